Source: an optimization exercise on an open RTL-to-GDS flow (aim: small area, a short achievable clock period and few clock cycles per item). Production flows keep margins and buffers that such runs may drop. Where RTL was checked, it was by simulation tests only, not by an equivalence proof against the original. Runs are listed by start time; runs that overlapped did not see each other's results, and the first one shown may already differ from the original design. Some runs may be left out. An edit can pass the tests and still lose a function that they never use. Function not checked in runs 2 to 4, 6 to 9 and 11: the RTL went through the layout flow alone.

--- flow/config.mk ---
export PLATFORM = sky130hd
export DESIGN_NAME = cxu_hexw
export DESIGN_NICKNAME = cxu_hexw
export VERILOG_FILES = /design/flow/design.v
export SDC_FILE = /design/flow/constraint.sdc
export NUM_CORES = 4
export LEC_CHECK = 0
export CAP_MARGIN = 20
export CORE_MARGIN = 2
export CORE_UTILIZATION = 40
export SLEW_MARGIN = 20
--- flow/constraint.sdc ---
create_clock -name core_clock -period 40.0 [get_ports {clk}]
set_input_delay 8.0000 -clock core_clock [delete_from_list [all_inputs] [get_ports {clk}]]
set_output_delay 8.0000 -clock core_clock [all_outputs]
set_load 0.01 [all_outputs]
--- flow/design.v ---
module cxu_hexw (
    input  wire         clk,
    input  wire         rst,         
    input  wire         cmd_valid,
    output wire         cmd_ready,
    input  wire [1:0]   layout,      
    input  wire [127:0] x,           
    input  wire         pv,          
    input  wire [31:0]  prec,        
    input  wire [63:0]  first,
    input  wire [63:0]  last,
    output reg          mem_we,
    output reg  [63:0]  mem_addr,
    output reg  [7:0]   mem_wdata,
    input  wire         mem_ack,
    output reg          done,
    output reg  [3:0]   status,
    output reg  [63:0]  cursor
);
    localparam [3:0] ST_NONE = 4'h0;
    localparam [3:0] ST_OK   = 4'h1;
    localparam [3:0] ST_VTL  = 4'h2;
    localparam [2:0] S_IDLE  = 3'd0;
    localparam [2:0] S_PREP  = 3'd1;
    localparam [2:0] S_CHECK = 3'd2;
    localparam [2:0] S_EMIT  = 3'd3;
    localparam [2:0] P_SIGN  = 3'd0;
    localparam [2:0] P_LEAD  = 3'd1;
    localparam [2:0] P_DOT   = 3'd2;
    localparam [2:0] P_FRAC  = 3'd3;
    localparam [2:0] P_P     = 3'd4;
    localparam [2:0] P_ESIGN = 3'd5;
    localparam [2:0] P_EXP   = 3'd6;
    reg [2:0]   state;
    reg [2:0]   piece;
    reg [1:0]   lay_q;
    reg [127:0] x_q;
    reg         pv_q;
    reg [31:0]  prec_q;
    reg [63:0]  first_q;
    reg [63:0]  last_q;
    reg         s;
    reg [14:0]  ebits;
    reg         j;
    reg [111:0] frac;        
    reg [4:0]   nhex;
    reg [14:0]  bias;
    always @(*) begin
        case (lay_q)
            2'd0: begin
                s     = x_q[31];
                ebits = {7'd0, x_q[30:23]};
                j     = (x_q[30:23] != 8'd0);
                frac  = {x_q[22:0], 89'd0};
                nhex  = 5'd6;
                bias  = 15'd127;
            end
            2'd1: begin
                s     = x_q[63];
                ebits = {4'd0, x_q[62:52]};
                j     = (x_q[62:52] != 11'd0);
                frac  = {x_q[51:0], 60'd0};
                nhex  = 5'd13;
                bias  = 15'd1023;
            end
            2'd2: begin
                s     = x_q[79];
                ebits = x_q[78:64];
                j     = x_q[63];
                frac  = {x_q[62:0], 49'd0};
                nhex  = 5'd16;
                bias  = 15'd16383;
            end
            default: begin
                s     = x_q[127];
                ebits = x_q[126:112];
                j     = (x_q[126:112] != 15'd0);
                frac  = x_q[111:0];
                nhex  = 5'd28;
                bias  = 15'd16383;
            end
        endcase
    end
    wire [15:0] eeff = (ebits == 15'd0) ? 16'd1 : {1'b0, ebits};
    wire [15:0] e    = eeff - {1'b0, bias};           
    wire        eneg = e[15];
    wire [14:0] emag = eneg ? (15'd0 - e[14:0]) : e[14:0];
    wire [113:0] q = {1'b0, j, frac};
    reg  [113:0] qr;
    reg  [31:0]  nf;
    reg  [7:0]   drop;
    reg  [113:0] dmask;
    reg  [113:0] rem;
    reg  [113:0] half;
    reg          up;
    reg  [5:0]   tz;         
    integer      k;
    always @(*) begin
        qr    = q;
        drop  = 8'd0;
        dmask = 114'd0;
        rem   = 114'd0;
        half  = 114'd0;
        up    = 1'b0;
        tz    = 6'd0;
        if (!pv_q) begin
            for (k = 0; k < 28; k = k + 1)
                if (frac[4*k +: 4] == 4'd0 && tz == k[5:0])
                    tz = tz + 6'd1;
            nf = 32'd28 - {26'd0, tz};
        end else if (prec_q >= {27'd0, nhex}) begin
            nf = prec_q;
        end else begin
            nf    = prec_q;
            drop  = 8'd112 - {prec_q[5:0], 2'b00};
            dmask = (114'd1 << drop) - 114'd1;
            rem   = q & dmask;
            half  = 114'd1 << (drop - 8'd1);
            up    = (rem > half) || (rem == half && q[drop]);
            qr    = (q & ~dmask) + (up ? (114'd1 << drop) : 114'd0);
        end
    end
    function [19:0] to_bcd;
        input [14:0] v;
        integer i;
        reg [19:0] b;
        begin
            b = 20'd0;
            for (i = 14; i >= 0; i = i - 1) begin
                if (b[3:0]   >= 4'd5) b[3:0]   = b[3:0]   + 4'd3;
                if (b[7:4]   >= 4'd5) b[7:4]   = b[7:4]   + 4'd3;
                if (b[11:8]  >= 4'd5) b[11:8]  = b[11:8]  + 4'd3;
                if (b[15:12] >= 4'd5) b[15:12] = b[15:12] + 4'd3;
                if (b[19:16] >= 4'd5) b[19:16] = b[19:16] + 4'd3;
                b = {b[18:0], v[i]};
            end
            to_bcd = b;
        end
    endfunction
    wire [19:0] bcd = to_bcd(emag);
    wire [2:0]  nd  = (bcd[19:16] != 4'd0) ? 3'd5 :
                      (bcd[15:12] != 4'd0) ? 3'd4 :
                      (bcd[11:8]  != 4'd0) ? 3'd3 :
                      (bcd[7:4]   != 4'd0) ? 3'd2 : 3'd1;
    wire [34:0] len = {34'd0, s} + 35'd1 + ((nf != 32'd0) ? {3'd0, nf} + 35'd1 : 35'd0)
                      + 35'd2 + {32'd0, nd};
    reg         s_r;
    reg [1:0]   lead_r;
    reg [111:0] fsh_r;       
    reg [31:0]  nf_r;
    reg         eneg_r;
    reg [19:0]  esh_r;       
    reg [2:0]   nd_r;
    reg [34:0]  len_r;
    reg [31:0]  cnt;         
    wire [63:0] span = last_q - first_q;
    function [7:0] hexdig;
        input [3:0] v;
        hexdig = (v < 4'd10) ? (8'h30 + {4'd0, v}) : (8'h61 + {4'd0, v} - 8'd10);
    endfunction
    assign cmd_ready = (state == S_IDLE);
    always @(*) begin
        mem_we    = (state == S_EMIT);
        mem_addr  = cursor;
        case (piece)
            P_SIGN:  mem_wdata = 8'h2D;
            P_LEAD:  mem_wdata = hexdig({2'b00, lead_r});
            P_DOT:   mem_wdata = 8'h2E;
            P_FRAC:  mem_wdata = hexdig(fsh_r[111:108]);
            P_P:     mem_wdata = 8'h70;
            P_ESIGN: mem_wdata = eneg_r ? 8'h2D : 8'h2B;
            default: mem_wdata = 8'h30 + {4'd0, esh_r[19:16]};
        endcase
    end
    always @(posedge clk) begin
        if (rst) begin
            state   <= S_IDLE;
            piece   <= P_SIGN;
            done    <= 1'b0;
            status  <= ST_NONE;
            cursor  <= 64'd0;
            lay_q   <= 2'd0;
            x_q     <= 128'd0;
            pv_q    <= 1'b0;
            prec_q  <= 32'd0;
            first_q <= 64'd0;
            last_q  <= 64'd0;
            s_r     <= 1'b0;
            lead_r  <= 2'd0;
            fsh_r   <= 112'd0;
            nf_r    <= 32'd0;
            eneg_r  <= 1'b0;
            esh_r   <= 20'd0;
            nd_r    <= 3'd0;
            len_r   <= 35'd0;
            cnt     <= 32'd0;
        end else begin
            done <= 1'b0;
            case (state)
                S_IDLE: begin
                    if (cmd_valid) begin
                        lay_q   <= layout;
                        x_q     <= x;
                        pv_q    <= pv;
                        prec_q  <= prec;
                        first_q <= first;
                        last_q  <= last;
                        state   <= S_PREP;
                    end
                end
                S_PREP: begin
                    s_r    <= s;
                    lead_r <= qr[113:112];
                    fsh_r  <= qr[111:0];
                    nf_r   <= nf;
                    eneg_r <= eneg;
                    esh_r  <= bcd << (4 * (5 - nd));
                    nd_r   <= nd;
                    len_r  <= len;
                    state  <= S_CHECK;
                end
                S_CHECK: begin
                    if ({29'd0, len_r} > span) begin
                        status <= ST_VTL;
                        cursor <= last_q;
                        done   <= 1'b1;
                        state  <= S_IDLE;
                    end else begin
                        cursor <= first_q;
                        piece  <= s_r ? P_SIGN : P_LEAD;
                        state  <= S_EMIT;
                    end
                end
                S_EMIT: begin
                    if (mem_ack) begin
                        cursor <= cursor + 64'd1;
                        case (piece)
                            P_SIGN: piece <= P_LEAD;
                            P_LEAD: piece <= (nf_r != 32'd0) ? P_DOT : P_P;
                            P_DOT: begin
                                piece <= P_FRAC;
                                cnt   <= nf_r;
                            end
                            P_FRAC: begin
                                fsh_r <= {fsh_r[107:0], 4'd0};
                                cnt   <= cnt - 32'd1;
                                if (cnt == 32'd1) piece <= P_P;
                            end
                            P_P:     piece <= P_ESIGN;
                            P_ESIGN: begin
                                piece <= P_EXP;
                                cnt   <= {29'd0, nd_r};
                            end
                            default: begin
                                esh_r <= {esh_r[15:0], 4'd0};
                                cnt   <= cnt - 32'd1;
                                if (cnt == 32'd1) begin
                                    status <= ST_OK;
                                    done   <= 1'b1;
                                    state  <= S_IDLE;
                                end
                            end
                        endcase
                    end
                end
                default: state <= S_IDLE;
            endcase
        end
    end
endmodule
--- flow/run.sh ---
#!/bin/bash
# synth_recipe.tcl (not shown) runs the flow's synth.tcl, then flattens the netlist and writes it again
# the make line also repeats each setting of config.mk as NAME=value (left out here)
make -C /OpenROAD-flow-scripts/flow DESIGN_CONFIG=/design/flow/config.mk WORK_HOME=/design/flow/orfs CLKGATE_MAP_FILE= SYNTH_SCRIPT=/design/flow/synth_recipe.tcl finish
==> results of run 1 <==
[state kept, by name, summed over array words and instances (netlist names), 2 cells and up]
| register | flops |
|---|---|
| cnt | 32 |
| piece | 3 |
| nf_r | 32 |
| last_q | 64 |
| state | 2 |
| fsh_r | 112 |
| cursor | 64 |
| prec_q | 32 |
| lead_r | 2 |
| esh_r | 20 |
| lay_q | 2 |
| x_q | 128 |
| nd_r | 3 |
| first_q | 64 |
| status | 2 |
| len_r | 34 |
[cells in the mapped netlist, types with 33 or more instances]
master / n / area, um2
a31oi_1: 102 / 638
a22oi_1: 39 / 293
xor2_1: 56 / 490
a211oi_1: 73 / 548
a211o_1: 34 / 298
o211ai_1: 64 / 480
nand3_1: 192 / 961
nand2_1: 1140 / 4280
nand4_1: 73 / 457
buf_1: 33 / 124
dfxtp_1: 600 / 12000
inv_1: 266 / 998
nor3_1: 192 / 961
a21oi_1: 797 / 3990
buf_4: 73 / 548
clkbuf_1: 384 / 1440
nor2_1: 631 / 2370
and2_1: 75 / 469
and3_1: 86 / 538
o21ai_0: 418 / 2090
a221oi_1: 56 / 490
mux2i_1: 110 / 1100
o22ai_1: 74 / 463
or3_1: 37 / 231
nand2b_1: 57 / 357
a21o_1: 51 / 383
ha_1: 292 / 3650
mux4_2: 39 / 878
nor4_1: 107 / 669
nor2b_1: 77 / 482
xnor2_1: 102 / 893
mux2_2: 44 / 495
o31ai_1: 37 / 278
o21a_1: 37 / 278
[metal layers]
layer	wire (um)	vias up	track usage [%]
met5	60	-	0
met4	7470	10	10.9
met3	17100	371	5.54
met2	84200	2302	44.7
met1	87500	25457	42.1
li1	-	25374	-
[worst paths after layout]
path	cells past startpoint	end	slack, ns
max	149	len_r[25]	2.85
min	2	first_q[35]	0.45
max reg2reg	149	len_r[25]	2.85
min reg2reg	2	first_q[35]	0.45
[layout make-up]
type                            instances  area, um2
Tap cell                             1625       2030
Inverter                              276       1040
Multi-Input combinational cell       5599      34200
Clock buffer                           95       2070
Timing Repair Buffer                  529       5070
Sequential cell                       600      12000
Clock inverter                         42        613
Antenna cell                            8       20.0
Fill cell                           12487      65000
[logic make-up (layout without fill, tap and decap cells)]
family / count (synthesis) / in the layout / synth area share, %
simple gates: 2816 / 2816 / 26.4
compound gates: 2131 / 2131 / 27.3
buf+inv: 774 / 942 / 6.47
flops: 600 / 600 / 24.4
fa+ha+maj: 294 / 294 / 7.49
mux: 194 / 194 / 5.04
xor+xnor: 159 / 159 / 2.85
other cells: 2 / 13 / 0.0152
[worst max-delay path: cells and delay by family, from the launching register on]
family	cells	cell delay [ns]
adder cells (fa/ha/maj)	28	6.29
multiplexers	2	0.62
buffers and inverters	8	0.90
AO/OA/AOI/OAI	45	10.88
flip-flops	1	0.44
XOR/XNOR	3	0.73
AND/OR/NAND/NOR	63	17.17
[per-stage QoR]
stage	hold WS [ns]	cell area (um2)
floorplan	0.428	49300
global placement	0.440	54400
detailed placement	0.446	54400
CTS	0.455	57100
global route	0.472	57100
finish	0.453	57100
==> run_results.csv, run 1 <==
group,metric,value,unit
timing,fmax,26.9,MHz
clock_tree,cts_sinks,600,
timing,rsz0062_at_grt,"no",
setup_path,max_stage_delay,0.83,ns
final_layout,syn2layout_area_growth,15.8,%
timing,period_share,92.9,%
die,pin_count,438,
yosys,postSynthAreaPerCell,7.07,um2
detailed_routing,ant_nets,0,
clock_tree,max-clock-path-buffers,3,
setup_path,worstSetupPathType,"flip-flop to flip-flop",
die,die_h,355,um
global_route,grt_antenna_before_repair,14,
clock_tree,cts_tree,"done",
placed_design,io_buffers,433,
clock_tree,h-tree-depth,3,
run_status,status,"complete, no violations",
yosys,synth_cell_types,125,
yosys,synth-async-reset-ratio,0,%
setup_path,crit_top_cell,"ha_1",
die,die-width,355,um
detailed_routing,drc,0,
detailed_routing,wl_per_cell,22.4,um
job,cap_violations,0,
clock_tree,cts_buffers,74,
yosys,yosysSeqAreaShare,24.4,%
final_layout,final_cell_mix,"nand2_1, a21oi_1, nor2_1, dfxtp_1, clkdlybuf4s50_1",
timing,slew_headroom,20.9,%
detailed_routing,via_per_inst,6.10,
timing,period_minus_slack,37.15,ns
clock_tree,cts-root-buf,"clkbuf_16",
clock_tree,worstSkewPairLatency,0.70,ns
global_route,grt_first_pass_wirelength,297000,um
final_layout,instances_no_fill,8774,
placed_design,place_congestion,1.02,
yosys,synth_edf_count,0,
setup_path,cp.required,40.62,ns
final_layout,fin_nets,7669,
global_route,grt_overflow_total,0,
detailed_routing,vias,53514,
placed_design,dp_hpwl,148000,um
detailed_routing,drt_iter0_markers,6256,
timing,setup_ws,2.85,ns
global_route,grt_max_degree,111,
die,rows,128,
timing,finalMaxSlewViolations,0,
detailed_routing,finalWirelength,196000,um
yosys,synth_ff_type,"dfxtp_1",
die,initial_utilization,40.4,%
setup_path,critPathMaxFanout,16,
clock_tree,hold_buffers,0,
timing,fin_setup_tns,0,ns
yosys,syn_area,0.0493,mm2
final_layout,drive_gt1_share,6.48,%
timing,setup_viol,0,
timing,hold_viol_final,0,
placed_design,dp_cells,8629,
yosys,synthCells,6970,
die,die_area,0.126,mm2
global_route,grt_pass1_vias,49054,
setup_path,r2r_start,"x_q[5]",
setup_path,cp-end-kind,"flip-flop",
yosys,ys_warn_count,1,
timing,tightestPinTransition,1.17,ns
clock_tree,cts_setup_buffers,0,
clock_tree,cts_resized,0,
worst_hold_path,hold_start,"first_q[35]",
clock_tree,clk_transition_reported_paths,0.07,ns
setup_path,critPathLaunch,"x_q[5]",
yosys,synth_seq_cells,600,
worst_hold_path,hp-class,"flip-flop to flip-flop",
setup_path,crit_slowest_cell,"nor2b_1",
global_route,grt_use_total,29.7,%
final_layout,layout_commonest_cell,"nand2_1",
detailed_routing,drtPass1Iterations,8,
timing,skew,0.0653,ns
die,core,0.122,mm2
setup_path,cp_data_arrival_time,37.77,ns
final_layout,final_core_util,46.8,%
setup_path,critPathLaunchType,"flip-flop",
placed_design,place_ws,3.76,ns
Testbench counts, summed over its fixed seeds: cycles 57,326, items 3,200.
Power of run 1 is not shown: default switching activity piles up to over one toggle a cycle in this logic, so the estimate is an artifact.
==> inputs of run 2 (changes only) <==
==> flow/design.v (replaced) <==
module cxu_hexw (
    input  wire         clk,
    input  wire         rst,         
    input  wire         cmd_valid,
    output wire         cmd_ready,
    input  wire [1:0]   layout,      
    input  wire [127:0] x,           
    input  wire         pv,          
    input  wire [31:0]  prec,        
    input  wire [63:0]  first,
    input  wire [63:0]  last,
    output reg          mem_we,
    output wire [63:0]  mem_addr,
    output wire [7:0]   mem_wdata,
    input  wire         mem_ack,
    output reg          done,
    output wire [3:0]   status,
    output reg  [63:0]  cursor
);
    localparam [1:0] S_IDLE = 2'd0;
    localparam [1:0] S_MEAS = 2'd1;      
    localparam [1:0] S_RND  = 2'd2;      
    localparam [1:0] S_EMIT = 2'd3;
    localparam [2:0] P_SIGN  = 3'd0;
    localparam [2:0] P_LEAD  = 3'd1;
    localparam [2:0] P_DOT   = 3'd2;
    localparam [2:0] P_FRAC  = 3'd3;
    localparam [2:0] P_P     = 3'd4;
    localparam [2:0] P_ESIGN = 3'd5;
    localparam [2:0] P_EXP   = 3'd6;
    reg [1:0]   st;
    reg [2:0]   pc;
    reg [127:0] xq;
    reg [1:0]   lq;
    reg         pvq;
    reg [31:0]  cq;          
    reg [63:0]  aq;          
    reg [1:0]   stq;
    reg [4:0]   jq;          
    reg         zf;          
    reg [4:0]   tq;          
    reg         up;          
    reg         rg;          
    reg         rupa;        
    reg [2:0]   kq;          
    reg [6:0]   wd;
    wire rdy = (st == S_IDLE);
    assign cmd_ready = rdy;
    assign mem_addr  = aq;
    assign mem_wdata = {1'b0, wd};
    assign status    = {2'b00, stq};
    reg         s, jb, sh;
    reg [4:0]   nn;
    reg [14:0]  ef;
    always @(*) begin
        case (lq)
            2'd0: begin s = xq[31];  ef = {7'd0, xq[30:23]}; jb = |xq[30:23];   sh = 1'b1; nn = 5'd6;  end
            2'd1: begin s = xq[63];  ef = {4'd0, xq[62:52]}; jb = |xq[62:52];   sh = 1'b0; nn = 5'd13; end
            2'd2: begin s = xq[79];  ef = xq[78:64];         jb = xq[63];       sh = 1'b1; nn = 5'd16; end
            default: begin s = xq[127]; ef = xq[126:112];    jb = |xq[126:112]; sh = 1'b0; nn = 5'd28; end
        endcase
    end
    wire [14:0] em = (ef == 15'd0) ? 15'd1 : ef;
    wire        etop = (lq == 2'd0) ? em[7] : (lq == 2'd1) ? em[10] : em[14];
    wire [13:0] lmask = (lq == 2'd0) ? 14'h007F : (lq == 2'd1) ? 14'h03FF : 14'h3FFF;
    wire [13:0] elow = em[13:0] & lmask;
    wire [13:0] ae = etop ? elow + 14'd1 : elow ^ lmask;
    wire        eneg = !etop && (ae != 14'd0);
    function [19:0] to_bcd;
        input [13:0] v;
        integer i;
        reg [19:0] b;
        begin
            b = 20'd0;
            for (i = 13; i >= 0; i = i - 1) begin
                if (b[3:0]   >= 4'd5) b[3:0]   = b[3:0]   + 4'd3;
                if (b[7:4]   >= 4'd5) b[7:4]   = b[7:4]   + 4'd3;
                if (b[11:8]  >= 4'd5) b[11:8]  = b[11:8]  + 4'd3;
                if (b[15:12] >= 4'd5) b[15:12] = b[15:12] + 4'd3;
                b = {b[18:0], v[i]};
            end
            to_bcd = b;
        end
    endfunction
    wire [19:0] bcd = to_bcd(ae);
    wire [2:0]  nd  = (ae >= 14'd10000) ? 3'd5 : (ae >= 14'd1000) ? 3'd4 :
                      (ae >= 14'd100)   ? 3'd3 : (ae >= 14'd10)   ? 3'd2 : 3'd1;
    reg  [3:0]  edig;
    always @(*) begin
        case (kq)
            3'd0: edig = bcd[3:0];
            3'd1: edig = bcd[7:4];
            3'd2: edig = bcd[11:8];
            3'd3: edig = bcd[15:12];
            default: edig = bcd[19:16];
        endcase
    end
    wire [111:0] mf = sh ? {xq[110:0], 1'b0} : xq[111:0];
    reg  [28:0]  nzv;        
    reg  [27:0]  isf;        
    integer      k;
    always @(*) begin
        for (k = 0; k < 28; k = k + 1) begin
            nzv[k] = (k >= nn) || (mf[4*k +: 4] != 4'd0);
            isf[k] = (mf[4*k +: 4] == 4'hF);
        end
        nzv[28] = 1'b1;
    end
    reg [4:0] tz;            
    always @(*) begin
        tz = 5'd28;
        for (k = 27; k >= 0; k = k - 1)
            if (nzv[k]) tz = k[4:0];
    end
    wire        lt   = pvq && (cq[31:5] == 27'd0) && (cq[4:0] < nn);
    wire [4:0]  dd   = nn - cq[4:0];          
    wire [31:0] nf   = pvq ? cq : {27'd0, nn - tz};
    wire        nfnz = pvq ? (cq != 32'd0) : (tz != nn);
    wire [33:0] len  = {33'd0, s} + 34'd3 + {31'd0, nd} + (nfnz ? {2'd0, nf} + 34'd1 : 34'd0);
    wire [63:0] span = cursor - aq;          
    wire        fit  = (span[63:34] != 30'd0) || (span[33:0] >= len);
    wire [4:0]  ridx = (st == S_MEAS) ? dd - 5'd1 : jq;
    wire [3:0]  qn   = mf[4*ridx +: 4];
    reg [4:0] tc;
    always @(*) begin
        tc = 5'd31;
        for (k = 27; k >= 0; k = k - 1)
            if (!isf[k] && k >= dd && k < nn) tc = k[4:0];
    end
    wire upc  = rupa || (rg && ((dd == nn) ? jb : qn[0]));
    wire cl   = (st == S_RND)  ? (upc && tc == 5'd31) :
                (st == S_EMIT) && up && tq == 5'd31;
    wire [1:0] lead = {1'b0, jb} + {1'b0, cl};
    wire [3:0] fdig = zf ? 4'd0 :
                      (up && jq < tq) ? 4'd0 :
                      (up && jq == tq) ? qn + 4'd1 : qn;
    function [6:0] hexd;
        input [3:0] v;
        hexd = (v < 4'd10) ? (7'h30 + {3'd0, v}) : (7'h57 + {3'd0, v});
    endfunction
    wire [6:0] byte0 = s ? 7'h2D : hexd({2'b00, lead});
    wire [63:0] anext = aq + 64'd1;
    always @(posedge clk) begin
        if (rdy) begin
            xq  <= x;
            lq  <= layout;
            pvq <= pv;
            cq  <= prec;
            aq  <= first;
        end
        if (rst) begin
            st     <= S_IDLE;
            mem_we <= 1'b0;
            done   <= 1'b0;
            stq    <= 2'd0;
            cursor <= 64'd0;
        end else begin
            done <= 1'b0;
            case (st)
                S_IDLE: begin
                    if (cmd_valid) begin
                        cursor <= last;
                        st     <= S_MEAS;
                    end
                end
                S_MEAS: begin
                    cq   <= nf;
                    zf   <= 1'b0;
                    up   <= 1'b0;
                    tq   <= 5'd31;
                    kq   <= nd - 3'd1;
                    rg   <= qn[3];
                    rupa <= qn[3] && ((qn[2:0] != 3'd0) || (tz < ridx));
                    if (!fit) begin
                        stq  <= 2'd2;
                        done <= 1'b1;
                        st   <= S_IDLE;
                    end else if (lt) begin
                        jq <= dd;
                        st <= S_RND;
                    end else begin
                        jq     <= nn - 5'd1;
                        mem_we <= 1'b1;
                        wd     <= byte0;
                        pc     <= s ? P_SIGN : P_LEAD;
                        st     <= S_EMIT;
                    end
                end
                S_RND: begin
                    up     <= upc;
                    tq     <= tc;
                    jq     <= nn - 5'd1;
                    mem_we <= 1'b1;
                    wd     <= byte0;
                    pc     <= s ? P_SIGN : P_LEAD;
                    st     <= S_EMIT;
                end
                default: begin   
                    if (mem_ack) begin
                        aq <= anext;
                        case (pc)
                            P_SIGN: begin
                                pc <= P_LEAD;
                                wd <= hexd({2'b00, lead});
                            end
                            P_LEAD: begin
                                if (cq != 32'd0) begin
                                    pc <= P_DOT;
                                    wd <= 7'h2E;
                                end else begin
                                    pc <= P_P;
                                    wd <= 7'h70;
                                end
                            end
                            P_DOT, P_FRAC: begin
                                if (pc == P_DOT || cq != 32'd0) begin
                                    pc <= P_FRAC;
                                    wd <= hexd(fdig);
                                    cq <= cq - 32'd1;
                                    jq <= jq - 5'd1;
                                    if (jq == 5'd0) zf <= 1'b1;
                                end else begin
                                    pc <= P_P;
                                    wd <= 7'h70;
                                end
                            end
                            P_P: begin
                                pc <= P_ESIGN;
                                wd <= eneg ? 7'h2D : 7'h2B;
                            end
                            default: begin   
                                if (pc == P_EXP && kq == 3'd7) begin
                                    mem_we <= 1'b0;
                                    done   <= 1'b1;
                                    stq    <= 2'd1;
                                    cursor <= anext;
                                    st     <= S_IDLE;
                                end else begin
                                    pc <= P_EXP;
                                    wd <= 7'h30 + {3'd0, edig};
                                    kq <= kq - 3'd1;
                                end
                            end
                        endcase
                    end
                end
            endcase
        end
    end
endmodule
==> run 2 against run 1 <==
  * Worst setup slack gained 23 ns
  * Routed wire length down 44%
  * First-iteration DRC count down 51%
  * Clock skew down 0.031 ns
  * Core utilization up 2.3 points
  * Non-clock buffer count decreased by 64
  * Sequential share of layout area increased by 1.0 points
  * Synthesized cell count down 46%
  * Final area decreased by 36%
  * Worst hold slack better by 0.028 ns
  * Global-route usage shrank 2.5 points
  * Critical path type unchanged
  * Highest routed layer unchanged
==> run_results.csv, run 2 <==
group,metric,value,unit
run_status,status,"complete, no violations",
yosys,synthCells,3782,
placed_design,dpl_cell_area,0.0352,mm2
global_route,grt_pass1_vias,27803,
setup_path,crit_top_cell,"ha_1",
final_layout,finalInstanceArea,0.0365,mm2
detailed_routing,via_per_inst,5.91,
clock_tree,worstSkewPairLatency,0.58,ns
clock_tree,h-tree-depth,2,
yosys,synth_edf_count,158,
setup_path,r2r_slack,26.17,ns
yosys,ys_warn_count,1,
yosys,synth_cell_types,119,
timing,period_share,34.6,%
die,die-width,278,um
yosys,synth_adder_area_share,7.70,%
final_layout,syn2layout_area_growth,21.3,%
detailed_routing,vias,30109,
timing,hold_viol_final,0,
yosys,ys_top_cells_by_area,"edfxtp_1, dfxtp_1, ha_1, nor2_1, xnor2_1",
detailed_routing,drc,0,
yosys,yosysSeqAreaShare,26.8,%
placed_design,dp_hpwl,85000,um
detailed_routing,drt_iter0_markers,3038,
detailed_routing,wl_met3,7300,um
clock_tree,cts_tree,"done",
yosys,syn_area,0.0301,mm2
die,pin_count,438,
worst_hold_path,whs_path_depth,2,
yosys,synth-xor-area-share,7.00,%
detailed_routing,wl_per_cell,21.6,um
detailed_routing,finalWirelength,110000,um
clock_tree,hold_buffers,0,
die,rows,100,
detailed_routing,met1_length,48000,um
yosys,synth_comb_area_leader,"simple AND/OR/NAND/NOR gates",
setup_path,crit_slowest_cell,"buf_4",
timing,setup_viol,0,
yosys,synth_ff_type,"dfxtp_1",
final_layout,regMostFlops,"xq",
yosys,synth-async-reset-ratio,0,%
yosys,synthSimpleGateAreaFrac,22.3,%
detailed_routing,ant_nets,0,
timing,skew,0.0339,ns
timing,tightestPinTransition,1.14,ns
timing,slew_headroom,23.9,%
global_route,grt_antenna_before_repair,5,
die,die_h,278,um
setup_path,r2r_cells,57,
yosys,synth_top_cell_area_share,15.8,%
final_layout,final_cell_mix,"nor2_1, clkdlybuf4s50_1, nand2_1, a21oi_1, o21ai_0",
setup_path,cp-end-kind,"flip-flop",
timing,period_minus_slack,13.83,ns
timing,finalMaxSlewViolations,0,
global_route,grt_use_total,27.2,%
final_layout,fin_nets,4569,
clock_tree,cts_buffers,41,
yosys,synth.area.mux_share,9.10,%
clock_tree,clk_transition_reported_paths,0.06,ns
placed_design,io_buffers,434,
placed_design,place_congestion,0.975,
clock_tree,max-clock-path-buffers,3,
detailed_routing,wl_met2,51100,um
yosys,postSynthAreaPerCell,7.96,um2
setup_path,critPathLaunchType,"flip-flop",
setup_path,cp_data_arrival_time,14.12,ns
setup_path,critPathMaxFanout,69,
timing,fmax,72.3,MHz
clock_tree,cts_setup_buffers,0,
yosys,yosys-top-cells-count,"nor2_1, nand2_1, a21oi_1",
global_route,grt_max_degree,159,
die,initial_utilization,40.4,%
timing,fin_setup_tns,0,ns
setup_path,cp.required,40.29,ns
clock_tree,cts_sinks,324,
timing,rsz0062_at_grt,"no",
final_layout,top_regs,"xq (128), aq (64), cursor (64)",
detailed_routing,highest_layer,"met5",
clock_tree,cts_resized,0,
detailed_routing,drtPass1Iterations,6,
yosys,synth_compound_area_share,21.9,%
global_route,grt_overflow_total,0,
yosys,synth_seq_cells,324,
final_layout,largest_reg_flops,128,
clock_tree,cts-root-buf,"clkbuf_16",
worst_hold_path,hp-class,"flip-flop to flip-flop",
die,core,0.0744,mm2
final_layout,layout_commonest_cell,"nor2_1",
final_layout,drive_gt1_share,6.57,%
job,cap_violations,0,
setup_path,worstSetupPathType,"flip-flop to flip-flop",
global_route,grt_first_pass_wirelength,168000,um
setup_path,max_stage_delay,0.82,ns
die,die_area,0.0775,mm2
yosys,synth_top_cell_by_area,"edfxtp_1",
yosys,synth_most_common_cell,"nor2_1",
[run 2: path summary, 6_finish.rpt]
| path | startpoint | end |
|---|---|---|
| setup / recovery | lq[0] | wd[1] |
| hold / removal | stq[1] | stq[1] |
| setup reg to reg | lq[0] | wd[1] |
| hold reg to reg | stq[1] | stq[1] |
[run 2: kinds of logic (layout without fill, tap and decap cells)]
group | count (synthesis) | after routing
and+or+nand+nor | 1425 | 1425
adders and majority gates | 183 | 183
buffers and inverters | 405 | 744
muxes | 206 | 206
xor gates and xnor gates | 233 | 233
other | 2 | 9
DFF | 324 | 324
AOI/OAI and AO/OA | 1004 | 1004
[run 2: cell type report]
type | instances | area, um2
fill | 7219 | 37900
multi-input combinational | 3056 | 20500
sequential | 324 | 8070
timing repair buffer | 465 | 4610
tap | 969 | 1210
clock buffer | 56 | 1160
inverter | 204 | 766
clock inverter | 19 | 149
antenna | 4 | 10.0
[run 2: routing by layer]
layer	vias up	track usage (%)
met5	-	0
met4	2	8.72
met3	192	3.63
met2	1167	45.3
met1	14262	36.6
li1	14486	-
[run 2: stage by stage]
| stage | std cells | hold WS [ns] | util, % | setup WS, ns |
|---|---|---|---|---|
| 2_1_floorplan | 3785 | 0.490 | - | 27.73 |
| 3_3_place_gp | 5017 | 0.464 | 47.2 | 26.56 |
| 3_5_place_dp | 5017 | 0.472 | 47.2 | 26.37 |
| 4_1_cts | 5092 | 0.482 | 49.0 | 26.30 |
| 5_1_grt | 5096 | 0.498 | 49.0 | 24.97 |
| 6_report | 5097 | 0.481 | 49.0 | 26.17 |
[run 2: critical path, delay by kind of cell (launching register included)]
family,cells,cell delay [ns]
and+or+nand+nor,15,2.61
AOI/OAI and AO/OA,17,4.18
adders and majority gates,8,1.60
DFF,1,0.32
muxes,2,0.49
xor gates and xnor gates,5,2.14
buffers and inverters,10,2.08
Power of run 2 is left out for the same reason.
==> inputs of run 3 (changes only) <==
--- a/flow/design.v
+++ b/flow/design.v
@@ -28,6 +28,58 @@
     localparam [2:0] P_P     = 3'd4;
     localparam [2:0] P_ESIGN = 3'd5;
     localparam [2:0] P_EXP   = 3'd6;
+    function ge_k14;
+        input [13:0] a;
+        input [13:0] k;
+        integer i;
+        reg r;
+        begin
+            r = 1'b1;
+            for (i = 0; i < 14; i = i + 1)
+                r = k[i] ? (a[i] & r) : (a[i] | r);
+            ge_k14 = r;
+        end
+    endfunction
+    function lt5;
+        input [4:0] a;
+        input [4:0] b;
+        integer i;
+        reg r;
+        begin
+            r = 1'b0;
+            for (i = 0; i < 5; i = i + 1)
+                r = (~a[i] & b[i]) | (~(a[i] ^ b[i]) & r);
+            lt5 = r;
+        end
+    endfunction
+    function [3:0] a3;
+        input [3:0] d;
+        case (d)
+            4'd5: a3 = 4'd8;
+            4'd6: a3 = 4'd9;
+            4'd7: a3 = 4'd10;
+            4'd8: a3 = 4'd11;
+            4'd9: a3 = 4'd12;
+            4'd10, 4'd11, 4'd12, 4'd13, 4'd14, 4'd15: a3 = 4'bxxxx;
+            default: a3 = d;
+        endcase
+    endfunction
+    function [19:0] to_bcd;
+        input [13:0] v;
+        integer i;
+        reg [19:0] b;
+        begin
+            b = 20'd0;
+            for (i = 13; i >= 0; i = i - 1) begin
+                b[3:0]   = a3(b[3:0]);
+                b[7:4]   = a3(b[7:4]);
+                b[11:8]  = a3(b[11:8]);
+                b[15:12] = a3(b[15:12]);
+                b = {b[18:0], v[i]};
+            end
+            to_bcd = b;
+        end
+    endfunction
     reg [1:0]   st;
     reg [2:0]   pc;
     reg [127:0] xq;
@@ -52,39 +104,36 @@
     reg         s, jb, sh;
     reg [4:0]   nn;
     reg [14:0]  ef;
+    reg [27:0]  vmask;       
     always @(*) begin
         case (lq)
-            2'd0: begin s = xq[31];  ef = {7'd0, xq[30:23]}; jb = |xq[30:23];   sh = 1'b1; nn = 5'd6;  end
-            2'd1: begin s = xq[63];  ef = {4'd0, xq[62:52]}; jb = |xq[62:52];   sh = 1'b0; nn = 5'd13; end
-            2'd2: begin s = xq[79];  ef = xq[78:64];         jb = xq[63];       sh = 1'b1; nn = 5'd16; end
-            default: begin s = xq[127]; ef = xq[126:112];    jb = |xq[126:112]; sh = 1'b0; nn = 5'd28; end
+            2'd0: begin s = xq[31];  ef = {7'd0, xq[30:23]}; jb = |xq[30:23];   sh = 1'b1; nn = 5'd6;  vmask = 28'h000003F; end
+            2'd1: begin s = xq[63];  ef = {4'd0, xq[62:52]}; jb = |xq[62:52];   sh = 1'b0; nn = 5'd13; vmask = 28'h0001FFF; end
+            2'd2: begin s = xq[79];  ef = xq[78:64];         jb = xq[63];       sh = 1'b1; nn = 5'd16; vmask = 28'h000FFFF; end
+            default: begin s = xq[127]; ef = xq[126:112];    jb = |xq[126:112]; sh = 1'b0; nn = 5'd28; vmask = 28'hFFFFFFF; end
         endcase
     end
-    wire [14:0] em = (ef == 15'd0) ? 15'd1 : ef;
-    wire        etop = (lq == 2'd0) ? em[7] : (lq == 2'd1) ? em[10] : em[14];
+    wire [14:0] em    = {ef[14:1], ef[0] | (ef == 15'd0)};
+    wire        etop  = (lq == 2'd0) ? em[7] : (lq == 2'd1) ? em[10] : em[14];
     wire [13:0] lmask = (lq == 2'd0) ? 14'h007F : (lq == 2'd1) ? 14'h03FF : 14'h3FFF;
-    wire [13:0] elow = em[13:0] & lmask;
-    wire [13:0] ae = etop ? elow + 14'd1 : elow ^ lmask;
+    wire [13:0] elow  = em[13:0] & lmask;
+    reg  [13:0] ae;
+    reg         ecy;
+    integer     k;
+    always @(*) begin
+        ecy = etop;
+        for (k = 0; k < 14; k = k + 1) begin
+            ae[k] = etop ? (elow[k] ^ ecy) : (~elow[k] & lmask[k]);
+            ecy   = ecy & elow[k];
+        end
+    end
     wire        eneg = !etop && (ae != 14'd0);
-    function [19:0] to_bcd;
-        input [13:0] v;
-        integer i;
-        reg [19:0] b;
-        begin
-            b = 20'd0;
-            for (i = 13; i >= 0; i = i - 1) begin
-                if (b[3:0]   >= 4'd5) b[3:0]   = b[3:0]   + 4'd3;
-                if (b[7:4]   >= 4'd5) b[7:4]   = b[7:4]   + 4'd3;
-                if (b[11:8]  >= 4'd5) b[11:8]  = b[11:8]  + 4'd3;
-                if (b[15:12] >= 4'd5) b[15:12] = b[15:12] + 4'd3;
-                b = {b[18:0], v[i]};
-            end
-            to_bcd = b;
-        end
-    endfunction
     wire [19:0] bcd = to_bcd(ae);
-    wire [2:0]  nd  = (ae >= 14'd10000) ? 3'd5 : (ae >= 14'd1000) ? 3'd4 :
-                      (ae >= 14'd100)   ? 3'd3 : (ae >= 14'd10)   ? 3'd2 : 3'd1;
+    wire        ge10 = ge_k14(ae, 14'd10);
+    wire        ge100 = ge_k14(ae, 14'd100);
+    wire        ge1000 = ge_k14(ae, 14'd1000);
+    wire        ge10000 = ge_k14(ae, 14'd10000);
+    wire [2:0]  nd = ge10000 ? 3'd5 : ge1000 ? 3'd4 : ge100 ? 3'd3 : ge10 ? 3'd2 : 3'd1;
     reg  [3:0]  edig;
     always @(*) begin
         case (kq)
@@ -95,51 +144,87 @@
             default: edig = bcd[19:16];
         endcase
     end
-    wire [111:0] mf = sh ? {xq[110:0], 1'b0} : xq[111:0];
-    reg  [28:0]  nzv;        
-    reg  [27:0]  isf;        
-    integer      k;
+    wire [112:0] xe = {xq[111:0], 1'b0};     
+    reg  [27:0]  mnz, isf;
     always @(*) begin
         for (k = 0; k < 28; k = k + 1) begin
-            nzv[k] = (k >= nn) || (mf[4*k +: 4] != 4'd0);
-            isf[k] = (mf[4*k +: 4] == 4'hF);
-        end
-        nzv[28] = 1'b1;
-    end
-    reg [4:0] tz;            
+            if (k < 16) begin
+                mnz[k] = (|xq[4*k+2 -: 3]) | (sh ? xe[4*k] : xq[4*k+3]);
+                isf[k] = (&xq[4*k+2 -: 3]) & (sh ? xe[4*k] : xq[4*k+3]);
+            end else begin
+                mnz[k] = |xq[4*k+3 -: 4];
+                isf[k] = &xq[4*k+3 -: 4];
+            end
+        end
+    end
+    wire [28:0] nzv = {1'b1, (mnz & vmask) | ~vmask};
+    reg  [4:0]  tz;
     always @(*) begin
         tz = 5'd28;
         for (k = 27; k >= 0; k = k - 1)
             if (nzv[k]) tz = k[4:0];
     end
-    wire        lt   = pvq && (cq[31:5] == 27'd0) && (cq[4:0] < nn);
-    wire [4:0]  dd   = nn - cq[4:0];          
-    wire [31:0] nf   = pvq ? cq : {27'd0, nn - tz};
+    wire        plo  = (cq[31:5] == 27'd0);
+    wire        lt   = pvq && plo && lt5(cq[4:0], nn);
+    wire [4:0]  dd   = nn - cq[4:0];         
+    wire [4:0]  nf0  = nn - tz;
     wire        nfnz = pvq ? (cq != 32'd0) : (tz != nn);
-    wire [33:0] len  = {33'd0, s} + 34'd3 + {31'd0, nd} + (nfnz ? {2'd0, nf} + 34'd1 : 34'd0);
-    wire [63:0] span = cursor - aq;          
-    wire        fit  = (span[63:34] != 30'd0) || (span[33:0] >= len);
+    wire [5:0]  lsml = (pvq ? {5'd0, nfnz} : (nfnz ? {1'b0, nf0} + 6'd1 : 6'd0))
+                        + {5'd0, s} + 6'd3 + {3'd0, nd};
+    wire [33:0] len   = (pvq ? {2'd0, cq} : 34'd0) + {28'd0, lsml};
+    wire [64:0] fd    = {1'b0, cursor} - {1'b0, aq} - {31'd0, len};
+    wire        fit   = !fd[64];
     wire [4:0]  ridx = (st == S_MEAS) ? dd - 5'd1 : jq;
-    wire [3:0]  qn   = mf[4*ridx +: 4];
-    reg [4:0] tc;
-    always @(*) begin
+    reg  [4:0]  win;
+    always @(*) begin
+        win = 5'd0;
+        for (k = 0; k < 28; k = k + 1)
+            if (ridx == k) win = xe[4*k +: 5];
+    end
+    wire [3:0]  qn = sh ? win[3:0] : win[4:1];
+    reg [27:0] keep;         
+    reg [4:0]  tc;
+    always @(*) begin
+        for (k = 0; k < 28; k = k + 1)
+            keep[k] = !lt5(k[4:0], dd);
         tc = 5'd31;
         for (k = 27; k >= 0; k = k - 1)
-            if (!isf[k] && k >= dd && k < nn) tc = k[4:0];
+            if (!isf[k] && keep[k] && vmask[k]) tc = k[4:0];
     end
     wire upc  = rupa || (rg && ((dd == nn) ? jb : qn[0]));
     wire cl   = (st == S_RND)  ? (upc && tc == 5'd31) :
                 (st == S_EMIT) && up && tq == 5'd31;
     wire [1:0] lead = {1'b0, jb} + {1'b0, cl};
+    wire       jlt = lt5(jq, tq);
+    wire [3:0] qn1 = {qn[3] ^ (&qn[2:0]), qn[2] ^ (&qn[1:0]), qn[1] ^ qn[0], ~qn[0]};
     wire [3:0] fdig = zf ? 4'd0 :
-                      (up && jq < tq) ? 4'd0 :
-                      (up && jq == tq) ? qn + 4'd1 : qn;
+                      (up && jlt) ? 4'd0 :
+                      (up && jq == tq) ? qn1 : qn;
     function [6:0] hexd;
         input [3:0] v;
-        hexd = (v < 4'd10) ? (7'h30 + {3'd0, v}) : (7'h57 + {3'd0, v});
+        hexd = (v[3] & (v[2] | v[1])) ? {3'b110, 1'b0, v[2:0] - 3'd1} : {3'b011, v};
     endfunction
     wire [6:0] byte0 = s ? 7'h2D : hexd({2'b00, lead});
-    wire [63:0] anext = aq + 64'd1;
+    reg [63:0] anext;
+    reg [31:0] cdec;
+    reg        acy, cbw;
+    always @(*) begin
+        acy = 1'b1;
+        for (k = 0; k < 32; k = k + 1) begin
+            anext[k] = aq[k] ^ acy;
+            acy      = acy & aq[k];
+        end
+        acy = &aq[31:0];
+        for (k = 32; k < 64; k = k + 1) begin
+            anext[k] = aq[k] ^ acy;
+            acy      = acy & aq[k];
+        end
+        cbw = 1'b1;
+        for (k = 0; k < 32; k = k + 1) begin
+            cdec[k] = cq[k] ^ cbw;
+            cbw     = cbw & ~cq[k];
+        end
+    end
     always @(posedge clk) begin
         if (rdy) begin
             xq  <= x;
@@ -164,13 +249,13 @@
                     end
                 end
                 S_MEAS: begin
-                    cq   <= nf;
+                    if (!pvq) cq <= {27'd0, nf0};
                     zf   <= 1'b0;
                     up   <= 1'b0;
                     tq   <= 5'd31;
                     kq   <= nd - 3'd1;
                     rg   <= qn[3];
-                    rupa <= qn[3] && ((qn[2:0] != 3'd0) || (tz < ridx));
+                    rupa <= qn[3] && ((qn[2:0] != 3'd0) || lt5(tz, ridx));
                     if (!fit) begin
                         stq  <= 2'd2;
                         done <= 1'b1;
@@ -216,7 +301,7 @@
                                 if (pc == P_DOT || cq != 32'd0) begin
                                     pc <= P_FRAC;
                                     wd <= hexd(fdig);
-                                    cq <= cq - 32'd1;
+                                    cq <= cdec;
                                     jq <= jq - 5'd1;
                                     if (jq == 5'd0) zf <= 1'b1;
                                 end else begin
@@ -237,7 +322,7 @@
                                     st     <= S_IDLE;
                                 end else begin
                                     pc <= P_EXP;
-                                    wd <= 7'h30 + {3'd0, edig};
+                                    wd <= {3'b011, edig};
                                     kq <= kq - 3'd1;
                                 end
                             end
==> flow/flow/run.sh (new file) <==
#!/bin/bash
# Standard layout, with the timing repair steps asked to aim for a large setup slack
# (the clock and I/O constraints are unchanged).
set -euo pipefail
export SETUP_SLACK_MARGIN=${MARGIN:-30}
bash standard.sh > standard.log 2>&1
==> flow/standard.sh (new file) <==
#!/bin/bash
# synth_recipe.tcl (not shown) runs the flow's synth.tcl, then flattens the netlist and writes it again
# the make line also repeats each setting of config.mk as NAME=value (left out here)
make -C /OpenROAD-flow-scripts/flow DESIGN_CONFIG=/design/flow/config.mk WORK_HOME=/design/flow/orfs CLKGATE_MAP_FILE= SYNTH_SCRIPT=/design/flow/synth_recipe.tcl "${@:-finish}"
--- a/flow/config.mk
+++ b/flow/config.mk
@@ -5,7 +5,8 @@
 export SDC_FILE = /design/flow/constraint.sdc
 export NUM_CORES = 4
 export LEC_CHECK = 0
+export ABC_AREA = 1
 export CAP_MARGIN = 20
 export CORE_MARGIN = 2
-export CORE_UTILIZATION = 40
+export CORE_UTILIZATION = 55
 export SLEW_MARGIN = 20
removed: flow/run.sh
==> run 3 against run 2 <==
  * Via count down 13%
  * Final area down 12%
  * Sequential share of layout area up 2.8 points
  * Core utilization up 22 points
  * Clock-buffer cell count down 5
  * Register-to-register slack better by 4.2 ns
  * Highest routed layer unchanged
==> run_results.csv, run 3 <==
group,metric,value,unit
run_status,status,"complete, no violations",
yosys,syn_area,0.0254,mm2
setup_path,worstSetupPathType,"primary input to flip-flop",
global_route,grt_use_total,34.8,%
setup_path,critPathMaxFanout,110,
yosys,synth_top_cell_area_share,18.6,%
detailed_routing,drc,0,
yosys,postSynthAreaPerCell,7.21,um2
setup_path,cp.required,40.48,ns
yosys,synth_ff_type,"dfxtp_1",
yosys,synth_edf_count,157,
clock_tree,h-tree-depth,2,
final_layout,largest_reg_flops,128,
clock_tree,max-clock-path-buffers,3,
timing,tightestPinTransition,1.12,ns
final_layout,top_regs,"xq (128), aq (64), cursor (64)",
detailed_routing,drt_iter0_markers,2688,
detailed_routing,finalWirelength,86400,um
final_layout,layout_commonest_cell,"nand2_1",
placed_design,io_buffers,433,
clock_tree,cts_sinks,323,
die,pin_count,438,
global_route,grt_overflow_total,0,
timing,period_minus_slack,9.86,ns
die,core,0.0455,mm2
die,die_area,0.0479,mm2
timing,period_share,24.6,%
job,cap_violations,0,
setup_path,cp_data_arrival_time,10.34,ns
clock_tree,cts-root-buf,"clkbuf_16",
timing,fin_setup_tns,0,ns
yosys,synth_seq_cells,323,
yosys,synth_cell_types,64,
final_layout,final_cell_mix,"nand2_1, inv_1, clkdlybuf4s50_1, nor2_1, ha_1",
yosys,yosys-top-cells-count,"nand2_1, inv_1, nor2_1",
detailed_routing,ant_nets,0,
detailed_routing,drtPass1Iterations,7,
placed_design,dpl_cell_area,0.0301,mm2
timing,rsz0062_at_grt,"no",
global_route,grt_antenna_before_repair,3,
die,die-width,219,um
global_route,grt_max_degree,117,
yosys,synthCells,3523,
setup_path,cp-end-kind,"flip-flop",
worst_hold_path,hp-class,"flip-flop to flip-flop",
setup_path,critPathLaunchType,"primary input",
timing,finalMaxSlewViolations,0,
detailed_routing,vias,26320,
detailed_routing,wl_per_cell,18.9,um
die,initial_utilization,55.8,%
clock_tree,cts_tree,"done",
yosys,ys_warn_count,1,
die,rows,78,
clock_tree,cts_buffers,38,
final_layout,drive_gt1_share,6.66,%
final_layout,fin_nets,4547,
yosys,synth_most_common_cell,"nand2_1",
clock_tree,worstSkewPairLatency,0.57,ns
yosys,synth-async-reset-ratio,0,%
yosys,ys_top_cells_by_area,"edfxtp_1, ha_1, dfxtp_1, nand2_1, inv_1",
timing,fmax,101,MHz
placed_design,place_congestion,1.03,
global_route,grt_pass1_vias,24661,
timing,hold_viol_final,0,
yosys,yosysSeqAreaShare,31.7,%
global_route,grt_first_pass_wirelength,131000,um
die,die_h,219,um
final_layout,syn2layout_area_growth,27.1,%
timing,skew,0.0169,ns
yosys,synth_top_cell_by_area,"edfxtp_1",
placed_design,dp_hpwl,66100,um
timing,slew_headroom,25.6,%
final_layout,regMostFlops,"xq",
detailed_routing,via_per_inst,5.76,
clock_tree,clk_transition_reported_paths,0.06,ns
final_layout,finalInstanceArea,0.0323,mm2
timing,setup_viol,0,
[run 3: worst paths after layout]
kind	start	end	slack (ns)	depth (start not counted)
worst max-delay path	rst	aq[55]	30.14	7
worst min register to register	cursor[63]	cursor[63]	0.48	2
worst max register to register	lq[0]	jq[4]	30.39	55
worst min-delay path	cursor[63]	cursor[63]	0.48	2
[run 3: cell type report]
type	instances	area, um2
Timing Repair Buffer	485	4850
Clock inverter	16	185
Fill cell	3626	13200
Clock buffer	51	1060
Timing Repair inverter	1	5.00
Antenna cell	1	2.50
Sequential cell	323	8040
Multi-Input combinational cell	2507	15100
Inverter	582	2230
Tap cell	600	751
[run 3: what timing repair did]
item	CTS	global route
hold buffers	0	0
gates cloned	3	6
pin swaps	6	34
gates resized for setup	37	75
setup endpoints to repair	51	29
setup buffers	7	26
[run 3: kinds of logic (layout without fill, tap and decap cells)]
| logic type | Yosys count | count (layout) | share of synthesized area, % |
|---|---|---|---|
| AO/OA/AOI/OAI | 577 | 577 | 13.2 |
| XOR/XNOR | 21 | 21 | 0.725 |
| adder cells (fa/ha/maj) | 314 | 314 | 16.7 |
| buffers and inverters | 698 | 1135 | 10.6 |
| flip-flops | 323 | 323 | 31.7 |
| other | 2 | 5 | 0.0296 |
| AND/OR/NAND/NOR | 1588 | 1591 | 27.1 |
[run 3: per-stage QoR]
stage / setup WS [ns] / utilization (%) / instances / hold WS (ns)
after floorplan: 30.46 / - / 3525 / 0.488
after global placement: 28.78 / 66.2 / 4456 / 0.454
after detailed placement: 28.40 / 66.2 / 4456 / 0.474
after CTS: 30.00 / 69.4 / 4533 / 0.485
after global routing: 29.90 / 71.0 / 4566 / 0.509
final: 30.14 / 71.0 / 4566 / 0.481
[run 3: routing by layer]
layer | part of all wire (%) | vias up | track usage (%)
met3 | 8.7 | 276 | 5.47
met1 | 40 | 12127 | 45.3
li1 | - | 12561 | -
met5 | 0.029 | - | 0
met4 | 4.7 | 4 | 14.6
met2 | 46 | 1352 | 57.7
[run 3: critical path, stage by stage]
cell and delay, ns:
clkdlybuf4s50_1 0.46, buf_4 0.41, nor3_1 0.16, clkinv_2 0.22
buf_6 0.60, nor2_1 0.14, a31oi_1 0.19
Power of run 3 is left out for the same reason.
==> inputs of run 4 (changes only) <==
==> flow/run.sh (new file) <==
#!/bin/bash
# synth_recipe.tcl (not shown) runs the flow's synth.tcl, then flattens the netlist and writes it again
# the make line also repeats each setting of config.mk as NAME=value (left out here)
make -C /OpenROAD-flow-scripts/flow DESIGN_CONFIG=/design/flow/config.mk WORK_HOME=/design/flow/orfs CLKGATE_MAP_FILE= SYNTH_SCRIPT=/design/flow/synth_recipe.tcl finish
removed: flow/flow/run.sh
removed: flow/standard.sh
==> run 4 against run 3 <==
  * Highest routed layer unchanged
  * Sequential cell count did not move
  * Area after synthesis did not move
  * Routed wire length fell by 2.7%
  * Critical endpoint is now wd[3]
  * Register-to-register slack got worse by 2.2 ns
  * Worst hold slack got worse by 0.0025 ns
  * Clock skew rose by 0.017 ns
==> run_results.csv, run 4 <==
group,metric,value,unit
final_layout,drive_gt1_share,4.29,%
yosys,yosysSeqAreaShare,31.7,%
die,die-width,219,um
final_layout,syn2layout_area_growth,23.5,%
global_route,grt_overflow_total,0,
yosys,ys_top_cells_by_area,"edfxtp_1, ha_1, dfxtp_1, nand2_1, inv_1",
yosys,synth_most_common_cell,"nand2_1",
final_layout,fin_nets,4502,
placed_design,dp_hpwl,66000,um
clock_tree,clk_transition_reported_paths,0.06,ns
placed_design,io_buffers,433,
final_layout,instances_no_fill,4521,
clock_tree,cts_tree,"done",
yosys,synth_ff_type,"dfxtp_1",
yosys,yosys-top-cells-count,"nand2_1, inv_1, nor2_1",
die,die_area,0.0479,mm2
worst_hold_path,whs_path_depth,2,
setup_path,crit_slowest_cell,"inv_1",
clock_tree,cts_sinks,323,
setup_path,critPathMaxFanout,43,
setup_path,crit_top_cell,"ha_1",
final_layout,fillers,3766,
clock_tree,hold_buffers,0,
job,cap_violations,0,
final_layout,top_regs,"xq (128), aq (64), cursor (64)",
timing,finalMaxSlewViolations,0,
yosys,synth_cell_types,64,
placed_design,dp_cells,4454,
setup_path,max_stage_delay,0.74,ns
setup_path,worstSetupPathType,"flip-flop to flip-flop",
worst_hold_path,hp-class,"flip-flop to flip-flop",
setup_path,cp.required,40.17,ns
yosys,synth_top_cell_by_area,"edfxtp_1",
detailed_routing,drt_iter0_markers,2736,
setup_path,r2r_cells,56,
setup_path,rr_endpoint,"wd[3]",
timing,rsz0062_at_grt,"no",
final_layout,multi_input_area,0.0147,mm2
timing,period_minus_slack,11.86,ns
setup_path,cp_data_arrival_time,12.03,ns
setup_path,r2r_start,"lq[0]",
detailed_routing,ant_nets,0,
yosys,synth_seq_cells,323,
run_status,status,"complete, no violations",
placed_design,place_congestion,1.04,
global_route,grt_max_degree,224,
clock_tree,max-clock-path-buffers,3,
die,pin_count,438,
yosys,synth_edf_count,157,
detailed_routing,via_per_inst,5.76,
final_layout,final_cell_mix,"nand2_1, inv_1, clkdlybuf4s50_1, nor2_1, ha_1",
worst_hold_path,min_to,"cursor[63]",
clock_tree,cts_buffers,37,
detailed_routing,wl_per_cell,18.6,um
setup_path,critPathLaunchType,"flip-flop",
timing,slew_headroom,26.9,%
detailed_routing,vias,26048,
die,initial_utilization,55.8,%
setup_path,r2r_slack,28.14,ns
timing,fin_setup_tns,0,ns
detailed_routing,drtPass1Iterations,7,
clock_tree,h-tree-depth,2,
timing,setup_viol,0,
global_route,grt_pass1_vias,24742,
yosys,synth_top_cell_area_share,18.6,%
global_route,grt_antenna_before_repair,4,
die,rows,78,
timing,hold_viol_final,0,
final_layout,largest_reg_flops,128,
timing,period_share,29.6,%
die,core,0.0455,mm2
global_route,grt_use_total,34.4,%
clock_tree,cts_resized,0,
clock_tree,worstSkewPairLatency,0.57,ns
detailed_routing,finalWirelength,84000,um
final_layout,regMostFlops,"xq",
final_layout,layout_commonest_cell,"nand2_1",
final_layout,regArea,0.00804,mm2
clock_tree,cts-root-buf,"clkbuf_16",
setup_path,cp-end-kind,"flip-flop",
timing,fmax,84.3,MHz
yosys,ys_warn_count,1,
yosys,synthCells,3523,
yosys,postSynthAreaPerCell,7.21,um2
timing,tightestPinTransition,1.08,ns
worst_hold_path,hold_start,"cursor[63]",
yosys,synth-async-reset-ratio,0,%
global_route,grt_first_pass_wirelength,130000,um
yosys,syn_area,0.0254,mm2
detailed_routing,drc,0,
timing,skew,0.0338,ns
die,die_h,219,um
clock_tree,cts_setup_buffers,0,
-- run 4: cells by family after synthesis --
logic type | synth area share, %
AOI/OAI and AO/OA | 13.2
xor gates and xnor gates | 0.725
adders and majority gates | 16.7
buffers and inverters | 10.6
DFF | 31.7
other | 0.0296
and+or+nand+nor | 27.1
-- run 4: area by class of cell --
type	instances	share of cell area, %
Antenna cell	3	0.0240
Clock buffer	48	3.31
Clock inverter	16	0.623
Inverter	582	7.00
Multi-Input combinational cell	2504	46.9
Sequential cell	323	25.6
Tap cell	600	2.40
Timing Repair Buffer	445	14.2
-- run 4: through the flow --
step	hold slack (ns)	util [%]	instance area (um2)	setup slack (ns)
2_1_floorplan	0.488	-	25400	28.35
3_3_place_gp	0.454	66.2	30100	28.77
3_5_place_dp	0.471	66.2	30100	28.37
4_1_cts	0.480	68.9	31300	28.26
5_1_grt	0.494	68.9	31300	27.17
6_report	0.479	68.9	31300	28.14
-- run 4: layer usage --
layer  up-vias  global-route usage [%]  routed length, um
li1      12454                       -                  -
met1     12074                    44.6              34100
met2      1282                    57.6              39200
met3       236                    5.60               7270
met4         2                    13.2               3470
met5         -                       0                 12
-- run 4: worst max-delay path, delay by kind of cell, from the launching register on --
kind | cells | cell delay (ns)
AO/OA/AOI/OAI | 6 | 0.95
buffers and inverters | 7 | 1.69
flip-flops | 1 | 0.32
AND/OR/NAND/NOR | 24 | 3.79
adder cells (fa/ha/maj) | 17 | 4.23
XOR/XNOR | 2 | 0.44
-- run 4: worst max-delay path by stage --
stage / from / end / slack, ns / depth (start not counted)
after floorplan: st[0] / cmd_ready / 28.35 / 2
after global placement: lq[0] / wd[0] / 28.77 / 56
after detailed placement: lq[0] / wd[0] / 28.37 / 56
after CTS: lq[0] / wd[0] / 28.26 / 56
after global routing: lq[0] / wd[3] / 27.17 / 56
final: lq[0] / wd[3] / 28.14 / 56
Power of run 4 is left out for the same reason.
==> inputs of run 5 (changes only) <==
--- a/flow/design.v
+++ b/flow/design.v
@@ -40,6 +40,18 @@
             ge_k14 = r;
         end
     endfunction
+    function ge_k15;
+        input [14:0] a;
+        input [14:0] k;
+        integer i;
+        reg r;
+        begin
+            r = 1'b1;
+            for (i = 0; i < 15; i = i + 1)
+                r = k[i] ? (a[i] & r) : (a[i] | r);
+            ge_k15 = r;
+        end
+    endfunction
     function lt5;
         input [4:0] a;
         input [4:0] b;
@@ -83,7 +95,9 @@
     reg [1:0]   st;
     reg [2:0]   pc;
     reg [127:0] xq;
-    reg [1:0]   lq;
+    reg [3:0]   lq;          
+    reg         shq;         
+    reg         rdyq;        
     reg         pvq;
     reg [31:0]  cq;          
     reg [63:0]  aq;          
@@ -96,26 +110,23 @@
     reg         rupa;        
     reg [2:0]   kq;          
     reg [6:0]   wd;
-    wire rdy = (st == S_IDLE);
-    assign cmd_ready = rdy;
-    assign mem_addr  = aq;
+    wire rdy = (st == S_IDLE);     
+    assign cmd_ready = rdyq;
+    assign mem_addr  = cursor;
     assign mem_wdata = {1'b0, wd};
     assign status    = {2'b00, stq};
-    reg         s, jb, sh;
-    reg [4:0]   nn;
-    reg [14:0]  ef;
-    reg [27:0]  vmask;       
-    always @(*) begin
-        case (lq)
-            2'd0: begin s = xq[31];  ef = {7'd0, xq[30:23]}; jb = |xq[30:23];   sh = 1'b1; nn = 5'd6;  vmask = 28'h000003F; end
-            2'd1: begin s = xq[63];  ef = {4'd0, xq[62:52]}; jb = |xq[62:52];   sh = 1'b0; nn = 5'd13; vmask = 28'h0001FFF; end
-            2'd2: begin s = xq[79];  ef = xq[78:64];         jb = xq[63];       sh = 1'b1; nn = 5'd16; vmask = 28'h000FFFF; end
-            default: begin s = xq[127]; ef = xq[126:112];    jb = |xq[126:112]; sh = 1'b0; nn = 5'd28; vmask = 28'hFFFFFFF; end
-        endcase
-    end
+    wire        sh = shq;
+    wire        s  = (lq[0] & xq[31]) | (lq[1] & xq[63]) | (lq[2] & xq[79]) | (lq[3] & xq[127]);
+    wire        jb = (lq[0] & (|xq[30:23])) | (lq[1] & (|xq[62:52])) | (lq[2] & xq[63]) |
+                     (lq[3] & (|xq[126:112]));
+    wire [14:0] ef = ({15{lq[0]}} & {7'd0, xq[30:23]}) | ({15{lq[1]}} & {4'd0, xq[62:52]}) |
+                     ({15{lq[2]}} & xq[78:64]) | ({15{lq[3]}} & xq[126:112]);
+    wire [4:0]  nn = ({5{lq[0]}} & 5'd6) | ({5{lq[1]}} & 5'd13) | ({5{lq[2]}} & 5'd16) | ({5{lq[3]}} & 5'd28);
+    wire [27:0] vmask = {{12{lq[3]}}, {3{lq[3] | lq[2]}}, lq[3] | lq[2] | lq[1],
+                         {6{~lq[0]}}, 6'h3F};    
     wire [14:0] em    = {ef[14:1], ef[0] | (ef == 15'd0)};
-    wire        etop  = (lq == 2'd0) ? em[7] : (lq == 2'd1) ? em[10] : em[14];
-    wire [13:0] lmask = (lq == 2'd0) ? 14'h007F : (lq == 2'd1) ? 14'h03FF : 14'h3FFF;
+    wire        etop  = (lq[0] & em[7]) | (lq[1] & em[10]) | ((lq[2] | lq[3]) & em[14]);
+    wire [13:0] lmask = {{4{lq[2] | lq[3]}}, {3{~lq[0]}}, 7'h7F};
     wire [13:0] elow  = em[13:0] & lmask;
     reg  [13:0] ae;
     reg         ecy;
@@ -129,10 +140,18 @@
     end
     wire        eneg = !etop && (ae != 14'd0);
     wire [19:0] bcd = to_bcd(ae);
-    wire        ge10 = ge_k14(ae, 14'd10);
-    wire        ge100 = ge_k14(ae, 14'd100);
-    wire        ge1000 = ge_k14(ae, 14'd1000);
-    wire        ge10000 = ge_k14(ae, 14'd10000);
+    wire [14:0] e8 = {7'd0, xq[30:23]};
+    wire [14:0] e11 = {4'd0, xq[62:52]};
+    wire [14:0] e15 = lq[2] ? xq[78:64] : xq[126:112];
+    wire        ge10 = (lq[0] & (ge_k15(e8, 137) | ~ge_k15(e8, 118))) |
+                       (lq[1] & (ge_k15(e11, 1033) | ~ge_k15(e11, 1014))) |
+                       (~lq[0] & ~lq[1] & (ge_k15(e15, 16393) | ~ge_k15(e15, 16374)));
+    wire        ge100 = (lq[0] & (ge_k15(e8, 227) | ~ge_k15(e8, 28))) |
+                        (lq[1] & (ge_k15(e11, 1123) | ~ge_k15(e11, 924))) |
+                        (~lq[0] & ~lq[1] & (ge_k15(e15, 16483) | ~ge_k15(e15, 16284)));
+    wire        ge1000 = (lq[1] & (ge_k15(e11, 2023) | ~ge_k15(e11, 24))) |
+                         (~lq[0] & ~lq[1] & (ge_k15(e15, 17383) | ~ge_k15(e15, 15384)));
+    wire        ge10000 = ~lq[0] & ~lq[1] & (ge_k15(e15, 26383) | ~ge_k15(e15, 6384));
     wire [2:0]  nd = ge10000 ? 3'd5 : ge1000 ? 3'd4 : ge100 ? 3'd3 : ge10 ? 3'd2 : 3'd1;
     reg  [3:0]  edig;
     always @(*) begin
@@ -168,12 +187,29 @@
     wire        lt   = pvq && plo && lt5(cq[4:0], nn);
     wire [4:0]  dd   = nn - cq[4:0];         
     wire [4:0]  nf0  = nn - tz;
+    wire [4:0]  tzm1 = tz - 5'd1;
     wire        nfnz = pvq ? (cq != 32'd0) : (tz != nn);
     wire [5:0]  lsml = (pvq ? {5'd0, nfnz} : (nfnz ? {1'b0, nf0} + 6'd1 : 6'd0))
                         + {5'd0, s} + 6'd3 + {3'd0, nd};
     wire [33:0] len   = (pvq ? {2'd0, cq} : 34'd0) + {28'd0, lsml};
-    wire [64:0] fd    = {1'b0, cursor} - {1'b0, aq} - {31'd0, len};
-    wire        fit   = !fd[64];
+    reg  [63:0] fs, fk;
+    reg         fcy;
+    always @(*) begin
+        for (k = 0; k < 64; k = k + 1) begin
+            if (k < 34) begin
+                fs[k] = cursor[k] ^ len[k] ^ ~aq[k];
+                fk[k] = (cursor[k] & len[k]) | ((cursor[k] | len[k]) & ~aq[k]);
+            end else begin
+                fs[k] = cursor[k] ^ ~aq[k];
+                fk[k] = cursor[k] & ~aq[k];
+            end
+        end
+        fcy = 1'b0;
+        for (k = 0; k < 64; k = k + 1)
+            fcy = (fs[k] & ((k == 0) ? 1'b0 : fk[k-1])) | ((fs[k] | ((k == 0) ? 1'b0 : fk[k-1])) & fcy);
+        fcy = fcy | fk[63];
+    end
+    wire        fit   = !fcy;
     wire [4:0]  ridx = (st == S_MEAS) ? dd - 5'd1 : jq;
     reg  [4:0]  win;
     always @(*) begin
@@ -204,6 +240,7 @@
         input [3:0] v;
         hexd = (v[3] & (v[2] | v[1])) ? {3'b110, 1'b0, v[2:0] - 3'd1} : {3'b011, v};
     endfunction
+    wire       fmore = pvq ? (cq != 32'd0) : (jq != tzm1);
     wire [6:0] byte0 = s ? 7'h2D : hexd({2'b00, lead});
     reg [63:0] anext;
     reg [31:0] cdec;
@@ -211,13 +248,13 @@
     always @(*) begin
         acy = 1'b1;
         for (k = 0; k < 32; k = k + 1) begin
-            anext[k] = aq[k] ^ acy;
-            acy      = acy & aq[k];
+            anext[k] = cursor[k] ^ acy;
+            acy      = acy & cursor[k];
         end
-        acy = &aq[31:0];
+        acy = &cursor[31:0];
         for (k = 32; k < 64; k = k + 1) begin
-            anext[k] = aq[k] ^ acy;
-            acy      = acy & aq[k];
+            anext[k] = cursor[k] ^ acy;
+            acy      = acy & cursor[k];
         end
         cbw = 1'b1;
         for (k = 0; k < 32; k = k + 1) begin
@@ -228,13 +265,18 @@
     always @(posedge clk) begin
         if (rdy) begin
             xq  <= x;
-            lq  <= layout;
+            lq  <= {layout == 2'd3, layout == 2'd2, layout == 2'd1, layout == 2'd0};
+            shq <= ~layout[0];
             pvq <= pv;
-            cq  <= prec;
-            aq  <= first;
+            aq  <= last;
         end
+        if (rdy)
+            cq <= prec;
+        else if (st == S_EMIT && mem_ack && (pc == P_DOT || pc == P_FRAC) && fmore)
+            cq <= cdec;
         if (rst) begin
             st     <= S_IDLE;
+            rdyq   <= 1'b1;
             mem_we <= 1'b0;
             done   <= 1'b0;
             stq    <= 2'd0;
@@ -243,13 +285,13 @@
             done <= 1'b0;
             case (st)
                 S_IDLE: begin
-                    if (cmd_valid) begin
-                        cursor <= last;
+                    if (cmd_valid && rdyq) begin
+                        cursor <= first;
+                        rdyq   <= 1'b0;
                         st     <= S_MEAS;
                     end
                 end
                 S_MEAS: begin
-                    if (!pvq) cq <= {27'd0, nf0};
                     zf   <= 1'b0;
                     up   <= 1'b0;
                     tq   <= 5'd31;
@@ -257,9 +299,11 @@
                     rg   <= qn[3];
                     rupa <= qn[3] && ((qn[2:0] != 3'd0) || lt5(tz, ridx));
                     if (!fit) begin
-                        stq  <= 2'd2;
-                        done <= 1'b1;
-                        st   <= S_IDLE;
+                        stq    <= 2'd2;
+                        cursor <= aq;
+                        done   <= 1'b1;
+                        rdyq   <= 1'b1;
+                        st     <= S_IDLE;
                     end else if (lt) begin
                         jq <= dd;
                         st <= S_RND;
@@ -282,14 +326,14 @@
                 end
                 default: begin   
                     if (mem_ack) begin
-                        aq <= anext;
+                        cursor <= anext;
                         case (pc)
                             P_SIGN: begin
                                 pc <= P_LEAD;
                                 wd <= hexd({2'b00, lead});
                             end
                             P_LEAD: begin
-                                if (cq != 32'd0) begin
+                                if (pvq ? (cq != 32'd0) : (tz != nn)) begin
                                     pc <= P_DOT;
                                     wd <= 7'h2E;
                                 end else begin
@@ -298,10 +342,9 @@
                                 end
                             end
                             P_DOT, P_FRAC: begin
-                                if (pc == P_DOT || cq != 32'd0) begin
+                                if (fmore) begin
                                     pc <= P_FRAC;
                                     wd <= hexd(fdig);
-                                    cq <= cdec;
                                     jq <= jq - 5'd1;
                                     if (jq == 5'd0) zf <= 1'b1;
                                 end else begin
@@ -318,7 +361,7 @@
                                     mem_we <= 1'b0;
                                     done   <= 1'b1;
                                     stq    <= 2'd1;
-                                    cursor <= anext;
+                                    rdyq   <= 1'b1;
                                     st     <= S_IDLE;
                                 end else begin
                                     pc <= P_EXP;
==> run 5 against run 4 <==
  * Area after synthesis down 1.6%
  * Synthesized cell count down 7.5%
  * Worst hold slack worse by 0.022 ns
  * Routed wire length down 6.1%
  * Register-to-register slack worse by 1.9 ns
  * Worst setup slack worse by 1.9 ns
  * First-iteration DRC count down 13%
  * Critical path type unchanged
  * Critical endpoint is now cursor[33]
  * Largest cell class unchanged
==> run_results.csv, run 5 <==
group,metric,value,unit
die,pin_count,438,
detailed_routing,via_per_inst,5.70,
setup_path,critPathLaunchType,"flip-flop",
timing,period_share,34.3,%
clock_tree,h-tree-depth,2,
detailed_routing,finalWirelength,78900,um
global_route,grt_first_pass_wirelength,123000,um
final_layout,regMostFlops,"xq",
yosys,yosysSeqAreaShare,36.5,%
final_layout,layout_commonest_cell,"nand2_1",
timing,slew_headroom,22.0,%
placed_design,dpl_cell_area,0.0294,mm2
detailed_routing,wl_per_cell,18.6,um
setup_path,crit_slowest_cell,"buf_6",
placed_design,io_buffers,433,
timing,finalMaxSlewViolations,0,
yosys,syn_area,0.0250,mm2
timing,fin_setup_tns,0,ns
timing,skew,0.0240,ns
final_layout,finalInstanceArea,0.0306,mm2
setup_path,rr_endpoint,"cursor[33]",
setup_path,max_stage_delay,0.67,ns
clock_tree,cts_setup_buffers,0,
yosys,synth-async-reset-ratio,0,%
global_route,grt_pass1_vias,23301,
setup_path,worstSetupPathType,"flip-flop to flip-flop",
timing,hold_viol_final,0,
yosys,synthCells,3260,
setup_path,r2r_cells,107,
placed_design,dp_hpwl,61600,um
yosys,postSynthAreaPerCell,7.66,um2
timing,period_minus_slack,13.73,ns
clock_tree,cts_sinks,327,
setup_path,crit_top_cell,"nand2_1",
die,core,0.0451,mm2
worst_hold_path,whs_path_depth,2,
placed_design,place_congestion,0.957,
final_layout,fillers,3710,
worst_hold_path,hp-class,"flip-flop to flip-flop",
die,die-width,217,um
yosys,synth_cell_types,75,
detailed_routing,vias,24169,
die,rows,78,
setup_path,cp_data_arrival_time,14.17,ns
setup_path,cp.required,40.44,ns
clock_tree,worstSkewPairLatency,0.57,ns
yosys,ys_top_cells_by_area,"edfxtp_1, nand2_1, ha_1, inv_1, dfxtp_1",
run_status,status,"complete, no violations",
worst_hold_path,min_to,"stq[1]",
yosys,synth_ff_type,"edfxtp_1",
final_layout,syn2layout_area_growth,22.6,%
timing,tightestPinTransition,1.17,ns
die,die_h,217,um
detailed_routing,drc,0,
detailed_routing,ant_nets,0,
job,cap_violations,0,
setup_path,r2r_slack,26.27,ns
final_layout,final_cell_mix,"nand2_1, inv_1, clkdlybuf4s50_1, nor2_1, edfxtp_1",
yosys,ys_warn_count,1,
die,die_area,0.0471,mm2
yosys,synth_top_cell_area_share,30.8,%
final_layout,largest_reg_flops,128,
global_route,grt_overflow_total,0,
yosys,yosys-top-cells-count,"nand2_1, inv_1, nor2_1",
yosys,synth_edf_count,256,
clock_tree,max-clock-path-buffers,3,
final_layout,fin_nets,4125,
final_layout,top_regs,"xq (128), aq (64), cursor (64)",
yosys,synth_top_cell_by_area,"edfxtp_1",
clock_tree,cts_buffers,38,
clock_tree,cts_resized,0,
timing,setup_viol,0,
clock_tree,clk_transition_reported_paths,0.06,ns
global_route,grt_use_total,33.0,%
worst_hold_path,hold_start,"stq[1]",
yosys,synth_seq_cells,327,
detailed_routing,drtPass1Iterations,6,
setup_path,r2r_start,"lq[3]",
clock_tree,hold_buffers,0,
final_layout,drive_gt1_share,4.93,%
setup_path,cp-end-kind,"flip-flop",
timing,fmax,72.8,MHz
global_route,grt_antenna_before_repair,6,
global_route,grt_max_degree,126,
yosys,synth_most_common_cell,"nand2_1",
clock_tree,cts_tree,"done",
clock_tree,cts-root-buf,"clkbuf_16",
die,initial_utilization,55.4,%
timing,rsz0062_at_grt,"no",
detailed_routing,drt_iter0_markers,2374,
setup_path,critPathMaxFanout,125,
## run 5: cell families (layout without fill, tap and decap cells)
group,Yosys count,count (layout),share of synthesized area [%]
AO/OA/AOI/OAI,595,595,14.3
other,2,11,0.0301
buffers and inverters,655,1026,11.0
XOR/XNOR,55,55,1.93
adder cells (fa/ha/maj),226,226,12.4
flip-flops,327,327,36.5
AND/OR/NAND/NOR,1400,1400,23.8
## run 5: cell type report
cell class	instances	area (um2)	area share, %
multi-input combinational	2280	13100	42.9
sequential	327	9110	29.7
timing repair buffer	451	4470	14.6
inverter	506	1920	6.25
clock buffer	51	1090	3.57
tap	600	751	2.45
clock inverter	18	130	0.425
antenna	7	17.5	0.0572
## run 5: per-layer routing
| metal | GRT usage [%] | up-vias | routed length [um] |
|---|---|---|---|
| met5 | 0 | - | 9 |
| met1 | 40.9 | 11205 | 31000 |
| met2 | 56.7 | 1198 | 37800 |
| met3 | 5.38 | 216 | 6380 |
| met4 | 15.0 | 2 | 3760 |
| li1 | - | 11548 | - |
## run 5: critical path, delay by kind of cell (launching register included)
kind                     cells  cell delay (ns)
AO/OA/AOI/OAI               14             1.78
XOR/XNOR                     2             0.39
adder cells (fa/ha/maj)      6             2.02
buffers and inverters       11             1.93
flip-flops                   1             0.33
AND/OR/NAND/NOR             74             7.04
## run 5: how the worst max path moves through the flow
stage	slack (ns)	depth (start not counted)	from	endpoint
2_1_floorplan	28.59	105	lq[3]	pc[0]
3_3_place_gp	26.83	108	lq[3]	cursor[9]
3_5_place_dp	26.24	108	lq[3]	cursor[12]
4_1_cts	26.11	108	lq[3]	cursor[33]
5_1_grt	24.50	108	lq[3]	cursor[33]
6_report	26.27	107	lq[3]	cursor[33]
## run 5: stage by stage
step / hold slack [ns] / std cells / utilization [%] / setup WS, ns
floorplan: 0.469 / 3262 / - / 28.59
global placement: 0.438 / 4164 / 65.2 / 26.83
detailed placement: 0.442 / 4164 / 65.2 / 26.24
CTS: 0.460 / 4233 / 67.9 / 26.11
global route: 0.468 / 4237 / 67.9 / 24.50
finish: 0.457 / 4240 / 67.9 / 26.27
Testbench counts for the RTL of run 5, summed over its fixed seeds: cycles 54,462, items 3,200.
Power of run 5 is left out for the same reason.
==> inputs of run 6 (changes only) <==
--- a/flow/design.v
+++ b/flow/design.v
@@ -192,8 +192,10 @@
     wire [5:0]  lsml = (pvq ? {5'd0, nfnz} : (nfnz ? {1'b0, nf0} + 6'd1 : 6'd0))
                         + {5'd0, s} + 6'd3 + {3'd0, nd};
     wire [33:0] len   = (pvq ? {2'd0, cq} : 34'd0) + {28'd0, lsml};
-    reg  [63:0] fs, fk;
+    reg  [63:0] fs, fk, fg, fp;
+    reg  [7:0]  bg, bp;
     reg         fcy;
+    integer     b;
     always @(*) begin
         for (k = 0; k < 64; k = k + 1) begin
             if (k < 34) begin
@@ -204,9 +206,21 @@
                 fk[k] = cursor[k] & ~aq[k];
             end
         end
+        for (k = 0; k < 64; k = k + 1) begin
+            fg[k] = fs[k] & ((k == 0) ? 1'b0 : fk[k-1]);
+            fp[k] = fs[k] | ((k == 0) ? 1'b0 : fk[k-1]);
+        end
+        for (b = 0; b < 8; b = b + 1) begin
+            bg[b] = 1'b0;
+            bp[b] = 1'b1;
+            for (k = 8*b; k < 8*b + 8; k = k + 1) begin
+                bg[b] = fg[k] | (fp[k] & bg[b]);
+                bp[b] = bp[b] & fp[k];
+            end
+        end
         fcy = 1'b0;
-        for (k = 0; k < 64; k = k + 1)
-            fcy = (fs[k] & ((k == 0) ? 1'b0 : fk[k-1])) | ((fs[k] | ((k == 0) ? 1'b0 : fk[k-1])) & fcy);
+        for (b = 0; b < 8; b = b + 1)
+            fcy = bg[b] | (bp[b] & fcy);
         fcy = fcy | fk[63];
     end
     wire        fit   = !fcy;
==> flow/flow/run.sh (new file) <==
#!/bin/bash
# The standard layout (standard.sh: ORFS synthesis through finish), with two changes
# to how the layout is made; the clock, I/O delays and loads are unchanged:
#  - the timing repair steps aim for a large setup slack, so they work towards a short
#    achieved period instead of stopping once the 40 ns clock is met;
#  - every input and output port still gets its own buffer, but a plain buf_1 rather than
#    the delay cell buffer_ports picks by default.
# The make output goes to standard.log; ORFS's per-step logs stay under orfs/logs.
set -euo pipefail
export SETUP_SLACK_MARGIN=31
export BUFFER_PORTS_ARGS="-buffer_cell sky130_fd_sc_hd__buf_1"
bash standard.sh > standard.log 2>&1
==> flow/standard.sh (new file) <==
#!/bin/bash
# synth_recipe.tcl (not shown) runs the flow's synth.tcl, then flattens the netlist and writes it again
# the make line also repeats each setting of config.mk as NAME=value (left out here)
make -C /OpenROAD-flow-scripts/flow DESIGN_CONFIG=/design/flow/config.mk WORK_HOME=/design/flow/orfs CLKGATE_MAP_FILE= SYNTH_SCRIPT=/design/flow/synth_recipe.tcl "${@:-finish}"
removed: flow/run.sh
==> run 6 against run 5 <==
  * Still clean on timing, DRC and antenna
  * Sequential share of layout area shrank 0.14 points
  * Maximum frequency grew 39%
  * Critical path depth shrank 39
  * Synthesized cell count shrank 0.28%
  * Final area grew 3.1%
  * Non-clock buffer count grew 132
  * Critical endpoint is now cursor[19]
  * Highest routed layer is now met4
==> run_results.csv, run 6 <==
group,metric,value,unit
clock_tree,h-tree-depth,2,
timing,hold_viol_final,0,
clock_tree,cts_sinks,327,
setup_path,r2r_slack,30.14,ns
placed_design,dp_hpwl,62000,um
detailed_routing,vias,25895,
placed_design,place_ws,28.10,ns
timing,skew,0.0312,ns
setup_path,cp_data_arrival_time,10.31,ns
clock_tree,worstSkewPairLatency,0.58,ns
die,die_h,218,um
detailed_routing,drt_iter0_markers,2903,
timing,finalMaxSlewViolations,0,
timing,fin_setup_tns,0,ns
detailed_routing,via_per_inst,5.93,
placed_design,place_congestion,1.04,
yosys,yosys-top-cells-count,"nand2_1, inv_1, o21ai_0",
worst_hold_path,hp-class,"flip-flop to flip-flop",
setup_path,crit_top_cell,"nand2_1",
detailed_routing,finalWirelength,89400,um
yosys,ys_top_cells_by_area,"edfxtp_1, nand2_1, ha_1, inv_1, dfxtp_1",
final_layout,fillers,3486,
setup_path,r2r_cells,68,
yosys,postSynthAreaPerCell,7.72,um2
worst_hold_path,min_to,"stq[0]",
die,rows,78,
placed_design,io_buffers,433,
final_layout,regMostFlops,"xq",
yosys,synth_most_common_cell,"nand2_1",
final_layout,syn2layout_area_growth,25.8,%
yosys,synth_ff_type,"edfxtp_1",
final_layout,drive_gt1_share,18.5,%
global_route,grt_pass1_vias,24795,
detailed_routing,wl_per_cell,20.5,um
placed_design,dpl_cell_area,0.0268,mm2
yosys,synth_edf_count,256,
run_status,status,"complete, no violations",
clock_tree,cts_tree,"done",
global_route,grt_overflow_total,0,
setup_path,cp.required,40.45,ns
timing,period_share,24.7,%
timing,setup_ws,30.14,ns
timing,rsz0062_at_grt,"yes",
yosys,ys_warn_count,1,
detailed_routing,drtPass1Iterations,6,
die,pin_count,438,
timing,fmax,101,MHz
yosys,synth-async-reset-ratio,0,%
final_layout,fin_nets,4250,
final_layout,final_cell_mix,"nand2_1, inv_1, buf_1, edfxtp_1, nor2_1",
final_layout,top_regs,"xq (128), aq (64), cursor (64)",
timing,slew_headroom,33.7,%
setup_path,critPathLaunchType,"flip-flop",
clock_tree,cts-root-buf,"clkbuf_16",
detailed_routing,ant_nets,0,
detailed_routing,drc,0,
setup_path,cp-end-kind,"flip-flop",
timing,period_minus_slack,9.86,ns
timing,setup_viol,0,
yosys,synthCells,3251,
clock_tree,cts_buffers,38,
yosys,synth_cell_types,74,
yosys,yosysSeqAreaShare,36.3,%
setup_path,crit_slowest_cell,"fa_2",
setup_path,worstSetupPathType,"flip-flop to flip-flop",
die,initial_utilization,55.6,%
global_route,grt_max_degree,103,
final_layout,finalInstanceArea,0.0316,mm2
clock_tree,clk_transition_reported_paths,0.06,ns
final_layout,layout_commonest_cell,"nand2_1",
clock_tree,max-clock-path-buffers,3,
timing,tightestPinTransition,0.995,ns
setup_path,critPathMaxFanout,9,
global_route,grt_first_pass_wirelength,132000,um
global_route,grt_antenna_before_repair,0,
job,cap_violations,0,
die,core,0.0452,mm2
setup_path,max_stage_delay,0.57,ns
yosys,synth_top_cell_by_area,"edfxtp_1",
die,die-width,218,um
final_layout,largest_reg_flops,128,
global_route,grt_use_total,35.4,%
worst_hold_path,hold_start,"stq[0]",
setup_path,r2r_start,"lq[3]",
yosys,synth_seq_cells,327,
setup_path,rr_endpoint,"cursor[19]",
worst_hold_path,whs_path_depth,2,
die,die_area,0.0474,mm2
yosys,syn_area,0.0251,mm2
yosys,synth_top_cell_area_share,30.6,%
==> run 6: cell families after synthesis <==
kind of cell / synth area share (%)
adder cells (fa/ha/maj): 12.3
buffers and inverters: 10.1
other: 0.0299
AO/OA/AOI/OAI: 14.7
flip-flops: 36.3
AND/OR/NAND/NOR: 24.6
XOR/XNOR: 1.92
==> run 6: how the worst max path moves through the flow <==
stage,start,to,slack (ns),depth (start not counted)
after CTS,lq[3],wd[3],30.33,70
after floorplan,mem_ack,cq[0],31.00,2
after global routing,lq[3],cursor[19],29.70,69
final,lq[3],cursor[19],30.14,68
after global placement,lq[3],cursor[19],28.61,67
after detailed placement,lq[3],cursor[18],28.10,67
==> run 6: routing by layer <==
layer	vias to the layer above	GRT usage, %	share of wire, %
met3	363	5.80	9.0
met1	12057	45.4	39
met4	0	16.1	5.3
met5	-	0	0
met2	1513	58.6	47
li1	11962	-	-
==> run 6: area by class of cell <==
type	instances	area, um2	area share, %
Clock inverter	22	216	0.686
Tap cell	600	751	2.38
Multi-Input combinational cell	2325	14400	45.6
Inverter	452	1740	5.51
Clock buffer	48	1020	3.23
Timing Repair inverter	3	43.8	0.139
Timing Repair Buffer	583	4050	12.8
Sequential cell	327	9340	29.6
Antenna cell	4	10.0	0.0317
==> run 6: through the flow <==
| step | cells | utilization, % | hold WS (ns) |
|---|---|---|---|
| finish | 4364 | 69.9 | 0.509 |
| CTS | 4335 | 67.8 | 0.488 |
| detailed placement | 4151 | 59.3 | 0.476 |
| global placement | 4151 | 59.3 | 0.470 |
| floorplan | 3253 | - | 0.483 |
| global route | 4360 | 69.9 | 0.519 |
==> run 6: worst max-delay path: cells and delay by family, from the launching register on <==
kind                       cells  cell delay [ns]
and+or+nand+nor               25             2.71
adders and majority gates      7             2.23
buffers and inverters         12             1.35
DFF                            1             0.44
AOI/OAI and AO/OA             22             2.69
xor gates and xnor gates       2             0.29
==> run 6: timing repair <==
action | in CTS | in global routing
setup buffers | 105 | 21
endpoints found under the setup margin | 225 | 233
gates cloned | 9 | 3
gates resized for setup | 505 | 222
pin swaps | 64 | 61
hold buffers | 0 | 0
Power of run 6 is left out for the same reason.
==> inputs of run 7 (changes only) <==
--- a/flow/design.v
+++ b/flow/design.v
@@ -15,7 +15,7 @@
     input  wire         mem_ack,
     output reg          done,
     output wire [3:0]   status,
-    output reg  [63:0]  cursor
+    output wire [63:0]  cursor
 );
     localparam [1:0] S_IDLE = 2'd0;
     localparam [1:0] S_MEAS = 2'd1;      
@@ -101,6 +101,8 @@
     reg         pvq;
     reg [31:0]  cq;          
     reg [63:0]  aq;          
+    reg [63:0]  ad;          
+    reg         zc;          
     reg [1:0]   stq;
     reg [4:0]   jq;          
     reg         zf;          
@@ -112,7 +114,8 @@
     reg [6:0]   wd;
     wire rdy = (st == S_IDLE);     
     assign cmd_ready = rdyq;
-    assign mem_addr  = cursor;
+    assign mem_addr  = ad;
+    assign cursor    = zc ? 64'd0 : ad;
     assign mem_wdata = {1'b0, wd};
     assign status    = {2'b00, stq};
     wire        sh = shq;
@@ -199,11 +202,11 @@
     always @(*) begin
         for (k = 0; k < 64; k = k + 1) begin
             if (k < 34) begin
-                fs[k] = cursor[k] ^ len[k] ^ ~aq[k];
-                fk[k] = (cursor[k] & len[k]) | ((cursor[k] | len[k]) & ~aq[k]);
+                fs[k] = ad[k] ^ len[k] ^ ~aq[k];
+                fk[k] = (ad[k] & len[k]) | ((ad[k] | len[k]) & ~aq[k]);
             end else begin
-                fs[k] = cursor[k] ^ ~aq[k];
-                fk[k] = cursor[k] & ~aq[k];
+                fs[k] = ad[k] ^ ~aq[k];
+                fk[k] = ad[k] & ~aq[k];
             end
         end
         for (k = 0; k < 64; k = k + 1) begin
@@ -262,13 +265,13 @@
     always @(*) begin
         acy = 1'b1;
         for (k = 0; k < 32; k = k + 1) begin
-            anext[k] = cursor[k] ^ acy;
-            acy      = acy & cursor[k];
+            anext[k] = ad[k] ^ acy;
+            acy      = acy & ad[k];
         end
-        acy = &cursor[31:0];
+        acy = &ad[31:0];
         for (k = 32; k < 64; k = k + 1) begin
-            anext[k] = cursor[k] ^ acy;
-            acy      = acy & cursor[k];
+            anext[k] = ad[k] ^ acy;
+            acy      = acy & ad[k];
         end
         cbw = 1'b1;
         for (k = 0; k < 32; k = k + 1) begin
@@ -294,13 +297,14 @@
             mem_we <= 1'b0;
             done   <= 1'b0;
             stq    <= 2'd0;
-            cursor <= 64'd0;
+            zc     <= 1'b1;
         end else begin
             done <= 1'b0;
             case (st)
                 S_IDLE: begin
                     if (cmd_valid && rdyq) begin
-                        cursor <= first;
+                        ad <= first;
+                        zc     <= 1'b0;
                         rdyq   <= 1'b0;
                         st     <= S_MEAS;
                     end
@@ -314,7 +318,7 @@
                     rupa <= qn[3] && ((qn[2:0] != 3'd0) || lt5(tz, ridx));
                     if (!fit) begin
                         stq    <= 2'd2;
-                        cursor <= aq;
+                        ad <= aq;
                         done   <= 1'b1;
                         rdyq   <= 1'b1;
                         st     <= S_IDLE;
@@ -340,7 +344,7 @@
                 end
                 default: begin   
                     if (mem_ack) begin
-                        cursor <= anext;
+                        ad <= anext;
                         case (pc)
                             P_SIGN: begin
                                 pc <= P_LEAD;
==> run 7 against run 6 <==
  * Still clean on timing, DRC and antenna
  * Critical path depth up 3
  * Maximum frequency down 2.1%
  * Register-to-register slack worse by 0.21 ns
  * Via count up 3.2%
  * Sequential share of layout area up 1.0 points
  * Global-route usage up 1.9 points
  * Largest cell class unchanged
  * Critical path type unchanged
  * Non-clock buffer count up 29
  * Core utilization up 0.73 points
==> run_results.csv, run 7 <==
group,metric,value,unit
run_status,status,"complete, no violations",
clock_tree,hold_buffers,0,
setup_path,cp-end-kind,"flip-flop",
yosys,ys_warn_count,1,
yosys,synth_ff_type,"edfxtp_1",
timing,setup_viol,0,
global_route,grt_antenna_before_repair,4,
yosys,yosys-top-cells-count,"nand2_1, inv_1, edfxtp_1",
die,core,0.0453,mm2
timing,fin_setup_tns,0,ns
timing,skew,0.0367,ns
timing,tightestPinTransition,1.14,ns
placed_design,place_congestion,1.00,
die,die-width,218,um
timing,hold_viol_final,0,
setup_path,critPathTopFamily,"simple AND/OR/NAND/NOR gates",
detailed_routing,wl_per_cell,22.0,um
final_layout,top_regs,"xq (128), ad (64), aq (64)",
final_layout,syn2layout_area_growth,27.2,%
yosys,syn_area,0.0251,mm2
yosys,synth_seq_cells,328,
detailed_routing,drtPass1Iterations,6,
final_layout,layout_commonest_cell,"nand2_1",
global_route,grt_pass1_vias,24711,
job,cap_violations,0,
detailed_routing,drc,0,
clock_tree,cts_sinks,328,
timing,rsz0062_at_grt,"yes",
detailed_routing,drt_iter0_markers,3396,
clock_tree,clk_transition_reported_paths,0.06,ns
global_route,grt_max_degree,94,
yosys,yosysSeqAreaShare,38.9,%
timing,period_share,25.2,%
detailed_routing,vias,26718,
setup_path,critPathMaxFanout,8,
die,die_h,218,um
die,rows,78,
worst_hold_path,hp-class,"flip-flop to flip-flop",
yosys,synth_edf_count,320,
clock_tree,worstSkewPairLatency,0.59,ns
final_layout,largest_reg_flops,128,
yosys,synth_top_cell_area_share,38.2,%
yosys,synthCells,3189,
setup_path,crit_slowest_cell,"fa_2",
clock_tree,max-clock-path-buffers,3,
final_layout,drive_gt1_share,16.6,%
yosys,synth-async-reset-ratio,0,%
setup_path,critPathLaunchType,"flip-flop",
global_route,grt_first_pass_wirelength,136000,um
clock_tree,cts_tree,"done",
setup_path,max_stage_delay,0.60,ns
yosys,synth_cell_types,68,
timing,period_minus_slack,10.07,ns
setup_path,cp.buffers_inverters,10,
yosys,synth_top_cell_by_area,"edfxtp_1",
placed_design,io_buffers,433,
final_layout,fin_nets,4294,
timing,fmax,99.3,MHz
setup_path,worstSetupPathType,"flip-flop to flip-flop",
detailed_routing,ant_nets,0,
timing,finalMaxSlewViolations,0,
clock_tree,cts-root-buf,"clkbuf_16",
global_route,grt_use_total,37.3,%
die,pin_count,438,
timing,slew_headroom,24.1,%
yosys,ys_top_cells_by_area,"edfxtp_1, nand2_1, ha_1, inv_1, nor2_1",
clock_tree,h-tree-depth,2,
die,initial_utilization,55.5,%
clock_tree,cts_buffers,38,
yosys,postSynthAreaPerCell,7.88,um2
final_layout,final_cell_mix,"nand2_1, inv_1, edfxtp_1, buf_1, nor2_1",
final_layout,regMostFlops,"xq",
global_route,grt_overflow_total,0,
die,die_area,0.0474,mm2
placed_design,dp_hpwl,66000,um
detailed_routing,finalWirelength,96900,um
setup_path,crit_top_cell,"nand3_2",
setup_path,cp.required,40.29,ns
setup_path,cp_data_arrival_time,10.36,ns
detailed_routing,via_per_inst,6.06,
yosys,synth_most_common_cell,"nand2_1",
==> run 7: changes by cell type in the layout (fill, tap and decap cells not counted), moves of 26 or more <==
cell	previous run	this run
a22oi_1	3	67
inv_1	410	497
nor2_4	9	71
o21ai_2	40	14
nand3_1	143	169
clkbuf_2	4	31
dfxtp_4	60	2
edfxtp_1	256	320
a21oi_1	201	88
buf_6	139	107
==> run 7: path summary, 6_finish.rpt <==
check	startpoint	endpoint	slack (ns)	depth (start not counted)
max	xq[97]	ad[60]	29.93	71
min	stq[1]	stq[1]	0.46	2
max reg2reg	xq[97]	ad[60]	29.93	71
min reg2reg	stq[1]	stq[1]	0.46	2
==> run 7: final cells by class <==
cell class,instances,area (um2)
inverters,550,2080
diodes,2,5.00
clock buffers,51,1020
well taps,600,751
fillers,3402,13300
repair buffers,612,4170
multi-input cells,2244,14000
flip-flops and latches,328,9780
clock inverters,19,173
==> run 7: cells by family after synthesis <==
family / Yosys count / share of synthesized area [%]
other cells: 2 / 0.0299
xor+xnor: 52 / 1.81
compound gates: 531 / 12.8
fa+ha+maj: 225 / 12.3
flops: 328 / 38.9
simple gates: 1432 / 24.8
buf+inv: 619 / 9.38
==> run 7: worst register-to-register path, delay by kind of cell (launching register included) <==
family | cells | cell delay (ns)
flops | 1 | 0.39
compound gates | 16 | 2.01
xor+xnor | 1 | 0.12
buf+inv | 10 | 0.89
simple gates | 37 | 4.04
fa+ha+maj | 7 | 2.39
==> run 7: timing repair <==
item                                    CTS  global route
setup buffers                           122            27
cloned                                   14             0
pin swaps                               104            59
resized for setup                       322           185
endpoints found under the setup margin  224           230
==> run 7: metal layers <==
layer	wire length, um	vias up	track usage [%]
li1	-	11937	-
met1	37700	12471	51.5
met2	42900	1865	58.4
met3	10900	439	5.45
met4	5280	6	16.8
met5	41	-	0
==> run 7: per-stage QoR <==
stage               setup slack, ns  hold WS, ns  util (%)  cell area [um2]  std cells
global placement              29.21        0.439      60.6            27500       4171
detailed placement            28.89        0.442      60.6            27500       4171
floorplan                     30.28        0.465         -            25200       3191
finish                        29.93        0.458      70.6            32000       4406
CTS                           30.26        0.456      68.6            31100       4377
global route                  29.30        0.482      70.6            32000       4405
Power of run 7 is left out for the same reason.
==> inputs of run 8 (changes only) <==
--- a/flow/design.v
+++ b/flow/design.v
@@ -192,9 +192,21 @@
     wire [4:0]  nf0  = nn - tz;
     wire [4:0]  tzm1 = tz - 5'd1;
     wire        nfnz = pvq ? (cq != 32'd0) : (tz != nn);
-    wire [5:0]  lsml = (pvq ? {5'd0, nfnz} : (nfnz ? {1'b0, nf0} + 6'd1 : 6'd0))
-                        + {5'd0, s} + 6'd3 + {3'd0, nd};
-    wire [33:0] len   = (pvq ? {2'd0, cq} : 34'd0) + {28'd0, lsml};
+    wire [5:0]  sm0  = (nfnz ? {1'b0, nf0} + 6'd1 : 6'd0) + {5'd0, s} + 6'd3 + {3'd0, nd};
+    wire [3:0]  sm1  = {3'd0, nfnz} + {3'd0, s} + 4'd3 + {1'd0, nd};
+    wire [4:0]  len1l = {1'b0, cq[3:0]} + {1'b0, sm1};
+    reg  [28:0] cqhi1;
+    reg         cqc;
+    always @(*) begin
+        cqc = 1'b1;
+        for (k = 4; k < 32; k = k + 1) begin
+            cqhi1[k-4] = cq[k] ^ cqc;
+            cqc        = cqc & cq[k];
+        end
+        cqhi1[28] = cqc;
+    end
+    wire [33:0] len1 = {len1l[4] ? cqhi1 : {1'b0, cq[31:4]}, len1l[3:0]};
+    wire [33:0] len  = (st == S_RND) ? len1 : {28'd0, sm0};
     reg  [63:0] fs, fk, fg, fp;
     reg  [7:0]  bg, bp;
     reg         fcy;
@@ -245,7 +257,7 @@
             if (!isf[k] && keep[k] && vmask[k]) tc = k[4:0];
     end
     wire upc  = rupa || (rg && ((dd == nn) ? jb : qn[0]));
-    wire cl   = (st == S_RND)  ? (upc && tc == 5'd31) :
+    wire cl   = (st == S_RND)  ? (lt && upc && tc == 5'd31) :
                 (st == S_EMIT) && up && tq == 5'd31;
     wire [1:0] lead = {1'b0, jb} + {1'b0, cl};
     wire       jlt = lt5(jq, tq);
@@ -316,15 +328,15 @@
                     kq   <= nd - 3'd1;
                     rg   <= qn[3];
                     rupa <= qn[3] && ((qn[2:0] != 3'd0) || lt5(tz, ridx));
-                    if (!fit) begin
+                    if (pvq) begin
+                        jq <= dd;
+                        st <= S_RND;
+                    end else if (!fit) begin
                         stq    <= 2'd2;
-                        ad <= aq;
+                        ad     <= aq;
                         done   <= 1'b1;
                         rdyq   <= 1'b1;
                         st     <= S_IDLE;
-                    end else if (lt) begin
-                        jq <= dd;
-                        st <= S_RND;
                     end else begin
                         jq     <= nn - 5'd1;
                         mem_we <= 1'b1;
@@ -334,13 +346,21 @@
                     end
                 end
                 S_RND: begin
-                    up     <= upc;
+                    up     <= lt && upc;
                     tq     <= tc;
                     jq     <= nn - 5'd1;
-                    mem_we <= 1'b1;
-                    wd     <= byte0;
-                    pc     <= s ? P_SIGN : P_LEAD;
-                    st     <= S_EMIT;
+                    if (!fit) begin
+                        stq    <= 2'd2;
+                        ad     <= aq;
+                        done   <= 1'b1;
+                        rdyq   <= 1'b1;
+                        st     <= S_IDLE;
+                    end else begin
+                        mem_we <= 1'b1;
+                        wd     <= byte0;
+                        pc     <= s ? P_SIGN : P_LEAD;
+                        st     <= S_EMIT;
+                    end
                 end
                 default: begin   
                     if (mem_ack) begin
==> run 8 against run 7 <==
  * Still clean on timing, DRC and antenna
  * Final area decreased by 5.4%
  * Critical path depth down 68
  * Die area rose by 0.45%
  * Final cell count down 1.2%
  * Area after synthesis rose by 0.45%
  * Worst hold slack improved by 0.0073 ns
  * Routed wire length shrank 9.3%
  * Worst setup slack better by 0.55 ns
  * Highest routed layer unchanged
==> run_results.csv, run 8 <==
group,metric,value,unit
run_status,status,"complete, no violations",
clock_tree,cts-root-buf,"clkbuf_16",
global_route,grt_first_pass_wirelength,131000,um
timing,tightestPinTransition,1.06,ns
yosys,yosys-top-cells-count,"nand2_1, inv_1, nor2_1",
final_layout,fin_nets,4268,
timing,hold_viol_final,0,
global_route,use_met3,5.48,%
die,initial_utilization,55.6,%
setup_path,crit_chain,"clkbuf_16 -> nor2_2 -> buf_2",
timing,fmax,105,MHz
yosys,synth_top_cell_by_area,"edfxtp_1",
clock_tree,cts_sinks,328,
global_route,busiest_layer,"met2",
global_route,grt_max_degree,92,
final_layout,largest_reg_flops,128,
global_route,gr-usage-met1,48.4,%
final_layout,layout_commonest_cell,"nand2_1",
clock_tree,max-clock-path-buffers,3,
yosys,postSynthAreaPerCell,7.83,um2
timing,finalMaxSlewViolations,0,
setup_path,cp-end-kind,"output pin",
global_route,grt_overflow_total,0,
setup_path,cp_data_arrival_time,1.53,ns
timing,skew,0.0199,ns
detailed_routing,wl_per_cell,20.2,um
setup_path,worstSetupPathType,"flip-flop to output pin",
timing,period_minus_slack,9.53,ns
global_route,grt_antenna_before_repair,4,
global_route,met2_usage,56.5,%
detailed_routing,drt_iter0_markers,2892,
final_layout,regMostFlops,"xq",
detailed_routing,drtPass1Iterations,6,
detailed_routing,finalWirelength,87900,um
detailed_routing,via_per_inst,5.85,
placed_design,io_buffers,433,
global_route,grt_pass1_vias,24090,
setup_path,cp.required,32.00,ns
final_layout,syn2layout_area_growth,19.8,%
global_route,grt_use_total,35.3,%
die,core,0.0454,mm2
detailed_routing,ant_nets,0,
die,die-width,218,um
timing,setup_viol,0,
timing,period_share,23.8,%
worst_hold_path,hp-class,"flip-flop to flip-flop",
final_layout,top_regs,"xq (128), ad (64), aq (64)",
clock_tree,worstSkewPairLatency,0.58,ns
yosys,synth_edf_count,320,
timing,slew_headroom,29.1,%
job,cap_violations,0,
die,rows,78,
setup_path,critPathMaxFanout,16,
yosys,synth_ff_type,"edfxtp_1",
timing,rsz0062_at_grt,"yes",
die,pin_count,438,
placed_design,place_congestion,0.959,
yosys,ys_top_cells_by_area,"edfxtp_1, ha_1, nand2_1, inv_1, nor2_1",
yosys,synth_seq_cells,328,
clock_tree,cts_tree,"done",
yosys,ys_warn_count,1,
setup_path,max_stage_delay,0.40,ns
clock_tree,clk_transition_reported_paths,0.06,ns
timing,fin_setup_tns,0,ns
yosys,synth_cell_types,66,
die,die_area,0.0476,mm2
setup_path,critPathTopFamily,"flip-flops",
detailed_routing,drc,0,
final_layout,final_cell_mix,"nand2_1, inv_1, nor2_1, buf_1, edfxtp_1",
clock_tree,h-tree-depth,2,
setup_path,crit_slowest_cell,"dfxtp_4",
final_layout,drive_gt1_share,12.1,%
yosys,synth_most_common_cell,"nand2_1",
setup_path,cp.buffers_inverters,2,
yosys,yosysSeqAreaShare,38.7,%
placed_design,dp_hpwl,65200,um
die,die_h,218,um
setup_path,critPathLaunchType,"flip-flop",
clock_tree,cts_buffers,38,
detailed_routing,vias,25462,
yosys,synth-async-reset-ratio,0,%
yosys,syn_area,0.0252,mm2
yosys,synth_top_cell_area_share,38.1,%
yosys,synthCells,3226,
run 8: cell count changes after synthesis, moves of 11 or more:
| cell | previous run | this run |
|---|---|---|
| clkbuf_1 | 60 | 71 |
| o211ai_1 | 21 | 35 |
| xnor2_1 | 21 | 9 |
| a21oi_1 | 98 | 243 |
| ha_1 | 189 | 218 |
| o21ai_0 | 218 | 155 |
| nand2_1 | 696 | 719 |
| inv_1 | 516 | 453 |
| nand3_1 | 180 | 151 |
| xor2_1 | 31 | 13 |
| nor3_1 | 53 | 37 |
| a22oi_1 | 68 | 10 |
| o221ai_1 | 6 | 17 |
| nor2_1 | 308 | 381 |
run 8: area by class of cell:
cell class | count | area [um2]
antenna | 5 | 12.5
clock buffer | 50 | 1020
fill | 3891 | 15100
multi-input combinational | 2327 | 13700
tap | 600 | 751
inverter | 490 | 1880
sequential | 328 | 9780
timing repair buffer | 533 | 2920
clock inverter | 19 | 219
run 8: per-stage QoR:
step                cells  util (%)  setup WS [ns]  area (um2)  hold slack, ns
global route         4350      66.6          30.48       30200           0.475
finish               4352      66.6          30.47       30200           0.465
detailed placement   4190      60.4          30.03       27400           0.450
CTS                  4311      65.1          30.50       29500           0.463
global placement     4190      60.4          30.14       27400           0.444
floorplan            3228         -          30.31       25300           0.471
run 8: worst paths after layout:
check	start	endpoint	slack, ns	depth (start not counted)
worst max-delay path	zc	cursor[11]	30.47	3
worst min-delay path	stq[1]	stq[1]	0.47	2
worst max register to register	lq[3]	ad[2]	31.31	61
worst min register to register	stq[1]	stq[1]	0.47	2
run 8: timing repair:
item,CTS,global route
setup buffers,46,31
pin swaps,13,40
setup endpoints to repair,243,246
endpoints found under the hold margin,0,0
hold buffers,0,0
gates resized for setup,147,120
cloned,6,5
run 8: logic make-up after synthesis:
| group | share of synthesized area (%) |
|---|---|
| AO/OA/AOI/OAI | 12.9 |
| adder cells (fa/ha/maj) | 13.8 |
| flip-flops | 38.7 |
| AND/OR/NAND/NOR | 25.1 |
| other | 0.0297 |
| XOR/XNOR | 0.763 |
| buffers and inverters | 8.68 |
run 8: worst min-delay path, cell delays in order (launching register included):
cell	delay [ns]
dfxtp_2	0.32
inv_1	0.05
a21oi_1	0.05
run 8: layer usage:
| metal | up-vias | wire, um |
|---|---|---|
| li1 | 11904 | - |
| met1 | 11933 | 36400 |
| met4 | 2 | 3310 |
| met2 | 1403 | 40000 |
| met5 | - | 14 |
| met3 | 220 | 8250 |
Power of run 8 is left out for the same reason.
==> inputs of run 9 (changes only) <==
--- a/flow/config.mk
+++ b/flow/config.mk
@@ -10,3 +10,4 @@
 export CORE_MARGIN = 2
 export CORE_UTILIZATION = 55
 export SLEW_MARGIN = 20
+export TNS_END_PERCENT = 0
==> run 9 against run 8 <==
  * Still clean
  * First-iteration DRC count shrank 9.9%
  * Area after synthesis unchanged
  * Clock skew is 0.012 ns higher
  * Via count shrank 1.6%
  * Worst setup slack improved by 0.0075 ns
  * Final cell count is 1.4% lower
  * Sequential cell count unchanged
  * Routed wire length down 2.1%
  * Worst hold slack lost 0.010 ns
  * Critical path type unchanged
  * Largest cell class unchanged
==> run_results.csv, run 9 <==
group,metric,value,unit
run_status,status,"complete, no violations",
global_route,grt_overflow_total,0,
yosys,synth_seq_cells,328,
clock_tree,cts-root-buf,"clkbuf_16",
die,core,0.0454,mm2
yosys,synth_top_cell_area_share,38.1,%
setup_path,r2r_slack,30.98,ns
clock_tree,hold_buffers,0,
timing,setup_viol,0,
setup_path,cp-end-kind,"output pin",
timing,finalMaxSlewViolations,0,
die,die_h,218,um
timing,fmax,105,MHz
yosys,yosys-top-cells-count,"nand2_1, inv_1, nor2_1",
global_route,grt_max_degree,93,
detailed_routing,ant_nets,0,
setup_path,worstSetupPathType,"flip-flop to output pin",
setup_path,critPathMaxFanout,16,
yosys,yosysSeqAreaShare,38.7,%
timing,hold_viol_final,0,
yosys,synthCells,3226,
global_route,grt_antenna_before_repair,5,
placed_design,io_buffers,433,
timing,fin_setup_tns,0,ns
clock_tree,cts_tree,"done",
final_layout,layout_commonest_cell,"nand2_1",
die,pin_count,438,
detailed_routing,wl_per_cell,20.0,um
final_layout,fin_nets,4208,
final_layout,final_cell_mix,"nand2_1, inv_1, buf_1, nor2_1, edfxtp_1",
clock_tree,cts_sinks,328,
timing,slew_headroom,28.1,%
setup_path,crit_slowest_cell,"dfxtp_4",
setup_path,cp.buffers_inverters,2,
job,cap_violations,0,
timing,period_share,23.8,%
yosys,ys_warn_count,1,
detailed_routing,drc,0,
die,initial_utilization,55.6,%
setup_path,critPathLaunchType,"flip-flop",
die,die-width,218,um
yosys,synth_most_common_cell,"nand2_1",
die,rows,78,
final_layout,drive_gt1_share,7.11,%
detailed_routing,finalWirelength,86100,um
setup_path,cp_data_arrival_time,1.52,ns
yosys,synth_top_cell_by_area,"edfxtp_1",
timing,rsz0062_at_grt,"yes",
clock_tree,h-tree-depth,2,
final_layout,top_regs,"xq (128), ad (64), aq (64)",
clock_tree,clk_transition_reported_paths,0.06,ns
yosys,ys_top_cells_by_area,"edfxtp_1, ha_1, nand2_1, inv_1, nor2_1",
detailed_routing,drt_iter0_markers,2606,
setup_path,critPathTopFamily,"flip-flops",
detailed_routing,via_per_inst,5.84,
detailed_routing,vias,25063,
placed_design,place_congestion,1.01,
setup_path,max_stage_delay,0.47,ns
setup_path,crit_chain,"buf_8 -> nor2_1 -> buf_1",
timing,period_minus_slack,9.52,ns
yosys,postSynthAreaPerCell,7.83,um2
yosys,synth_ff_type,"edfxtp_1",
global_route,grt_pass1_vias,23515,
timing,skew,0.0316,ns
final_layout,regMostFlops,"xq",
yosys,syn_area,0.0252,mm2
die,die_area,0.0476,mm2
clock_tree,max-clock-path-buffers,3,
placed_design,dp_hpwl,65400,um
clock_tree,worstSkewPairLatency,0.57,ns
final_layout,syn2layout_area_growth,16.0,%
setup_path,cp.required,32.00,ns
global_route,grt_use_total,34.3,%
yosys,synth-async-reset-ratio,0,%
final_layout,largest_reg_flops,128,
clock_tree,cts_buffers,38,
yosys,synth_cell_types,66,
timing,tightestPinTransition,1.08,ns
worst_hold_path,hp-class,"flip-flop to flip-flop",
detailed_routing,drtPass1Iterations,8,
yosys,synth_edf_count,320,
global_route,grt_first_pass_wirelength,127000,um
final_layout,fillers,3966,
==> run 9: cell types whose count changed in the layout (fill, tap and decap cells not counted), moves of 7 or more <==
cell,previous run,this run
clkbuf_2,30,16
buf_6,18,4
buf_1,322,416
buf_4,78,23
nor2_1,360,372
buf_2,66,1
nand2_1,705,712
nor2_2,21,13
==> run 9: tightest hold or removal path: cells and delay by family (launching register included) <==
kind,cells,cell delay [ns]
buf+inv,1,0.05
compound gates,1,0.05
flops,1,0.31
==> run 9: path summary, 6_finish.rpt <==
path         startpoint    endpoint  cells after the start
max                  zc  cursor[23]                      3
max reg2reg       lq[3]       ad[5]                     61
min              stq[1]      stq[1]                      2
min reg2reg      stq[1]      stq[1]                      2
==> run 9: kinds of logic after synthesis <==
family	after synthesis	share of synthesized area [%]
buffers and inverters	574	8.68
DFF	328	38.7
xor gates and xnor gates	22	0.763
other	2	0.0297
and+or+nand+nor	1480	25.1
AOI/OAI and AO/OA	563	12.9
adders and majority gates	257	13.8
==> run 9: metal layers <==
metal	part of all wire, %	wire [um]	global-route usage [%]
met4	3.6	3060	12.6
met1	42	35800	46.8
met2	45	38800	54.5
met3	9.7	8360	6.36
met5	0.031	27	0
==> run 9: final cells by class <==
cell class | instances | area [um2] | area share (%)
Multi-Input combinational cell | 2326 | 13500 | 46.1
Sequential cell | 328 | 9770 | 33.4
Timing Repair Buffer | 474 | 2180 | 7.46
Inverter | 490 | 1860 | 6.35
Clock buffer | 48 | 1010 | 3.45
Tap cell | 600 | 751 | 2.56
Clock inverter | 21 | 204 | 0.696
Antenna cell | 6 | 15.0 | 0.0512
==> run 9: metrics by stage <==
step / util [%] / setup slack (ns) / area (um2) / hold WS [ns] / cells
finish: 64.6 / 30.48 / 29300 / 0.455 / 4293
CTS: 63.3 / 30.51 / 28700 / 0.451 / 4262
global route: 64.5 / 30.39 / 29300 / 0.483 / 4290
detailed placement: 60.4 / 29.96 / 27400 / 0.453 / 4190
global placement: 60.4 / 30.19 / 27400 / 0.441 / 4190
floorplan: - / 30.31 / 25300 / 0.471 / 3228
==> run 9: repair_timing <==
action                                  in CTS  in global routing
gates cloned                                 1                 11
endpoints found under the setup margin     251                262
resized for setup                           17                 74
setup buffers                                2                 14
pin swaps                                    0                 26
Power of run 9 is left out for the same reason.
==> inputs of run 10 (changes only) <==
--- a/flow/design.v
+++ b/flow/design.v
@@ -108,6 +108,7 @@
     reg         zf;          
     reg [4:0]   tq;          
     reg         up;          
+    reg         scan;        
     reg         rg;          
     reg         rupa;        
     reg [2:0]   kq;          
@@ -167,15 +168,13 @@
         endcase
     end
     wire [112:0] xe = {xq[111:0], 1'b0};     
-    reg  [27:0]  mnz, isf;
+    reg  [27:0]  mnz;
     always @(*) begin
         for (k = 0; k < 28; k = k + 1) begin
             if (k < 16) begin
                 mnz[k] = (|xq[4*k+2 -: 3]) | (sh ? xe[4*k] : xq[4*k+3]);
-                isf[k] = (&xq[4*k+2 -: 3]) & (sh ? xe[4*k] : xq[4*k+3]);
             end else begin
                 mnz[k] = |xq[4*k+3 -: 4];
-                isf[k] = &xq[4*k+3 -: 4];
             end
         end
     end
@@ -247,17 +246,14 @@
             if (ridx == k) win = xe[4*k +: 5];
     end
     wire [3:0]  qn = sh ? win[3:0] : win[4:1];
-    reg [27:0] keep;         
-    reg [4:0]  tc;
-    always @(*) begin
-        for (k = 0; k < 28; k = k + 1)
-            keep[k] = !lt5(k[4:0], dd);
-        tc = 5'd31;
-        for (k = 27; k >= 0; k = k - 1)
-            if (!isf[k] && keep[k] && vmask[k]) tc = k[4:0];
-    end
     wire upc  = rupa || (rg && ((dd == nn) ? jb : qn[0]));
-    wire cl   = (st == S_RND)  ? (lt && upc && tc == 5'd31) :
+    wire upv  = scan ? up : (lt && upc);
+    wire jtop = (jq == nn);                  
+    wire jlst = (jq == nn - 5'd1);
+    wire qf   = &qn;
+    wire rcy  = upv && (jtop || (qf && jlst));      
+    wire rmore = upv && !jtop && qf && !jlst;       
+    wire cl   = (st == S_RND)  ? rcy :
                 (st == S_EMIT) && up && tq == 5'd31;
     wire [1:0] lead = {1'b0, jb} + {1'b0, cl};
     wire       jlt = lt5(jq, tq);
@@ -328,6 +324,7 @@
                     kq   <= nd - 3'd1;
                     rg   <= qn[3];
                     rupa <= qn[3] && ((qn[2:0] != 3'd0) || lt5(tz, ridx));
+                    scan <= 1'b0;
                     if (pvq) begin
                         jq <= dd;
                         st <= S_RND;
@@ -346,16 +343,17 @@
                     end
                 end
                 S_RND: begin
-                    up     <= lt && upc;
-                    tq     <= tc;
-                    jq     <= nn - 5'd1;
-                    if (!fit) begin
+                    up     <= upv;
+                    scan   <= 1'b1;
+                    tq     <= rcy ? 5'd31 : jq;
+                    jq     <= rmore ? jq + 5'd1 : nn - 5'd1;
+                    if (!fit && !scan) begin
                         stq    <= 2'd2;
                         ad     <= aq;
                         done   <= 1'b1;
                         rdyq   <= 1'b1;
                         st     <= S_IDLE;
-                    end else begin
+                    end else if (!rmore) begin
                         mem_we <= 1'b1;
                         wd     <= byte0;
                         pc     <= s ? P_SIGN : P_LEAD;
--- a/flow/config.mk
+++ b/flow/config.mk
@@ -10,4 +10,3 @@
 export CORE_MARGIN = 2
 export CORE_UTILIZATION = 55
 export SLEW_MARGIN = 20
-export TNS_END_PERCENT = 0
==> run 10 against run 9 <==
  * Still clean on timing, DRC and antenna
  * Critical path depth is the same
  * Global-route usage decreased by 2.0 points
  * Worst hold slack improved by 0.0024 ns
  * Clock-buffer cell count shrank 4
  * Sequential share of layout area down 0.45 points
  * Critical endpoint is now cursor[40]
==> run_results.csv, run 10 <==
group,metric,value,unit
global_route,grt_antenna_before_repair,3,
die,die-width,216,um
die,rows,77,
yosys,postSynthAreaPerCell,8.03,um2
timing,period_share,23.7,%
die,die_area,0.0468,mm2
setup_path,cp_data_arrival_time,1.46,ns
die,die_h,216,um
timing,finalMaxSlewViolations,0,
setup_path,r2r_start,"lq[3]",
setup_path,critPathTopFamily,"flip-flops",
detailed_routing,via_per_inst,5.70,
timing,rsz0062_at_grt,"yes",
setup_path,critPathLaunchType,"flip-flop",
clock_tree,h-tree-depth,2,
job,cap_violations,0,
timing,slew_headroom,15.9,%
yosys,synth-async-reset-ratio,0,%
setup_path,critPathMaxFanout,17,
setup_path,r2r_slack,31.29,ns
yosys,synth_cell_types,66,
yosys,syn_area,0.0248,mm2
run_status,status,"complete, no violations",
clock_tree,cts_buffers,39,
detailed_routing,drc,0,
yosys,synth_seq_cells,329,
setup_path,max_stage_delay,0.39,ns
setup_path,r2r_cells,53,
global_route,grt_first_pass_wirelength,120000,um
yosys,synth_compound_area_share,13.0,%
detailed_routing,finalWirelength,79400,um
die,core,0.0444,mm2
detailed_routing,vias,24030,
final_layout,fin_nets,4134,
yosys,synth_comb_area_leader,"simple AND/OR/NAND/NOR gates",
setup_path,crit_chain,"buf_12 -> nor2_2 -> buf_2",
clock_tree,max-clock-path-buffers,3,
yosys,ys_top_cells_by_area,"edfxtp_1, ha_1, nand2_1, inv_1, nor2_1",
yosys,yosys-top-cells-count,"nand2_1, inv_1, nor2_1",
final_layout,regMostFlops,"xq",
yosys,synth_ff_type,"edfxtp_1",
yosys,ys_warn_count,1,
setup_path,cp.buffers_inverters,2,
placed_design,place_congestion,0.970,
timing,skew,0.0238,ns
yosys,synth-xor-area-share,1.20,%
yosys,synthCells,3091,
global_route,grt_use_total,32.3,%
final_layout,syn2layout_area_growth,20.1,%
worst_hold_path,hold_start,"stq[0]",
global_route,grt_max_degree,199,
clock_tree,hold_buffers,0,
global_route,grt_pass1_vias,22763,
yosys,synth_most_common_cell,"nand2_1",
die,initial_utilization,55.9,%
yosys,synthSimpleGateAreaFrac,24.2,%
final_layout,largest_reg_flops,128,
timing,fin_setup_tns,0,ns
yosys,yosysSeqAreaShare,39.5,%
placed_design,io_buffers,433,
timing,setup_ws,30.54,ns
setup_path,cp-end-kind,"output pin",
yosys,synth_edf_count,321,
setup_path,rr_endpoint,"ad[62]",
setup_path,cp.required,32.00,ns
die,pin_count,438,
placed_design,place_ws,29.65,ns
detailed_routing,drtPass1Iterations,6,
clock_tree,cts_sinks,329,
detailed_routing,ant_nets,0,
worst_hold_path,min_to,"stq[0]",
global_route,grt_overflow_total,0,
worst_hold_path,hp-class,"flip-flop to flip-flop",
yosys,synth_top_cell_by_area,"edfxtp_1",
final_layout,layout_commonest_cell,"nand2_1",
final_layout,final_cell_mix,"nand2_1, inv_1, nor2_1, buf_1, edfxtp_1",
final_layout,drive_gt1_share,13.2,%
detailed_routing,drt_iter0_markers,2420,
timing,period_minus_slack,9.46,ns
yosys,synth.area.mux_share,0,%
yosys,synth_top_cell_area_share,38.8,%
yosys,synth_adder_area_share,13.8,%
clock_tree,worstSkewPairLatency,0.57,ns
placed_design,dp_hpwl,58400,um
setup_path,crit_slowest_cell,"dfxtp_4",
worst_hold_path,whs_path_depth,2,
timing,hold_viol_final,0,
detailed_routing,wl_per_cell,18.8,um
clock_tree,cts-root-buf,"clkbuf_16",
clock_tree,cts_tree,"done",
timing,setup_viol,0,
final_layout,top_regs,"xq (128), ad (64), aq (64)",
setup_path,worstSetupPathType,"flip-flop to output pin",
timing,fmax,106,MHz
timing,tightestPinTransition,1.26,ns
clock_tree,clk_transition_reported_paths,0.06,ns
run 10: area by class of cell:
type                    count  area (um2)
clock buffers              44        1020
repair buffers            537        2880
multi-input cells        2226       13400
flip-flops and latches    329        9810
well taps                 592         741
diodes                      6        15.0
clock inverters            28         262
inverters                 453        1720
fillers                  3728       14600
repair inverters            1        5.00
run 10: worst min-delay path: stages, from the launching register on:
cell and delay (ns):
dfxtp_2 0.32, inv_1 0.04, a21oi_1 0.05
run 10: repair_timing:
action | 4_1_cts | 5_1_grt
resized for setup | 133 | 123
cloned | 5 | 5
setup endpoints to repair | 224 | 265
setup buffers | 46 | 36
pin swaps | 9 | 38
run 10: worst max-delay path by stage:
| stage | cells after the start | slack, ns | start | to |
|---|---|---|---|---|
| 2_1_floorplan | 3 | 29.83 | mem_ack | ad[0] |
| 3_3_place_gp | 52 | 29.89 | lq[3] | ad[18] |
| 3_5_place_dp | 51 | 29.65 | lq[3] | ad[18] |
| 4_1_cts | 3 | 30.55 | zc | cursor[6] |
| 5_1_grt | 3 | 30.51 | zc | cursor[40] |
| 6_report | 3 | 30.54 | zc | cursor[40] |
run 10: cell families (layout without fill, tap and decap cells):
family          count (synthesis)  in the layout
fa+ha+maj                     252            252
buf+inv                       538           1063
flops                         329            329
xor+xnor                       34             34
compound gates                549            549
other cells                     2             10
simple gates                 1387           1387
run 10: per-layer routing:
layer	global-route usage, %	share of wire [%]	up-vias
met5	0	0.016	-
met4	10.6	3.0	2
met3	4.24	7.5	171
met2	53.3	48	1047
met1	44.1	42	11338
li1	-	-	11472
run 10: metrics by stage:
step / hold slack, ns / util (%) / std cells / instance area [um2]
after floorplan: 0.465 / - / 3093 / 24900
after global placement: 0.436 / 60.9 / 4046 / 27000
after detailed placement: 0.446 / 60.9 / 4046 / 27000
after CTS: 0.458 / 65.4 / 4169 / 29100
after global routing: 0.476 / 67.1 / 4212 / 29800
final: 0.457 / 67.1 / 4216 / 29800
Testbench counts for the RTL of run 10, summed over its fixed seeds: cycles 55,038, items 3,200.
Power of run 10 is left out for the same reason.
==> inputs of run 11 (changes only) <==
--- a/flow/design.v
+++ b/flow/design.v
@@ -136,26 +136,17 @@
     reg         ecy;
     integer     k;
     always @(*) begin
-        ecy = etop;
         for (k = 0; k < 14; k = k + 1) begin
+            ecy   = &(elow | ~((14'd1 << k) - 14'd1));     
             ae[k] = etop ? (elow[k] ^ ecy) : (~elow[k] & lmask[k]);
-            ecy   = ecy & elow[k];
         end
     end
     wire        eneg = !etop && (ae != 14'd0);
     wire [19:0] bcd = to_bcd(ae);
-    wire [14:0] e8 = {7'd0, xq[30:23]};
-    wire [14:0] e11 = {4'd0, xq[62:52]};
-    wire [14:0] e15 = lq[2] ? xq[78:64] : xq[126:112];
-    wire        ge10 = (lq[0] & (ge_k15(e8, 137) | ~ge_k15(e8, 118))) |
-                       (lq[1] & (ge_k15(e11, 1033) | ~ge_k15(e11, 1014))) |
-                       (~lq[0] & ~lq[1] & (ge_k15(e15, 16393) | ~ge_k15(e15, 16374)));
-    wire        ge100 = (lq[0] & (ge_k15(e8, 227) | ~ge_k15(e8, 28))) |
-                        (lq[1] & (ge_k15(e11, 1123) | ~ge_k15(e11, 924))) |
-                        (~lq[0] & ~lq[1] & (ge_k15(e15, 16483) | ~ge_k15(e15, 16284)));
-    wire        ge1000 = (lq[1] & (ge_k15(e11, 2023) | ~ge_k15(e11, 24))) |
-                         (~lq[0] & ~lq[1] & (ge_k15(e15, 17383) | ~ge_k15(e15, 15384)));
-    wire        ge10000 = ~lq[0] & ~lq[1] & (ge_k15(e15, 26383) | ~ge_k15(e15, 6384));
+    wire        ge10 = ge_k14(ae, 14'd10);
+    wire        ge100 = ge_k14(ae, 14'd100);
+    wire        ge1000 = ge_k14(ae, 14'd1000);
+    wire        ge10000 = ge_k14(ae, 14'd10000);
     wire [2:0]  nd = ge10000 ? 3'd5 : ge1000 ? 3'd4 : ge100 ? 3'd3 : ge10 ? 3'd2 : 3'd1;
     reg  [3:0]  edig;
     always @(*) begin
@@ -205,7 +196,9 @@
         cqhi1[28] = cqc;
     end
     wire [33:0] len1 = {len1l[4] ? cqhi1 : {1'b0, cq[31:4]}, len1l[3:0]};
-    wire [33:0] len  = (st == S_RND) ? len1 : {28'd0, sm0};
+    wire [5:0]  sm1p = cq[5:0] + {2'd0, sm1};      
+    wire        pshort = (cq[31:6] == 26'd0) && !cq[5] && !lt;
+    wire [33:0] len  = (st == S_RND) ? len1 : {28'd0, pvq ? sm1p : sm0};
     reg  [63:0] fs, fk, fg, fp;
     reg  [7:0]  bg, bp;
     reg         fcy;
@@ -325,7 +318,7 @@
                     rg   <= qn[3];
                     rupa <= qn[3] && ((qn[2:0] != 3'd0) || lt5(tz, ridx));
                     scan <= 1'b0;
-                    if (pvq) begin
+                    if (pvq && !pshort) begin
                         jq <= dd;
                         st <= S_RND;
                     end else if (!fit) begin
--- a/flow/config.mk
+++ b/flow/config.mk
@@ -10,3 +10,4 @@
 export CORE_MARGIN = 2
 export CORE_UTILIZATION = 55
 export SLEW_MARGIN = 20
+export TNS_END_PERCENT = 0
==> run 11 against run 10 <==
  * Routed wire length fell by 5.9%
  * Die area shrank 1.7%
  * Still clean
  * Non-clock buffer count decreased by 28
  * Worst setup slack better by 0.089 ns
  * Sequential cell count unchanged
  * Final cell count decreased by 2.6%
==> run_results.csv, run 11 <==
group,metric,value,unit
die,core,0.0440,mm2
detailed_routing,drt_iter0_markers,2128,
final_layout,final_cell_mix,"nand2_1, inv_1, buf_1, nor2_1, edfxtp_1",
die,die_h,215,um
global_route,grt_use_total,31.5,%
yosys,synth-async-reset-ratio,0,%
global_route,grt_pass1_vias,22085,
yosys,synth_most_common_cell,"nand2_1",
clock_tree,hold_buffers,0,
timing,fin_hold_ws,0.445,ns
setup_path,critPathMaxFanout,3,
timing,finalMaxSlewViolations,0,
timing,period_share,23.4,%
detailed_routing,drtPass1Iterations,6,
yosys,ys_warn_count,1,
yosys,ys_top_cells_by_area,"edfxtp_1, ha_1, nand2_1, inv_1, nor2_1",
setup_path,cp_data_arrival_time,1.37,ns
die,die_area,0.0460,mm2
timing,tightestPinTransition,1.30,ns
timing,period_minus_slack,9.37,ns
final_layout,drive_gt1_share,10.3,%
yosys,yosys-top-cells-count,"nand2_1, inv_1, nor2_1",
final_layout,syn2layout_area_growth,18.5,%
yosys,synth_edf_count,321,
detailed_routing,finalWirelength,74700,um
timing,skew,0.0172,ns
clock_tree,h-tree-depth,2,
detailed_routing,vias,23170,
setup_path,worstSetupPathType,"flip-flop to output pin",
final_layout,layout_commonest_cell,"nand2_1",
setup_path,cp-end-kind,"output pin",
yosys,postSynthAreaPerCell,8.08,um2
yosys,synthCells,3016,
yosys,synth_seq_cells,329,
yosys,synth_top_cell_by_area,"edfxtp_1",
global_route,grt_antenna_before_repair,1,
timing,fmax,107,MHz
yosys,synth_cell_types,66,
setup_path,critPathLaunchType,"flip-flop",
placed_design,dp_hpwl,56200,um
timing,setup_viol,0,
global_route,grt_first_pass_wirelength,116000,um
global_route,grt_max_degree,220,
job,cap_violations,0,
final_layout,top_regs,"xq (128), ad (64), aq (64)",
worst_hold_path,hp-class,"flip-flop to flip-flop",
global_route,grt_overflow_total,0,
timing,hold_viol_final,0,
clock_tree,worstSkewPairLatency,0.56,ns
final_layout,regMostFlops,"xq",
yosys,synth_top_cell_area_share,39.5,%
die,pin_count,438,
final_layout,fin_nets,4027,
run_status,status,"complete, no violations",
yosys,syn_area,0.0244,mm2
placed_design,dp_cells,3977,
clock_tree,clk_transition_reported_paths,0.06,ns
yosys,yosysSeqAreaShare,40.2,%
yosys,synth_ff_type,"edfxtp_1",
timing,slew_headroom,13.5,%
detailed_routing,ant_nets,0,
placed_design,place_congestion,0.973,
clock_tree,max-clock-path-buffers,3,
die,die-width,215,um
die,initial_utilization,55.4,%
setup_path,cp.required,32.00,ns
final_layout,instances_no_fill,4108,
detailed_routing,drc,0,
die,rows,77,
placed_design,io_buffers,433,
detailed_routing,wl_per_cell,18.2,um
setup_path,r2r_cells,52,
final_layout,largest_reg_flops,128,
clock_tree,cts_buffers,38,
clock_tree,cts_sinks,329,
clock_tree,cts-root-buf,"clkbuf_16",
clock_tree,cts_tree,"done",
worst_hold_path,whs_path_depth,2,
timing,fin_setup_tns,0,ns
timing,rsz0062_at_grt,"yes",
detailed_routing,via_per_inst,5.64,
run 11: cell count changes after synthesis, sizes merged, moves of 7 or more:
cell,before,now
a21oi,253,231
a221oi,11,4
a31oi,9,16
buf,15,23
clkbuf,70,58
inv,446,420
nand3,130,144
nand3b,3,10
nor2,376,356
o211ai,36,25
run 11: critical path, stage by stage (launching register included):
cell	delay, ns
edfxtp_1	0.43
inv_1	0.19
nor2_1	0.07
buf_2	0.14
run 11: repair_timing:
item                       4_1_cts  5_1_grt
setup endpoints to repair      224      226
setup buffers                   23       31
gates cloned                     3        4
pin swaps                        2       38
gates resized for setup        115       68
run 11: final cells by class:
class | count | area [um2]
repair buffers | 509 | 2490
well taps | 592 | 741
clock buffers | 48 | 1010
clock inverters | 19 | 224
diodes | 3 | 7.51
inverters | 426 | 1620
flip-flops and latches | 329 | 9800
fillers | 3834 | 15100
multi-input cells | 2182 | 13000
run 11: logic make-up (layout without fill, tap and decap cells):
family          count (synthesis)  after routing  synth area share (%)
fa+ha+maj                     248            248                  13.8
compound gates                507            507                  11.9
buf+inv                       507           1002                  8.04
mux                             1              1                0.0411
simple gates                 1382           1382                  24.5
xor+xnor                       40             40                  1.44
other cells                     2              7                0.0308
flops                         329            329                  40.2
run 11: layer usage:
metal | track usage (%) | share of wire (%)
met1 | 43.2 | 43
met2 | 51.9 | 46
met3 | 4.31 | 8.2
met4 | 10.2 | 3.0
met5 | 0 | 0
run 11: final timing paths:
check	end	from	slack [ns]
worst max-delay path	cursor[17]	ad[17]	30.63
worst min-delay path	stq[0]	stq[0]	0.45
worst max register to register	ad[42]	shq	31.00
worst min register to register	stq[0]	stq[0]	0.45
run 11: stage by stage:
stage               instance area (um2)  setup WS, ns  utilization (%)
floorplan                         24400         29.76                -
global placement                  26600         29.54             60.3
detailed placement                26600         29.29             60.4
CTS                               28300         30.63             64.4
global route                      28900         30.41             65.6
finish                            28900         30.63             65.6
Power of run 11 is left out for the same reason.
==> inputs of run 12 (changes only) <==
--- a/flow/design.v
+++ b/flow/design.v
@@ -102,7 +102,6 @@
     reg [31:0]  cq;          
     reg [63:0]  aq;          
     reg [63:0]  ad;          
-    reg         zc;          
     reg [1:0]   stq;
     reg [4:0]   jq;          
     reg         zf;          
@@ -116,7 +115,7 @@
     wire rdy = (st == S_IDLE);     
     assign cmd_ready = rdyq;
     assign mem_addr  = ad;
-    assign cursor    = zc ? 64'd0 : ad;
+    assign cursor    = ad;
     assign mem_wdata = {1'b0, wd};
     assign status    = {2'b00, stq};
     wire        sh = shq;
@@ -298,14 +297,13 @@
             mem_we <= 1'b0;
             done   <= 1'b0;
             stq    <= 2'd0;
-            zc     <= 1'b1;
+            ad     <= 64'd0;
         end else begin
             done <= 1'b0;
             case (st)
                 S_IDLE: begin
                     if (cmd_valid && rdyq) begin
                         ad <= first;
-                        zc     <= 1'b0;
                         rdyq   <= 1'b0;
                         st     <= S_MEAS;
                     end
--- a/flow/flow/run.sh
+++ b/flow/flow/run.sh
@@ -7,6 +7,6 @@
 #    the delay cell buffer_ports picks by default.
 # The make output goes to standard.log; ORFS's per-step logs stay under orfs/logs.
 set -euo pipefail
-export SETUP_SLACK_MARGIN=31
+export SETUP_SLACK_MARGIN=32
 export BUFFER_PORTS_ARGS="-buffer_cell sky130_fd_sc_hd__buf_1"
 bash standard.sh > standard.log 2>&1
==> run 12 against run 11 <==
  * Still clean
  * Routed wire length grew 4.5%
  * Core utilization grew 0.79 points
  * Sequential share of layout area shrank 2.1 points
==> run_results.csv, run 12 <==
group,metric,value,unit
detailed_routing,drc,0,
worst_hold_path,hold_start,"stq[1]",
clock_tree,clk_transition_reported_paths,0.06,ns
placed_design,dp_hpwl,56000,um
die,rows,77,
yosys,yosys-top-cells-count,"nand2_1, inv_1, edfxtp_1",
global_route,grt_max_degree,112,
setup_path,cp-end-kind,"output pin",
clock_tree,cts-root-buf,"clkbuf_16",
placed_design,place_congestion,0.972,
yosys,synth_seq_cells,328,
timing,rsz0062_at_grt,"yes",
placed_design,io_buffers,433,
detailed_routing,drtPass1Iterations,8,
timing,fin_setup_tns,0,ns
detailed_routing,ant_nets,0,
final_layout,layout_commonest_cell,"nand2_1",
worst_hold_path,min_to,"stq[1]",
setup_path,rr_endpoint,"ad[7]",
worst_hold_path,hp-class,"flip-flop to flip-flop",
clock_tree,cts_tree,"done",
yosys,synth_cell_types,70,
setup_path,critPathLaunch,"mem_we",
global_route,grt_pass1_vias,22751,
final_layout,final_cell_mix,"nand2_1, inv_1, buf_1, edfxtp_1, nor2_1",
yosys,synth-async-reset-ratio,0,%
timing,period_minus_slack,9.07,ns
die,initial_utilization,55.6,%
clock_tree,cts_buffers,38,
setup_path,cp.buffers_inverters,1,
yosys,synth_top_cell_area_share,31.4,%
placed_design,dp_cells,3943,
final_layout,regMostFlops,"xq",
yosys,synthCells,3062,
timing,fmax,110,MHz
detailed_routing,vias,23502,
final_layout,syn2layout_area_growth,19.3,%
yosys,synth_edf_count,257,
run_status,status,"complete, no violations",
timing,setup_viol,0,
setup_path,cp.required,32.00,ns
setup_path,critPathTopFamily,"flip-flops",
final_layout,drive_gt1_share,16.3,%
yosys,syn_area,0.0245,mm2
global_route,grt_overflow_total,0,
final_layout,top_regs,"xq (128), ad (64), aq (64)",
yosys,synth_most_common_cell,"nand2_1",
die,core,0.0441,mm2
yosys,synth_ff_type,"edfxtp_1",
clock_tree,h-tree-depth,2,
yosys,ys_top_cells_by_area,"edfxtp_1, nand2_1, ha_1, dfxtp_1, inv_1",
setup_path,r2r_slack,31.04,ns
final_layout,instances_no_fill,4101,
timing,finalMaxSlewViolations,0,
yosys,ys_warn_count,1,
setup_path,critPathLaunchType,"flip-flop",
die,die-width,215,um
timing,period_share,22.7,%
detailed_routing,wl_per_cell,19.0,um
setup_path,crit_slowest_cell,"dfxtp_1",
detailed_routing,finalWirelength,78100,um
timing,slew_headroom,28.8,%
yosys,yosysSeqAreaShare,37.2,%
global_route,grt_first_pass_wirelength,121000,um
clock_tree,max-clock-path-buffers,3,
final_layout,final_core_util,66.4,%
job,cap_violations,0,
yosys,postSynthAreaPerCell,8.02,um2
setup_path,critPathMaxFanout,2,
detailed_routing,via_per_inst,5.73,
final_layout,fillers,3835,
timing,hold_viol_final,0,
worst_hold_path,whs_path_depth,2,
die,die_area,0.0463,mm2
final_layout,fin_nets,4016,
setup_path,worstSetupPathType,"flip-flop to output pin",
timing,tightestPinTransition,1.07,ns
detailed_routing,drt_iter0_markers,2062,
timing,skew,0.0177,ns
setup_path,max_stage_delay,0.35,ns
setup_path,crit_chain,"buf_1",
setup_path,r2r_start,"lq[3]",
global_route,grt_use_total,32.7,%
die,die_h,215,um
clock_tree,worstSkewPairLatency,0.56,ns
clock_tree,cts_sinks,328,
setup_path,cp_data_arrival_time,1.07,ns
yosys,synth_top_cell_by_area,"edfxtp_1",
setup_path,r2r_cells,69,
final_layout,largest_reg_flops,128,
global_route,grt_antenna_before_repair,2,
timing,fin_hold_ws,0.480,ns
die,pin_count,438,
run 12: what timing repair did:
| action | CTS | global route |
|---|---|---|
| pin swaps | 26 | 42 |
| resized for setup | 334 | 48 |
| hold buffers | 0 | 0 |
| setup endpoints to repair | 282 | 307 |
| setup buffers | 57 | 15 |
| cloned | 10 | 1 |
run 12: area by class of cell:
cell class              count  area (um2)  area share (%)
inverters                 383        1500            5.11
clock buffers              48        1040            3.55
well taps                 592         741            2.53
diodes                      5        12.5          0.0427
clock inverters            21         225           0.769
multi-input cells        2192       13500            46.1
flip-flops and latches    328        9320            31.8
repair buffers            532        2950            10.1
run 12: routing by layer:
layer / up-vias / share of wire, % / global-route usage (%)
li1: 11257 / - / -
met1: 11079 / 43 / 44.7
met2: 1002 / 46 / 53.4
met3: 164 / 8.5 / 5.36
met4: 0 / 2.8 / 10.1
met5: - / 0 / 0
run 12: logic make-up (layout without fill, tap and decap cells):
kind of cell               Yosys count  after routing  synth area share (%)
buffers and inverters              544            984                  9.48
xor gates and xnor gates            43             43                  1.53
AOI/OAI and AO/OA                  570            570                  14.0
DFF                                328            328                  37.2
adders and majority gates          247            247                  13.7
and+or+nand+nor                   1328           1328                  24.0
other                                2              9                0.0306
run 12: worst max-delay path by stage:
stage / end / slack (ns) / cells past startpoint
global route: ad[59] / 30.28 / 69
finish: mem_we / 30.93 / 1
global placement: rdyq / 29.23 / 70
CTS: mem_addr[15] / 30.91 / 1
detailed placement: rdyq / 28.72 / 70
floorplan: pc[0] / 30.90 / 6
run 12: tightest hold or removal path: stages, from the launching register on:
cell and delay, ns:
dfxtp_1 0.31, nand2_1 0.06, a21oi_1 0.06
run 12: through the flow:
step	setup slack (ns)	cell area, um2
2_1_floorplan	30.90	24600
3_3_place_gp	29.23	26200
3_5_place_dp	28.72	26200
4_1_cts	30.91	28900
5_1_grt	30.28	29300
6_report	30.93	29300
Testbench counts for the RTL of run 12, summed over its fixed seeds: cycles 54,901, items 3,200.
Power of run 12 is left out for the same reason.
==> inputs of run 13 (changes only) <==
--- a/flow/flow/run.sh
+++ b/flow/flow/run.sh
@@ -7,6 +7,6 @@
 #    the delay cell buffer_ports picks by default.
 # The make output goes to standard.log; ORFS's per-step logs stay under orfs/logs.
 set -euo pipefail
-export SETUP_SLACK_MARGIN=32
+export SETUP_SLACK_MARGIN=31
 export BUFFER_PORTS_ARGS="-buffer_cell sky130_fd_sc_hd__buf_1"
 bash standard.sh > standard.log 2>&1
--- a/flow/config.mk
+++ b/flow/config.mk
@@ -8,6 +8,6 @@
 export ABC_AREA = 1
 export CAP_MARGIN = 20
 export CORE_MARGIN = 2
-export CORE_UTILIZATION = 55
+export CORE_UTILIZATION = 65
 export SLEW_MARGIN = 20
 export TNS_END_PERCENT = 0
==> run 13 against run 12 <==
  * Core utilization increased by 10 points
  * Register-to-register slack got worse by 0.15 ns
  * Critical endpoint is now mem_addr[39]
  * Routed wire length is 1.3% higher
  * Global-route usage increased by 6.0 points
  * Worst hold slack lost 0.0086 ns
  * Critical path depth did not move
  * Clock skew is 0.0048 ns higher
  * Final area decreased by 2.2%
  * Clock-buffer cell count unchanged
==> run_results.csv, run 13 <==
group,metric,value,unit
detailed_routing,vias,24409,
setup_path,max_stage_delay,0.38,ns
yosys,synth.area.mux_share,0,%
timing,tightestPinTransition,1.08,ns
global_route,grt_antenna_before_repair,3,
yosys,syn_area,0.0245,mm2
placed_design,dp_cells,3860,
timing,period_share,22.9,%
final_layout,largest_reg_flops,128,
yosys,ys_top_cells_by_area,"edfxtp_1, nand2_1, ha_1, dfxtp_1, inv_1",
clock_tree,hold_buffers,0,
timing,period_minus_slack,9.16,ns
setup_path,crit_slowest_cell,"dfxtp_2",
worst_hold_path,hp-class,"flip-flop to flip-flop",
setup_path,worstSetupPathType,"flip-flop to output pin",
setup_path,r2r_slack,30.89,ns
final_layout,fin_nets,3981,
yosys,synth_compound_area_share,14.0,%
die,rows,71,
timing,setup_viol,0,
setup_path,cp-end-kind,"output pin",
yosys,synth_adder_area_share,13.7,%
final_layout,syn2layout_area_growth,16.8,%
clock_tree,worstSkewPairLatency,0.57,ns
run_status,status,"complete, no violations",
final_layout,final_cell_mix,"nand2_1, buf_1, inv_1, edfxtp_1, nor2_1",
clock_tree,cts-root-buf,"clkbuf_16",
clock_tree,cts_sinks,328,
yosys,synth_top_cell_area_share,31.4,%
setup_path,cp.buffers_inverters,1,
final_layout,final_core_util,76.6,%
global_route,grt_pass1_vias,22987,
yosys,synth_top_cell_by_area,"edfxtp_1",
setup_path,cp_data_arrival_time,1.16,ns
yosys,synth_cell_types,70,
timing,finalMaxSlewViolations,0,
final_layout,regMostFlops,"xq",
yosys,synth_ff_type,"edfxtp_1",
placed_design,dp_hpwl,55400,um
setup_path,crit_chain,"buf_1",
yosys,yosys-top-cells-count,"nand2_1, inv_1, edfxtp_1",
detailed_routing,wl_per_cell,19.9,um
detailed_routing,drt_iter0_markers,2900,
yosys,synthCells,3062,
die,die_h,198,um
clock_tree,h-tree-depth,2,
setup_path,endpoint,"mem_addr[39]",
global_route,grt_max_degree,103,
setup_path,rr_endpoint,"wd[0]",
detailed_routing,via_per_inst,6.13,
final_layout,top_regs,"xq (128), ad (64), aq (64)",
final_layout,drive_gt1_share,12.1,%
global_route,grt_overflow_total,0,
setup_path,r2r_start,"lq[0]",
clock_tree,cts_tree,"done",
job,cap_violations,0,
clock_tree,cts_buffers,37,
yosys,ys_warn_count,1,
yosys,postSynthAreaPerCell,8.02,um2
yosys,synthSimpleGateAreaFrac,24.0,%
setup_path,cp.required,32.00,ns
setup_path,critPathLaunchType,"flip-flop",
detailed_routing,ant_nets,0,
yosys,synth-xor-area-share,1.53,%
yosys,synth_edf_count,257,
global_route,grt_use_total,38.8,%
final_layout,layout_commonest_cell,"nand2_1",
yosys,yosysSeqAreaShare,37.2,%
setup_path,critPathTopFamily,"flip-flops",
global_route,grt_first_pass_wirelength,120000,um
setup_path,critPathLaunch,"ad[39]",
yosys,synth_seq_cells,328,
setup_path,critPathMaxFanout,5,
timing,rsz0062_at_grt,"yes",
detailed_routing,finalWirelength,79200,um
die,initial_utilization,65.6,%
setup_path,cp_num_cells,1,
die,pin_count,438,
die,die-width,198,um
clock_tree,clk_transition_reported_paths,0.06,ns
timing,slew_headroom,27.9,%
die,core,0.0374,mm2
yosys,synth_comb_area_leader,"simple AND/OR/NAND/NOR gates",
clock_tree,max-clock-path-buffers,3,
detailed_routing,drtPass1Iterations,8,
setup_path,r2r_cells,41,
final_layout,instances_no_fill,3982,
timing,fin_setup_tns,0,ns
timing,hold_viol_final,0,
die,die_area,0.0393,mm2
placed_design,io_buffers,433,
placed_design,place_congestion,1.01,
timing,skew,0.0225,ns
yosys,synth-async-reset-ratio,0,%
timing,fin_hold_ws,0.471,ns
detailed_routing,drc,0,
yosys,synth_most_common_cell,"nand2_1",
timing,fmax,109,MHz
[run 13: cell count changes in the layout (fill, tap and decap cells not counted), moves of 5 or more]
cell,delta
o21ai_0,+7
buf_2,-86
o21ai_2,-8
buf_6,-8
buf_1,+102
buf_4,-41
dfxtp_2,+22
dfxtp_4,-27
dfxtp_1,+5
[run 13: repair_timing]
action | in CTS | in global routing
setup buffers | 26 | 14
cloned | 9 | 3
resized for setup | 181 | 42
endpoints found under the setup margin | 224 | 229
pin swaps | 38 | 29
[run 13: layer usage]
| layer | up-vias | share of wire [%] | GRT usage [%] |
|---|---|---|---|
| li1 | 11194 | - | - |
| met1 | 11243 | 38 | 51.1 |
| met2 | 1665 | 45 | 62.2 |
| met3 | 307 | 12 | 8.04 |
| met4 | 0 | 4.5 | 16.3 |
| met5 | - | 0 | 0 |
[run 13: how the worst min path moves through the flow]
stage,start,to,slack (ns),depth (start not counted)
2_1_floorplan,mem_we,mem_we,0.48,2
3_3_place_gp,mem_we,mem_we,0.45,2
3_5_place_dp,stq[1],stq[1],0.46,2
4_1_cts,stq[1],stq[1],0.47,2
5_1_grt,stq[1],stq[1],0.51,2
6_report,stq[1],stq[1],0.47,2
[run 13: area by class of cell]
class                      instances  area (um2)
multi-input combinational       2192       13500
clock buffer                      48        1060
inverter                         383        1460
sequential                       328        9240
timing repair buffer             498        2480
tap                              511         639
antenna                            4        10.0
clock inverter                    18         251
fill                            2684        8740
[run 13: logic make-up (layout without fill, tap and decap cells)]
| logic type | Yosys count | count (layout) |
|---|---|---|
| fa+ha+maj | 247 | 247 |
| xor+xnor | 43 | 43 |
| simple gates | 1328 | 1328 |
| compound gates | 570 | 570 |
| flops | 328 | 328 |
| buf+inv | 544 | 947 |
| other cells | 2 | 8 |
[run 13: worst min-delay path, cell delays in order, from the launching register on]
cell and delay (ns):
dfxtp_1 0.31, nand2_1 0.06, a21oi_1 0.05
[run 13: per-stage QoR]
stage	cell area (um2)	setup WS, ns
6_report	28700	30.84
5_1_grt	28700	30.46
4_1_cts	28300	30.86
3_5_place_dp	26100	28.69
3_3_place_gp	26100	29.21
2_1_floorplan	24600	30.83
Power of run 13 is left out for the same reason.
==> inputs of run 14 (changes only) <==
--- a/flow/config.mk
+++ b/flow/config.mk
@@ -8,6 +8,7 @@
 export ABC_AREA = 1
 export CAP_MARGIN = 20
 export CORE_MARGIN = 2
-export CORE_UTILIZATION = 65
+export CORE_UTILIZATION = 55
+export CTS_BUF_LIST = sky130_fd_sc_hd__clkbuf_4
 export SLEW_MARGIN = 20
 export TNS_END_PERCENT = 0
==> run 14 against run 13 <==
  * Non-clock buffer count increased by 23
  * Clock skew is 0.035 ns higher
  * Core utilization is 11 points lower
  * Final cell count grew 5.1%
  * Routed wire length shrank 0.78%
  * Worst setup slack worse by 0.21 ns
  * Synthesized cell count is the same
  * Critical path type unchanged
==> run_results.csv, run 14 <==
group,metric,value,unit
global_route,grt_pass1_vias,22827,
final_layout,layout_commonest_cell,"nand2_1",
clock_tree,hold_buffers,0,
setup_path,r2r_start,"lq[0]",
yosys,synthCells,3062,
global_route,grt_antenna_before_repair,8,
yosys,postSynthAreaPerCell,8.02,um2
detailed_routing,wl_per_cell,18.8,um
clock_tree,cts-root-buf,"clkbuf_4",
setup_path,r2r_slack,30.81,ns
timing,skew,0.0573,ns
yosys,syn_area,0.0245,mm2
die,die-width,215,um
final_layout,syn2layout_area_growth,17.7,%
timing,fin_setup_tns,0,ns
yosys,synth_edf_count,257,
timing,hold_viol_final,0,
setup_path,r2r_cells,49,
timing,finalMaxSlewViolations,0,
global_route,grt_max_degree,203,
timing,fmax,107,MHz
placed_design,io_buffers,433,
setup_path,cp.required,32.00,ns
die,die_h,215,um
clock_tree,cts_buffers,89,
yosys,ys_top_cells_by_area,"edfxtp_1, nand2_1, ha_1, dfxtp_1, inv_1",
clock_tree,h-tree-depth,3,
setup_path,critPathTopFamily,"flip-flops",
clock_tree,cts_sinks,328,
worst_hold_path,hold_start,"stq[1]",
yosys,yosysSeqAreaShare,37.2,%
setup_path,max_stage_delay,0.38,ns
worst_hold_path,whs_path_depth,2,
setup_path,rr_endpoint,"pc[1]",
final_layout,final_cell_mix,"nand2_1, inv_1, buf_1, edfxtp_1, nor2_1",
job,cap_violations,0,
detailed_routing,ant_nets,0,
final_layout,largest_reg_flops,128,
yosys,synth-async-reset-ratio,0,%
setup_path,cp-end-kind,"output pin",
setup_path,crit_chain,"buf_2",
final_layout,drive_gt1_share,17.0,%
die,core,0.0441,mm2
detailed_routing,drt_iter0_markers,2191,
placed_design,place_congestion,1.05,
setup_path,crit_slowest_cell,"dfxtp_2",
die,die_area,0.0463,mm2
placed_design,dp_hpwl,56200,um
final_layout,top_regs,"xq (128), ad (64), aq (64)",
final_layout,finalInstanceArea,0.0289,mm2
yosys,synth_ff_type,"edfxtp_1",
die,pin_count,438,
final_layout,regMostFlops,"xq",
detailed_routing,drtPass1Iterations,6,
clock_tree,cts_tree,"done",
setup_path,cp_data_arrival_time,1.37,ns
clock_tree,worstSkewPairLatency,0.85,ns
worst_hold_path,min_to,"stq[1]",
global_route,grt_overflow_total,0,
yosys,synth_most_common_cell,"nand2_1",
detailed_routing,via_per_inst,5.69,
timing,period_share,23.4,%
yosys,synth_seq_cells,328,
clock_tree,clk_transition_reported_paths,0.07,ns
detailed_routing,drc,0,
worst_hold_path,hp-class,"flip-flop to flip-flop",
run_status,status,"complete, no violations",
global_route,grt_use_total,32.3,%
setup_path,critPathLaunchType,"flip-flop",
timing,setup_viol,0,
detailed_routing,vias,23797,
timing,rsz0062_at_grt,"yes",
placed_design,dpl_cell_area,0.0262,mm2
timing,period_minus_slack,9.37,ns
clock_tree,max-clock-path-buffers,3,
yosys,yosys-top-cells-count,"nand2_1, inv_1, edfxtp_1",
yosys,synth_cell_types,70,
die,rows,77,
timing,slew_headroom,28.2,%
setup_path,critPathMaxFanout,5,
yosys,ys_warn_count,1,
timing,tightestPinTransition,1.08,ns
global_route,grt_first_pass_wirelength,119000,um
setup_path,worstSetupPathType,"flip-flop to output pin",
die,initial_utilization,55.6,%
detailed_routing,finalWirelength,78500,um
final_layout,fin_nets,4056,
yosys,synth_top_cell_by_area,"edfxtp_1",
setup_path,cp.buffers_inverters,1,
yosys,synth_top_cell_area_share,31.4,%
final_layout,fillers,3944,
-- run 14: changes by cell type in the layout (fill, tap and decap cells not counted), moves of 14 or more --
| cell | before | now |
|---|---|---|
| dfxtp_4 | 12 | 40 |
| dfxtp_2 | 48 | 25 |
| buf_4 | 43 | 71 |
| clkinv_1 | 10 | 25 |
| clkbuf_16 | 44 | 9 |
| buf_1 | 410 | 314 |
| buf_2 | 23 | 101 |
| clkbuf_4 | 0 | 131 |
| buf_6 | 4 | 18 |
-- run 14: stage by stage --
step	setup slack [ns]	util, %	cells	hold WS, ns
2_1_floorplan	30.83	-	3064	0.483
3_3_place_gp	29.16	59.3	3941	0.453
3_5_place_dp	28.80	59.3	3941	0.457
4_1_cts	30.58	64.3	4150	0.467
5_1_grt	30.13	65.5	4183	0.477
6_report	30.63	65.5	4184	0.469
-- run 14: worst max path at each step --
stage / cells after the start / start / slack [ns] / end
after floorplan: 6 / mem_ack / 30.83 / pc[0]
after global placement: 70 / lq[3] / 29.16 / rdyq
after detailed placement: 70 / lq[3] / 28.80 / rdyq
after CTS: 1 / ad[14] / 30.58 / mem_addr[14]
after global routing: 50 / lq[1] / 30.13 / pc[1]
final: 1 / ad[39] / 30.63 / cursor[39]
-- run 14: timing repair --
item | 4_1_cts | 5_1_grt
endpoints found under the setup margin | 224 | 226
setup buffers | 46 | 16
resized for setup | 278 | 53
cloned | 2 | 11
pin swaps | 7 | 42
-- run 14: cell families (layout without fill, tap and decap cells) --
logic type,count (synthesis),after routing,share of synthesized area (%)
AOI/OAI and AO/OA,570,570,14.0
xor gates and xnor gates,43,43,1.53
adders and majority gates,247,247,13.7
buffers and inverters,544,1065,9.48
DFF,328,328,37.2
other,2,11,0.0306
and+or+nand+nor,1328,1328,24.0
-- run 14: area by class of cell --
| type | instances | area (um2) | area share [%] |
|---|---|---|---|
| Antenna cell | 7 | 17.5 | 0.0606 |
| Clock buffer | 131 | 983 | 3.40 |
| Clock inverter | 30 | 205 | 0.710 |
| Inverter | 383 | 1450 | 5.03 |
| Multi-Input combinational cell | 2192 | 13400 | 46.2 |
| Sequential cell | 328 | 9320 | 32.2 |
| Tap cell | 592 | 741 | 2.56 |
| Timing Repair Buffer | 521 | 2820 | 9.77 |
-- run 14: metal layers --
| metal | track usage [%] | vias up | part of all wire (%) |
|---|---|---|---|
| li1 | - | 11393 | - |
| met1 | 43.2 | 11099 | 43 |
| met2 | 51.4 | 1125 | 45 |
| met3 | 6.69 | 180 | 9.2 |
| met4 | 13.0 | 0 | 3.0 |
| met5 | 0 | - | 0 |
-- run 14: tightest hold or removal path: cells and delay by family (launching register included) --
family | cells | cell delay, ns
flops | 1 | 0.31
compound gates | 1 | 0.05
simple gates | 1 | 0.06
Power of run 14 is left out for the same reason.
==> inputs of run 15 (changes only) <==
--- a/flow/config.mk
+++ b/flow/config.mk
@@ -9,6 +9,6 @@
 export CAP_MARGIN = 20
 export CORE_MARGIN = 2
 export CORE_UTILIZATION = 55
-export CTS_BUF_LIST = sky130_fd_sc_hd__clkbuf_4
+export CTS_BUF_LIST = sky130_fd_sc_hd__clkbuf_8
 export SLEW_MARGIN = 20
 export TNS_END_PERCENT = 0
==> run 15 against run 14 <==
  * Clock skew is 0.021 ns lower
  * Still clean on timing, DRC and antenna
  * Synthesized cell count unchanged
  * Area after synthesis unchanged
  * Worst hold slack lost 0.0033 ns
==> run_results.csv, run 15 <==
group,metric,value,unit
run_status,status,"complete, no violations",
placed_design,place_ws,28.80,ns
placed_design,io_buffers,433,
setup_path,cp.buffers_inverters,1,
global_route,grt_pass1_vias,22535,
final_layout,finalInstanceArea,0.0289,mm2
timing,skew,0.0367,ns
detailed_routing,drc,0,
die,core,0.0441,mm2
clock_tree,cts-root-buf,"clkbuf_8",
detailed_routing,ant_nets,0,
detailed_routing,drtPass1Iterations,7,
final_layout,multi_input_area,0.0134,mm2
yosys,ys_warn_count,1,
setup_path,worstSetupPathType,"flip-flop to output pin",
global_route,grt_overflow_total,0,
detailed_routing,via_per_inst,5.70,
setup_path,r2r_cells,52,
die,rows,77,
clock_tree,hold_buffers,0,
timing,rsz0062_at_grt,"yes",
global_route,grt_use_total,32.4,%
final_layout,regMostFlops,"xq",
global_route,grt_first_pass_wirelength,120000,um
setup_path,rr_endpoint,"ad[11]",
timing,fin_setup_tns,0,ns
yosys,synth_cell_types,70,
setup_path,cp.required,32.00,ns
setup_path,crit_slowest_cell,"dfxtp_2",
detailed_routing,drt_iter0_markers,2182,
setup_path,r2r_start,"shq",
final_layout,regArea,0.00931,mm2
global_route,grt_antenna_before_repair,3,
final_layout,syn2layout_area_growth,17.6,%
final_layout,drive_gt1_share,15.9,%
timing,finalMaxSlewViolations,0,
yosys,yosysSeqAreaShare,37.2,%
worst_hold_path,hold_start,"stq[1]",
final_layout,top_regs,"xq (128), ad (64), aq (64)",
detailed_routing,wl_per_cell,18.8,um
die,die_h,215,um
global_route,grt_max_degree,203,
yosys,synthCells,3062,
detailed_routing,vias,23506,
yosys,yosys-top-cells-count,"nand2_1, inv_1, edfxtp_1",
clock_tree,worstSkewPairLatency,0.66,ns
yosys,syn_area,0.0245,mm2
placed_design,place_congestion,1.05,
placed_design,dpl_cell_area,0.0262,mm2
yosys,postSynthAreaPerCell,8.02,um2
final_layout,final_cell_mix,"nand2_1, inv_1, buf_1, edfxtp_1, nor2_1",
timing,fmax,109,MHz
detailed_routing,finalWirelength,77400,um
worst_hold_path,whs_path_depth,2,
timing,setup_ws,30.82,ns
setup_path,max_stage_delay,0.37,ns
final_layout,largest_reg_flops,128,
setup_path,crit_chain,"buf_2",
timing,period_share,23.0,%
clock_tree,h-tree-depth,2,
yosys,synth_ff_type,"edfxtp_1",
yosys,synth_top_cell_area_share,31.4,%
timing,setup_viol,0,
yosys,synth_seq_cells,328,
job,cap_violations,0,
setup_path,r2r_slack,30.99,ns
worst_hold_path,hp-class,"flip-flop to flip-flop",
timing,slew_headroom,29.5,%
yosys,synth_edf_count,257,
yosys,synth-async-reset-ratio,0,%
die,die-width,215,um
clock_tree,cts_tree,"done",
worst_hold_path,min_to,"stq[1]",
die,initial_utilization,55.6,%
final_layout,layout_commonest_cell,"nand2_1",
die,die_area,0.0463,mm2
final_layout,fillers,3908,
yosys,synth_most_common_cell,"nand2_1",
yosys,ys_top_cells_by_area,"edfxtp_1, nand2_1, ha_1, dfxtp_1, inv_1",
setup_path,cp-end-kind,"output pin",
timing,period_minus_slack,9.18,ns
setup_path,critPathMaxFanout,5,
die,pin_count,438,
setup_path,critPathLaunchType,"flip-flop",
clock_tree,cts_sinks,328,
clock_tree,clk_transition_reported_paths,0.06,ns
yosys,synth_top_cell_by_area,"edfxtp_1",
placed_design,dp_hpwl,56200,um
setup_path,cp_data_arrival_time,1.18,ns
clock_tree,max-clock-path-buffers,3,
clock_tree,cts_buffers,58,
timing,tightestPinTransition,1.06,ns
final_layout,fin_nets,4019,
timing,hold_viol_final,0,
setup_path,critPathTopFamily,"flip-flops",
run 15: worst max path at each step:
stage,start,to,cells after the start
2_1_floorplan,mem_ack,pc[0],6
3_3_place_gp,lq[3],rdyq,70
3_5_place_dp,lq[3],rdyq,70
4_1_cts,ad[45],cursor[45],1
5_1_grt,lq[3],ad[12],70
6_report,ad[33],mem_addr[33],1
run 15: cell families (layout without fill, tap and decap cells):
kind of cell | count (synthesis) | in the layout | synth area share, %
and+or+nand+nor | 1328 | 1328 | 24.0
AOI/OAI and AO/OA | 570 | 570 | 14.0
buffers and inverters | 544 | 1006 | 9.48
DFF | 328 | 328 | 37.2
adders and majority gates | 247 | 247 | 13.7
xor gates and xnor gates | 43 | 43 | 1.53
other | 2 | 7 | 0.0306
run 15: layout make-up:
class | instances | area share, %
Timing Repair Buffer | 515 | 9.46
Multi-Input combinational cell | 2192 | 46.4
Inverter | 383 | 5.04
Tap cell | 592 | 2.57
Sequential cell | 328 | 32.2
Clock buffer | 70 | 3.34
Clock inverter | 38 | 0.975
Antenna cell | 3 | 0.0260
run 15: tightest hold or removal path, cell delays in order, from the launching register on:
cell and delay, ns:
dfxtp_1 0.31, nand2_1 0.06, a21oi_1 0.05
run 15: layer usage:
layer | vias up | global-route usage [%] | routed length, um
li1 | 11261 | - | -
met1 | 11030 | 44.4 | 32900
met2 | 1041 | 52.0 | 35300
met3 | 174 | 5.83 | 6840
met4 | 0 | 10.9 | 2360
met5 | - | 0 | 0
run 15: what timing repair did:
item                       4_1_cts  5_1_grt
setup endpoints to repair      224      225
resized for setup              284       62
pin swaps                       17       37
setup buffers                   47       12
gates cloned                     7        3
run 15: per-stage QoR:
step / hold WS, ns / utilization [%] / cells
6_report: 0.465 / 65.4 / 4121
5_1_grt: 0.476 / 65.4 / 4121
4_1_cts: 0.465 / 64.7 / 4103
3_5_place_dp: 0.457 / 59.3 / 3941
3_3_place_gp: 0.453 / 59.3 / 3941
2_1_floorplan: 0.483 / - / 3064
Power of run 15 is left out for the same reason.
==> inputs of run 16 (changes only) <==
--- a/flow/config.mk
+++ b/flow/config.mk
@@ -9,6 +9,5 @@
 export CAP_MARGIN = 20
 export CORE_MARGIN = 2
 export CORE_UTILIZATION = 55
-export CTS_BUF_LIST = sky130_fd_sc_hd__clkbuf_8
 export SLEW_MARGIN = 20
 export TNS_END_PERCENT = 0
==> run 16 against run 15 <==
  * Routed wire length up 0.17%
  * Synthesized cell count stayed put
  * Area after synthesis stayed put
==> run_results.csv, run 16 <==
group,metric,value,unit
final_layout,drive_gt1_share,15.0,%
global_route,grt_first_pass_wirelength,119000,um
setup_path,critPathLaunchType,"flip-flop",
yosys,synth.area.mux_share,0,%
setup_path,cp_num_cells,1,
timing,hold_viol_final,0,
clock_tree,hold_buffers,0,
setup_path,critPathMaxFanout,5,
final_layout,regArea,0.00930,mm2
yosys,synth_edf_count,257,
global_route,grt_antenna_before_repair,6,
die,die_h,215,um
setup_path,r2r_cells,55,
timing,setup_viol,0,
timing,fin_hold_ws,0.468,ns
timing,slew_headroom,29.7,%
yosys,ys_warn_count,1,
setup_path,cp_data_arrival_time,1.09,ns
final_layout,multi_input_area,0.0134,mm2
global_route,grt_max_degree,203,
final_layout,largest_reg_flops,128,
final_layout,top_regs,"xq (128), ad (64), aq (64)",
global_route,grt_pass1_vias,22346,
die,rows,77,
detailed_routing,ant_nets,0,
yosys,synth_top_cell_area_share,31.4,%
detailed_routing,vias,23337,
detailed_routing,drc,0,
die,pin_count,438,
yosys,syn_area,0.0245,mm2
detailed_routing,drtPass1Iterations,6,
timing,finalMaxSlewViolations,0,
yosys,synth_most_common_cell,"nand2_1",
clock_tree,worstSkewPairLatency,0.57,ns
yosys,synth_adder_area_share,13.7,%
setup_path,cp.required,32.00,ns
yosys,ys_top_cells_by_area,"edfxtp_1, nand2_1, ha_1, dfxtp_1, inv_1",
yosys,synth_compound_area_share,14.0,%
setup_path,crit_slowest_cell,"dfxtp_2",
timing,period_minus_slack,9.09,ns
clock_tree,max-clock-path-buffers,3,
global_route,grt_use_total,32.3,%
setup_path,max_stage_delay,0.37,ns
final_layout,fin_nets,3994,
yosys,synth_top_cell_by_area,"edfxtp_1",
die,die-width,215,um
clock_tree,cts_sinks,328,
detailed_routing,wl_per_cell,19.0,um
yosys,synthCells,3062,
setup_path,critPathTopFamily,"flip-flops",
placed_design,io_buffers,433,
placed_design,dp_hpwl,56200,um
job,cap_violations,0,
worst_hold_path,hp-class,"flip-flop to flip-flop",
setup_path,worstSetupPathType,"flip-flop to output pin",
worst_hold_path,whs_path_depth,2,
die,die_area,0.0463,mm2
timing,fmax,110,MHz
clock_tree,cts_buffers,38,
setup_path,cp.buffers_inverters,1,
final_layout,final_cell_mix,"nand2_1, inv_1, buf_1, edfxtp_1, nor2_1",
die,core,0.0441,mm2
run_status,status,"complete, no violations",
setup_path,cp-end-kind,"output pin",
clock_tree,cts-root-buf,"clkbuf_16",
yosys,postSynthAreaPerCell,8.02,um2
yosys,yosys-top-cells-count,"nand2_1, inv_1, edfxtp_1",
yosys,synth_cell_types,70,
clock_tree,cts_tree,"done",
global_route,grt_overflow_total,0,
final_layout,syn2layout_area_growth,17.6,%
yosys,synthSimpleGateAreaFrac,24.0,%
detailed_routing,via_per_inst,5.72,
timing,skew,0.0252,ns
timing,period_share,22.7,%
yosys,synth-async-reset-ratio,0,%
clock_tree,h-tree-depth,2,
yosys,synth_ff_type,"edfxtp_1",
final_layout,fillers,3891,
final_layout,layout_commonest_cell,"nand2_1",
timing,fin_setup_tns,0,ns
placed_design,place_congestion,1.05,
timing,rsz0062_at_grt,"yes",
yosys,synth_seq_cells,328,
final_layout,regMostFlops,"xq",
detailed_routing,drt_iter0_markers,2228,
clock_tree,clk_transition_reported_paths,0.06,ns
die,initial_utilization,55.6,%
yosys,synth-xor-area-share,1.53,%
yosys,yosysSeqAreaShare,37.2,%
detailed_routing,finalWirelength,77500,um
setup_path,crit_chain,"buf_1",
yosys,synth_comb_area_leader,"simple AND/OR/NAND/NOR gates",
timing,tightestPinTransition,1.05,ns
-- run 16: changes by cell type in the layout (fill, tap and decap cells not counted), moves of 5 or more --
cell,previous run,this run
clkbuf_8,70,2
clkbuf_16,3,44
inv_1,351,335
o21ai_1,35,28
buf_4,61,55
clkbuf_1,0,6
buf_1,308,313
buf_2,120,115
o21ai_0,191,196
-- run 16: logic make-up after synthesis --
family / after synthesis
AND/OR/NAND/NOR: 1328
other: 2
XOR/XNOR: 43
adder cells (fa/ha/maj): 247
AO/OA/AOI/OAI: 570
flip-flops: 328
buffers and inverters: 544
-- run 16: metrics by stage --
stage	area, um2	util [%]	setup WS [ns]	cells
after floorplan	24600	-	30.83	3064
after global placement	26200	59.3	29.16	3941
after detailed placement	26200	59.3	28.80	3941
after CTS	28400	64.5	30.91	4058
after global routing	28900	65.4	30.22	4080
final	28900	65.4	30.91	4081
-- run 16: layout make-up --
type / count / area share, %
multi-input combinational: 2192 / 46.5
sequential: 328 / 32.2
antenna: 6 / 0.0520
timing repair buffer: 510 / 9.51
inverter: 383 / 5.09
clock inverter: 23 / 0.563
tap: 592 / 2.57
clock buffer: 47 / 3.55
-- run 16: path summary, 6_finish.rpt --
path         startpoint         end  slack [ns]
min              stq[1]      stq[1]        0.47
max              ad[29]  cursor[29]       30.91
min reg2reg      stq[1]      stq[1]        0.47
max reg2reg       lq[1]      ad[31]       30.92
-- run 16: repair_timing --
item | CTS | global route
resized for setup | 282 | 55
gates cloned | 7 | 6
setup buffers | 40 | 11
setup endpoints to repair | 224 | 225
pin swaps | 21 | 44
-- run 16: per-layer routing --
layer,vias up,wire [um],GRT usage [%]
met3,168,6640,5.41
met4,2,2330,10.2
met2,987,35300,52.4
met1,10969,33300,44.3
met5,-,13,0
li1,11211,-,-
Power of run 16 is left out for the same reason.
==> inputs of run 17 (changes only) <==
--- a/flow/config.mk
+++ b/flow/config.mk
@@ -9,5 +9,6 @@
 export CAP_MARGIN = 20
 export CORE_MARGIN = 2
 export CORE_UTILIZATION = 55
+export GPL_TIMING_DRIVEN = 1
 export SLEW_MARGIN = 20
 export TNS_END_PERCENT = 0
==> run 17 against run 16 <==
  * Still clean on timing, DRC and antenna
  * Sequential share of layout area unchanged
  * First-iteration DRC count unchanged
  * Critical path depth unchanged
  * Die area unchanged
  * Clock skew unchanged
  * Sequential cell count unchanged
==> run_results.csv, run 17 <==
group,metric,value,unit
timing,skew,0.0252,ns
final_layout,final_cell_mix,"nand2_1, inv_1, buf_1, edfxtp_1, nor2_1",
yosys,synthCells,3062,
final_layout,layout_commonest_cell,"nand2_1",
clock_tree,clk_transition_reported_paths,0.06,ns
clock_tree,h-tree-depth,2,
global_route,grt_pass1_vias,22346,
final_layout,drive_gt1_share,15.0,%
run_status,status,"complete, no violations",
global_route,grt_antenna_before_repair,6,
clock_tree,cts_tree,"done",
setup_path,crit_chain,"buf_1",
yosys,synth_edf_count,257,
yosys,yosysSeqAreaShare,37.2,%
die,die_area,0.0463,mm2
detailed_routing,drc,0,
detailed_routing,ant_nets,0,
clock_tree,worstSkewPairLatency,0.57,ns
setup_path,crit_slowest_cell,"dfxtp_2",
final_layout,fin_nets,3994,
timing,finalMaxSlewViolations,0,
detailed_routing,via_per_inst,5.72,
setup_path,critPathTopFamily,"flip-flops",
placed_design,dp_hpwl,56200,um
die,initial_utilization,55.6,%
timing,period_share,22.7,%
die,pin_count,438,
die,die-width,215,um
yosys,ys_warn_count,1,
setup_path,cp-end-kind,"output pin",
setup_path,r2r_cells,55,
yosys,synth-async-reset-ratio,0,%
detailed_routing,vias,23337,
die,rows,77,
setup_path,max_stage_delay,0.37,ns
final_layout,top_regs,"xq (128), ad (64), aq (64)",
clock_tree,cts_sinks,328,
global_route,grt_use_total,32.3,%
final_layout,regArea,0.00930,mm2
final_layout,regMostFlops,"xq",
setup_path,worstSetupPathType,"flip-flop to output pin",
global_route,grt_overflow_total,0,
final_layout,multi_input_area,0.0134,mm2
detailed_routing,drtPass1Iterations,6,
timing,fin_setup_tns,0,ns
yosys,synth_top_cell_area_share,31.4,%
yosys,postSynthAreaPerCell,8.02,um2
clock_tree,cts-root-buf,"clkbuf_16",
yosys,synth_seq_cells,328,
worst_hold_path,hp-class,"flip-flop to flip-flop",
timing,hold_viol_final,0,
placed_design,dp_cells,3941,
placed_design,place_congestion,1.05,
global_route,grt_max_degree,203,
setup_path,critPathLaunchType,"flip-flop",
clock_tree,hold_buffers,0,
die,die_h,215,um
timing,slew_headroom,29.7,%
die,core,0.0441,mm2
final_layout,largest_reg_flops,128,
timing,setup_viol,0,
final_layout,syn2layout_area_growth,17.6,%
final_layout,instances_no_fill,4081,
detailed_routing,finalWirelength,77500,um
final_layout,fillers,3891,
clock_tree,cts_buffers,38,
job,cap_violations,0,
setup_path,cp_num_cells,1,
timing,fmax,110,MHz
final_layout,final_core_util,65.4,%
timing,period_minus_slack,9.09,ns
detailed_routing,drt_iter0_markers,2228,
detailed_routing,wl_per_cell,19.0,um
yosys,ys_top_cells_by_area,"edfxtp_1, nand2_1, ha_1, dfxtp_1, inv_1",
worst_hold_path,whs_path_depth,2,
yosys,synth_most_common_cell,"nand2_1",
yosys,syn_area,0.0245,mm2
timing,tightestPinTransition,1.05,ns
setup_path,cp.buffers_inverters,1,
setup_path,cp.required,32.00,ns
timing,rsz0062_at_grt,"yes",
global_route,grt_first_pass_wirelength,119000,um
setup_path,cp_data_arrival_time,1.09,ns
yosys,synth_top_cell_by_area,"edfxtp_1",
yosys,synth_cell_types,70,
clock_tree,max-clock-path-buffers,3,
yosys,yosys-top-cells-count,"nand2_1, inv_1, edfxtp_1",
placed_design,io_buffers,433,
yosys,synth_ff_type,"edfxtp_1",
setup_path,critPathMaxFanout,5,
## run 17: cell counts in the layout (fill, tap and decap cells not counted)
No cell type changed its count.
## run 17: worst paths after layout
kind / startpoint / to / slack (ns)
worst max-delay path: ad[29] / cursor[29] / 30.91
worst min-delay path: stq[1] / stq[1] / 0.47
worst min register to register: stq[1] / stq[1] / 0.47
worst max register to register: lq[1] / ad[31] / 30.92
## run 17: worst min-delay path, stage by stage (launching register included)
cell,delay [ns]
dfxtp_1,0.31
nand2_1,0.06
a21oi_1,0.05
## run 17: logic make-up (layout without fill, tap and decap cells)
group | after synthesis | count (layout) | synth area share [%]
flip-flops | 328 | 328 | 37.2
AO/OA/AOI/OAI | 570 | 570 | 14.0
AND/OR/NAND/NOR | 1328 | 1328 | 24.0
other | 2 | 10 | 0.0306
adder cells (fa/ha/maj) | 247 | 247 | 13.7
buffers and inverters | 544 | 963 | 9.48
XOR/XNOR | 43 | 43 | 1.53
## run 17: final cells by class
cell class | instances | area share, %
diodes | 6 | 0.0520
clock buffers | 47 | 3.55
clock inverters | 23 | 0.563
inverters | 383 | 5.09
multi-input cells | 2192 | 46.5
flip-flops and latches | 328 | 32.2
well taps | 592 | 2.57
repair buffers | 510 | 9.51
## run 17: layer usage
| layer | up-vias | GRT usage [%] | routed length (um) |
|---|---|---|---|
| li1 | 11211 | - | - |
| met1 | 10969 | 44.3 | 33300 |
| met2 | 987 | 52.4 | 35300 |
| met3 | 168 | 5.41 | 6640 |
| met4 | 2 | 10.2 | 2330 |
| met5 | - | 0 | 13 |
## run 17: through the flow
stage | setup WS (ns) | instance area (um2) | hold WS [ns]
finish | 30.91 | 28900 | 0.468
global route | 30.22 | 28900 | 0.486
CTS | 30.91 | 28400 | 0.471
detailed placement | 28.80 | 26200 | 0.457
global placement | 29.16 | 26200 | 0.453
floorplan | 30.83 | 24600 | 0.483
## run 17: repair_timing
item                       in CTS  in global routing
cloned                          7                  6
pin swaps                      21                 44
setup buffers                  40                 11
setup endpoints to repair     224                225
resized for setup             282                 55
Power of run 17 is left out for the same reason.

separate check: timing with driven ports:
The results above use ideal ports. As a check the final layouts listed here were re-extracted and re-timed, cells and wires unchanged.
Step 1: set_driving_cell puts a clkbuf_16 on clk and a buf_2 on each other input, an assumption about the parent block.
Step 2 also shifts input and output timing later by t, the mid clock arrival at the registers, as if the neighbouring blocks saw the same clock.
Three values: ideal ports, drivers, drivers and shift; two values: the first two.
run	shift t [ns]	slack for setup (ns)	worst hold slack (ns)	worst setup path after step 2
run 1	0.748	2.845 / 2.845 / 2.845	0.453 / 0.453 / 0.453	register to register
run 2	0.631	26.169 / 26.169 / 26.169	0.481 / 0.481 / 0.481	register to register
run 3	0.621	30.144 / 30.158 / 29.537	0.481 / 0.481 / 0.481	input to register
run 4	0.608	28.144 / 28.144 / 28.144	0.479 / 0.479 / 0.479	register to register
run 5	0.618	26.272 / 26.272 / 26.272	0.457 / 0.457 / 0.457	register to register
run 6	0.626	30.138 / 30.138 / 30.138	0.509 / 0.509 / 0.509	register to register
run 7	0.635	29.929 / 29.929 / 29.929	0.458 / 0.458 / 0.458	register to register
run 8	0.625	30.474 / 30.414 / 30.350	0.465 / 0.465 / 0.465	input to register
run 9	0.616	30.482 / 30.421 / 30.277	0.455 / 0.455 / 0.455	input to register
run 10	0.619	30.537 / 30.475 / 30.347	0.457 / 0.457 / 0.457	input to register
run 11	0.609	30.626 / 30.563 / 30.313	0.445 / 0.445 / 0.445	input to register
run 12	0.610	30.926 / 30.865 / 30.528	0.480 / 0.480 / 0.480	input to register
run 13	0.611	30.843 / 30.786 / 30.348	0.471 / 0.471 / 0.471	input to register
run 14	0.875	30.631 / 30.573 / 30.362	0.469 / 0.469 / 0.469	input to register
run 15	0.701	30.816 / 30.759 / 30.441	0.465 / 0.465 / 0.465	input to register
run 16	0.613	30.909 / 30.850 / 30.465	0.468 / 0.468 / 0.468	input to register
run 17	0.613	30.909 / 30.850 / 30.465	0.468 / 0.468 / 0.468	input to register
After both steps every run listed still meets setup and hold. For run 3, which loses most, drivers alone change the setup slack by +0.014 ns; drivers and shift together by -0.607 ns.
